Source: an optimization exercise on an open RTL-to-GDS flow (aim: small area, a short achievable clock period and few clock cycles per item). Production flows keep margins and buffers that such runs may drop. Function was checked by simulation only, so behaviour that the tests miss may differ from the original. Runs are listed by start time; runs that overlapped did not see each other's results, and the first one shown may already differ from the original design. Some runs may be left out. An edit can pass the tests and still lose a function that they never use.

$ cat config.mk
export PLATFORM = sky130hd
export DESIGN_NAME = lzw_dec
export DESIGN_NICKNAME = lzw_dec
export VERILOG_FILES = /design/flow/design.v
export SDC_FILE = /design/flow/constraint.sdc
export NUM_CORES = 4
export LEC_CHECK = 0
export CAP_MARGIN = 20
export CORE_MARGIN = 2
export CORE_UTILIZATION = 30
export SLEW_MARGIN = 20
$ cat design.v
module lzw_dec (
    input  wire       clk,
    input  wire       rst,
    input  wire       in_valid,
    input  wire [8:0] in_code,
    output wire       in_ready,
    output wire       out_valid,
    output wire [7:0] out_data,
    output wire       out_end,
    output wire       out_err,
    input  wire       out_ready
);
    localparam integer R = 256;
    localparam integer L = 512;
    localparam integer W = 9;
    localparam integer N = L - R - 1;           
    localparam integer D = L - R;               
    localparam [W:0] FIRST_FREE = R + 1;
    localparam [2:0] S_GET  = 3'd0;             
    localparam [2:0] S_WALK = 3'd1;             
    localparam [2:0] S_POP  = 3'd2;             
    localparam [2:0] S_END  = 3'd3;             
    localparam [2:0] S_SKIP = 3'd4;             
    reg [W-1:0] dict_prefix [0:N-1];
    reg [7:0]   dict_char   [0:N-1];
    reg [7:0]   stack       [0:D-1];
    reg [2:0]   state;
    reg [W:0]   next_code;                      
    reg [W-1:0] prev_code;                      
    reg [7:0]   prev_first;                     
    reg         have_prev;
    reg [W-1:0] cur_code;                       
    reg [W-1:0] node;                           
    reg [8:0]   sp;                             
    reg         err;
    assign in_ready  = (state == S_GET) || (state == S_SKIP);
    wire   take      = in_valid && in_ready;
    assign out_valid = (state == S_POP) || (state == S_END);
    assign out_data  = (state == S_POP) ? stack[sp - 1'b1] : 8'd0;
    assign out_end   = (state == S_END);
    assign out_err   = (state == S_END) && err;
    wire   give      = out_valid && out_ready;
    wire [W:0] in_code_x = {1'b0, in_code};
    wire assigned  = (in_code < R) || (in_code_x > R && in_code_x < next_code);
    wire self_ref  = (in_code_x == next_code) && have_prev && (next_code < L);
    wire [W-1:0] node_idx = node - FIRST_FREE[W-1:0];
    always @(posedge clk) begin
        if (rst) begin
            state      <= S_GET;
            next_code  <= FIRST_FREE;
            prev_code  <= {W{1'b0}};
            prev_first <= 8'd0;
            have_prev  <= 1'b0;
            cur_code   <= {W{1'b0}};
            node       <= {W{1'b0}};
            sp         <= 9'd0;
            err        <= 1'b0;
        end else begin
            case (state)
                S_GET: begin
                    if (take) begin
                        if (in_code == R[W-1:0]) begin
                            err   <= 1'b0;
                            state <= S_END;
                        end else if (assigned) begin
                            cur_code <= in_code;
                            node     <= in_code;
                            sp       <= 9'd0;
                            state    <= S_WALK;
                        end else if (self_ref) begin
                            cur_code <= in_code;
                            node     <= prev_code;
                            stack[0] <= prev_first;
                            sp       <= 9'd1;
                            state    <= S_WALK;
                        end else begin
                            err   <= 1'b1;
                            state <= S_END;
                        end
                    end
                end
                S_WALK: begin
                    if (node < R) begin
                        stack[sp]  <= node[7:0];
                        sp         <= sp + 1'b1;
                        if (have_prev && next_code < L) begin
                            dict_prefix[next_code - FIRST_FREE] <= prev_code;
                            dict_char[next_code - FIRST_FREE]   <= node[7:0];
                            next_code <= next_code + 1'b1;
                        end
                        prev_code  <= cur_code;
                        prev_first <= node[7:0];
                        have_prev  <= 1'b1;
                        state      <= S_POP;
                    end else begin
                        stack[sp] <= dict_char[node_idx];
                        sp        <= sp + 1'b1;
                        node      <= dict_prefix[node_idx];
                    end
                end
                S_POP: begin
                    if (give) begin
                        sp <= sp - 1'b1;
                        if (sp == 9'd1)
                            state <= S_GET;
                    end
                end
                S_END: begin
                    if (give) begin
                        next_code <= FIRST_FREE;
                        have_prev <= 1'b0;
                        state     <= err ? S_SKIP : S_GET;
                    end
                end
                default: begin  
                    if (take && in_code == R[W-1:0])
                        state <= S_GET;
                end
            endcase
        end
    end
endmodule
$ cat constraint.sdc
create_clock -name core_clock -period 15.0 [get_ports {clk}]
set_input_delay 3.0000 -clock core_clock [delete_from_list [all_inputs] [get_ports {clk}]]
set_output_delay 3.0000 -clock core_clock [all_outputs]
set_load 0.01 [all_outputs]
$ cat run.sh
#!/bin/bash
# synth_recipe.tcl (not shown) runs the flow's synth.tcl, then flattens the netlist and writes it again
# the make line also repeats each setting of config.mk as NAME=value (left out here)
make -C /OpenROAD-flow-scripts/flow DESIGN_CONFIG=/design/flow/config.mk WORK_HOME=/design/flow/orfs CLKGATE_MAP_FILE= SYNTH_SCRIPT=/design/flow/synth_recipe.tcl finish
==> results of run 1 <==
[sequential cells by signal, indices dropped and copies added (netlist names)]
| signal | cells |
|---|---|
| dict_prefix | 2295 |
| stack | 2048 |
| dict_char | 2040 |
| next_code | 10 |
| cur_code | 9 |
| node | 9 |
| prev_code | 9 |
| sp | 9 |
| prev_first | 8 |
| state | 3 |
| err | 1 |
| have_prev | 1 |
[kinds of logic after synthesis]
| family | Yosys count | synth area share, % |
|---|---|---|
| buffers and inverters | 691 | 1.52 |
| DFF | 6442 | 77.2 |
| AOI/OAI and AO/OA | 452 | 1.25 |
| adders and majority gates | 19 | 0.0952 |
| xor gates and xnor gates | 26 | 0.106 |
| and+or+nand+nor | 1892 | 3.15 |
| muxes | 1952 | 16.7 |
[worst min-delay path: stages (launching register included)]
cell	delay (ns)
sky130_fd_sc_hd__dfxtp_1	0.31
sky130_fd_sc_hd__nand2_1	0.06
sky130_fd_sc_hd__a21oi_1	0.05
[per-layer routing]
| metal | GRT usage (%) | vias up |
|---|---|---|
| li1 | - | 48900 |
| met1 | 21.0 | 65500 |
| met2 | 23.9 | 5588 |
| met3 | 3.19 | 1011 |
| met4 | 4.33 | 12 |
| met5 | 0.266 | - |
[final cells by class]
class	instances	area [um^2]
repair buffers	500	4390
flip-flops and latches	6442	193000
fillers	76600	544000
well taps	11100	13900
clock buffers	783	16600
inverters	22	82.6
clock inverters	366	3760
diodes	17	42.5
multi-input cells	4341	54600
[synth_stat cells, types with 7 or more instances]
library cell,n
sky130_fd_sc_hd__o21ai_0,64
sky130_fd_sc_hd__clkbuf_1,289
sky130_fd_sc_hd__and2_1,8
sky130_fd_sc_hd__a221oi_1,45
sky130_fd_sc_hd__ha_1,19
sky130_fd_sc_hd__a211oi_1,21
sky130_fd_sc_hd__buf_4,77
sky130_fd_sc_hd__and3_1,14
sky130_fd_sc_hd__nor2b_1,10
sky130_fd_sc_hd__or3_1,7
sky130_fd_sc_hd__buf_2,193
sky130_fd_sc_hd__buf_6,59
sky130_fd_sc_hd__a21oi_1,91
sky130_fd_sc_hd__a32oi_1,53
sky130_fd_sc_hd__nand4_1,57
sky130_fd_sc_hd__a311oi_1,14
sky130_fd_sc_hd__mux2i_1,193
sky130_fd_sc_hd__a41oi_1,10
sky130_fd_sc_hd__a31oi_1,61
sky130_fd_sc_hd__nand3_1,280
sky130_fd_sc_hd__nand2_1,832
sky130_fd_sc_hd__o221ai_1,9
sky130_fd_sc_hd__nor4_1,13
sky130_fd_sc_hd__buf_12,10
sky130_fd_sc_hd__o2111ai_1,14
sky130_fd_sc_hd__xnor2_1,18
sky130_fd_sc_hd__nor2_1,619
sky130_fd_sc_hd__dfxtp_1,59
sky130_fd_sc_hd__o22ai_1,25
sky130_fd_sc_hd__inv_1,20
sky130_fd_sc_hd__buf_1,32
sky130_fd_sc_hd__mux2_2,7
sky130_fd_sc_hd__o21ai_1,9
sky130_fd_sc_hd__mux4_2,1708
sky130_fd_sc_hd__edfxtp_1,6383
sky130_fd_sc_hd__nor3_1,21
sky130_fd_sc_hd__mux4_1,44
[stage by stage]
step | cell area (um^2) | instances | setup slack [ns]
after floorplan | 250000 | 11500 | -0.273
after global placement | 265000 | 22400 | 5.47
after detailed placement | 265000 | 22400 | 5.43
after CTS | 286000 | 23600 | 4.21
after global routing | 286000 | 23600 | 4.03
final | 286000 | 23600 | 4.35
[worst max-delay path by stage]
stage | start | end | slack [ns] | cells after the start
after floorplan | node[0] | stack[0][7] | -0.27 | 20
after global placement | sp[0] | out_data[5] | 5.47 | 10
after detailed placement | sp[0] | out_data[5] | 5.43 | 10
after CTS | sp[0] | out_data[5] | 4.21 | 10
after global routing | sp[0] | out_data[1] | 4.03 | 10
final | sp[0] | out_data[5] | 4.35 | 10
==> results list, run 1 <==
* Max Buffers Root-to-Sink: 4
- Max H-tree Level: 6
* Setup-violating endpoint count in the final report: 0
- List of cells traversed by the critical path: inv_1 -> ha_4 -> buf_4 -> buf_4 -> mux4_2 -> mux4_2 -> mux4_2 -> mux2i_1 -> o22ai_1 -> clkdlybuf4s50_1
- For the pin with the worst max-slew slack, the measured transition is between 1 and 1.5 ns.
* Post-DR vias/cell: a little over 5
- Estimated wirelength of the detail-placed design: around 370 mm
- Cell occurring most often along the worst timing path: sky130_fd_sc_hd__mux4_2
- Commonest non-fill, non-tap cell in the layout: sky130_fd_sc_hd__edfxtp_1
- Setup tns final: 0 ns
* Die X-Extent: 916 um
- After synthesis, the cell types taking the most area are sky130_fd_sc_hd__edfxtp_1 (77%), sky130_fd_sc_hd__mux4_2 (15%), sky130_fd_sc_hd__nand2_1 (1.3%), sky130_fd_sc_hd__nor2_1 (0.93%), sky130_fd_sc_hd__mux2i_1 (0.77%).
- Dividing the detail-routed wire length by the instance count gives between 20 and 30 um.
- Derived from the worst setup path, the maximum achievable clock frequency is 93.9 MHz.
* Max-capacitance violation count: 0
- The synthesized design spends more area on one cell type than any other, namely sky130_fd_sc_hd__edfxtp_1.
* Via count of the first global-routing pass: about 120k
- Grouping stages by cell kind, the critical path spends the most delay in buffers and inverters.
* Total Routed Length: approximately 660 mm
* Placement Rows: ~340
- Sum of overflow across all layers after global routing: 0
- The routed design uses 58.4 mm of met3 wire.
- Gates resized during post-CTS repair numbered 0.
- Number of top-level design ports: 25
- Clock slew at the register clock pins of the worst setup and hold paths: around 0.06 ns
- Maximum number of pins on one net before global-route repair: between 200 and 300
- The initial antenna violation count was 22.
- Count of distinct cell types in the synthesized netlist: 78
- The number of buffers and inverters on the critical path is 4.
- GRT Util Overall: approximately 15%
- Worst Min Path Start: cur_code[4]
- For the worst setup path, the data arrival time is roughly 7.7 ns.
- The worst setup path is launched from a flip-flop.
- Count of vias placed by the detailed router: around 120k
* Placeable core area: 831000 um^2
- Postcts setup bufs: 0
- The setup check on the worst reg-to-reg path leaves a slack of approximately 6.8 ns.
* Proportion of layout cells with a drive suffix above 1: roughly 28%
- Highest fanout seen on the critical path: 75
- In this run the remaining antenna-violating nets after routing total 0.
- For this configuration, the core starts out at a cell density of a little under a third.
- Number of nets in the layout: 12000
- First-pass detailed-route iteration total: 6
- Across the routed clock network, the largest skew measured is approximately 0.12 ns.
* Worst reg-to-reg path cell count: 13
- In this run the critical register-to-register path is launched from node[0].
- The final critical path takes up around 71% of the cycle.
- The mapped netlist covers 250000 um^2.
- RD Place Congestion: 0.841
- Buffers inserted during clock tree synthesis total 639.
- The worst hold path belongs to the class flip-flop to flip-flop.
* Number of hold buffers added after CTS: 0
- Number of synthesis warnings: 1
- Worst rel slew slack: around 17%
* Number of max-slew violations in the final report: 0
- Outcome: no timing/DRC/antenna violations
- Area fraction of the dominant cell type after synthesis: between 70 and 80%
- Critical path's largest stage delay: a little under 1 ns
- Sequential share of the synthesized area: between 70% and 80%
- For the worst setup path, the data required time is around 12 ns.
* Final-layout worst hold slack: 0.410 ns
* Starting DRT DRC Count: roughly 16000
- The first global-routing pass estimated around 900 mm of wire.
- The floorplan step set the die height to roughly 920 um.
* Syn Area/Cell: around 22 um^2
- STA classifies the critical path endpoint as a primary output.
- Number of enable flip-flop cells after synthesis: between 6000 and 7000
- Worst hold stages: 2
* Layout overhead on the synthesized area: 14.7%
- On the critical path, the stage with the largest delay is an instance of sky130_fd_sc_hd__dfxtp_4.
- The floorplan step defined a die boundary enclosing about 840000 um^2.
- Leading cell types in the layout, fill and taps excluded: sky130_fd_sc_hd__edfxtp_1 (6383), sky130_fd_sc_hd__mux4_2 (1708), sky130_fd_sc_hd__nand2_1 (794), sky130_fd_sc_hd__clkbuf_16 (644), sky130_fd_sc_hd__buf_4 (422)
* Number of clock sinks: 6442
- The synthesized design contains approximately 6400 register bits.
- Buffer type at the clock tree root: sky130_fd_sc_hd__clkbuf_16
- Post-Syn Instances: approximately 11000
- The endpoint identified for the worst register-to-register timing path is stack[15][7].
* Mapped Nets: roughly 12000
- Top routing layer in use: met5
- Counting flops with an async set or reset pin after synthesis yields a share of 0%.
* Detailed-routing wirelength on met1: ~270 mm
- At the end of the flow the core is filled with cells to 34.5%.
- For the finished layout, the period the worst path requires is 10.65 ns.
- In the routed design, unresolved DRC markers number 0.
- Post-synth top flop: sky130_fd_sc_hd__edfxtp_1
- The number of endpoints with negative hold slack in the final report came to 0.
* CTS tree: done
- Wire segments on met2 add up to 309 mm in the final route.
- The setup path with the least slack is of type flip-flop to primary output.
* Min-Delay Endpoint: prev_code[4]
- Setup repair after global routing left no endpoint under its margin.
- Input and output buffers added on the ports amount to 24.
* Clock latency reported for the late side of the worst-skew pair: 1.13 ns
Testbench counts, summed over its fixed seeds: cycles 158,729, items 61,365.
Power of run 1 is not shown: the default activity estimate is doubtful for this run.
==> run 2, diff against run 1 <==
==> design.v (replaced) <==
module lzw_dec (
    input  wire       clk,
    input  wire       rst,
    input  wire       in_valid,
    input  wire [8:0] in_code,
    output wire       in_ready,
    output wire       out_valid,
    output wire [7:0] out_data,
    output wire       out_end,
    output wire       out_err,
    input  wire       out_ready
);
    localparam integer K  = 8;                  
    localparam integer CW = 4;                  
    reg [8:0] dpre [1:255];
    reg [7:0] dch  [1:255];
    reg       b_v;
    reg [8:0] b_c;
    assign in_ready = !b_v;
    wire take = in_valid && !b_v;
    localparam [1:0] H_EMPTY = 2'd0;            
    localparam [1:0] H_FRESH = 2'd1;            
    localparam [1:0] H_WALK  = 2'd2;            
    reg [1:0] hs;
    reg [8:0] node;
    reg [8:0] cur;                              
    reg [8:0] prev_code;
    reg [7:0] prev_first;
    reg       have_prev;
    reg       skip;                             
    reg [9:0] next_code;                        
    reg       cont;                             
    reg       inpass;                           
    reg [8:0] hl;                               
    reg [8:0] plen;                             
    reg          wp, rp;
    reg          full0, full1;
    reg [CW-1:0] cnt0, cnt1;
    reg          end0, end1, err0, err1;
    reg [8*K-1:0] st0, st1;                     
    wire fresh   = (hs == H_FRESH);
    wire walking = (hs == H_WALK);
    wire wfull   = wp ? full1 : full0;
    wire nx_full = next_code[9];
    wire cls_lit  = !node[8];
    wire cls_end  = (node == 9'd256);
    wire cls_dict = node[8] && (node[7:0] != 8'd0) &&
                    (nx_full || (node[7:0] < next_code[7:0]));
    wire cls_kwk  = node[8] && !nx_full && (node[7:0] == next_code[7:0]) && have_prev;
    wire cls_bad  = node[8] && !cls_end && !cls_dict && !cls_kwk;
    wire       kwk_hop = fresh && cls_kwk;
    wire [8:0] hp  = kwk_hop ? prev_code  : dpre[node[7:0]];
    wire [7:0] hch = kwk_hop ? prev_first : dch[node[7:0]];
    wire       at_root = !hp[8];
    wire go_fresh = fresh && !skip && !wfull;
    wire f_end    = go_fresh && (cls_end || cls_bad);
    wire f_lit    = go_fresh && cls_lit;
    wire f_hop    = go_fresh && (cls_dict || cls_kwk);
    wire w_hop    = walking && (inpass || !wfull);
    wire hop      = f_hop || w_hop;
    wire p1_done  = hop && !cont && at_root;
    wire c_done   = hop && cont && (hl == 9'd1);
    wire pass_done = p1_done || c_done || f_lit || f_end;
    wire [8:0] hops1  = fresh ? 9'd0 : hl;      
    wire [8:0] len1   = hops1 + 9'd2;           
    wire       long1  = (len1 > K);
    wire       more   = (plen > K);
    wire [8:0] cc     = fresh ? node : cur;
    wire adv = (hs == H_EMPTY) || (fresh && skip) || f_lit || f_end ||
               (p1_done && !long1) || (c_done && !more);
    wire [7:0] root = cls_lit ? node[7:0] : hp[7:0];
    always @(posedge clk) begin
        if (!nx_full) begin
            dpre[next_code[7:0]] <= prev_code;
            dch[next_code[7:0]]  <= root;
        end
    end
    reg       o_v, o_e, o_r, s_v, s_e, s_r;
    reg [7:0] o_d, s_d;
    assign out_valid = o_v;
    assign out_data  = o_d;
    assign out_end   = o_e;
    assign out_err   = o_r;
    wire       rfull  = rp ? full1 : full0;
    wire [CW-1:0] rcnt = rp ? cnt1 : cnt0;
    wire       t_end  = rp ? end1 : end0;
    wire       t_err  = rp ? err1 : err0;
    wire [7:0] t_dat  = rp ? st1[7:0] : st0[7:0];
    wire       pop    = rfull && !s_v;
    wire       pop_last = pop && (rcnt == 1);
    wire push1 = (hop && !p1_done) || f_lit;    
    wire push2 = p1_done;                       
    wire [7:0] pdat = f_lit ? node[7:0] : hch;
    function [CW-1:0] sat_add;
        input [CW-1:0] c;
        input [1:0]    d;
        begin
            sat_add = (c + d > K) ? K[CW-1:0] : c + d;
        end
    endfunction
    always @(posedge clk) begin
        if (wp == 1'b0 && push2)      st0 <= {st0[8*K-17:0], hch, hp[7:0]};
        else if (wp == 1'b0 && push1) st0 <= {st0[8*K-9:0], pdat};
        else if (rp == 1'b0 && pop)   st0 <= {8'd0, st0[8*K-1:8]};
        if (wp == 1'b1 && push2)      st1 <= {st1[8*K-17:0], hch, hp[7:0]};
        else if (wp == 1'b1 && push1) st1 <= {st1[8*K-9:0], pdat};
        else if (rp == 1'b1 && pop)   st1 <= {8'd0, st1[8*K-1:8]};
    end
    always @(posedge clk) begin
        if (rst) begin
            b_v <= 1'b0; b_c <= 9'd0;
            hs <= H_EMPTY; node <= 9'd0; cur <= 9'd0;
            prev_code <= 9'd0; prev_first <= 8'd0; have_prev <= 1'b0;
            skip <= 1'b0; next_code <= 10'd257;
            cont <= 1'b0; inpass <= 1'b0; hl <= 9'd0; plen <= 9'd0;
            wp <= 1'b0; rp <= 1'b0; full0 <= 1'b0; full1 <= 1'b0;
            cnt0 <= 0; cnt1 <= 0; end0 <= 1'b0; end1 <= 1'b0; err0 <= 1'b0; err1 <= 1'b0;
            o_v <= 1'b0; o_e <= 1'b0; o_r <= 1'b0; o_d <= 8'd0;
            s_v <= 1'b0; s_e <= 1'b0; s_r <= 1'b0; s_d <= 8'd0;
        end else begin
            if (adv) begin
                if (b_v) begin
                    node <= b_c; hs <= H_FRESH; b_v <= 1'b0;
                end else if (take) begin
                    node <= in_code; hs <= H_FRESH;
                end else begin
                    hs <= H_EMPTY;
                end
            end else begin
                if (take) begin
                    b_c <= in_code; b_v <= 1'b1;
                end
                if (p1_done || c_done) begin
                    node <= cc; hs <= H_WALK;
                end else if (hop) begin
                    node <= hp; hs <= H_WALK;
                end
            end
            if (fresh && skip && cls_end) skip <= 1'b0;
            if (f_hop) cur <= node;
            if (hop) inpass <= !pass_done;
            if (f_hop && !p1_done) begin
                hl <= 9'd1; cont <= 1'b0;
            end else if (w_hop && !cont && !p1_done) begin
                hl <= hl + 9'd1;
            end else if (p1_done && long1) begin
                cont <= 1'b1; plen <= len1 - K; hl <= len1 - K;
            end else if (c_done) begin
                if (more) begin
                    plen <= plen - K; hl <= plen - K;
                end else begin
                    cont <= 1'b0;
                end
            end else if (hop && cont) begin
                hl <= hl - 9'd1;
            end
            if (f_end) begin
                next_code <= 10'd257; have_prev <= 1'b0;
                if (cls_bad) skip <= 1'b1;
            end
            if (f_lit || p1_done) begin
                prev_code  <= cc;
                prev_first <= root;
                have_prev  <= 1'b1;
                if (have_prev && !nx_full) next_code <= next_code + 10'd1;
            end
            if (pass_done) wp <= ~wp;
            if (wp == 1'b0) begin
                if (pass_done) begin full0 <= 1'b1; end0 <= f_end; err0 <= cls_bad; end
                if (f_end) cnt0 <= 1;
                else if (push2) cnt0 <= sat_add(cnt0, 2'd2);
                else if (push1) cnt0 <= sat_add(cnt0, 2'd1);
            end
            if (wp == 1'b1) begin
                if (pass_done) begin full1 <= 1'b1; end1 <= f_end; err1 <= cls_bad; end
                if (f_end) cnt1 <= 1;
                else if (push2) cnt1 <= sat_add(cnt1, 2'd2);
                else if (push1) cnt1 <= sat_add(cnt1, 2'd1);
            end
            if (pop) begin
                if (rp == 1'b0) begin
                    cnt0 <= cnt0 - 1'b1;
                    if (pop_last) full0 <= 1'b0;
                end else begin
                    cnt1 <= cnt1 - 1'b1;
                    if (pop_last) full1 <= 1'b0;
                end
                if (pop_last) rp <= ~rp;
            end
            if (o_v && !out_ready) begin
                if (pop) begin
                    s_v <= 1'b1; s_d <= t_dat; s_e <= t_end; s_r <= t_err;
                end
            end else begin
                if (s_v) begin
                    o_v <= 1'b1; o_d <= s_d; o_e <= s_e; o_r <= s_r; s_v <= 1'b0;
                end else if (pop) begin
                    o_v <= 1'b1; o_d <= t_dat; o_e <= t_end; o_r <= t_err;
                end else begin
                    o_v <= 1'b0;
                end
            end
        end
    end
endmodule
==> results list, run 2 <==
- Clock slew at the register clock pins of the worst setup and hold paths: 0.06 ns (about the same)
- The I/O pin total was 25 (unchanged).
- The average cell area after synthesis is 21.2 um^2 (-2.7%).
- Outcome: no timing/DRC/antenna violations
- Capturing element type of the critical path: flip-flop
* Layout overhead on the synthesized area: 14.7% (about the same)
* Highest Clock Rate: 132 MHz (+41%)
- The number of DRC violations after detailed routing is 0 (unchanged).
- Among all flip-flop cells after synthesis, the most frequent one is sky130_fd_sc_hd__edfxtp_1.
* Die X-Extent: 778 um (-15%)
* Max-capacitance violation count: 0 (unchanged)
- The share of the clock period used by the worst path after layout is 50.5% (-20 points).
- First-pass detailed-route iteration total: 7 (+1)
- Slew of the pin with the lowest slew margin: 1.26 ns (+0.0193 ns)
- The placed instance area was 192000 um^2 (-28%).
* Worst Min Path Start: prev_first[1]
- Number of enable flip-flop cells after synthesis: 4463 (-30%)
- The number of vias per cell after detailed routing was 5.16 (+0.51%).
* Time the final worst path needs with I/O delays and setup: 7.58 ns (-3.07 ns)
- Area fraction of the dominant cell type after synthesis: 74.6% (-2.2 points)
- Number of buffers created by CTS: 446 (-30%)
- The yosys synthesis warning count was 1 (unchanged).
* Leading cell type by number of instances after synthesis: sky130_fd_sc_hd__edfxtp_1
* Starting DRT DRC Count: 11700 (-27%)
- R2R Setup Slk: 7.42 ns (+0.63 ns)
- The worst setup path is of the flip-flop to flip-flop kind.
- Leaving out fill and tap cells, the most frequent cell in the layout is sky130_fd_sc_hd__edfxtp_1.
* Worst rel slew slack: 14.8% (-2.0 points)
- The slowest stage of the critical path is the sky130_fd_sc_hd__buf_4 cell.
* Setup-violating endpoint count in the final report: 0 (unchanged)
- Number of instances in the placed design: 16400 (-27%)
- The largest fanout of any net on the critical path is 96 (+28%).
- Initial Utilization: 30.1% (about the same)
* Setup tns final: 0 ns (unchanged)
- Buffer type at the clock tree root: sky130_fd_sc_hd__clkbuf_16
- Mapped Nets: 8531 (-26%)
- RSZ-0062 raised after global routing: no
- Largest cells by area after synthesis: sky130_fd_sc_hd__edfxtp_1 (75%), sky130_fd_sc_hd__mux4_2 (16%), sky130_fd_sc_hd__dfxtp_1 (1.4%), sky130_fd_sc_hd__mux2i_1 (1.1%), sky130_fd_sc_hd__nor2_1 (1.1%)
- The data required time at the worst endpoint was 15.70 ns (+3.70 ns).
- Sequential share of the synthesized area: 76.0% (-1.2 points)
- The largest net degree at the start of global routing came to 194 (-24%).
- Placement Rows: 284 (-15%)
- Number of clock sinks: 4588 (-29%)
- Total Routed Length: 472 mm (-28%)
- Proportion of register bits with asynchronous set or reset after synthesis: 0% (unchanged)
- Critical path's largest stage delay: 0.86 ns (-0.13 ns)
* Number of antenna violations at the first check in global routing: 22 (unchanged)
- The final standard cell count with taps included and fillers excluded was 17300 (-27%).
- The worst setup path is launched from a flip-flop.
- Count of distinct cell types in the synthesized netlist: 77 (-1.3%)
- The final layout net count was 8919 (-26%).
- The signal on the critical path passes through buf_12 -> buf_4 -> buf_4 -> mux4_2 -> mux4_2 -> nor3_1 -> nor3_1 -> nand3_1 -> nand3_1 -> o21ai_0 -> nor2_1 -> mux2_8 -> buf_4.
- RD Place Congestion: 0.875 (+4.1%)
- The largest total area in the synthesized netlist belongs to sky130_fd_sc_hd__edfxtp_1.
- The number of endpoints with negative hold slack in the final report came to 0 (unchanged).
* Max Clock Skew: 0.0785 ns (-0.0378 ns)
* Max H-tree Level: 5 (-1)
* Placeable core area: 597000 um^2 (-28%)
- The count of hold-fix buffers inserted at cts was 0 (unchanged).
* Worst endpoint data arrival time: 8.28 ns (+0.63 ns)
* Type of the worst min-delay path: flip-flop to flip-flop
- The global-route wire length before repair is 669 mm (-27%).
- Estimated wirelength of the detail-placed design: 276 mm (-26%)
- Number of fillers in the final layout: 54900 (-28%)
* ANT nets after route: 0 (unchanged)
- By instance count, the cell type seen most on the critical path is sky130_fd_sc_hd__buf_4.
- The count of final max-slew check failures is 0 (unchanged).
* Post-Syn Instances: 8486 (-26%)
* Post-CTS resize count: 0 (unchanged)
- The port buffer count is 24 (unchanged).
* Max reg flops: 2295 (unchanged)
* Leading cell types in the layout, fill and taps excluded: sky130_fd_sc_hd__edfxtp_1 (4463), sky130_fd_sc_hd__mux4_2 (1274), sky130_fd_sc_hd__clkbuf_16 (449), sky130_fd_sc_hd__buf_4 (381), sky130_fd_sc_hd__nor2_1 (346)
- The clock latency at the later pin of the worst-skew pair came to 1.03 ns (-0.10 ns).
- Synthesized area: 180000 um^2 (-28%)
* CTS tree: done
* Flip-flop and latch count after synthesis: 4588 (-29%)
- Wire per inst: 27.4 um (-1.5%)
- The largest buffer count on any clock path came to 4 (unchanged).
* Ranking of synthesized cells by instance count: sky130_fd_sc_hd__edfxtp_1 (4463), sky130_fd_sc_hd__mux4_2 (1274), sky130_fd_sc_hd__nor2_1 (528)
- The final instance area was 206000 um^2 (-28%).
* Count of vias placed by the detailed router: 89000 (-26%)
* Postcts setup bufs: 0 (unchanged)
* Sum of overflow across all layers after global routing: 0 (unchanged)
* Proportion of layout cells with a drive suffix above 1: 27.8% (+0.18 points)
- GRT Util Overall: 15.1% (+0.092 points)
* Via count of the first global-routing pass: 88800 (-25%)
- The die height is 778 um (-15%).
- Area of the die: 605000 um^2 (-28%)
[run 2: changes by cell type in the layout (fill, tap and decap cells not counted), sizes merged, moves of 45 or more]
cell / before / now
a21oi: 91 / 308
mux4: 1752 / 1274
dfxtp: 59 / 125
a32oi: 53 / 2
a22oi: 4 / 111
nand2: 833 / 294
clkbuf: 783 / 544
a31oi: 61 / 16
nor2: 622 / 530
buf: 477 / 407
nand3: 280 / 82
clkinv: 279 / 205
edfxtp: 6383 / 4463
[run 2: path summary, 6_finish.rpt]
kind | cells past startpoint | to
worst min register to register | 2 | prev_first[1]
worst max-delay path | 13 | dch[126][0]
worst min-delay path | 2 | prev_first[1]
worst max register to register | 13 | dch[126][0]
[run 2: cells by family (layout without fill, tap and decap cells)]
family                     Yosys count  after routing  synth area share, %
buffers and inverters              541           1293                 1.37
xor gates and xnor gates            28             28                0.136
adders and majority gates           32             32                0.223
and+or+nand+nor                   1104           1104                 2.65
AOI/OAI and AO/OA                  690            690                 2.40
DFF                               4588           4588                 76.0
muxes                             1503           1503                 17.3
other                                0              7                    0
[run 2: critical path: cells and delay by family (launching register included)]
| kind | cells | cell delay [ns] |
|---|---|---|
| buffers and inverters | 4 | 2.87 |
| and+or+nand+nor | 5 | 1.75 |
| muxes | 3 | 1.33 |
| DFF | 1 | 0.79 |
| AOI/OAI and AO/OA | 1 | 0.10 |
[run 2: area by class of cell]
class,count,area [um^2],share of cell area (%)
flip-flops and latches,4588,137000,66.3
multi-input cells,3357,41500,20.1
clock buffers,544,11600,5.64
well taps,8008,10000,4.86
repair buffers,430,3600,1.75
clock inverters,268,2570,1.25
inverters,51,191,0.0929
diodes,7,17.5,0.00850
[run 2: metal layers]
metal	share of wire [%]	up-vias	track usage [%]
met5	0.0083	-	0
met4	3.5	6	4.94
met3	8.6	759	2.78
met2	48	4229	24.5
met1	40	47800	20.7
li1	-	36100	-
[run 2: stage by stage]
stage | util (%) | setup slack [ns] | hold WS [ns]
after detailed placement | 32.1 | 7.04 | 0.443
after global placement | 32.1 | 7.22 | 0.437
after global routing | 34.5 | 6.92 | 0.485
after floorplan | - | 1.91 | 0.427
final | 34.5 | 7.42 | 0.450
after CTS | 34.5 | 7.00 | 0.449
Testbench counts for the RTL of run 2, summed over its fixed seeds: cycles 63,751, items 61,365.
Power of run 2 is not shown: the default activity estimate is doubtful for this run.
==> run 3, diff against run 2 <==
--- a/design.v
+++ b/design.v
@@ -11,6 +11,6 @@
     input  wire       out_ready
 );
-    localparam integer K  = 8;                  
-    localparam integer CW = 4;                  
+    localparam integer K  = 6;                  
+    localparam integer CW = 3;                  
     reg [8:0] dpre [1:255];
     reg [7:0] dch  [1:255];
@@ -34,12 +34,11 @@
     reg [8:0] hl;                               
     reg [8:0] plen;                             
-    reg          wp, rp;
-    reg          full0, full1;
-    reg [CW-1:0] cnt0, cnt1;
-    reg          end0, end1, err0, err1;
-    reg [8*K-1:0] st0, st1;                     
+    localparam integer NS = 3;                  
+    reg  [1:0]    wp, rp;
+    wire [NS-1:0] full_v, last_v, end_v, err_v;
+    wire [8*NS-1:0] top_v;
     wire fresh   = (hs == H_FRESH);
     wire walking = (hs == H_WALK);
-    wire wfull   = wp ? full1 : full0;
+    wire wfull   = full_v[wp];
     wire nx_full = next_code[9];
     wire cls_lit  = !node[8];
@@ -82,29 +81,26 @@
     assign out_end   = o_e;
     assign out_err   = o_r;
-    wire       rfull  = rp ? full1 : full0;
-    wire [CW-1:0] rcnt = rp ? cnt1 : cnt0;
-    wire       t_end  = rp ? end1 : end0;
-    wire       t_err  = rp ? err1 : err0;
-    wire [7:0] t_dat  = rp ? st1[7:0] : st0[7:0];
+    wire       rfull  = full_v[rp];
+    wire       t_end  = end_v[rp];
+    wire       t_err  = err_v[rp];
+    wire [7:0] t_dat  = top_v[8*rp +: 8];
     wire       pop    = rfull && !s_v;
-    wire       pop_last = pop && (rcnt == 1);
+    wire       pop_last = pop && last_v[rp];
     wire push1 = (hop && !p1_done) || f_lit;    
     wire push2 = p1_done;                       
     wire [7:0] pdat = f_lit ? node[7:0] : hch;
-    function [CW-1:0] sat_add;
-        input [CW-1:0] c;
-        input [1:0]    d;
-        begin
-            sat_add = (c + d > K) ? K[CW-1:0] : c + d;
-        end
-    endfunction
-    always @(posedge clk) begin
-        if (wp == 1'b0 && push2)      st0 <= {st0[8*K-17:0], hch, hp[7:0]};
-        else if (wp == 1'b0 && push1) st0 <= {st0[8*K-9:0], pdat};
-        else if (rp == 1'b0 && pop)   st0 <= {8'd0, st0[8*K-1:8]};
-        if (wp == 1'b1 && push2)      st1 <= {st1[8*K-17:0], hch, hp[7:0]};
-        else if (wp == 1'b1 && push1) st1 <= {st1[8*K-9:0], pdat};
-        else if (rp == 1'b1 && pop)   st1 <= {8'd0, st1[8*K-1:8]};
-    end
+    genvar gi;
+    generate
+        for (gi = 0; gi < NS; gi = gi + 1) begin : g_slot
+            lzw_slot #(.K(K), .CW(CW)) u_slot (
+                .clk(clk), .rst(rst),
+                .push1(push1 && wp == gi), .push2(push2 && wp == gi),
+                .pdat(pdat), .hch(hch), .root(hp[7:0]),
+                .fin(pass_done && wp == gi), .fin_end(f_end), .fin_err(cls_bad),
+                .pop(pop && rp == gi),
+                .full(full_v[gi]), .last(last_v[gi]), .t_end(end_v[gi]), .t_err(err_v[gi]),
+                .top(top_v[8*gi +: 8]));
+        end
+    endgenerate
     always @(posedge clk) begin
         if (rst) begin
@@ -114,6 +110,5 @@
             skip <= 1'b0; next_code <= 10'd257;
             cont <= 1'b0; inpass <= 1'b0; hl <= 9'd0; plen <= 9'd0;
-            wp <= 1'b0; rp <= 1'b0; full0 <= 1'b0; full1 <= 1'b0;
-            cnt0 <= 0; cnt1 <= 0; end0 <= 1'b0; end1 <= 1'b0; err0 <= 1'b0; err1 <= 1'b0;
+            wp <= 2'd0; rp <= 2'd0;
             o_v <= 1'b0; o_e <= 1'b0; o_r <= 1'b0; o_d <= 8'd0;
             s_v <= 1'b0; s_e <= 1'b0; s_r <= 1'b0; s_d <= 8'd0;
@@ -165,27 +160,6 @@
                 if (have_prev && !nx_full) next_code <= next_code + 10'd1;
             end
-            if (pass_done) wp <= ~wp;
-            if (wp == 1'b0) begin
-                if (pass_done) begin full0 <= 1'b1; end0 <= f_end; err0 <= cls_bad; end
-                if (f_end) cnt0 <= 1;
-                else if (push2) cnt0 <= sat_add(cnt0, 2'd2);
-                else if (push1) cnt0 <= sat_add(cnt0, 2'd1);
-            end
-            if (wp == 1'b1) begin
-                if (pass_done) begin full1 <= 1'b1; end1 <= f_end; err1 <= cls_bad; end
-                if (f_end) cnt1 <= 1;
-                else if (push2) cnt1 <= sat_add(cnt1, 2'd2);
-                else if (push1) cnt1 <= sat_add(cnt1, 2'd1);
-            end
-            if (pop) begin
-                if (rp == 1'b0) begin
-                    cnt0 <= cnt0 - 1'b1;
-                    if (pop_last) full0 <= 1'b0;
-                end else begin
-                    cnt1 <= cnt1 - 1'b1;
-                    if (pop_last) full1 <= 1'b0;
-                end
-                if (pop_last) rp <= ~rp;
-            end
+            if (pass_done) wp <= (wp == NS - 1) ? 2'd0 : wp + 2'd1;
+            if (pop_last)  rp <= (rp == NS - 1) ? 2'd0 : rp + 2'd1;
             if (o_v && !out_ready) begin
                 if (pop) begin
@@ -204,2 +178,51 @@
     end
 endmodule
+module lzw_slot #(
+    parameter integer K  = 8,
+    parameter integer CW = 4
+) (
+    input  wire       clk,
+    input  wire       rst,
+    input  wire       push1,                    
+    input  wire       push2,                    
+    input  wire [7:0] pdat,
+    input  wire [7:0] hch,
+    input  wire [7:0] root,
+    input  wire       fin,                      
+    input  wire       fin_end,                  
+    input  wire       fin_err,
+    input  wire       pop,
+    output reg        full,
+    output wire       last,
+    output reg        t_end,
+    output reg        t_err,
+    output wire [7:0] top
+);
+    reg [8*K-1:0] st;
+    reg [CW-1:0]  cnt;
+    assign top  = st[7:0];
+    assign last = (cnt == 1);
+    wire [CW:0] c1 = cnt + 1'b1;
+    wire [CW:0] c2 = cnt + 2'd2;
+    always @(posedge clk) begin
+        if (push2)      st <= {st[8*K-17:0], hch, root};
+        else if (push1) st <= {st[8*K-9:0], pdat};
+        else if (pop)   st <= {8'd0, st[8*K-1:8]};
+    end
+    always @(posedge clk) begin
+        if (rst) begin
+            full <= 1'b0; cnt <= 0; t_end <= 1'b0; t_err <= 1'b0;
+        end else begin
+            if (fin) begin
+                full <= 1'b1; t_end <= fin_end; t_err <= fin_err;
+            end
+            if (fin && fin_end)  cnt <= 1;
+            else if (push2)      cnt <= (c2 > K) ? K[CW-1:0] : c2[CW-1:0];
+            else if (push1)      cnt <= (c1 > K) ? K[CW-1:0] : c1[CW-1:0];
+            else if (pop) begin
+                cnt <= cnt - 1'b1;
+                if (cnt == 1) full <= 1'b0;
+            end
+        end
+    end
+endmodule
==> flow/run.sh (new file) <==
#!/bin/bash
# The standard layout, with the timing repair steps aiming for a setup
# slack of MARGIN ns (the design's clock and constraints are unchanged).
set -euo pipefail
MARGIN=10
bash standard.sh synth > synth_make.log 2>&1
bash standard.sh SETUP_SLACK_MARGIN=$MARGIN finish > layout_make.log 2>&1
==> standard.sh (new file) <==
#!/bin/bash
# synth_recipe.tcl (not shown) runs the flow's synth.tcl, then flattens the netlist and writes it again
# the make line also repeats each setting of config.mk as NAME=value (left out here)
make -C /OpenROAD-flow-scripts/flow DESIGN_CONFIG=/design/flow/config.mk WORK_HOME=/design/flow/orfs CLKGATE_MAP_FILE= SYNTH_SCRIPT=/design/flow/synth_recipe.tcl "${@:-finish}"
removed: run.sh
==> results list, run 3 <==
- The flow ran to the end and the layout has no timing, DRC or antenna violations.
- Max Buffers Root-to-Sink: 4 (unchanged)
- The area of the core was 602000 um^2 (+0.77%).
- The count of buffer and inverter cells on the critical path is 6 (+2).
- Largest cells by area after synthesis: sky130_fd_sc_hd__edfxtp_1 (74%), sky130_fd_sc_hd__mux4_2 (16%), sky130_fd_sc_hd__mux2i_1 (1.5%), sky130_fd_sc_hd__dfxtp_1 (1.4%), sky130_fd_sc_hd__nor2_1 (1.0%)
- Ranking of synthesized cells by instance count: sky130_fd_sc_hd__edfxtp_1 (4479), sky130_fd_sc_hd__mux4_2 (1303), sky130_fd_sc_hd__nor2_1 (483)
- The full die area is 610000 um^2 (+0.78%).
- Critical path's largest stage delay: 0.64 ns (-0.22 ns)
- Global-route wire length before repair: 709 mm (+5.9%)
- Worst endpoint data arrival time: 5.74 ns (-2.54 ns)
- The count of hold-fix buffers inserted at cts was 0 (unchanged).
- The largest fanout of any net on the critical path was 112 (+17%).
* Time the final worst path needs with I/O delays and setup: 5.17 ns (-2.41 ns)
- Mapped Nets: 8499 (-0.38%)
* Worst rel slew slack: 23.1% (+8.3 points)
- Leading cell type by number of instances after synthesis: sky130_fd_sc_hd__edfxtp_1
- The final layout net count came to 9005 (+0.96%).
- Post-synth top flop: sky130_fd_sc_hd__edfxtp_1
- In the layout the commonest cells are sky130_fd_sc_hd__edfxtp_1 (4479), sky130_fd_sc_hd__mux4_2 (1303), sky130_fd_sc_hd__clkbuf_16 (462), sky130_fd_sc_hd__buf_4 (377), sky130_fd_sc_hd__nor2_1 (354).
- STA classifies the critical path endpoint as a flip-flop.
* Type of the worst min-delay path: flip-flop to flip-flop
* Post-DR vias/cell: 5.28 (+2.4%)
- Multiplexer share of the synthesized area: 17.8% (+0.55 points)
* Sequential share of the synthesized area: 75.7% (-0.26 points)
- Number of I/O port buffers: 24 (unchanged)
- DIE HEIGHT: 781 um (+0.39%)
- Setup tns final: 0 ns (unchanged)
- The die width is 781 um (+0.39%).
- Proportion of layout cells with a drive suffix above 1: 29.2% (+1.4 points)
* Number of antenna violations at the first check in global routing: 30 (+36%)
- The average wire length per cell after detail routing came to 29.2 um (+6.8%).
- The detailed-router iteration count before antenna repair was 7 (unchanged).
- The effective utilization at floorplan came to 30.1% (about the same).
- The kind of cell with the highest combined delay along the critical path is multiplexers.
- The post-synthesis xor/xnor area fraction is 0.140% (+0.0038 points).
- The number of endpoints with negative hold slack in the final report was 0 (unchanged).
- Placement Rows: 285 (+0.35%)
* Flip-flop and latch count after synthesis: 4610 (+0.48%)
- The count of flip-flops with a built-in enable after synthesis is 4479 (+0.36%).
- The yosys synthesis warning count was 2 (+1).
- Starting DRT DRC Count: 13600 (+17%)
- Adder and majority gate portion of the synthesized area: 0.276% (+0.054 points)
* List of cells traversed by the critical path: buf_12 -> buf_16 -> buf_16 -> buf_16 -> mux4_2 -> mux4_2 -> mux4_2 -> o21ai_4 -> a211oi_2 -> buf_4 -> mux2_8 -> buf_12
- Max-capacitance violation count: 0 (unchanged)
- Number of max-slew violations in the final report: 0 (unchanged)
* Syn Area/Cell: 21.4 um^2 (+1.3%)
- The number of buffers added by the clock tree synthesis step came to 452 (+1.3%).
- Crit path kind: flip-flop to flip-flop
- The number of flip-flops under the largest register name is 2295 (unchanged).
- Compound-gate portion of the synthesized area: 2.26% (-0.14 points)
- The internal reg-to-reg setup slack is 9.83 ns (+2.41 ns).
- CTS tree: done
- The total vias in the final route came to 91800 (+3.2%).
* Worst setup SP type: flip-flop
- The number of instances in the synthesized netlist came to 8446 (-0.47%).
- The setup-violating endpoint count in the final report is 0 (unchanged).
- The post-route antenna net violation count is 0 (unchanged).
- Commonest non-fill, non-tap cell in the layout: sky130_fd_sc_hd__edfxtp_1
- Sum of overflow across all layers after global routing: 0 (unchanged)
- The maximum achievable frequency was 193 MHz (+47%).
* GRT Util Overall: 16.0% (+0.91 points)
- The synthesized design spends more area on one cell type than any other, namely sky130_fd_sc_hd__edfxtp_1.
* Buffer type at the clock tree root: sky130_fd_sc_hd__clkbuf_16
- The sink count of the clock tree is 4610 (+0.48%).
- RD Place Congestion: 0.841 (-3.9%)
- Area fraction of the dominant cell type after synthesis: 74.3% (-0.32 points)
- Total Routed Length: 508 mm (+7.5%)
- The detailed placement HPWL is 278 mm (+0.87%).
- The area share of and/or/nand/nor cells after synthesis was 2.38% (-0.26 points).
* Max H-tree Level: 5 (unchanged)
- The share of the clock period used by the worst path after layout came to 34.5% (-16 points).
- Clock latency reported for the late side of the worst-skew pair: 1.06 ns (+0.03 ns)
* Maximum number of pins on one net before global-route repair: 223 (+15%)
- Number of fillers in the final layout: 55100 (+0.46%)
* Number of top-level design ports: 25 (unchanged)
- The number of DRC violations after detailed routing was 0 (unchanged).
- The post-synthesis instance area is 181000 um^2 (+0.79%).
* RSZ-0062 raised after global routing: yes
- The number of different library cells in the post-synthesis netlist came to 87 (+13%).
- Clock slew at the register clock pins of the worst setup and hold paths: 0.07 ns (about the same)
- Main combinational cell family by area after synthesis: multiplexers
- Via count of the first global-routing pass: 91400 (+2.9%)
- The final setup skew was 0.125 ns (+0.0462 ns).
- The transition time of the tightest slew-check pin was 1.15 ns (-0.111 ns).
* Combined area of the multi-input logic cells: 42800 um^2 (+3.3%)
* Proportion of register bits with asynchronous set or reset after synthesis: 0% (unchanged)
- The area used by sequential logic in the layout was 137000 um^2 (+0.44%).
* Layout overhead on the synthesized area: 16.4%
- CP max stage cell: sky130_fd_sc_hd__mux4_2
- The data required time at the worst endpoint is 15.57 ns (-0.13 ns).
-- run 3: cell types whose count changed after synthesis, moves of 45 or more --
| cell | delta |
|---|---|
| sky130_fd_sc_hd__o21ai_0 | +47 |
| sky130_fd_sc_hd__a22oi_1 | -68 |
| sky130_fd_sc_hd__mux2i_1 | +59 |
| sky130_fd_sc_hd__buf_2 | -51 |
| sky130_fd_sc_hd__a21oi_1 | -150 |
| sky130_fd_sc_hd__nor2_1 | -45 |
-- run 3: kinds of logic (layout without fill, tap and decap cells) --
group           count (synthesis)  count (layout)
compound gates                617             617
other cells                     0              12
flops                        4610            4610
xor+xnor                       29              29
buf+inv                       538            1409
simple gates                 1021            1021
mux                          1591            1606
fa+ha+maj                      40              40
-- run 3: stage by stage --
step	util [%]	hold slack [ns]	instances	worst slack [ns]	cell area [um^2]
4_1_cts	34.9	0.462	17400	9.99	210000
5_1_grt	35.0	0.482	17400	9.92	211000
3_3_place_gp	32.1	0.445	16400	7.21	193000
6_report	35.0	0.467	17400	9.83	211000
2_1_floorplan	-	0.427	8446	10.59	181000
3_5_place_dp	32.1	0.453	16400	6.90	193000
-- run 3: worst min-delay path: cells and delay by family (launching register included) --
kind            cells  cell delay [ns]
compound gates      1             0.05
flops               1             0.32
simple gates        1             0.05
-- run 3: worst paths after layout --
| check | startpoint | to | cells after the start |
|---|---|---|---|
| setup reg to reg | flip-flop | dch[26][6] | 12 |
| setup / recovery | flip-flop | dch[26][6] | 12 |
| hold / removal | inpass | inpass | 2 |
| hold reg to reg | inpass | inpass | 2 |
-- run 3: final cells by class --
cell class,instances,share of cell area [%]
flip-flops and latches,4610,65.1
multi-input cells,3313,20.3
clock buffers,545,5.57
well taps,8036,4.77
repair buffers,527,2.90
clock inverters,289,1.27
inverters,47,0.0926
diodes,12,0.0142
repair inverters,1,0.00415
-- run 3: layer usage --
| layer | global-route usage [%] | wire length, um | up-vias |
|---|---|---|---|
| met5 | 0 | 62 | - |
| met3 | 3.62 | 53800 | 881 |
| met1 | 22.2 | 201000 | 49500 |
| met2 | 25.1 | 235000 | 4937 |
| met4 | 5.06 | 18300 | 10 |
| li1 | - | - | 36500 |
-- run 3: timing repair --
item	4_1_cts	5_1_grt
gates cloned	46	10
setup buffers	38	5
gates resized for setup	245	40
pin swaps	7	8
setup endpoints to repair	2285	1171
Testbench counts for the RTL of run 3, summed over its fixed seeds: cycles 61,994, items 61,365.
Power of run 3 is not shown: the default activity estimate is doubtful for this run.
==> run 4, diff against run 3 <==
--- a/config.mk
+++ b/config.mk
@@ -6,6 +6,7 @@
 export NUM_CORES = 4
 export LEC_CHECK = 0
+export ABC_CLOCK_PERIOD_IN_PS = 4500
 export CAP_MARGIN = 20
 export CORE_MARGIN = 2
-export CORE_UTILIZATION = 30
+export CORE_UTILIZATION = 45
 export SLEW_MARGIN = 20
==> results list, run 4 <==
- Outcome: no timing/DRC/antenna violations
- Leaving out fill and tap cells, the most frequent cell in the layout is sky130_fd_sc_hd__edfxtp_1.
* Count of distinct cell types in the synthesized netlist: 87 (unchanged)
- Area of the die: 408000 um^2 (-33%)
- First-pass detailed-route iteration total: 7 (unchanged)
* Final clock period utilization by the worst path: 33.9% (-0.59 points)
- The via count of the first global-routing pass was 90600 (-0.82%).
- Yosys top cell by area: sky130_fd_sc_hd__edfxtp_1
* Number of synthesis warnings: 2 (unchanged)
* Leading cell types in the layout, fill and taps excluded: sky130_fd_sc_hd__edfxtp_1 (4479), sky130_fd_sc_hd__mux4_2 (1303), sky130_fd_sc_hd__clkbuf_16 (464), sky130_fd_sc_hd__buf_4 (391), sky130_fd_sc_hd__nor2_1 (336)
* Total Routed Length: 506 mm (-0.33%)
- The count of hold-fix buffers inserted at cts was 0 (unchanged).
- Number of clock sinks: 4610 (unchanged)
* Type of the worst min-delay path: flip-flop to flip-flop
* Proportion of layout cells with a drive suffix above 1: 30.0% (+0.75 points)
- Drt drc: 0 (unchanged)
- The port buffer count is 24 (unchanged).
- Post-DR vias/cell: 6.24 (+18%)
* Number of fillers in the final layout: 30700 (-44%)
- The global-route wire length before repair was 706 mm (-0.45%).
- The die height came to 638 um (-18%).
- Setup tns final: 0 ns (unchanged)
* Time the final worst path needs with I/O delays and setup: 5.08 ns (-0.0883 ns)
- Yosys attributes the largest share of cell area to sky130_fd_sc_hd__edfxtp_1 (74%), sky130_fd_sc_hd__mux4_2 (16%), sky130_fd_sc_hd__mux2i_1 (1.5%), sky130_fd_sc_hd__dfxtp_1 (1.4%), sky130_fd_sc_hd__nor2_1 (1.0%).
- TritonCTS built the clock tree.
- Max Buffers Root-to-Sink: 4 (unchanged)
- Critical path's largest stage delay: 0.77 ns (+0.13 ns)
- The average cell area after synthesis came to 21.4 um^2 (unchanged).
- Estimated wirelength of the detail-placed design: 271 mm (-2.4%)
- The final setup skew is 0.0900 ns (-0.0347 ns).
- Placement Rows: 232 (-19%)
- Post-synth top flop: sky130_fd_sc_hd__edfxtp_1
- The clock edge transition at the registers on the reported setup and hold paths was 0.07 ns (about the same).
- Crit path kind: flip-flop to flip-flop
- The number of endpoints with negative hold slack in the final report came to 0 (unchanged).
- The largest net degree at the start of global routing was 192 (-14%).
- RSZ-0062 raised after global routing: yes
- Required time reported for the critical path endpoint: 15.63 ns (+0.06 ns)
- Mapped Nets: 8499 (unchanged)
* Proportion of register bits with asynchronous set or reset after synthesis: 0% (unchanged)
* Die X-Extent: 638 um (-18%)
- GRT Util Overall: 24.5% (+8.4 points)
- Relative to the synthesized area, the layout overhead comes to 14.8%.
* Synthesized area: 181000 um^2 (unchanged)
- The worst setup path is captured at a flip-flop.
- Broken down by cell family, the worst path's largest delay share belongs to multiplexers.
- Number of buffers created by CTS: 456 (+0.88%)
- The I/O pin total is 25 (unchanged).
- The transition time of the tightest slew-check pin was 1.25 ns (+0.0971 ns).
* Max H-tree Level: 5 (unchanged)
- Ranking of synthesized cells by instance count: sky130_fd_sc_hd__edfxtp_1 (4479), sky130_fd_sc_hd__mux4_2 (1303), sky130_fd_sc_hd__nor2_1 (483)
* Leading cell type by number of instances after synthesis: sky130_fd_sc_hd__edfxtp_1
- Among the stages of the critical path, the cell type that occurs most often is sky130_fd_sc_hd__mux4_2.
- The critical path goes through buf_12 -> buf_16 -> buf_12 -> buf_16 -> mux4_2 -> mux4_2 -> mux4_2 -> a222oi_1 -> o32ai_4 -> buf_4 -> mux2_4.
- The proportion of netlist area held by the largest area contributor was 74.3% (unchanged).
- The worst setup path is launched from a flip-flop.
* Number of antenna violations at the first check in global routing: 19 (-37%)
- Buffer type at the clock tree root: sky130_fd_sc_hd__clkbuf_16
- The final layout net count is 9042 (+0.41%).
- The count of state elements after synthesis came to 4610 (unchanged).
- The maximum achievable frequency came to 197 MHz (+1.7%).
* Count of vias placed by the detailed router: 91500 (-0.26%)
- The effective utilization at floorplan is 45.3% (+15 points).
* Post-Syn Instances: 8446 (unchanged)
- The total of max-cap violations is 0 (unchanged).
- Max reg flops: 2295 (unchanged)
- The post-route antenna net violation count came to 0 (unchanged).
- Worst rel slew slack: 16.5% (-6.6 points)
* Number of enable flip-flop cells after synthesis: 4479 (unchanged)
- Placeable core area: 400000 um^2 (-34%)
- The count of buffer and inverter cells on the critical path was 5 (-1).
- The largest fanout of any net on the critical path came to 40 (-64%).
- Wire per inst: 34.5 um (+18%)
- The clock latency at the later pin of the worst-skew pair came to 1.01 ns (-0.05 ns).
- Worst endpoint data arrival time: 5.71 ns (-0.03 ns)
* RD Place Congestion: 0.843 (+0.17%)
- Starting DRT DRC Count: 12500 (-8.5%)
- The total global routing overflow was 0 (unchanged).
* Setup-violating endpoint count in the final report: 0 (unchanged)
- Among all stages on the critical path, the largest delay is contributed by sky130_fd_sc_hd__a222oi_1.
* Sequential share of the synthesized area: 75.7% (unchanged)
- The count of final max-slew check failures came to 0 (unchanged).
run 4: cell types whose count changed in the layout (fill, tap and decap cells not counted), sizes merged:
cell,change
buf,+24
bufbuf,-2
bufinv,-2
clkbuf,+3
clkdlybuf4s50,+3
clkinv,+1
clkinvlp,+11
diode,+4
dlygate4sd2,-3
mux2,+13
run 4: layout make-up:
type                       count  area [um^2]  area share, %
antenna                       16         40.0         0.0193
clock buffer                 549        11900           5.73
clock inverter               300         2550           1.22
inverter                      47          199         0.0957
multi-input combinational   3326        43100           20.7
sequential                  4610       137000           66.0
tap                         5265         6590           3.17
timing repair buffer         548         6300           3.03
run 4: timing repair:
action                                   CTS  global route
gates resized for setup                  259            49
endpoints found under the setup margin  2282          1223
setup buffers                             32            16
cloned                                    57            11
pin swaps                                  7             9
run 4: kinds of logic after synthesis:
group           after synthesis  synth area share, %
compound gates              617                 2.26
xor+xnor                     29                0.140
fa+ha+maj                    40                0.276
buf+inv                     538                 1.42
flops                      4610                 75.7
mux                        1591                 17.8
simple gates               1021                 2.38
run 4: final timing paths:
kind,start,endpoint,slack [ns],cells past startpoint
min reg2reg,cur[4],cur[4],0.46,2
min,cur[4],cur[4],0.46,2
max,flip-flop,dch[110][7],9.92,11
max reg2reg,flip-flop,dch[110][7],9.92,11
run 4: worst min-delay path: stages (launching register included):
cell	delay [ns]
sky130_fd_sc_hd__dfxtp_1	0.31
sky130_fd_sc_hd__nand2_1	0.05
sky130_fd_sc_hd__a21oi_1	0.05
run 4: per-stage QoR:
step / hold WS, ns / worst slack, ns / std cells / utilization [%] / cell area, um^2
3_5_place_dp: 0.446 / 6.85 / 13700 / 47.4 / 190000
6_report: 0.455 / 9.92 / 14700 / 52.0 / 208000
2_1_floorplan: 0.427 / 10.59 / 8446 / - / 181000
4_1_cts: 0.454 / 9.91 / 14600 / 51.8 / 207000
5_1_grt: 0.481 / 9.92 / 14600 / 52.0 / 208000
3_3_place_gp: 0.439 / 7.13 / 13700 / 47.4 / 190000
run 4: per-layer routing:
layer  share of wire [%]  global-route usage (%)
met4                 3.8                    8.13
met3                 9.5                    4.95
met2                  47                    38.5
met1                  40                    34.4
met5              0.0087                       0
Power of run 4 is not shown: the default activity estimate is doubtful for this run.
==> run 5, diff against run 4 <==
--- a/design.v
+++ b/design.v
@@ -48,7 +48,12 @@
     wire cls_kwk  = node[8] && !nx_full && (node[7:0] == next_code[7:0]) && have_prev;
     wire cls_bad  = node[8] && !cls_end && !cls_dict && !cls_kwk;
+    reg        wv;
+    reg [7:0]  wa;
+    reg [8:0]  wd_pre;
+    reg [7:0]  wd_ch;
+    wire       byp     = wv && (node[7:0] == wa);
     wire       kwk_hop = fresh && cls_kwk;
-    wire [8:0] hp  = kwk_hop ? prev_code  : dpre[node[7:0]];
-    wire [7:0] hch = kwk_hop ? prev_first : dch[node[7:0]];
+    wire [8:0] hp  = kwk_hop ? prev_code  : byp ? wd_pre : dpre[node[7:0]];
+    wire [7:0] hch = kwk_hop ? prev_first : byp ? wd_ch  : dch[node[7:0]];
     wire       at_root = !hp[8];
     wire go_fresh = fresh && !skip && !wfull;
@@ -70,8 +75,15 @@
     wire [7:0] root = cls_lit ? node[7:0] : hp[7:0];
     always @(posedge clk) begin
-        if (!nx_full) begin
-            dpre[next_code[7:0]] <= prev_code;
-            dch[next_code[7:0]]  <= root;
-        end
+        if (wv) begin
+            dpre[wa] <= wd_pre;
+            dch[wa]  <= wd_ch;
+        end
+    end
+    always @(posedge clk) begin
+        if (rst) wv <= 1'b0;
+        else     wv <= !nx_full;
+        wa     <= next_code[7:0];
+        wd_pre <= prev_code;
+        wd_ch  <= root;
     end
     reg       o_v, o_e, o_r, s_v, s_e, s_r;
--- a/flow/run.sh
+++ b/flow/run.sh
@@ -3,5 +3,5 @@
 # slack of MARGIN ns (the design's clock and constraints are unchanged).
 set -euo pipefail
-MARGIN=10
+MARGIN=10.5
 bash standard.sh synth > synth_make.log 2>&1
 bash standard.sh SETUP_SLACK_MARGIN=$MARGIN finish > layout_make.log 2>&1
--- a/config.mk
+++ b/config.mk
@@ -6,5 +6,4 @@
 export NUM_CORES = 4
 export LEC_CHECK = 0
-export ABC_CLOCK_PERIOD_IN_PS = 4500
 export CAP_MARGIN = 20
 export CORE_MARGIN = 2
==> results list, run 5 <==
- The run finished with no timing, DRC or antenna violations.
- The full die area came to 409000 um^2 (+0.22%).
* Highest Clock Rate: 219 MHz (+11%)
- The I/O pin total is 25 (unchanged).
- The final-layout worst hold slack came to 0.364 ns (-0.0915 ns).
* Wire per inst: 35.8 um (+3.8%)
- Drt drc: 0 (unchanged)
- Worst rel slew slack: 19.3% (+2.8 points)
* Proportion of register bits with asynchronous set or reset after synthesis: 0% (unchanged)
* Placement Rows: 233 (+0.43%)
- The global-route wire length before repair is 734 mm (+4.0%).
* Syn Area/Cell: 21.1 um^2 (-1.7%)
* Starting DRT DRC Count: 13600 (+8.9%)
- The number of flip-flops under the largest register name came to 2295 (unchanged).
* Cell occurring most often along the worst timing path: sky130_fd_sc_hd__mux4_2
- Highest fanout seen on the critical path: 7 (-83%)
- The die height is 639 um (+0.11%).
- Number of fillers in the final layout: 31000 (+0.89%)
- Among all flip-flop cells after synthesis, the most frequent one is sky130_fd_sc_hd__edfxtp_1.
- RD Place Congestion: 0.908 (+7.8%)
- Required time reported for the critical path endpoint: 15.86 ns (+0.23 ns)
- The largest net degree at the start of global routing was 105 (-45%).
* Max Clock Skew: 0.0658 ns (-0.0241 ns)
- The total vias in the final route came to 94300 (+3.1%).
- Number of standard cells in the layout, taps in and fillers out: 14900 (+1.8%)
- The number of endpoints with negative hold slack in the final report is 0 (unchanged).
- The number of levels in the clock H-tree was 5 (unchanged).
- The sink count of the clock tree is 4636 (+0.56%).
* Number of synthesis warnings: 2 (unchanged)
* Estimated wirelength of the detail-placed design: 291 mm (+7.1%)
- Total Routed Length: 534 mm (+5.6%)
- Ranking of synthesized cells by instance count: sky130_fd_sc_hd__edfxtp_1 (4479), sky130_fd_sc_hd__mux4_2 (1254), sky130_fd_sc_hd__nor2_1 (489)
- The via count of the first global-routing pass is 93000 (+2.6%).
* Number of hold buffers added after CTS: 0 (unchanged)
- Max Buffers Root-to-Sink: 4 (unchanged)
* Yosys top cell by area: sky130_fd_sc_hd__edfxtp_1
- Post-Syn Instances: 8613 (+2.0%)
- Worst setup SP type: flip-flop
- The clock edge transition at the registers on the reported setup and hold paths was 0.07 ns (about the same).
- Flip-flop and latch count after synthesis: 4636 (+0.56%)
* Crit path kind: flip-flop to flip-flop
* Leading cell type by number of instances after synthesis: sky130_fd_sc_hd__edfxtp_1
- Slew of the pin with the lowest slew margin: 1.21 ns (-0.0433 ns)
* Commonest non-fill, non-tap cell in the layout: sky130_fd_sc_hd__edfxtp_1
* Largest cells by area after synthesis: sky130_fd_sc_hd__edfxtp_1 (74%), sky130_fd_sc_hd__mux4_2 (16%), sky130_fd_sc_hd__dfxtp_1 (1.7%), sky130_fd_sc_hd__mux2i_1 (1.2%), sky130_fd_sc_hd__nor2_1 (1.0%)
- The placed instance count was 13800 (+1.1%).
* Critical path's largest stage delay: 0.53 ns (-0.24 ns)
* Number of antenna violations at the first check in global routing: 26 (+7)
- The number of nets in the synthesized netlist is 8659 (+1.9%).
* Final standard cell utilization of the core: 52.5% (+0.54 points)
* Die X-Extent: 639 um (+0.11%)
* Clock latency reported for the late side of the worst-skew pair: 1.03 ns (+0.02 ns)
- Layout overhead on the synthesized area: 16.4%
- Traced cell by cell, the critical path runs through buf_12 -> buf_16 -> buf_16 -> mux4_2 -> mux4_2 -> mux4_2 -> nor2_4 -> a31oi_4 -> o311a_4 -> o31a_4 -> buf_4 -> o311ai_4 -> buf_4 -> nand2_1 -> nand2_1 -> a21oi_1.
- Final clock period utilization by the worst path: 30.4% (-3.5 points)
- The worst setup path is captured at a flip-flop.
- Number of nets in the layout: 9294 (+2.8%)
- The slowest stage of the critical path belongs to the cell sky130_fd_sc_hd__mux4_2.
- Synthesized area: 182000 um^2 (+0.22%)
* Post-DR vias/cell: 6.32 (+1.2%)
- Number of buffers created by CTS: 462 (+1.3%)
- The total global routing overflow came to 0 (unchanged).
* First-pass detailed-route iteration total: 6 (-1)
- Max-capacitance violation count: 0 (unchanged)
- Leading cell types in the layout, fill and taps excluded: sky130_fd_sc_hd__edfxtp_1 (4479), sky130_fd_sc_hd__mux4_2 (1254), sky130_fd_sc_hd__clkbuf_16 (485), sky130_fd_sc_hd__buf_4 (442), sky130_fd_sc_hd__nor2_1 (355)
- The effective utilization at floorplan was 45.1% (-0.16 points).
* Number of I/O port buffers: 24 (unchanged)
- Placeable core area: 402000 um^2 (+0.58%)
* Type of the worst min-delay path: flip-flop to flip-flop
- Setup tns final: 0 ns (unchanged)
* CTS tree: done
* Worst endpoint data arrival time: 5.42 ns (-0.29 ns)
- Area fraction of the dominant cell type after synthesis: 74.1% (-0.17 points)
- Count of distinct cell types in the synthesized netlist: 83 (-4.6%)
- Sequential share of the synthesized area: 75.8% (+0.12 points)
- GRT Util Overall: 25.7% (+1.2 points)
- The setup-violating endpoint count in the final report is 0 (unchanged).
- The minimum clock period after layout was 4.56 ns (-0.521 ns).
- Number of max-slew violations in the final report: 0 (unchanged)
* Number of enable flip-flop cells after synthesis: 4479 (unchanged)
- Setup repair after global routing could not meet its margin everywhere.
- Buffer type at the clock tree root: sky130_fd_sc_hd__clkbuf_16
- The fraction of layout cells with a size suffix above 1 came to 31.2% (+1.2 points).
- The post-route antenna net violation count was 0 (unchanged).
==> run 5: changes by cell type after synthesis, sizes merged, moves of 26 or more <==
cell / change
mux4: -49
mux2i: -53
a31oi: +36
dfxtp: +26
nand2: +27
o22ai: +54
==> run 5: area by class of cell <==
| class | instances | area [um^2] | share of cell area [%] |
|---|---|---|---|
| antenna | 10 | 25.0 | 0.0118 |
| clock buffer | 561 | 12100 | 5.72 |
| clock inverter | 281 | 2840 | 1.35 |
| inverter | 50 | 224 | 0.106 |
| multi-input combinational | 3429 | 43200 | 20.4 |
| sequential | 4636 | 138000 | 65.2 |
| tap | 5287 | 6620 | 3.13 |
| timing repair buffer | 667 | 8540 | 4.04 |
| timing repair inverter | 2 | 17.5 | 0.00829 |
==> run 5: path summary, 6_finish.rpt <==
| path | start | end | slack, ns | depth (start not counted) |
|---|---|---|---|---|
| max | flip-flop | g_slot[2].u_slot.t_end | 10.44 | 16 |
| min | next_code[4] | wa[4] | 0.36 | 0 |
| max reg2reg | flip-flop | g_slot[2].u_slot.t_end | 10.44 | 16 |
| min reg2reg | next_code[4] | wa[4] | 0.36 | 0 |
==> run 5: logic make-up (layout without fill, tap and decap cells) <==
logic type               Yosys count  after routing  share of synthesized area [%]
AO/OA/AOI/OAI                    751            752                           2.79
XOR/XNOR                          39             39                          0.188
adder cells (fa/ha/maj)           33             33                          0.227
buffers and inverters            550           1561                           1.39
flip-flops                      4636           4636                           75.8
multiplexers                    1503           1503                           17.0
other                              0             10                              0
AND/OR/NAND/NOR                 1101           1102                           2.63
==> run 5: per-stage QoR <==
step / cell area [um^2] / setup slack [ns]
2_1_floorplan: 182000 / 10.58
3_3_place_gp: 190000 / 7.54
3_5_place_dp: 190000 / 7.53
4_1_cts: 210000 / 10.44
5_1_grt: 211000 / 10.40
6_report: 211000 / 10.44
==> run 5: worst max-delay path: cells and delay by family (launching register included) <==
family	cells	cell delay (ns)
AOI/OAI and AO/OA	5	1.29
buffers and inverters	5	0.78
DFF	1	0.40
muxes	3	1.56
and+or+nand+nor	3	0.30
==> run 5: layer usage <==
layer,up-vias,routed length (um),track usage (%)
li1,37400,-,-
met1,51000,208000,35.6
met2,5089,254000,40.8
met3,846,50400,4.68
met4,4,22300,9.61
met5,-,28,0
==> run 5: timing repair <==
item                       CTS  global route
setup endpoints to repair  261           279
gates cloned                64            24
setup buffers              111            43
resized for setup          450           180
pin swaps                   24            41
Testbench counts for the RTL of run 5, summed over its fixed seeds: cycles 61,994, items 61,365.
Power of run 5 is not shown: the default activity estimate is doubtful for this run.
==> run 6, diff against run 5 <==
--- a/design.v
+++ b/design.v
@@ -17,6 +17,7 @@
     reg       b_v;
     reg [8:0] b_c;
-    assign in_ready = !b_v;
-    wire take = in_valid && !b_v;
+    reg       b_free;                           
+    assign in_ready = b_free;
+    wire take = in_valid && b_free;
     localparam [1:0] H_EMPTY = 2'd0;            
     localparam [1:0] H_FRESH = 2'd1;            
@@ -117,5 +118,5 @@
     always @(posedge clk) begin
         if (rst) begin
-            b_v <= 1'b0; b_c <= 9'd0;
+            b_v <= 1'b0; b_free <= 1'b1; b_c <= 9'd0;
             hs <= H_EMPTY; node <= 9'd0; cur <= 9'd0;
             prev_code <= 9'd0; prev_first <= 8'd0; have_prev <= 1'b0;
@@ -128,5 +129,5 @@
             if (adv) begin
                 if (b_v) begin
-                    node <= b_c; hs <= H_FRESH; b_v <= 1'b0;
+                    node <= b_c; hs <= H_FRESH; b_v <= 1'b0; b_free <= 1'b1;
                 end else if (take) begin
                     node <= in_code; hs <= H_FRESH;
@@ -136,5 +137,5 @@
             end else begin
                 if (take) begin
-                    b_c <= in_code; b_v <= 1'b1;
+                    b_c <= in_code; b_v <= 1'b1; b_free <= 1'b0;
                 end
                 if (p1_done || c_done) begin
--- a/config.mk
+++ b/config.mk
@@ -8,4 +8,6 @@
 export CAP_MARGIN = 20
 export CORE_MARGIN = 2
-export CORE_UTILIZATION = 45
+export CORE_UTILIZATION = 50
+export CTS_CLUSTER_DIAMETER = 120
+export CTS_CLUSTER_SIZE = 25
 export SLEW_MARGIN = 20
==> results list, run 6 <==
- The flow ran to the end and the layout has no timing, DRC or antenna violations.
- Highest fanout seen on the critical path: 37 (+30)
* Layout overhead on the synthesized area: 9.46%
- The setup total negative slack was 0 ns (unchanged).
- The die width came to 607 um (-5.0%).
- The final-layout worst hold slack came to 0.359 ns (-0.00516 ns).
* Type of the worst min-delay path: flip-flop to flip-flop
- RSZ-0062 raised after global routing: yes
* Worst rel slew slack: 19.0% (-0.35 points)
- The full die area came to 369000 um^2 (-9.7%).
* Buf/Inv on CP: 3 (-2)
- The number of violations reported at the end of detailed-routing iteration 0 came to 14300 (+5.4%).
- The number of different library cells in the post-synthesis netlist came to 91 (+9.6%).
* Area fraction of the dominant cell type after synthesis: 73.9% (-0.17 points)
- Sorting the synthesized cells by how often they occur yields sky130_fd_sc_hd__edfxtp_1 (4479), sky130_fd_sc_hd__mux4_2 (1200), sky130_fd_sc_hd__nor2_1 (454).
* Worst setup SP type: flip-flop
- Yosys top cell by area: sky130_fd_sc_hd__edfxtp_1
- The maximum achievable frequency was 216 MHz (-1.3%).
- Setup-violating endpoint count in the final report: 0 (unchanged)
* Clock slew at the register clock pins of the worst setup and hold paths: 0.11 ns (+0.04 ns)
- The average cell area after synthesis was 21.0 um^2 (-0.59%).
* R2R Setup Slk: 10.38 ns (-0.06 ns)
* Placement Rows: 221 (-5.2%)
- Max Clock Skew: 0.0544 ns (-0.0114 ns)
* Wire per inst: 38.0 um (+6.0%)
- The number of levels in the clock H-tree is 4 (-1).
- The share of the clock period used by the worst path after layout came to 30.8% (+0.39 points).
- Sorting the synthesized cells by area gives the leading types as sky130_fd_sc_hd__edfxtp_1 (74%), sky130_fd_sc_hd__mux4_2 (15%), sky130_fd_sc_hd__dfxtp_1 (1.7%), sky130_fd_sc_hd__mux2i_1 (1.3%), sky130_fd_sc_hd__nor2_1 (0.94%).
* Commonest non-fill, non-tap cell in the layout: sky130_fd_sc_hd__edfxtp_1
* Post-DR vias/cell: 6.70 (+6.0%)
- The number of endpoints with negative hold slack in the final report came to 0 (unchanged).
* Number of fillers in the final layout: 27100 (-13%)
- Placeable core area: 362000 um^2 (-10%)
- The detailed-router iteration count before antenna repair was 8 (+2).
- RD Place Congestion: 0.890 (-1.9%)
- Post-Syn Instances: 8684 (+0.82%)
* CP max stage cell: sky130_fd_sc_hd__a211oi_4
- The sink count of the clock tree was 4637 (+0.022%).
- The largest net degree at the start of global routing is 209 (+99%).
- Sequential share of the synthesized area: 75.7% (-0.16 points)
- Leading cell types in the layout, fill and taps excluded: sky130_fd_sc_hd__edfxtp_1 (4479), sky130_fd_sc_hd__mux4_2 (1200), sky130_fd_sc_hd__buf_4 (408), sky130_fd_sc_hd__nor2_1 (314), sky130_fd_sc_hd__mux2i_1 (230)
* Max Buffers Root-to-Sink: 4 (unchanged)
* Time the final worst path needs with I/O delays and setup: 4.62 ns (+0.0586 ns)
- STA classifies the critical path endpoint as a flip-flop.
- On the critical path the largest part of the delay comes from compound AO/OA/AOI/OAI gates.
- The total global routing overflow came to 0 (unchanged).
- The via count of the first global-routing pass came to 89700 (-3.5%).
- The post-synthesis instance area is 182000 um^2 (+0.23%).
- Worst endpoint data arrival time: 5.51 ns (+0.09 ns)
- The number of flip-flops under the largest register name came to 2295 (unchanged).
* Buffer type at the clock tree root: sky130_fd_sc_hd__clkbuf_16
- Mapped Nets: 8726 (+0.77%)
- For this run, the leading register cell type out of synthesis is sky130_fd_sc_hd__edfxtp_1.
* DIE HEIGHT: 607 um (-5.0%)
- Clock latency reported for the late side of the worst-skew pair: 0.99 ns (-0.04 ns)
- Flip-flop and latch count after synthesis: 4637 (+0.022%)
- Required time reported for the critical path endpoint: 15.89 ns (+0.03 ns)
* Number of synthesis warnings: 2 (unchanged)
- The number of buffers added by the clock tree synthesis step is 207 (-55%).
* Number of I/O port buffers: 24 (unchanged)
- Number of top-level design ports: 25 (unchanged)
* Setup WS post-layout: 10.38 ns (-0.0586 ns)
- The count of flip-flops with a built-in enable after synthesis was 4479 (unchanged).
- Critical path's largest stage delay: 0.59 ns (+0.06 ns)
- The post-synthesis async set-or-reset flop share came to 0% (unchanged).
* Global-route wire length before repair: 725 mm (-1.3%)
* List of cells traversed by the critical path: buf_6 -> buf_12 -> nor2b_4 -> buf_4 -> a22oi_1 -> a211oi_4 -> o31ai_1 -> a41oi_2 -> nor3_2 -> nor3_4 -> mux2i_1 -> a31oi_1 -> o221a_2
- Combined area of the multi-input logic cells: 42900 um^2 (-0.54%)
- Crit path kind: flip-flop to flip-flop
* Number of antenna violations at the first check in global routing: 12 (-54%)
* GRT Util Overall: 28.0% (+2.4 points)
- The worst slack after detailed placement came to 6.91 ns (-0.614 ns).
* Count of vias placed by the detailed router: 92400 (-2.1%)
- The area used by sequential logic in the layout was 138000 um^2 (about the same).
- The count of final max-slew check failures was 0 (unchanged).
* Max-capacitance violation count: 0 (unchanged)
* Total Routed Length: 524 mm (-2.0%)
- ANT nets after route: 0 (unchanged)
- The detailed placement HPWL is 307 mm (+5.4%).
- The effective utilization at floorplan was 50.2% (+5.1 points).
- Leading cell type by number of instances after synthesis: sky130_fd_sc_hd__edfxtp_1
- Slew of the pin with the lowest slew margin: 1.22 ns (+0.00777 ns)
* Drt drc: 0 (unchanged)
- Number of nets in the layout: 8993 (-3.2%)
- The fraction of layout cells with a size suffix above 1 was 26.9% (-4.3 points).
* CTS tree: done
==> run 6: path summary, 6_finish.rpt <==
| path | start | endpoint | cells after the start |
|---|---|---|---|
| max | flip-flop | flip-flop | 13 |
| min reg2reg | prev_code[2] | wd_pre[2] | 0 |
| max reg2reg | flip-flop | flip-flop | 13 |
| min | prev_code[2] | wd_pre[2] | 0 |
==> run 6: routing by layer <==
metal,part of all wire [%],GRT usage (%),up-vias
met2,47,44.1,4886
met4,4.4,10.2,2
met5,0.0025,0,-
met3,9.4,4.74,811
met1,39,39.9,50200
li1,-,-,36500
==> run 6: layout make-up <==
cell class	instances	share of cell area, %
Antenna cell	8	0.0101
Sequential cell	4637	69.2
Multi-Input combinational cell	3482	21.6
Timing Repair Buffer	579	3.39
Clock buffer	238	2.70
Inverter	44	0.0905
Clock inverter	9	0.0647
Tap cell	4794	3.01
==> run 6: logic make-up after synthesis <==
kind of cell | Yosys count | synth area share (%)
multiplexers | 1457 | 16.3
AND/OR/NAND/NOR | 1084 | 2.71
flip-flops | 4637 | 75.7
AO/OA/AOI/OAI | 871 | 3.21
adder cells (fa/ha/maj) | 29 | 0.199
buffers and inverters | 569 | 1.75
XOR/XNOR | 37 | 0.178
==> run 6: repair_timing <==
item                       in CTS  in global routing
setup buffers                  59                 33
resized for setup             427                 61
setup endpoints to repair     262                224
pin swaps                      22                  9
gates cloned                   37                 11
hold buffers                    0                  0
==> run 6: stage by stage <==
stage	cell area, um^2	std cells	utilization (%)
floorplan	182000	8684	-
global placement	189000	13400	52.2
detailed placement	189000	13400	52.3
CTS	198000	13700	54.7
global route	199000	13800	55.0
finish	199000	13800	55.0
Testbench counts for the RTL of run 6, summed over its fixed seeds: cycles 61,994, items 61,365.
Power of run 6 is not shown: the default activity estimate is doubtful for this run.
==> run 7, diff against run 6 <==
--- a/design.v
+++ b/design.v
@@ -11,5 +11,5 @@
     input  wire       out_ready
 );
-    localparam integer K  = 6;                  
+    localparam integer K  = 5;                  
     localparam integer CW = 3;                  
     reg [8:0] dpre [1:255];
@@ -69,5 +69,5 @@
     wire [8:0] hops1  = fresh ? 9'd0 : hl;      
     wire [8:0] len1   = hops1 + 9'd2;           
-    wire       long1  = (len1 > K);
+    wire       long1  = (len1 > K + 1);
     wire       more   = (plen > K);
     wire [8:0] cc     = fresh ? node : cur;
@@ -100,7 +100,6 @@
     wire       pop    = rfull && !s_v;
     wire       pop_last = pop && last_v[rp];
-    wire push1 = (hop && !p1_done) || f_lit;    
-    wire push2 = p1_done;                       
-    wire [7:0] pdat = f_lit ? node[7:0] : hch;
+    wire set_head = f_lit || f_end || (hop && !cont);
+    wire start_ok = fresh && !skip;
     genvar gi;
     generate
@@ -108,7 +107,8 @@
             lzw_slot #(.K(K), .CW(CW)) u_slot (
                 .clk(clk), .rst(rst),
-                .push1(push1 && wp == gi), .push2(push2 && wp == gi),
-                .pdat(pdat), .hch(hch), .root(hp[7:0]),
-                .fin(pass_done && wp == gi), .fin_end(f_end), .fin_err(cls_bad),
+                .sel(wp == gi), .push(hop), .hch(hch),
+                .set_head(set_head), .hd(root),
+                .s_end(start_ok && (cls_end || cls_bad)), .s_err(cls_bad),
+                .fin(pass_done && wp == gi),
                 .pop(pop && rp == gi),
                 .full(full_v[gi]), .last(last_v[gi]), .t_end(end_v[gi]), .t_err(err_v[gi]),
@@ -153,5 +153,5 @@
                 hl <= hl + 9'd1;
             end else if (p1_done && long1) begin
-                cont <= 1'b1; plen <= len1 - K; hl <= len1 - K;
+                cont <= 1'b1; plen <= len1 - (K + 1); hl <= len1 - (K + 1);
             end else if (c_done) begin
                 if (more) begin
@@ -167,7 +167,7 @@
                 if (cls_bad) skip <= 1'b1;
             end
+            if (set_head) prev_first <= root;
             if (f_lit || p1_done) begin
                 prev_code  <= cc;
-                prev_first <= root;
                 have_prev  <= 1'b1;
                 if (have_prev && !nx_full) next_code <= next_code + 10'd1;
@@ -192,17 +192,17 @@
 endmodule
 module lzw_slot #(
-    parameter integer K  = 8,
-    parameter integer CW = 4
+    parameter integer K  = 5,
+    parameter integer CW = 3
 ) (
     input  wire       clk,
     input  wire       rst,
-    input  wire       push1,                    
-    input  wire       push2,                    
-    input  wire [7:0] pdat,
+    input  wire       sel,                      
+    input  wire       push,                     
     input  wire [7:0] hch,
-    input  wire [7:0] root,
+    input  wire       set_head,                 
+    input  wire [7:0] hd,
+    input  wire       s_end,                    
+    input  wire       s_err,
     input  wire       fin,                      
-    input  wire       fin_end,                  
-    input  wire       fin_err,
     input  wire       pop,
     output reg        full,
@@ -214,26 +214,29 @@
     reg [8*K-1:0] st;
     reg [CW-1:0]  cnt;
-    assign top  = st[7:0];
-    assign last = (cnt == 1);
+    reg [7:0]     head;
+    reg           has_head;
+    assign top  = has_head ? head : st[7:0];
+    assign last = has_head ? (cnt == 0) : (cnt == 1);
     wire [CW:0] c1 = cnt + 1'b1;
-    wire [CW:0] c2 = cnt + 2'd2;
-    always @(posedge clk) begin
-        if (push2)      st <= {st[8*K-17:0], hch, root};
-        else if (push1) st <= {st[8*K-9:0], pdat};
-        else if (pop)   st <= {8'd0, st[8*K-1:8]};
+    wire        wr = sel && !full;
+    always @(posedge clk) begin
+        if (wr && push)              st <= {st[8*K-9:0], hch};
+        else if (pop && !has_head)   st <= {8'd0, st[8*K-1:8]};
+        if (wr && set_head)          head <= hd;
+        if (wr) begin
+            t_end <= s_end; t_err <= s_err;
+        end
     end
     always @(posedge clk) begin
         if (rst) begin
-            full <= 1'b0; cnt <= 0; t_end <= 1'b0; t_err <= 1'b0;
+            full <= 1'b0; cnt <= 0; has_head <= 1'b0;
         end else begin
-            if (fin) begin
-                full <= 1'b1; t_end <= fin_end; t_err <= fin_err;
-            end
-            if (fin && fin_end)  cnt <= 1;
-            else if (push2)      cnt <= (c2 > K) ? K[CW-1:0] : c2[CW-1:0];
-            else if (push1)      cnt <= (c1 > K) ? K[CW-1:0] : c1[CW-1:0];
-            else if (pop) begin
-                cnt <= cnt - 1'b1;
-                if (cnt == 1) full <= 1'b0;
+            if (wr && fin) full <= 1'b1;
+            if (wr && set_head) has_head <= 1'b1;
+            if (wr && push) cnt <= (c1 > K) ? K[CW-1:0] : c1[CW-1:0];
+            if (pop) begin
+                if (has_head) has_head <= 1'b0;
+                else          cnt <= cnt - 1'b1;
+                if (last)     full <= 1'b0;
             end
         end
==> results list, run 7 <==
* Starting DRT DRC Count: 13600 (-5.2%)
- List of cells traversed by the critical path: xnor2_1 -> nand3_1 -> nor3_2 -> buf_4 -> nor2_1 -> o211ai_1 -> nor4_2 -> a211oi_1 -> a21oi_1 -> nand2_1 -> a21oi_1
- The total of max-cap violations was 0 (unchanged).
* Commonest non-fill, non-tap cell in the layout: sky130_fd_sc_hd__edfxtp_1
- Setup-violating endpoint count in the final report: 0 (unchanged)
- Compared with the post-synthesis result, the final layout area differs by 8.71%.
- R2R Setup Slk: 10.39 ns (about the same)
* Worst hold stages: 0 (unchanged)
* Area fraction of the dominant cell type after synthesis: 74.1% (+0.18 points)
- By instance count, the leading cell after synthesis is sky130_fd_sc_hd__edfxtp_1.
- Proportion of layout cells with a drive suffix above 1: 26.0% (-0.94 points)
- Number of hold buffers added after CTS: 0 (unchanged)
- Die X-Extent: 607 um (about the same)
* Crit path kind: flip-flop to flip-flop
- The final setup slack of the worst path came to 10.39 ns (+0.00920 ns).
- Number of clock sinks: 4640 (+0.065%)
* Pre-CTS worst setup slack: 8.20 ns (+1.29 ns)
- The number of endpoints with negative hold slack in the final report is 0 (unchanged).
* Worst setup SP type: flip-flop
- The number of instances in the synthesized netlist is 8752 (+0.78%).
* First-pass detailed-route iteration total: 6 (-2)
- Number of nets in the layout: 9017 (+0.27%)
* Instance area after placement: 189000 um^2 (about the same)
- Number of I/O port buffers: 24 (unchanged)
- Max Buffers Root-to-Sink: 4 (unchanged)
* Placement Rows: 221 (unchanged)
* Number of synthesis warnings: 2 (unchanged)
- The via count of the first global-routing pass is 89700 (-0.088%).
* ANT nets after route: 0 (unchanged)
- The post-synthesis async set-or-reset flop share was 0% (unchanged).
- Leading cell types in the layout, fill and taps excluded: sky130_fd_sc_hd__edfxtp_1 (4485), sky130_fd_sc_hd__mux4_2 (1178), sky130_fd_sc_hd__nand2_1 (474), sky130_fd_sc_hd__buf_4 (379), sky130_fd_sc_hd__nor2_1 (283)
- The routed wire length is 518 mm (-1.0%).
- The kind of cell with the highest combined delay along the critical path is simple AND/OR/NAND/NOR gates.
* Post-route cell area: 198000 um^2 (-0.78%)
- CTS tree: done
* CP max stage cell: sky130_fd_sc_hd__dfxtp_1
- Critical path's largest stage delay: 0.98 ns (+0.39 ns)
- By area the synthesized netlist is led by sky130_fd_sc_hd__edfxtp_1 (74%), sky130_fd_sc_hd__mux4_2 (15%), sky130_fd_sc_hd__dfxtp_1 (1.7%), sky130_fd_sc_hd__mux2i_1 (1.3%), sky130_fd_sc_hd__nand2_1 (1.0%).
- Area of the die: 368000 um^2 (-0.10%)
- The setup total negative slack is 0 ns (unchanged).
- The number of buffers added by the clock tree synthesis step came to 208 (+0.48%).
* RD Place Congestion: 0.866 (-2.8%)
- Clock latency reported for the late side of the worst-skew pair: 0.99 ns (about the same)
- The count of state elements after synthesis came to 4640 (+0.065%).
- The portion of the post-synthesis area used by sequential elements was 75.8% (+0.14 points).
- Slew of the pin with the lowest slew margin: 1.29 ns (+0.0763 ns)
- The number of DRC violations after detailed routing is 0 (unchanged).
* Ranking of synthesized cells by instance count: sky130_fd_sc_hd__edfxtp_1 (4485), sky130_fd_sc_hd__mux4_2 (1178), sky130_fd_sc_hd__nand2_1 (497)
- Capturing element type of the critical path: flip-flop
- Cell occurring most often along the worst timing path: sky130_fd_sc_hd__a21oi_1
* Max Clock Skew: 0.0520 ns (-0.00237 ns)
- The I/O pin total was 25 (unchanged).
* Required time reported for the critical path endpoint: 15.92 ns (+0.03 ns)
* Estimated wirelength of the detail-placed design: 305 mm (-0.70%)
- The depth of the worst register-to-register path was 11 (-2).
- The final standard cell count with taps included and fillers excluded is 13800 (+0.13%).
* Highest Clock Rate: 217 MHz (+0.20%)
* Maximum number of pins on one net before global-route repair: 210 (+0.48%)
- Wire per inst: 37.5 um (-1.1%)
- The global-route wire length before repair came to 717 mm (-1.0%).
* Outcome: no timing/DRC/antenna violations
* Count of cell instances traversed by the critical path: 11 (-2)
- Max H-tree Level: 4 (unchanged)
- Highest fanout seen on the critical path: 9 (-76%)
- Number of antenna violations at the first check in global routing: 23 (+11)
- Number of instances in the placed design: 13500 (+0.67%)
* Synthesized area: 182000 um^2 (-0.10%)
- The area of the core was 362000 um^2 (unchanged).
* GRT Util Overall: 28.0% (-0.036 points)
* Initial Utilization: 50.2% (-0.052 points)
- Worst rel slew slack: 13.9% (-5.1 points)
- The number of vias per cell after detailed routing came to 6.62 (-1.2%).
- Mapped Nets: 8794 (+0.78%)
* Buffer type at the clock tree root: sky130_fd_sc_hd__clkbuf_16
- Max reg flops: 2295 (unchanged)
- Count of distinct cell types in the synthesized netlist: 96 (+5.5%)
* RSZ-0062 raised after global routing: yes
- Post-synth top flop: sky130_fd_sc_hd__edfxtp_1
- The die height came to 607 um (about the same).
- The count of final max-slew check failures was 0 (unchanged).
* Buf/Inv on CP: 1 (-2)
* Syn Area/Cell: 20.8 um^2 (-0.88%)
- Count of vias placed by the detailed router: 91400 (-1.0%)
- Final clock period utilization by the worst path: 30.7% (-0.061 points)
* Number of enable flip-flop cells after synthesis: 4485 (+0.13%)
- Clock slew at the register clock pins of the worst setup and hold paths: 0.11 ns (about the same)
- Time the final worst path needs with I/O delays and setup: 4.61 ns (-0.00920 ns)
- Yosys top cell by area: sky130_fd_sc_hd__edfxtp_1
* Sum of overflow across all layers after global routing: 0 (unchanged)
- The arrival time of the worst setup path came to 5.53 ns (+0.02 ns).
- The path class of the tightest hold or removal check is flip-flop to flip-flop.
[run 7: path summary, 6_finish.rpt]
| check | startpoint | endpoint |
|---|---|---|
| worst max-delay path | wa[5] | prev_first[2] |
| worst min-delay path | prev_code[6] | wd_pre[6] |
| worst max register to register | wa[5] | prev_first[2] |
| worst min register to register | prev_code[6] | wd_pre[6] |
[run 7: repair_timing]
item	CTS	global route
setup buffers	34	1
gates resized for setup	265	48
pin swaps	10	7
cloned	26	9
setup endpoints to repair	191	158
[run 7: metrics by stage]
step	hold slack, ns	utilization, %
2_1_floorplan	0.344	-
3_3_place_gp	0.359	52.2
3_5_place_dp	0.351	52.2
4_1_cts	0.372	54.4
5_1_grt	0.380	54.5
6_report	0.373	54.5
[run 7: cell type report]
type / instances / area, um^2
diodes: 9 / 22.5
fillers: 27300 / 165000
inverters: 44 / 189
clock inverters: 11 / 174
well taps: 4794 / 6000
repair buffers: 512 / 5730
multi-input cells: 3569 / 42200
flip-flops and latches: 4640 / 138000
clock buffers: 230 / 5350
[run 7: logic make-up after synthesis]
logic type                 share of synthesized area [%]
xor gates and xnor gates                           0.159
DFF                                                 75.8
muxes                                               16.2
buffers and inverters                               1.75
and+or+nand+nor                                     3.24
adders and majority gates                          0.200
AOI/OAI and AO/OA                                   2.65
[run 7: metal layers]
layer	global-route usage [%]	wire [um]	vias to the layer above
met5	0	21	-
met4	8.80	19000	4
met3	5.40	50800	680
met2	44.4	246000	4627
met1	39.6	203000	49800
li1	-	-	36400
Testbench counts for the RTL of run 7, summed over its fixed seeds: cycles 61,994, items 61,365.
Power of run 7 is not shown: the default activity estimate is doubtful for this run.
==> run 8, diff against run 7 <==
--- a/flow/run.sh
+++ b/flow/run.sh
@@ -3,5 +3,5 @@
 # slack of MARGIN ns (the design's clock and constraints are unchanged).
 set -euo pipefail
-MARGIN=10.5
+MARGIN=10.55
 bash standard.sh synth > synth_make.log 2>&1
 bash standard.sh SETUP_SLACK_MARGIN=$MARGIN finish > layout_make.log 2>&1
--- a/config.mk
+++ b/config.mk
@@ -6,8 +6,8 @@
 export NUM_CORES = 4
 export LEC_CHECK = 0
-export CAP_MARGIN = 20
+export CAP_MARGIN = 10
 export CORE_MARGIN = 2
 export CORE_UTILIZATION = 50
 export CTS_CLUSTER_DIAMETER = 120
 export CTS_CLUSTER_SIZE = 25
-export SLEW_MARGIN = 20
+export SLEW_MARGIN = 10
==> results list, run 8 <==
* Buf/Inv on CP: 3 (+2)
- The final setup skew came to 0.0645 ns (+0.0125 ns).
* Count of vias placed by the detailed router: 92000 (+0.62%)
* Die X-Extent: 607 um (unchanged)
* Type of the worst min-delay path: flip-flop to flip-flop
* Leading cell types in the layout, fill and taps excluded: sky130_fd_sc_hd__edfxtp_1 (4485), sky130_fd_sc_hd__mux4_2 (1178), sky130_fd_sc_hd__nand2_1 (475), sky130_fd_sc_hd__buf_4 (413), sky130_fd_sc_hd__nor2_1 (269)
- The run finished with no timing, DRC or antenna violations.
- Number of synthesis warnings: 2 (unchanged)
- Maximum number of pins on one net before global-route repair: 257 (+22%)
- Wire per inst: 37.8 um (+0.67%)
- The count of flip-flops with a built-in enable after synthesis was 4485 (unchanged).
- Crit path kind: flip-flop to flip-flop
- The detailed placement HPWL was 303 mm (-0.48%).
* Area fraction of the dominant cell type after synthesis: 74.1% (unchanged)
* Final Hold Vio Count: 0 (unchanged)
- Clock slew at the register clock pins of the worst setup and hold paths: 0.11 ns (about the same)
- The biggest area contributor in the post-synthesis netlist is sky130_fd_sc_hd__edfxtp_1.
- Ranking of synthesized cells by instance count: sky130_fd_sc_hd__edfxtp_1 (4485), sky130_fd_sc_hd__mux4_2 (1178), sky130_fd_sc_hd__nand2_1 (497)
* Post-synth top flop: sky130_fd_sc_hd__edfxtp_1
- The largest stage delay on the critical path was 0.54 ns (-0.44 ns).
- Placeable core area: 362000 um^2 (unchanged)
* Commonest non-fill, non-tap cell in the layout: sky130_fd_sc_hd__edfxtp_1
- The number of vias per cell after detailed routing came to 6.62 (about the same).
- The number of nets in the synthesized netlist was 8794 (unchanged).
* Synthesized area: 182000 um^2 (unchanged)
- Largest cells by area after synthesis: sky130_fd_sc_hd__edfxtp_1 (74%), sky130_fd_sc_hd__mux4_2 (15%), sky130_fd_sc_hd__dfxtp_1 (1.7%), sky130_fd_sc_hd__mux2i_1 (1.3%), sky130_fd_sc_hd__nand2_1 (1.0%)
- Syn Area/Cell: 20.8 um^2 (unchanged)
* Flip-flop and latch count after synthesis: 4640 (unchanged)
- The portion of the post-synthesis area used by sequential elements is 75.8% (unchanged).
* Layout overhead on the synthesized area: 9.26%
- Number of I/O port buffers: 24 (unchanged)
* Drt drc: 0 (unchanged)
- Worst endpoint data arrival time: 5.26 ns (-0.27 ns)
* R2R Setup Slk: 10.49 ns (+0.10 ns)
- The clock latency at the later pin of the worst-skew pair was 1.00 ns (about the same).
* Final standard cell utilization of the core: 54.8% (+0.27 points)
- The fraction of layout cells with a size suffix above 1 came to 26.6% (+0.62 points).
* Placement Rows: 221 (unchanged)
- The post-synthesis async set-or-reset flop share was 0% (unchanged).
* Required time reported for the critical path endpoint: 15.75 ns (-0.17 ns)
- Highest Clock Rate: 222 MHz (+2.2%)
* Count of distinct cell types in the synthesized netlist: 96 (unchanged)
- The total global routing overflow was 0 (unchanged).
- Buffer type at the clock tree root: sky130_fd_sc_hd__clkbuf_16
- The sink count of the clock tree came to 4640 (unchanged).
* ANT nets after route: 0 (unchanged)
- CTS tree: done
- Number of buffers created by CTS: 209 (+0.48%)
* Starting DRT DRC Count: 13800 (+1.5%)
- The full die area came to 368000 um^2 (unchanged).
- Min-Delay Endpoint: wd_pre[8]
- Walking the worst path, the cells encountered are buf_12 -> buf_4 -> buf_8 -> mux4_2 -> mux4_2 -> and2_1 -> a211oi_2 -> a31oi_1 -> mux2i_4 -> nor2_1 -> a21oi_2 -> o21ai_1 -> mux2_2.
- Max-capacitance violation count: 0 (unchanged)
* CP max stage cell: sky130_fd_sc_hd__mux4_2
- Worst reg-to-reg path cell count: 13 (+2)
- The global-route total usage across every layer is 28.4% (+0.40 points).
- Capturing element type of the critical path: flip-flop
* Max Buffers Root-to-Sink: 4 (unchanged)
- Setup repair after global routing could not meet its margin everywhere.
- Counting stages on the worst path, the most repeated cell is sky130_fd_sc_hd__mux4_2.
- The number of levels in the clock H-tree came to 4 (unchanged).
- RD Place Congestion: 0.895 (+3.4%)
- Leading cell type by number of instances after synthesis: sky130_fd_sc_hd__edfxtp_1
- The number of stages on the worst hold path was 0 (unchanged).
- Worst setup SP type: flip-flop
- Time the final worst path needs with I/O delays and setup: 4.51 ns (-0.0982 ns)
- Number of hold buffers added after CTS: 0 (unchanged)
* First-pass detailed-route iteration total: 6 (unchanged)
* Number of antenna violations at the first check in global routing: 20 (-13%)
* Final clock period utilization by the worst path: 30.1% (-0.65 points)
* Number of max-slew violations in the final report: 0 (unchanged)
- Terminus of the critical flop-to-flop path: g_slot[2].u_slot.st[1]
* Number of top-level design ports: 25 (unchanged)
* Global-route wire length before repair: 723 mm (+0.81%)
- Worst Min Path Start: prev_code[8]
* Initial Utilization: 50.2% (unchanged)
- The kind of cell with the highest combined delay along the critical path is multiplexers.
- Number of nets in the layout: 9075 (+0.64%)
* DIE HEIGHT: 607 um (unchanged)
- The setup-violating endpoint count in the final report is 0 (unchanged).
- The transition time of the tightest slew-check pin was 1.25 ns (-0.0444 ns).
- The largest fanout of any net on the critical path came to 22 (+13).
- Total Routed Length: 525 mm (+1.3%)
- The number of instances in the synthesized netlist is 8752 (unchanged).
* Worst rel slew slack: 16.8% (+3.0 points)
- The number of flip-flops under the largest register name is 2295 (unchanged).
- Setup tns final: 0 ns (unchanged)
- Via count of the first global-routing pass: 89000 (-0.71%)
==> run 8: changes by cell type in the layout (fill, tap and decap cells not counted), moves of 9 or more <==
cell | previous run | this run
sky130_fd_sc_hd__nor2_4 | 33 | 17
sky130_fd_sc_hd__buf_6 | 18 | 32
sky130_fd_sc_hd__clkbuf_1 | 19 | 43
sky130_fd_sc_hd__bufbuf_16 | 23 | 39
sky130_fd_sc_hd__nor2_2 | 160 | 190
sky130_fd_sc_hd__buf_4 | 379 | 413
sky130_fd_sc_hd__o21ai_0 | 63 | 54
sky130_fd_sc_hd__nor2_1 | 283 | 269
sky130_fd_sc_hd__buf_16 | 37 | 46
==> run 8: area by class of cell <==
type | count | area [um^2]
Antenna cell | 12 | 30.0
Clock buffer | 253 | 5420
Clock inverter | 15 | 253
Fill cell | 27200 | 164000
Inverter | 44 | 198
Multi-Input combinational cell | 3569 | 42100
Sequential cell | 4640 | 138000
Tap cell | 4794 | 6000
Timing Repair Buffer | 568 | 6650
Timing Repair inverter | 1 | 8.76
==> run 8: what timing repair did <==
action	CTS	global route
endpoints found under the setup margin	231	209
pin swaps	12	12
gates resized for setup	303	45
setup buffers	45	17
gates cloned	48	4
endpoints found under the hold margin	0	0
==> run 8: how the worst max path moves through the flow <==
stage | cells past startpoint | slack, ns | to
finish | 13 | 10.49 | g_slot[2].u_slot.st[1]
global route | 1 | 10.47 | in_ready
CTS | 9 | 10.25 | flip-flop
detailed placement | 14 | 7.95 | flip-flop
global placement | 13 | 7.46 | b_c[7]
floorplan | 5 | 10.58 | flip-flop
==> run 8: kinds of logic (layout without fill, tap and decap cells) <==
group	after synthesis	after routing	synth area share, %
muxes	1463	1463	16.2
other	0	12	0
DFF	4640	4640	75.8
and+or+nand+nor	1344	1344	3.24
xor gates and xnor gates	33	33	0.159
adders and majority gates	29	29	0.200
AOI/OAI and AO/OA	700	700	2.65
buffers and inverters	543	881	1.75
==> run 8: per-stage QoR <==
stage	hold WS (ns)	cell area [um^2]	instances	worst slack, ns
floorplan	0.344	182000	8752	10.58
global placement	0.352	189000	13500	7.46
detailed placement	0.348	189000	13500	7.95
CTS	0.370	198000	13900	10.25
global route	0.387	199000	13900	10.47
finish	0.370	199000	13900	10.49
==> run 8: per-layer routing <==
layer  wire (um)  track usage (%)  up-vias
li1            -                -    36500
met1      204000             40.3    49900
met2      248000             44.7     4878
met3       51800             5.49      711
met4       20600             9.47        6
met5          41                0        -
Power of run 8 is not shown: the default activity estimate is doubtful for this run.
==> run 9, diff against run 8 <==
--- a/design.v
+++ b/design.v
@@ -53,5 +53,5 @@
     reg [8:0]  wd_pre;
     reg [7:0]  wd_ch;
-    wire       byp     = wv && (node[7:0] == wa);
+    reg        byp;
     wire       kwk_hop = fresh && cls_kwk;
     wire [8:0] hp  = kwk_hop ? prev_code  : byp ? wd_pre : dpre[node[7:0]];
@@ -87,4 +87,20 @@
         wd_pre <= prev_code;
         wd_ch  <= root;
+    end
+    wire eq_b    = (b_c[7:0]     == next_code[7:0]);
+    wire eq_in   = (in_code[7:0] == next_code[7:0]);
+    wire eq_cc   = (cc[7:0]      == next_code[7:0]);
+    wire eq_node = (node[7:0]    == next_code[7:0]);
+    always @(posedge clk) begin
+        if (rst || nx_full)
+            byp <= 1'b0;
+        else if (adv)
+            byp <= b_v ? eq_b : eq_in;
+        else if (p1_done || c_done)
+            byp <= eq_cc;
+        else if (hop)
+            byp <= 1'b0;
+        else
+            byp <= eq_node;
     end
     reg       o_v, o_e, o_r, s_v, s_e, s_r;
--- a/flow/run.sh
+++ b/flow/run.sh
@@ -3,5 +3,5 @@
 # slack of MARGIN ns (the design's clock and constraints are unchanged).
 set -euo pipefail
-MARGIN=10.55
+MARGIN=10.5
 bash standard.sh synth > synth_make.log 2>&1
 bash standard.sh SETUP_SLACK_MARGIN=$MARGIN finish > layout_make.log 2>&1
--- a/config.mk
+++ b/config.mk
@@ -6,8 +6,8 @@
 export NUM_CORES = 4
 export LEC_CHECK = 0
-export CAP_MARGIN = 10
+export CAP_MARGIN = 20
 export CORE_MARGIN = 2
 export CORE_UTILIZATION = 50
 export CTS_CLUSTER_DIAMETER = 120
 export CTS_CLUSTER_SIZE = 25
-export SLEW_MARGIN = 10
+export SLEW_MARGIN = 20
==> results list, run 9 <==
* Outcome: no timing/DRC/antenna violations
* Sequential standard cell area: 138000 um^2 (about the same)
- Layout overhead on the synthesized area: 9.49%
* Worst setup SP type: flip-flop
* GRT Util Overall: 28.6% (+0.17 points)
- Proportion of register bits with asynchronous set or reset after synthesis: 0% (unchanged)
- The top cell types in the final layout, fill and taps aside, are sky130_fd_sc_hd__edfxtp_1 (4485), sky130_fd_sc_hd__mux4_2 (1163), sky130_fd_sc_hd__nand2_1 (490), sky130_fd_sc_hd__buf_4 (377), sky130_fd_sc_hd__nor2_1 (249).
- The effective utilization at floorplan was 50.2% (about the same).
- CTS tree: done
* Sum of overflow across all layers after global routing: 0 (unchanged)
- Worst hold stages: 0 (unchanged)
* Estimated wirelength of the detail-placed design: 298 mm (-1.5%)
- Max Clock Skew: 0.0622 ns (-0.00234 ns)
- Proportion of layout cells with a drive suffix above 1: 26.4% (-0.15 points)
- Final clock period utilization by the worst path: 30.8% (+0.70 points)
- Number of hold buffers added after CTS: 0 (unchanged)
- The routed wire length was 529 mm (+0.68%).
- First-pass detailed-route iteration total: 6 (unchanged)
- Number of enable flip-flop cells after synthesis: 4485 (unchanged)
- Worst reg-to-reg path cell count: 13 (unchanged)
- Leading cell type by number of instances after synthesis: sky130_fd_sc_hd__edfxtp_1
- Max-capacitance violation count: 0 (unchanged)
- After synthesis, the cell types taking the most area are sky130_fd_sc_hd__edfxtp_1 (74%), sky130_fd_sc_hd__mux4_2 (14%), sky130_fd_sc_hd__dfxtp_1 (1.7%), sky130_fd_sc_hd__mux2i_1 (1.3%), sky130_fd_sc_hd__nand2_1 (1.1%).
- In this run the critical register-to-register path is captured at node[2].
* Min-Delay Endpoint: wd_pre[3]
- The largest buffer count on any clock path was 4 (unchanged).
- Combined area of the multi-input logic cells: 42600 um^2 (+1.2%)
- The number of endpoints with negative hold slack in the final report came to 0 (unchanged).
* Setup tns final: 0 ns (unchanged)
- Clock slew at the register clock pins of the worst setup and hold paths: 0.10 ns (about the same)
- The portion of the post-synthesis area used by sequential elements came to 75.8% (about the same).
* Syn Area/Cell: 20.7 um^2 (-0.31%)
- For this run, the leading register cell type out of synthesis is sky130_fd_sc_hd__edfxtp_1.
- Number of top-level design ports: 25 (unchanged)
- The average wire length per cell after detail routing came to 38.0 um (+0.65%).
* Post-Syn Instances: 8782 (+0.34%)
* Number of nets in the layout: 9089 (+0.15%)
* Number of buffers created by CTS: 208 (-0.48%)
- Number of antenna violations at the first check in global routing: 29 (+45%)
- Capturing element type of the critical path: flip-flop
* Via count of the first global-routing pass: 90400 (+1.6%)
- The proportion of netlist area held by the largest area contributor came to 74.1% (about the same).
- Number of standard cells in the layout, taps in and fillers out: 13900 (+0.036%)
- Global-route wire length before repair: 727 mm (+0.63%)
- The largest net degree at the start of global routing came to 177 (-31%).
- The number of vias per cell after detailed routing came to 6.65 (+0.45%).
- The count of state elements after synthesis came to 4641 (+0.022%).
- The minimum clock period after layout was 4.62 ns (+0.105 ns).
- The die width was 607 um (about the same).
- The data required time at the worst endpoint came to 15.85 ns (+0.10 ns).
- The number of fill cells is 27200 (-0.15%).
* RD Place Congestion: 0.874 (-2.3%)
- Max H-tree Level: 4 (unchanged)
* Worst Min Path Start: prev_code[3]
- Setup repair after global routing could not meet its margin everywhere.
- The number of flip-flops under the largest register name was 2295 (unchanged).
- The number of DRC violations after detailed routing came to 0 (unchanged).
* Count of vias placed by the detailed router: 92400 (+0.49%)
- The row count came to 221 (unchanged).
* Number of synthesis warnings: 2 (unchanged)
- sky130_fd_sc_hd__edfxtp_1 takes more of the synthesized area than any other cell.
- Worst endpoint data arrival time: 5.47 ns (+0.21 ns)
- The worst setup path is of the flip-flop to flip-flop kind.
- Number of instances in the placed design: 13500 (-0.14%)
* Number of max-slew violations in the final report: 0 (unchanged)
- The clock latency at the later pin of the worst-skew pair was 1.01 ns (about the same).
* Starting DRT DRC Count: 14100 (+2.0%)
- The max-slew headroom at the worst pin came to 19.5% (+2.6 points).
- The number of different library cells in the post-synthesis netlist was 90 (-6.3%).
- The number of nets in the synthesized netlist was 8824 (+0.34%).
* Final standard cell utilization of the core: 55.0% (+0.13 points)
* Area of the die: 368000 um^2 (about the same)
* Highest fanout seen on the critical path: 5 (-77%)
- The library cell used most frequently in the layout, excluding fill and tap cells, is sky130_fd_sc_hd__edfxtp_1.
- The port buffer count was 24 (unchanged).
* Buffer type at the clock tree root: sky130_fd_sc_hd__clkbuf_16
* ANT nets after route: 0 (unchanged)
* R2R Setup Slk: 10.38 ns (-0.11 ns)
- Placeable core area: 362000 um^2 (unchanged)
- Ranking of synthesized cells by instance count: sky130_fd_sc_hd__edfxtp_1 (4485), sky130_fd_sc_hd__mux4_2 (1163), sky130_fd_sc_hd__nand2_1 (509)
* Setup-violating endpoint count in the final report: 0 (unchanged)
* Type of the worst min-delay path: flip-flop to flip-flop
- The die height is 607 um (about the same).
* Highest Clock Rate: 216 MHz (-2.3%)
- The transition time of the tightest slew-check pin came to 1.20 ns (-0.0441 ns).
* Number of clock sinks: 4641 (+0.022%)
- The post-synthesis instance area came to 182000 um^2 (about the same).
[run 9: changes by cell type after synthesis, sizes merged, moves of 12 or more]
| cell | change |
|---|---|
| mux2 | +13 |
| nand2 | +12 |
| a31oi | +15 |
| o221ai | +15 |
| xnor2 | +19 |
| a22oi | -30 |
| nor3 | +13 |
[run 9: cell families after synthesis]
| family | Yosys count | synth area share (%) |
|---|---|---|
| and+or+nand+nor | 1365 | 3.30 |
| xor gates and xnor gates | 43 | 0.207 |
| buffers and inverters | 542 | 1.75 |
| adders and majority gates | 29 | 0.200 |
| AOI/OAI and AO/OA | 695 | 2.57 |
| DFF | 4641 | 75.8 |
| muxes | 1467 | 16.2 |
[run 9: metal layers]
layer  track usage, %  wire length [um]
met2             44.5            248000
met1             40.4            206000
met3             5.87             52900
met4             10.2             21500
met5                0                35
[run 9: area by class of cell]
cell class | count | area share (%)
Inverter | 46 | 0.109
Multi-Input combinational cell | 3599 | 21.4
Clock inverter | 12 | 0.0805
Clock buffer | 252 | 2.72
Sequential cell | 4641 | 69.3
Tap cell | 4794 | 3.01
Timing Repair Buffer | 551 | 3.38
Antenna cell | 6 | 0.00754
[run 9: repair_timing]
action                     in CTS  in global routing
gates resized for setup       335                 64
pin swaps                      12                 15
setup endpoints to repair     303                229
gates cloned                   47                 10
setup buffers                  66                 25
[run 9: through the flow]
step / instance area, um^2 / worst slack [ns] / hold slack (ns)
floorplan: 182000 / 10.57 / 0.329
global placement: 189000 / 7.87 / 0.349
detailed placement: 189000 / 7.73 / 0.350
CTS: 198000 / 10.47 / 0.367
global route: 199000 / 10.39 / 0.375
finish: 199000 / 10.38 / 0.368
[run 9: worst max-delay path, cell delays in order, from the launching register on]
cell and delay, ns:
sky130_fd_sc_hd__dfxtp_4 0.47, sky130_fd_sc_hd__buf_12 0.16, sky130_fd_sc_hd__buf_16 0.15, sky130_fd_sc_hd__buf_12 0.12
sky130_fd_sc_hd__buf_12 0.10, sky130_fd_sc_hd__mux4_2 0.49, sky130_fd_sc_hd__mux4_2 0.66, sky130_fd_sc_hd__o211ai_1 0.67
sky130_fd_sc_hd__nand4_1 0.79, sky130_fd_sc_hd__a21oi_2 0.35, sky130_fd_sc_hd__buf_6 0.14, sky130_fd_sc_hd__mux2i_1 0.07
sky130_fd_sc_hd__o22ai_1 0.19, sky130_fd_sc_hd__nor3_1 0.08
[run 9: worst max path at each step]
| stage | slack (ns) | endpoint | depth (start not counted) | start |
|---|---|---|---|---|
| after detailed placement | 7.73 | g_slot[2].u_slot.st[3] | 11 | flip-flop |
| after CTS | 10.47 | out_data[1] | 1 | o_d[1] |
| final | 10.38 | node[2] | 13 | flip-flop |
| after global routing | 10.39 | plen[3] | 14 | flip-flop |
| after floorplan | 10.57 | flip-flop | 6 | wd_pre[5] |
| after global placement | 7.87 | g_slot[2].u_slot.st[3] | 11 | flip-flop |
Testbench counts for the RTL of run 9, summed over its fixed seeds: cycles 61,994, items 61,365.
Power of run 9 is not shown: the default activity estimate is doubtful for this run.
==> run 10, diff against run 9 <==
--- a/design.v
+++ b/design.v
@@ -25,4 +25,5 @@
     reg [1:0] hs;
     reg [8:0] node;
+    reg [8:0] node_n;                           
     reg [8:0] cur;                              
     reg [8:0] prev_code;
@@ -56,5 +57,5 @@
     wire       kwk_hop = fresh && cls_kwk;
     wire [8:0] hp  = kwk_hop ? prev_code  : byp ? wd_pre : dpre[node[7:0]];
-    wire [7:0] hch = kwk_hop ? prev_first : byp ? wd_ch  : dch[node[7:0]];
+    wire [7:0] hch = kwk_hop ? prev_first : byp ? wd_ch  : dch[~node_n[7:0]];
     wire       at_root = !hp[8];
     wire go_fresh = fresh && !skip && !wfull;
@@ -75,4 +76,16 @@
                (p1_done && !long1) || (c_done && !more);
     wire [7:0] root = cls_lit ? node[7:0] : hp[7:0];
+    reg [8:0] node_d;
+    always @* begin
+        node_d = node;
+        if (adv) begin
+            if (b_v)       node_d = b_c;
+            else if (take) node_d = in_code;
+        end else if (p1_done || c_done) begin
+            node_d = cc;
+        end else if (hop) begin
+            node_d = hp;
+        end
+    end
     always @(posedge clk) begin
         if (wv) begin
@@ -135,5 +148,5 @@
         if (rst) begin
             b_v <= 1'b0; b_free <= 1'b1; b_c <= 9'd0;
-            hs <= H_EMPTY; node <= 9'd0; cur <= 9'd0;
+            hs <= H_EMPTY; node <= 9'd0; node_n <= 9'h1ff; cur <= 9'd0;
             prev_code <= 9'd0; prev_first <= 8'd0; have_prev <= 1'b0;
             skip <= 1'b0; next_code <= 10'd257;
@@ -143,9 +156,11 @@
             s_v <= 1'b0; s_e <= 1'b0; s_r <= 1'b0; s_d <= 8'd0;
         end else begin
+            node   <= node_d;
+            node_n <= ~node_d;
             if (adv) begin
                 if (b_v) begin
-                    node <= b_c; hs <= H_FRESH; b_v <= 1'b0; b_free <= 1'b1;
+                    hs <= H_FRESH; b_v <= 1'b0; b_free <= 1'b1;
                 end else if (take) begin
-                    node <= in_code; hs <= H_FRESH;
+                    hs <= H_FRESH;
                 end else begin
                     hs <= H_EMPTY;
@@ -155,9 +170,5 @@
                     b_c <= in_code; b_v <= 1'b1; b_free <= 1'b0;
                 end
-                if (p1_done || c_done) begin
-                    node <= cc; hs <= H_WALK;
-                end else if (hop) begin
-                    node <= hp; hs <= H_WALK;
-                end
+                if (p1_done || c_done || hop) hs <= H_WALK;
             end
             if (fresh && skip && cls_end) skip <= 1'b0;
--- a/flow/run.sh
+++ b/flow/run.sh
@@ -3,5 +3,5 @@
 # slack of MARGIN ns (the design's clock and constraints are unchanged).
 set -euo pipefail
-MARGIN=10.5
+MARGIN=10.55
 bash standard.sh synth > synth_make.log 2>&1
 bash standard.sh SETUP_SLACK_MARGIN=$MARGIN finish > layout_make.log 2>&1
--- a/config.mk
+++ b/config.mk
@@ -6,8 +6,8 @@
 export NUM_CORES = 4
 export LEC_CHECK = 0
-export CAP_MARGIN = 20
+export CAP_MARGIN = 10
 export CORE_MARGIN = 2
 export CORE_UTILIZATION = 50
 export CTS_CLUSTER_DIAMETER = 120
 export CTS_CLUSTER_SIZE = 25
-export SLEW_MARGIN = 20
+export SLEW_MARGIN = 10
==> results list, run 10 <==
- Synthesized area: 182000 um^2 (about the same)
- Setup-violating endpoint count in the final report: 0 (unchanged)
- The number of instances in the synthesized netlist was 8692 (-1.0%).
* Max Buffers Root-to-Sink: 4 (unchanged)
- Die X-Extent: 607 um (about the same)
- Via count of the first global-routing pass: 89200 (-1.4%)
- The max-slew headroom at the worst pin came to 3.43% (-16 points).
* First element of the critical path: node[2]
* Final clock period utilization by the worst path: 30.0% (-0.77 points)
- DIE HEIGHT: 607 um (about the same)
* CTS tree: done
- The detailed-router iteration count before antenna repair was 6 (unchanged).
- The count of flip-flops with a built-in enable after synthesis came to 4485 (unchanged).
- Area of the die: 368000 um^2 (about the same)
- The post-route antenna net violation count is 0 (unchanged).
* Buffer type at the clock tree root: sky130_fd_sc_hd__clkbuf_16
- The global-route wire length before repair came to 724 mm (-0.51%).
- The number of buffers added by the clock tree synthesis step was 209 (+0.48%).
* Wire per inst: 38.3 um (+0.68%)
- Mapped Nets: 8734 (-1.0%)
* RSZ-0062 raised after global routing: yes
- Number of top-level design ports: 25 (unchanged)
- By instance count, the cell type seen most on the critical path is sky130_fd_sc_hd__a21oi_1.
- Sorting the synthesized cells by how often they occur yields sky130_fd_sc_hd__edfxtp_1 (4485), sky130_fd_sc_hd__mux4_2 (1177), sky130_fd_sc_hd__nor2_1 (463).
* Total Routed Length: 529 mm (about the same)
* Highest Clock Rate: 222 MHz (+2.6%)
- In this run the worst hold path is classified as flip-flop to flip-flop.
- Among all flip-flop cells after synthesis, the most frequent one is sky130_fd_sc_hd__edfxtp_1.
* Slew of the pin with the lowest slew margin: 1.45 ns (+0.245 ns)
* Worst setup SP type: flip-flop
- GRT Util Overall: 28.5% (-0.082 points)
- Setup tns final: 0 ns (unchanged)
- In the layout the commonest cells are sky130_fd_sc_hd__edfxtp_1 (4485), sky130_fd_sc_hd__mux4_2 (1177), sky130_fd_sc_hd__nand2_1 (443), sky130_fd_sc_hd__buf_4 (397), sky130_fd_sc_hd__nor2_1 (290).
- Leading cell type by number of instances after synthesis: sky130_fd_sc_hd__edfxtp_1
- Routed wire length on met3: 53.8 mm (+1.6%)
- The internal reg-to-reg setup slack is 10.50 ns (+0.12 ns).
- The number of endpoints with negative hold slack in the final report is 0 (unchanged).
* Placeable core area: 362000 um^2 (about the same)
- Area fraction of the dominant cell type after synthesis: 74.1% (about the same)
* Clock slew at the register clock pins of the worst setup and hold paths: 0.11 ns (about the same)
- The arrival time of the worst setup path came to 5.32 ns (-0.15 ns).
* Number of nets in the layout: 9005 (-0.92%)
- Worst reg-to-reg path cell count: 12 (-1)
* Worst Min Path Start: prev_code[0]
- The initial antenna violation count was 39 (+34%).
* Proportion of layout cells with a drive suffix above 1: 26.2% (-0.26 points)
- Outcome: no timing/DRC/antenna violations
* Top routing layer in use: met5
- The largest stage delay on the critical path was 1.00 ns (+0.21 ns).
- For hold timing, the worst endpoint is wd_pre[0].
- The number of violations reported at the end of detailed-routing iteration 0 came to 13800 (-1.8%).
* Initial Utilization: 50.2% (about the same)
- List of cells traversed by the critical path: buf_16 -> and2_1 -> a221oi_1 -> o21ai_0 -> o2111ai_2 -> o31ai_4 -> o221ai_1 -> and3_1 -> a21oi_1 -> a21oi_1 -> nand2_1 -> a21oi_1
* Count of vias placed by the detailed router: 91400 (-1.1%)
* Estimated wirelength of the detail-placed design: 303 mm (+1.6%)
- The synthesized design spends more area on one cell type than any other, namely sky130_fd_sc_hd__edfxtp_1.
* Max-capacitance violation count: 0 (unchanged)
- Max reg flops: 2295 (unchanged)
- Capturing element type of the critical path: flip-flop
- Number of clock sinks: 4641 (unchanged)
- Number of max-slew violations in the final report: 0 (unchanged)
- Maximum number of pins on one net before global-route repair: 224 (+27%)
- The worst register-to-register path ends at prev_first[7].
* Clock latency reported for the late side of the worst-skew pair: 0.98 ns (-0.03 ns)
- The met2 routed wirelength is 247 mm (-0.25%).
* Required time reported for the critical path endpoint: 15.82 ns (-0.03 ns)
- Sum of overflow across all layers after global routing: 0 (unchanged)
* Max Clock Skew: 0.0768 ns (+0.0147 ns)
- The worst register-to-register path begins at node[2].
- The number of different library cells in the post-synthesis netlist is 93 (+3.3%).
* Highest fanout seen on the critical path: 18 (+13)
- Sequential share of the synthesized area: 75.8% (about the same)
* Number of synthesis warnings: 2 (unchanged)
* Proportion of register bits with asynchronous set or reset after synthesis: 0% (unchanged)
- Syn Area/Cell: 20.9 um^2 (+0.99%)
- Max H-tree Level: 4 (unchanged)
- Yosys attributes the largest share of cell area to sky130_fd_sc_hd__edfxtp_1 (74%), sky130_fd_sc_hd__mux4_2 (15%), sky130_fd_sc_hd__dfxtp_1 (1.7%), sky130_fd_sc_hd__mux2i_1 (1.5%), sky130_fd_sc_hd__nor2_1 (0.96%).
* Placement Rows: 221 (unchanged)
- Post-DR vias/cell: 6.62 (-0.51%)
* Layout overhead on the synthesized area: 9.45% (about the same)
- RD Place Congestion: 0.886 (+1.3%)
* Buf/Inv on CP: 1 (-4)
* Worst hold stages: 0 (unchanged)
- Flip-flop and latch count after synthesis: 4641 (unchanged)
* Number of hold buffers added after CTS: 0 (unchanged)
* Commonest non-fill, non-tap cell in the layout: sky130_fd_sc_hd__edfxtp_1
- The port buffer count was 24 (unchanged).
* Detailed-routing wirelength on met1: 205 mm (-0.30%)
- The minimum clock period after layout is 4.50 ns (-0.116 ns).
- The number of DRC violations after detailed routing came to 0 (unchanged).
- The critical path is of the flip-flop to flip-flop type.
* CP max stage cell: sky130_fd_sc_hd__and2_1
- The kind of cell with the highest combined delay along the critical path is compound AO/OA/AOI/OAI gates.
run 10: changes by cell type after synthesis, moves of 18 or more:
cell,previous run,this run
sky130_fd_sc_hd__a21oi_1,173,210
sky130_fd_sc_hd__and3_1,58,40
sky130_fd_sc_hd__buf_2,118,83
sky130_fd_sc_hd__buf_6,75,35
sky130_fd_sc_hd__clkbuf_1,196,243
sky130_fd_sc_hd__mux2i_1,242,273
sky130_fd_sc_hd__mux4_1,7,33
sky130_fd_sc_hd__nand2_1,509,462
sky130_fd_sc_hd__nand3_1,71,52
sky130_fd_sc_hd__nor3_1,77,46
sky130_fd_sc_hd__o21ai_0,78,128
sky130_fd_sc_hd__o22ai_1,65,34
run 10: cell families after synthesis:
family	Yosys count	synth area share [%]
buffers and inverters	542	1.59
AOI/OAI and AO/OA	687	2.45
xor gates and xnor gates	44	0.212
and+or+nand+nor	1228	2.92
DFF	4641	75.8
adders and majority gates	29	0.200
muxes	1521	16.8
run 10: metrics by stage:
step | instance area (um^2) | hold slack [ns] | setup WS [ns] | util [%] | cells
after CTS | 198000 | 0.318 | 10.45 | 54.7 | 13800
final | 199000 | 0.336 | 10.50 | 55.0 | 13800
after global placement | 189000 | 0.352 | 8.14 | 52.3 | 13400
after floorplan | 182000 | 0.344 | 10.59 | - | 8692
after global routing | 199000 | 0.327 | 10.47 | 54.9 | 13800
after detailed placement | 189000 | 0.352 | 8.05 | 52.3 | 13400
run 10: how the worst max path moves through the flow:
stage | end | slack, ns | depth (start not counted)
after detailed placement | hl[5] | 8.05 | 14
after global placement | hl[2] | 8.14 | 14
after global routing | in_ready | 10.47 | 1
final | prev_first[7] | 10.50 | 12
after floorplan | node_n[2] | 10.59 | 4
after CTS | in_ready | 10.45 | 1
run 10: timing repair:
item | in CTS | in global routing
endpoints found under the setup margin | 380 | 223
endpoints found under the hold margin | 0 | 0
cloned | 39 | 14
pin swaps | 9 | 12
gates resized for setup | 344 | 79
setup buffers | 50 | 34
run 10: per-layer routing:
layer	global-route usage, %	vias up
met5	0	-
met4	9.72	30
met3	6.26	784
met2	44.9	4683
met1	39.7	49700
li1	-	36300
run 10: cell type report:
class                   instances  area, um^2
repair buffers                558        6620
clock inverters                12         221
inverters                      43         179
clock buffers                 251        5450
diodes                          9        22.5
well taps                    4794        6000
flip-flops and latches       4641      138000
multi-input cells            3509       42500
fillers                     27000      163000
repair inverters                1        8.76
run 10: worst register-to-register path: cells and delay by family, from the launching register on:
kind                   cells  cell delay, ns
buffers and inverters      1            0.26
AO/OA/AOI/OAI              8            2.09
flip-flops                 1            0.58
AND/OR/NAND/NOR            3            1.42
Testbench counts for the RTL of run 10, summed over its fixed seeds: cycles 61,994, items 61,365.
Power of run 10 is not shown: the default activity estimate is doubtful for this run.
==> run 11, diff against run 10 <==
==> design.v: back to that of run 7 <==
--- a/config.mk
+++ b/config.mk
@@ -8,5 +8,5 @@
 export CAP_MARGIN = 10
 export CORE_MARGIN = 2
-export CORE_UTILIZATION = 50
+export CORE_UTILIZATION = 58
 export CTS_CLUSTER_DIAMETER = 120
 export CTS_CLUSTER_SIZE = 25
==> results list, run 11 <==
* Worst Min Path Start: prev_code[5]
* Max Clock Skew: 0.0532 ns (-0.0236 ns)
* Max-capacitance violation count: 0 (unchanged)
- In this run the clock root is driven by a sky130_fd_sc_hd__clkbuf_16.
* Estimated wirelength of the detail-placed design: 306 mm (+0.89%)
- The minimum clock period after layout was 4.60 ns (+0.0924 ns).
* Clock slew at the register clock pins of the worst setup and hold paths: 0.10 ns (about the same)
- The port buffer count came to 24 (unchanged).
* Count of distinct cell types in the synthesized netlist: 96 (+3.2%)
- By instance count, the leading cell after synthesis is sky130_fd_sc_hd__edfxtp_1.
- The met3 demand-to-capacity share in global routing came to 6.45% (+0.19 points).
- The largest net degree at the start of global routing is 187 (-17%).
- Starting DRT DRC Count: 14800 (+6.8%)
- Setup-violating endpoint count in the final report: 0 (unchanged)
- The proportion of netlist area held by the largest area contributor was 74.1% (about the same).
- Sum of overflow across all layers after global routing: 0 (unchanged)
* Worst hold stages: 0 (unchanged)
* RD Place Congestion: 0.874 (-1.3%)
* Die X-Extent: 564 um (-7.1%)
* CTS tree: done
- Initial Utilization: 58.3% (+8.1 points)
* Type of the worst min-delay path: flip-flop to flip-flop
- R2R Setup Slk: 10.40 ns (-0.09 ns)
* Number of top-level design ports: 25 (unchanged)
- sky130_fd_sc_hd__edfxtp_1 takes more of the synthesized area than any other cell.
- Number of fillers in the final layout: 21500 (-20%)
* Worst endpoint data arrival time: 5.43 ns (+0.11 ns)
- The total vias in the final route came to 92900 (+1.6%).
- Worst rel slew slack: 9.05% (+5.6 points)
* Final Hold Vio Count: 0 (unchanged)
- ANT nets after route: 0 (unchanged)
- Worst reg-to-reg path cell count: 13 (+1)
- The top cell types in the final layout, fill and taps aside, are sky130_fd_sc_hd__edfxtp_1 (4485), sky130_fd_sc_hd__mux4_2 (1178), sky130_fd_sc_hd__nand2_1 (472), sky130_fd_sc_hd__buf_4 (442), sky130_fd_sc_hd__nor2_1 (280).
- Number of enable flip-flop cells after synthesis: 4485 (unchanged)
- The area of the core came to 312000 um^2 (-14%).
- Drt drc: 0 (unchanged)
- Flip-flop and latch count after synthesis: 4640 (-0.022%)
* Proportion of layout cells with a drive suffix above 1: 26.8% (+0.61 points)
- The count of final max-slew check failures came to 0 (unchanged).
* First-pass detailed-route iteration total: 6 (unchanged)
* Highest Clock Rate: 218 MHz (-2.0%)
* Number of hold buffers added after CTS: 0 (unchanged)
- The row count was 205 (-7.2%).
- The number of levels in the clock H-tree came to 4 (unchanged).
* Max reg flops: 2295 (unchanged)
* Layer with the highest usage after global routing: met2
- Slew of the pin with the lowest slew margin: 1.36 ns (-0.0843 ns)
* Required time reported for the critical path endpoint: 15.83 ns (about the same)
* Global-route wire length before repair: 732 mm (+1.2%)
- Post-Syn Instances: 8752 (+0.69%)
- The average cell area after synthesis is 20.8 um^2 (-0.67%).
* Number of synthesis warnings: 2 (unchanged)
- The area growth from synthesis to layout is 8.80%.
- The clock latency at the later pin of the worst-skew pair was 0.95 ns (-0.03 ns).
* DIE HEIGHT: 564 um (-7.1%)
- The post-synthesis async set-or-reset flop share was 0% (unchanged).
- Via count of the first global-routing pass: 89500 (+0.32%)
- The global-route total usage across every layer came to 33.6% (+5.2 points).
* Sequential standard cell area: 138000 um^2 (about the same)
- Highest fanout seen on the critical path: 22 (+4)
* Number of clock sinks: 4640 (-0.022%)
* Min-Delay Endpoint: wd_pre[5]
- The number of nets in the synthesized netlist came to 8794 (+0.69%).
* Number of buffers created by CTS: 207 (-0.96%)
- The portion of the post-synthesis area used by sequential elements is 75.8% (about the same).
* Worst setup SP type: flip-flop
* Post-synth top flop: sky130_fd_sc_hd__edfxtp_1
* Number of nets in the layout: 9104 (+1.1%)
- Wire per inst: 40.3 um (+5.3%)
* RSZ-0062 raised after global routing: yes
- Met2 demand-to-capacity share in global routing: 52.0% (+7.1 points)
* Total Routed Length: 534 mm (+0.90%)
- The worst register-to-register path ends at prev_first[3].
- Leaving out fill and tap cells, the most frequent cell in the layout is sky130_fd_sc_hd__edfxtp_1.
- The share of the clock period used by the worst path after layout came to 30.6% (+0.62 points).
- The met1 global-route usage was 48.7% (+9.0 points).
* Setup tns final: 0 ns (unchanged)
- The area used by multi-input combinational logic was 42200 um^2 (-0.63%).
- By startpoint and endpoint, the worst setup path is classified as flip-flop to flip-flop.
* Outcome: no timing/DRC/antenna violations
* Post-DR vias/cell: 7.01 (+6.0%)
* Number of antenna violations at the first check in global routing: 37 (-5.1%)
- Largest cells by area after synthesis: sky130_fd_sc_hd__edfxtp_1 (74%), sky130_fd_sc_hd__mux4_2 (15%), sky130_fd_sc_hd__dfxtp_1 (1.7%), sky130_fd_sc_hd__mux2i_1 (1.3%), sky130_fd_sc_hd__nand2_1 (1.0%)
* Synthesized area: 182000 um^2 (about the same)
* Capturing element type of the critical path: flip-flop
* Ranking of synthesized cells by instance count: sky130_fd_sc_hd__edfxtp_1 (4485), sky130_fd_sc_hd__mux4_2 (1178), sky130_fd_sc_hd__nand2_1 (497)
* Area of the die: 318000 um^2 (-14%)
- Max Buffers Root-to-Sink: 4 (unchanged)
-- run 11: cell types whose count changed after synthesis, sizes merged, moves of 24 or more --
| cell | before | now |
|---|---|---|
| a21oi | 211 | 172 |
| a211oi | 71 | 95 |
| mux4 | 1210 | 1179 |
| o221ai | 44 | 20 |
| o21ai | 131 | 87 |
| clkbuf | 246 | 201 |
| buf | 253 | 298 |
| mux2i | 273 | 242 |
| a22oi | 21 | 65 |
| nand2 | 463 | 497 |
| nand3 | 52 | 79 |
-- run 11: how the worst max path moves through the flow --
stage / from / to / slack, ns
floorplan: wd_pre[3] / flip-flop / 10.58
global placement: flip-flop / prev_first[7] / 7.54
detailed placement: flip-flop / prev_first[7] / 7.47
CTS: flip-flop / prev_first[7] / 10.45
global route: flip-flop / hl[4] / 10.45
finish: flip-flop / prev_first[3] / 10.40
-- run 11: metal layers --
metal  share of wire (%)  vias to the layer above
met5               0.022                        -
met4                 4.2                       18
met3                  10                      819
met2                  47                     5147
met1                  38                    50300
li1                    -                    36500
-- run 11: layout make-up --
cell class / instances / share of cell area (%)
diodes: 18 / 0.0228
clock buffers: 230 / 2.72
clock inverters: 5 / 0.0272
inverters: 44 / 0.0955
multi-input cells: 3569 / 21.3
flip-flops and latches: 4640 / 69.7
well taps: 4140 / 2.62
repair buffers: 599 / 3.45
repair inverters: 1 / 0.00443
-- run 11: through the flow --
stage | setup slack [ns] | hold slack (ns) | utilization (%) | area, um^2 | cells
3_3_place_gp | 7.54 | 0.353 | 60.4 | 188000 | 12900
2_1_floorplan | 10.58 | 0.344 | - | 182000 | 8752
3_5_place_dp | 7.47 | 0.355 | 60.5 | 189000 | 12900
4_1_cts | 10.45 | 0.377 | 63.1 | 197000 | 13200
6_report | 10.40 | 0.378 | 63.4 | 198000 | 13200
5_1_grt | 10.45 | 0.387 | 63.4 | 198000 | 13200
-- run 11: timing repair --
action	CTS	global route
endpoints found under the setup margin	189	199
resized for setup	329	73
pin swaps	17	13
gates cloned	40	11
setup buffers	44	31
-- run 11: logic make-up after synthesis --
| kind of cell | count (synthesis) | share of synthesized area [%] |
|---|---|---|
| mux | 1463 | 16.2 |
| flops | 4640 | 75.8 |
| buf+inv | 543 | 1.75 |
| simple gates | 1344 | 3.24 |
| compound gates | 700 | 2.65 |
| fa+ha+maj | 29 | 0.200 |
| xor+xnor | 33 | 0.159 |
-- run 11: worst max-delay path: stages (launching register included) --
cell	delay, ns
sky130_fd_sc_hd__dfxtp_4	0.48
sky130_fd_sc_hd__buf_6	0.35
sky130_fd_sc_hd__nand2b_4	0.38
sky130_fd_sc_hd__buf_4	0.35
sky130_fd_sc_hd__o22ai_1	0.24
sky130_fd_sc_hd__nor3_1	0.48
sky130_fd_sc_hd__nor3_2	0.16
sky130_fd_sc_hd__a31oi_2	0.25
sky130_fd_sc_hd__buf_6	0.22
sky130_fd_sc_hd__nand4_1	0.50
sky130_fd_sc_hd__and3_1	0.40
sky130_fd_sc_hd__a21oi_2	0.36
sky130_fd_sc_hd__nand2_1	0.09
sky130_fd_sc_hd__a21oi_1	0.18
Testbench counts for the RTL of run 11, summed over its fixed seeds: cycles 61,994, items 61,365.
Power of run 11 is not shown: the default activity estimate is doubtful for this run.
==> run 12, diff against run 11 <==
==> design.v: back to that of run 10 <==
--- a/config.mk
+++ b/config.mk
@@ -8,6 +8,6 @@
 export CAP_MARGIN = 10
 export CORE_MARGIN = 2
-export CORE_UTILIZATION = 58
-export CTS_CLUSTER_DIAMETER = 120
-export CTS_CLUSTER_SIZE = 25
+export CORE_UTILIZATION = 50
+export CTS_CLUSTER_DIAMETER = 110
+export CTS_CLUSTER_SIZE = 22
 export SLEW_MARGIN = 10
==> results list, run 12 <==
- Count of vias placed by the detailed router: 91700 (-1.3%)
- TritonCTS built the clock tree.
* Final standard cell utilization of the core: 55.0% (-8.4 points)
- The flow ran to the end and the layout has no timing, DRC or antenna violations.
- Number of top-level design ports: 25 (unchanged)
- Die X-Extent: 607 um (+7.6%)
- Mapped Nets: 8734 (-0.68%)
- The number of instances in the synthesized netlist came to 8692 (-0.69%).
* RD Place Congestion: 0.886 (+1.4%)
- By instance count, the leading cell after synthesis is sky130_fd_sc_hd__edfxtp_1.
- Worst hold stages: 0 (unchanged)
* Leading cell types in the layout, fill and taps excluded: sky130_fd_sc_hd__edfxtp_1 (4485), sky130_fd_sc_hd__mux4_2 (1177), sky130_fd_sc_hd__nand2_1 (444), sky130_fd_sc_hd__buf_4 (387), sky130_fd_sc_hd__nor2_1 (290)
* Final Hold Vio Count: 0 (unchanged)
- Worst reg-to-reg path cell count: 13 (unchanged)
* Max Buffers Root-to-Sink: 4 (unchanged)
- The post-synthesis async set-or-reset flop share came to 0% (unchanged).
- Largest cells by area after synthesis: sky130_fd_sc_hd__edfxtp_1 (74%), sky130_fd_sc_hd__mux4_2 (15%), sky130_fd_sc_hd__dfxtp_1 (1.7%), sky130_fd_sc_hd__mux2i_1 (1.5%), sky130_fd_sc_hd__nor2_1 (0.96%)
- The die height came to 607 um (+7.6%).
- The data required time at the worst endpoint is 15.90 ns (+0.07 ns).
- Number of enable flip-flop cells after synthesis: 4485 (unchanged)
- The largest fanout of any net on the critical path came to 22 (unchanged).
- The final instance area came to 199000 um^2 (+0.73%).
- The count of state elements after synthesis came to 4641 (+0.022%).
- ANT nets after route: 0 (unchanged)
- Count of distinct cell types in the synthesized netlist: 93 (-3.1%)
- The worst setup path is captured at a flip-flop.
- Final clock period utilization by the worst path: 30.4% (-0.21 points)
* Synthesized area: 182000 um^2 (about the same)
- The number of DRC violations after detailed routing is 0 (unchanged).
- Among all flip-flop cells after synthesis, the most frequent one is sky130_fd_sc_hd__edfxtp_1.
- Number of hold buffers added after CTS: 0 (unchanged)
- The via count of the first global-routing pass was 89300 (-0.13%).
- Total Routed Length: 529 mm (-0.87%)
- Post-DR vias/cell: 6.64 (-5.3%)
- The largest stage delay on the critical path is 0.78 ns (+0.28 ns).
* Layout overhead on the synthesized area: 9.62%
- List of cells traversed by the critical path: inv_16 -> buf_16 -> buf_16 -> buf_12 -> nor2_1 -> a22o_1 -> a211o_1 -> a41oi_1 -> a311o_1 -> a21oi_1 -> nand3_1 -> and3_1 -> or3b_1
* Area of the die: 368000 um^2 (+16%)
- The setup total negative slack is 0 ns (unchanged).
- The portion of the post-synthesis area used by sequential elements is 75.8% (about the same).
- The global-route wire length before repair is 726 mm (-0.86%).
- Wire per inst: 38.3 um (-4.9%)
- The logic depth of the worst path, buffers included is 13 (unchanged).
- Yosys top cell by area: sky130_fd_sc_hd__edfxtp_1
* Buf/Inv on CP: 4 (+1)
- The setup-violating endpoint count in the final report was 0 (unchanged).
- Maximum number of pins on one net before global-route repair: 224 (+20%)
- Initial Utilization: 50.2% (-8.1 points)
- Ranking of synthesized cells by instance count: sky130_fd_sc_hd__edfxtp_1 (4485), sky130_fd_sc_hd__mux4_2 (1177), sky130_fd_sc_hd__nor2_1 (463)
* Crit path kind: flip-flop to flip-flop
- Worst endpoint data arrival time: 5.47 ns (+0.04 ns)
- Max-capacitance violation count: 0 (unchanged)
- The maximum achievable frequency came to 219 MHz (+0.71%).
- The final setup skew is 0.0861 ns (+0.0328 ns).
- The average cell area after synthesis was 20.9 um^2 (+0.67%).
- The initial antenna violation count is 38 (+2.7%).
- The global-route total usage across every layer came to 28.6% (-5.1 points).
* Clock slew at the register clock pins of the worst setup and hold paths: 0.10 ns (about the same)
- Number of clock sinks: 4641 (+0.022%)
- Placement Rows: 221 (+7.8%)
- The final layout net count was 9020 (-0.92%).
- The total global routing overflow came to 0 (unchanged).
- Instance area after placement: 189000 um^2 (+0.35%)
- The path class of the tightest hold or removal check is flip-flop to flip-flop.
* Number of synthesis warnings: 2 (unchanged)
- Clock latency reported for the late side of the worst-skew pair: 1.02 ns (+0.07 ns)
- The port buffer count is 24 (unchanged).
- The cell that appears most often on the critical path is sky130_fd_sc_hd__buf_16.
- Time the final worst path needs with I/O delays and setup: 4.56 ns (-0.0322 ns)
- Estimated wirelength of the detail-placed design: 303 mm (-0.88%)
- The transition time of the tightest slew-check pin came to 1.30 ns (-0.0646 ns).
- Commonest non-fill, non-tap cell in the layout: sky130_fd_sc_hd__edfxtp_1
- The proportion of netlist area held by the largest area contributor came to 74.1% (about the same).
- Placeable core area: 362000 um^2 (+16%)
* Worst setup SP type: flip-flop
- On the critical path, the stage with the largest delay is an instance of sky130_fd_sc_hd__nor2_1.
* Worst rel slew slack: 13.4% (+4.3 points)
- Max reg flops: 2295 (unchanged)
* RSZ-0062 raised after global routing: yes
- Grouping stages by cell kind, the critical path spends the most delay in compound AO/OA/AOI/OAI gates.
* Number of buffers created by CTS: 233 (+13%)
* Number of max-slew violations in the final report: 0 (unchanged)
- The number of violations reported at the end of detailed-routing iteration 0 came to 14000 (-5.1%).
- The fraction of layout cells with a size suffix above 1 came to 26.4% (-0.44 points).
- The number of levels in the clock H-tree was 4 (unchanged).
- First-pass detailed-route iteration total: 6 (unchanged)
- Buffer type at the clock tree root: sky130_fd_sc_hd__clkbuf_16
==> run 12: final timing paths <==
kind / endpoint / slack, ns / start
worst min-delay path: wd_pre[1] / 0.33 / prev_code[1]
worst min register to register: wd_pre[1] / 0.33 / prev_code[1]
worst max-delay path: node_n[0] / 10.44 / node[2]
worst max register to register: node_n[0] / 10.44 / node[2]
==> run 12: cell families after synthesis <==
kind of cell               count (synthesis)  synth area share (%)
xor gates and xnor gates                  44                 0.212
and+or+nand+nor                         1228                  2.92
muxes                                   1521                  16.8
adders and majority gates                 29                 0.200
DFF                                     4641                  75.8
buffers and inverters                    542                  1.59
AOI/OAI and AO/OA                        687                  2.45
==> run 12: final cells by class <==
cell class / count / area [um^2]
clock buffer: 254 / 5920
inverter: 43 / 179
antenna: 10 / 25.0
clock inverter: 12 / 165
sequential: 4641 / 138000
timing repair buffer: 548 / 6500
multi-input combinational: 3510 / 42500
timing repair inverter: 1 / 8.76
tap: 4794 / 6000
fill: 27000 / 163000
==> run 12: metrics by stage <==
stage               instances  setup WS [ns]  hold slack [ns]
finish                  13800          10.44            0.335
global route            13800          10.46            0.340
CTS                     13800          10.43            0.321
detailed placement      13400           8.05            0.352
global placement        13400           8.14            0.352
floorplan                8692          10.59            0.344
==> run 12: repair_timing <==
item	in CTS	in global routing
resized for setup	357	59
setup buffers	56	22
setup endpoints to repair	380	228
cloned	38	12
pin swaps	9	6
==> run 12: layer usage <==
metal / share of wire, % / global-route usage [%] / vias to the layer above
met3: 9.8 / 5.89 / 786
met1: 39 / 40.1 / 49900
met2: 47 / 45.0 / 4657
met4: 4.1 / 9.94 / 26
met5: 0.032 / 0 / -
li1: - / - / 36300
==> run 12: worst reg2reg max path, cell delays in order, from the launching register on <==
cell	delay (ns)
sky130_fd_sc_hd__dfxtp_4	0.60
sky130_fd_sc_hd__inv_16	0.13
sky130_fd_sc_hd__buf_16	0.26
sky130_fd_sc_hd__buf_16	0.26
sky130_fd_sc_hd__buf_12	0.17
sky130_fd_sc_hd__nor2_1	0.78
sky130_fd_sc_hd__a22o_1	0.29
sky130_fd_sc_hd__a211o_1	0.37
sky130_fd_sc_hd__a41oi_1	0.17
sky130_fd_sc_hd__a311o_1	0.35
sky130_fd_sc_hd__a21oi_1	0.35
sky130_fd_sc_hd__nand3_1	0.16
sky130_fd_sc_hd__and3_1	0.23
sky130_fd_sc_hd__or3b_1	0.33
Testbench counts for the RTL of run 12, summed over its fixed seeds: cycles 61,994, items 61,365.
Power of run 12 is not shown: the default activity estimate is doubtful for this run.

==> separate check: timing with driven ports <==
How much do the figures lean on ideal ports? The routed layouts below were timed once more, with nothing changed but the port constraints. Step 1: set_driving_cell puts a clkbuf_16 on clk and a buf_2 on each other input, an assumption about the parent block. Step 2 moves the port delays by t, midway between the first and last clock arrival at a register: inputs arrive t later, outputs are due t later. That takes back most of the time a late clock gives input paths. Three values: no drivers, after step 1, after step 2; two values: the first two.
| run | t, ns | setup slack, ns | hold WS [ns] | worst data-port slew with drivers (ns) | cell pins on the clock port's net |
|---|---|---|---|---|---|
| run 1 | 1.216 | 4.349 / 4.211 / 5.427 | 0.410 / 0.410 / 0.410 | 0.22 | 1 |
| run 2 | 1.117 | 7.421 / 7.421 / 7.421 | 0.450 / 0.450 / 0.450 | 0.05 | 1 |
| run 3 | 1.117 | 9.828 / 9.828 / 9.672 | 0.467 / 0.467 / 0.467 | 0.04 | 1 |
| run 4 | 1.079 | 9.917 / 9.917 / 9.888 | 0.455 / 0.455 / 0.455 | 0.04 | 1 |
| run 5 | 1.109 | 10.437 / 10.380 / 10.158 | 0.364 / 0.364 / 0.364 | 0.04 | 1 |
| run 6 | 1.061 | 10.379 / 10.379 / 9.797 | 0.359 / 0.359 / 0.359 | 0.22 | 1 |
| run 7 | 1.085 | 10.388 / 10.388 / 9.721 | 0.373 / 0.373 / 0.373 | 0.09 | 1 |
| run 8 | 1.076 | 10.486 / 10.403 / 9.728 | 0.370 / 0.370 / 0.370 | 0.11 | 1 |
| run 9 | 1.077 | 10.381 / 10.381 / 10.026 | 0.368 / 0.368 / 0.368 | 0.04 | 1 |
| run 10 | 1.057 | 10.497 / 10.412 / 9.727 | 0.336 / 0.336 / 0.336 | 0.11 | 1 |
| run 11 | 1.030 | 10.404 / 10.404 / 9.848 | 0.378 / 0.378 / 0.378 | 0.05 | 1 |
| run 12 | 1.078 | 10.437 / 10.402 / 9.790 | 0.335 / 0.335 / 0.335 | 0.11 | 1 |
After both steps every run listed still meets setup and hold. For run 10, which loses most, drivers alone change the setup slack by -0.085 ns; drivers and shift together by -0.770 ns.
